From an optimization exercise on the open Yosys and OpenROAD flow, aimed at small area, a short achievable clock period and few clock cycles; shortcuts taken in it are not production practice. In this exercise RTL edits were held to simulation tests only and were not proved equivalent to the original. The runs stand in the order in which they began. Some may have run side by side, so a run need not build on the results above it, and the first need not be the original design. The series may have gaps, and a smaller design here may also do less where the tests do not look.

**design.v**
```verilog
module rs_round_pack (
    input  wire               sign,
    input  wire signed [11:0] exp,
    input  wire        [47:0] man,
    input  wire               sticky_in,
    output reg         [31:0] y
);
    reg  [11:0] sh;
    reg  [95:0] wide;
    reg  [47:0] shifted;
    reg         sticky;
    reg  [23:0] mant;
    reg         guard;
    reg  [24:0] mr;
    reg  [11:0] e_out;
    always @* begin
        if (exp >= 12'sd1) begin
            sh = 12'd0;
        end else if (exp < -12'sd60) begin
            sh = 12'd61;
        end else begin
            sh = 12'd1 - exp;
        end
        wide    = {man, 48'd0} >> sh;
        shifted = wide[95:48];
        sticky  = (|wide[47:0]) | sticky_in | (|shifted[22:0]);
        mant    = shifted[47:24];
        guard   = shifted[23];
        mr      = {1'b0, mant} + {24'd0, guard & (sticky | mant[0])};
        if (exp >= 12'sd1)
            e_out = exp + {11'd0, mr[24]};
        else
            e_out = {11'd0, mr[23]};
        if (e_out >= 12'd255 && exp >= 12'sd1)
            y = {sign, 8'hff, 23'd0};
        else
            y = {sign, e_out[7:0], mr[22:0]};
    end
endmodule
module rs_fp_mul (
    input  wire [31:0] a,
    input  wire [31:0] b,
    output reg  [31:0] y
);
    wire       sa = a[31];
    wire       sb = b[31];
    wire [7:0] ea = a[30:23];
    wire [7:0] eb = b[30:23];
    wire [22:0] fa = a[22:0];
    wire [22:0] fb = b[22:0];
    wire a_nan  = (ea == 8'hff) && (fa != 23'd0);
    wire b_nan  = (eb == 8'hff) && (fb != 23'd0);
    wire a_inf  = (ea == 8'hff) && (fa == 23'd0);
    wire b_inf  = (eb == 8'hff) && (fb == 23'd0);
    wire a_zero = (ea == 8'h00) && (fa == 23'd0);
    wire b_zero = (eb == 8'h00) && (fb == 23'd0);
    wire s      = sa ^ sb;
    wire [23:0] ma = {ea != 8'h00, fa};
    wire [23:0] mb = {eb != 8'h00, fb};
    wire [11:0] xa = (ea == 8'h00) ? 12'd1 : {4'd0, ea};
    wire [11:0] xb = (eb == 8'h00) ? 12'd1 : {4'd0, eb};
    wire [47:0] p = ma * mb;
    reg [5:0] lz;
    integer i;
    always @* begin
        lz = 6'd48;
        for (i = 0; i < 48; i = i + 1)
            if (p[i]) lz = 6'd47 - i[5:0];
    end
    wire [47:0]        pn = p << lz;
    wire signed [11:0] er = $signed(xa + xb) - 12'sd126 - $signed({6'd0, lz});
    wire [31:0] rounded;
    rs_round_pack u_rp (
        .sign(s), .exp(er), .man(pn), .sticky_in(1'b0), .y(rounded)
    );
    always @* begin
        if (a_nan || b_nan || (a_inf && b_zero) || (b_inf && a_zero))
            y = 32'h7fc00000;
        else if (a_inf || b_inf)
            y = {s, 8'hff, 23'd0};
        else if (a_zero || b_zero)
            y = {s, 31'd0};
        else
            y = rounded;
    end
endmodule
module rs_fp_add (
    input  wire [31:0] a,
    input  wire [31:0] b,
    output reg  [31:0] y
);
    wire a_nan = (a[30:23] == 8'hff) && (a[22:0] != 23'd0);
    wire b_nan = (b[30:23] == 8'hff) && (b[22:0] != 23'd0);
    wire a_inf = (a[30:23] == 8'hff) && (a[22:0] == 23'd0);
    wire b_inf = (b[30:23] == 8'hff) && (b[22:0] == 23'd0);
    wire        swap = b[30:0] > a[30:0];
    wire [31:0] big  = swap ? b : a;
    wire [31:0] sml  = swap ? a : b;
    wire        sg = big[31];
    wire        ss = sml[31];
    wire [23:0] mg = {big[30:23] != 8'h00, big[22:0]};
    wire [23:0] ms = {sml[30:23] != 8'h00, sml[22:0]};
    wire [7:0]  xg = (big[30:23] == 8'h00) ? 8'd1 : big[30:23];
    wire [7:0]  xs = (sml[30:23] == 8'h00) ? 8'd1 : sml[30:23];
    wire [7:0]  d  = xg - xs;
    wire [49:0]  lg   = {mg, 26'd0};
    wire [99:0]  al   = {ms, 26'd0, 50'd0} >> ((d > 8'd50) ? 8'd51 : d);
    wire [49:0]  ls   = al[99:50] | {49'd0, |al[49:0]};
    wire [50:0]  sum  = (sg == ss) ? ({1'b0, lg} + {1'b0, ls})
                                   : ({1'b0, lg} - {1'b0, ls});
    reg [5:0] lz;
    integer i;
    always @* begin
        lz = 6'd51;
        for (i = 0; i < 51; i = i + 1)
            if (sum[i]) lz = 6'd50 - i[5:0];
    end
    wire [50:0]        sn = sum << lz;
    wire signed [11:0] er = $signed({4'd0, xg}) + 12'sd1 - $signed({6'd0, lz});
    wire [31:0] rounded;
    rs_round_pack u_rp (
        .sign(sg), .exp(er), .man(sn[50:3]), .sticky_in(|sn[2:0]), .y(rounded)
    );
    always @* begin
        if (a_nan || b_nan || (a_inf && b_inf && (a[31] != b[31])))
            y = 32'h7fc00000;
        else if (a_inf)
            y = a;
        else if (b_inf)
            y = b;
        else if (sum == 51'd0)
            y = {(sg == ss) ? sg : 1'b0, 31'd0};
        else
            y = rounded;
    end
endmodule
module rs_san (
    input  wire [31:0] a,
    output wire [31:0] y
);
    localparam [30:0] VLIM = 31'h47800000;
    wire is_nan = (a[30:23] == 8'hff) && (a[22:0] != 23'd0);
    assign y = is_nan           ? 32'h00000000 :
               (a[30:0] > VLIM) ? {a[31], VLIM} :
                                  a;
endmodule
module rs_kernel_rom (
    input  wire [4:0]  k_idx,
    input  wire [2:0]  g_idx,
    output reg  [31:0] k_val,
    output reg  [31:0] gu_val,
    output wire [31:0] gd_val
);
    assign gd_val = 32'h3dfcc9da;
    always @* begin
        case (k_idx)
            5'd0: k_val = 32'hb8a1d50d;
            5'd1: k_val = 32'hbb09aae6;
            5'd2: k_val = 32'hbc17b5c6;
            5'd3: k_val = 32'hbcb9c47e;
            5'd4: k_val = 32'hbd229d6a;
            5'd5: k_val = 32'hbd5a4d38;
            5'd6: k_val = 32'hbd5874bc;
            5'd7: k_val = 32'hbcd7ee5b;
            5'd8: k_val = 32'h3d14f45b;
            5'd9: k_val = 32'h3e0fc99c;
            5'd10: k_val = 32'h3e91022f;
            5'd11: k_val = 32'h3ee8381c;
            5'd12: k_val = 32'h3f21f1e5;
            5'd13: k_val = 32'h3f4c0356;
            5'd14: k_val = 32'h3f6c407f;
            5'd15: k_val = 32'h3f7dbeef;
            5'd16: k_val = 32'h3f7dbeef;
            5'd17: k_val = 32'h3f6c407f;
            5'd18: k_val = 32'h3f4c0356;
            5'd19: k_val = 32'h3f21f1e5;
            5'd20: k_val = 32'h3ee8381c;
            5'd21: k_val = 32'h3e91022f;
            5'd22: k_val = 32'h3e0fc99c;
            5'd23: k_val = 32'h3d14f45b;
            5'd24: k_val = 32'hbcd7ee5b;
            5'd25: k_val = 32'hbd5874bc;
            5'd26: k_val = 32'hbd5a4d38;
            5'd27: k_val = 32'hbd229d6a;
            5'd28: k_val = 32'hbcb9c47e;
            5'd29: k_val = 32'hbc17b5c6;
            5'd30: k_val = 32'hbb09aae6;
            5'd31: k_val = 32'hb8a1d50d;
            default: k_val = 32'h00000000;
        endcase
    end
    always @* begin
        case (g_idx)
            3'd0: gu_val = 32'h3f7fb661;
            3'd1: gu_val = 32'h3f7de293;
            3'd2: gu_val = 32'h3f7b932b;
            3'd3: gu_val = 32'h3f7a0e33;
            3'd4: gu_val = 32'h3f7a0e35;
            3'd5: gu_val = 32'h3f7b932b;
            3'd6: gu_val = 32'h3f7de293;
            3'd7: gu_val = 32'h3f7fb661;
            default: gu_val = 32'h00000000;
        endcase
    end
endmodule
module schlappi_resampler (
    input  wire         clk,
    input  wire         rst,
    input  wire         cmd_valid,
    output wire         cmd_ready,
    input  wire [31:0]  cmd,
    input  wire [255:0] din,
    output reg          done,
    output wire [255:0] dout,
    output reg          ill
);
    localparam N       = 8;
    localparam Q       = 4;
    localparam NUM_UPS = 2;
    localparam [1:0] S_IDLE = 2'd0,
                     S_MAC  = 2'd1,
                     S_GAIN = 2'd2;
    wire [7:0]  op   = cmd[31:24];
    wire [3:0]  fn   = cmd[23:20];
    wire [3:0]  inst = cmd[19:16];
    wire [15:0] imm  = cmd[15:0];
    wire c_nop = (cmd == 32'h00000000);
    wire c_rst = (cmd == 32'h01000000);
    wire c_ups = (op == 8'h10) && (fn == 4'd0) && (inst < NUM_UPS) && (imm == 16'd0);
    wire c_dec = (op == 8'h11) && (fn == 4'd0) && (inst == 4'd0) && (imm == 16'd0);
    reg [1:0]  state;
    reg        mode_dec;      
    reg        ups_inst;
    reg [2:0]  phase;         
    reg [4:0]  tap;           
    reg [31:0] acc;
    reg [31:0] h   [0:NUM_UPS-1][0:Q-1];    
    reg [31:0] z   [0:N*Q-1];               
    reg [31:0] dreg[0:N-1];                 
    assign cmd_ready = (state == S_IDLE);
    wire accept = cmd_valid && cmd_ready;
    genvar g;
    generate
        for (g = 0; g < N; g = g + 1) begin : g_dout
            assign dout[32*g +: 32] = dreg[g];
        end
    endgenerate
    wire [31:0] s_in [0:N-1];
    generate
        for (g = 0; g < N; g = g + 1) begin : g_san
            rs_san u_san (.a(din[32*g +: 32]), .y(s_in[g]));
        end
    endgenerate
    wire [31:0] k_val, gu_val, gd_val;
    wire [4:0]  k_idx = mode_dec ? tap : {tap[1:0], phase};
    rs_kernel_rom u_rom (
        .k_idx(k_idx), .g_idx(phase),
        .k_val(k_val), .gu_val(gu_val), .gd_val(gd_val)
    );
    wire [31:0] x_val = mode_dec ? z[tap] : h[ups_inst][tap[1:0]];
    wire [31:0] mul_a = (state == S_GAIN) ? (mode_dec ? gd_val : gu_val) : k_val;
    wire [31:0] mul_b = (state == S_GAIN) ? acc : x_val;
    wire [31:0] prod;
    wire [31:0] sum;
    wire [31:0] prod_san;
    rs_fp_mul u_mul (.a(mul_a), .b(mul_b), .y(prod));
    rs_fp_add u_add (.a(acc), .b(prod), .y(sum));
    rs_san    u_osan (.a(prod), .y(prod_san));
    wire mac_last = mode_dec ? (tap == 5'd31) : (tap[1:0] == 2'd3);
    integer u, j;
    always @(posedge clk) begin
        if (rst || (accept && c_rst)) begin
            state    <= S_IDLE;
            mode_dec <= 1'b0;
            ups_inst <= 1'b0;
            phase    <= 3'd0;
            tap      <= 5'd0;
            acc      <= 32'd0;
            ill      <= 1'b0;
            done     <= !rst;
            for (u = 0; u < NUM_UPS; u = u + 1)
                for (j = 0; j < Q; j = j + 1)
                    h[u][j] <= 32'd0;
            for (j = 0; j < N*Q; j = j + 1)
                z[j] <= 32'd0;
            for (j = 0; j < N; j = j + 1)
                dreg[j] <= 32'd0;
        end else begin
            done <= 1'b0;
            case (state)
                S_IDLE: begin
                    if (accept) begin
                        phase <= 3'd0;
                        tap   <= 5'd0;
                        acc   <= 32'd0;
                        if (c_ups) begin
                            mode_dec <= 1'b0;
                            ups_inst <= inst[0];
                            h[inst[0]][0] <= s_in[0];
                            for (j = 1; j < Q; j = j + 1)
                                h[inst[0]][j] <= h[inst[0]][j-1];
                            state <= S_MAC;
                        end else if (c_dec) begin
                            mode_dec <= 1'b1;
                            for (j = 0; j < N; j = j + 1)
                                z[j] <= s_in[N-1-j];
                            for (j = N; j < N*Q; j = j + 1)
                                z[j] <= z[j-N];
                            state <= S_MAC;
                        end else begin
                            if (!c_nop)
                                ill <= 1'b1;
                            done <= 1'b1;
                        end
                    end
                end
                S_MAC: begin
                    acc <= sum;
                    tap <= tap + 5'd1;
                    if (mac_last)
                        state <= S_GAIN;
                end
                S_GAIN: begin
                    acc <= 32'd0;
                    tap <= 5'd0;
                    if (mode_dec) begin
                        dreg[0] <= prod_san;
                        done    <= 1'b1;
                        state   <= S_IDLE;
                    end else begin
                        dreg[phase] <= prod_san;
                        phase       <= phase + 3'd1;
                        if (phase == 3'd7) begin
                            done  <= 1'b1;
                            state <= S_IDLE;
                        end else begin
                            state <= S_MAC;
                        end
                    end
                end
                default: state <= S_IDLE;
            endcase
        end
    end
endmodule
```
**run.sh**
```bash
#!/bin/bash
# synth_recipe.tcl (not shown) runs the flow's synth.tcl, then flattens the netlist and writes it again
# the make line also repeats each setting of config.mk as NAME=value (left out here)
make -C /OpenROAD-flow-scripts/flow DESIGN_CONFIG=/design/flow/config.mk WORK_HOME=/design/flow/orfs CLKGATE_MAP_FILE= SYNTH_SCRIPT=/design/flow/synth_recipe.tcl finish
```
**constraint.sdc**
```tcl
create_clock -name core_clock -period 40.0 [get_ports {clk}]
set_input_delay 8.0000 -clock core_clock [delete_from_list [all_inputs] [get_ports {clk}]]
set_output_delay 8.0000 -clock core_clock [all_outputs]
set_load 0.01 [all_outputs]
```
**config.mk**
```make
export PLATFORM = sky130hd
export DESIGN_NAME = schlappi_resampler
export DESIGN_NICKNAME = schlappi_resampler
export VERILOG_FILES = /design/flow/design.v
export SDC_FILE = /design/flow/constraint.sdc
export NUM_CORES = 4
export LEC_CHECK = 0
export CAP_MARGIN = 20
export CORE_MARGIN = 2
export CORE_UTILIZATION = 40
export SLEW_MARGIN = 20
```
==> flow_summary.yaml, run 1 <==
grt:
  grt_pass1_wl_um: 938000
  first_global_vias: 124000
  grt_overflow_total: 0
  grt_max_degree: 205
  antenna_found_initial: 61
  grtUsageTotal_pct: 42.7
min_path:
  min_path_type: "reg -> reg"
  worst_hold_startpoint: "z[16][5]$_SDFFE_PP0P_"
route:
  drt-initial-drc-count: 17200
  vias_per_cell: 6.32
  drt_pass1_iterations: 7
  antenna_left: 0
  wl_um: 674000
  wl_per_cell_um: 32.4
  vias: 132000
  drcViolationCount: 0
floorplanning:
  die_h_um: 552
  die-area_mm2: 0.304
  core_area_mm2: 0.299
  io_pins: 550
  die_x_um: 552
  rows: 201
  initial_core_util_pct: 40.1
critical_path:
  cp-startpoint: "tap[3]$_SDFFE_PP0P_"
  cp_data_required_time_ps: 40740
  critPathArrivalTime_ps: 39040
  r2r-start: "tap[3]$_SDFFE_PP0P_"
  cp_slowest_cell: "a222oi_1"
  path_buf_inv: 31
  path_max_fanout: 16
  slowest_delay_ps: 790
  critPathTopFamily: "compound AO/OA/AOI/OAI gates"
  cp_common_cell: "buf_4"
  critPathCaptureType: "flip-flop"
  start_kind: "flip-flop"
  crit_type: "reg -> reg"
clocking:
  cts_max_path_buffers: 4
  cts_tree: "built"
  numCtsBuffers: 179
  insertion_delay_ps: 930
  cts-hold-fix-buffers: 0
  htree_levels: 4
  cts_root_buf: "clkbuf_16"
  clk_pin_slew_ps: 60
  clock_sinks: 1594
timing:
  setup_viol: 0
  whs_ps: 405
  final.min_clock_period_ps: 38300
  period_share_pct: 95.7
  slew_headroom_pct: 12.3
  drv_slew: 0
  fin_skew_ps: 99.8
  fmax_mhz: 26.1
  hold_viol_final: 0
  worstMarginPinSlew_ps: 1310
synth:
  synth-compound-area-share_pct: 24.0
  synth_cell_types: 139
  avgSynthCellArea_um2: 7.96
  synthSimpleGateAreaFrac_pct: 23.4
  yosys_warnings: 7
  synth_top_flop_cell: "dfxtp_1"
  seq_area_frac_synth_pct: 30.9
  synth_comb_area_leader: "compound AO/OA/AOI/OAI gates"
  synth_fp_nets: 16200
  syn_inst: 15100
  ys_async_sr_fraction_pct: 0
  synth_area_mm2: 0.120
  synth-xor-area-share_pct: 1.31
  synth_adder_area_share_pct: 11.5
  synth-edff-count: 512
  synth_seq_cells: 1594
  muxShareOfSynthArea_pct: 3.37
cells_and_area:
  syn2layout_area_growth_pct: 24.6
  drive_gt1_share_pct: 17.3
  finalNetCount: 17800
placement:
  detailed_place_hpwl_um: 526000
  io_buffers: 549
  gp_congestion: 1.07
flow_run:
  maxCapViolations: 0
outcome:
  status: "finished clean"
[through the flow]
step | setup TNS (ps) | std cells | worst slack, ps | instance area, um^2 | util [%]
finish | 0 | 20800 | 1700 | 149000 | 50.0
global route | -2340 | 20800 | -162 | 149000 | 49.9
CTS | 0 | 20800 | 5.06 | 148000 | 49.5
detailed placement | -15.9 | 20400 | -15.9 | 142000 | 47.5
global placement | 0 | 20400 | 265 | 142000 | 47.5
floorplan | 0 | 15100 | 14.8 | 120000 | -
[routing by layer]
layer | global-route usage [%] | wire (um) | vias to the layer above
met3 | 9.34 | 60800 | 1843
li1 | - | - | 57600
met5 | 0.407 | 447 | -
met4 | 29.6 | 56900 | 44
met2 | 66.7 | 298000 | 7518
met1 | 52.6 | 258000 | 64700
[registers in the layout (all words and copies together), names as in the netlist]
| name | flops |
|---|---|
| acc | 32 |
| done | 1 |
| dreg | 256 |
| gu_val | 12 |
| h | 256 |
| ill | 1 |
| mode_dec | 1 |
| phase | 3 |
| state | 2 |
| tap | 5 |
| ups_inst | 1 |
| z | 1024 |
[worst paths after layout]
kind / to / slack (ps) / cells past startpoint
worst max register to register: acc[19]$_SDFFE_PP0P_ / 1700 / 197
worst min register to register: z[24][5]$_SDFFE_PP0P_ / 410 / 2
worst max-delay path: acc[19]$_SDFFE_PP0P_ / 1700 / 197
worst min-delay path: z[24][5]$_SDFFE_PP0P_ / 410 / 2
[cell usage in the layout, fill, tap and decap left out, types with 74 or more instances in the layout]
cell type,n
a31oi_1,112
nand2_1,2978
a211oi_1,132
a22o_1,85
nor2_1,1261
buf_4,1972
nand2b_1,74
fa_1,482
nand4_1,172
inv_1,559
mux2i_1,179
ha_1,309
o22ai_1,107
and2_1,357
edfxtp_1,512
and3_1,120
nand3_1,279
clkbuf_16,182
a21oi_1,1412
o211ai_1,169
a22oi_1,416
dfxtp_1,1076
o21ai_0,463
nor4_1,136
a21o_1,90
o21ai_1,84
xnor2_1,112
nor3_1,304
or3_1,84
a221oi_1,115
clkdlybuf4s50_1,549
[cells in the mapped netlist (42+ instances only)]
cell type / number / share of area, %
xnor2_1: 118 / 0.86
a311oi_1: 43 / 0.31
mux4_2: 73 / 1.4
nand3_1: 286 / 1.2
or3_1: 85 / 0.44
o32ai_1: 51 / 0.37
nor2_1: 1300 / 4.1
and3_1: 123 / 0.64
o211ai_1: 169 / 1.1
o22ai_1: 109 / 0.57
nor4_1: 149 / 0.78
o221ai_1: 69 / 0.50
o21bai_1: 42 / 0.26
a21o_1: 91 / 0.57
a31oi_1: 117 / 0.61
ha_1: 319 / 3.3
mux2i_1: 188 / 1.6
a21oi_1: 1452 / 6.1
o21a_1: 74 / 0.46
o21ai_0: 482 / 2.0
and2_1: 360 / 1.9
a211oi_1: 139 / 0.87
inv_1: 560 / 1.8
dfxtp_1: 1082 / 18
nor3_1: 321 / 1.3
nand4_1: 172 / 0.90
buf_2: 109 / 0.45
clkbuf_1: 869 / 2.7
nand2_1: 2990 / 9.4
edfxtp_1: 512 / 13
or2_2: 43 / 0.22
buf_1: 94 / 0.29
nor2b_1: 69 / 0.36
fa_1: 489 / 8.2
nand2b_1: 78 / 0.41
a22o_1: 85 / 0.62
xor2_1: 56 / 0.41
a221oi_1: 121 / 0.88
o21ai_1: 81 / 0.34
o31ai_1: 59 / 0.37
a211o_1: 49 / 0.36
a22oi_1: 419 / 2.6
[logic make-up (layout without fill, tap and decap cells)]
family / Yosys count / after routing
other cells: 0 / 28
buf+inv: 1683 / 3472
xor+xnor: 177 / 177
fa+ha+maj: 808 / 808
flops: 1594 / 1594
mux: 307 / 307
compound gates: 4276 / 4276
simple gates: 6217 / 6217
[tightest hold or removal path, delay by kind of cell (launching register included)]
| kind | cells | cell delay [ps] |
|---|---|---|
| flops | 1 | 320 |
| simple gates | 1 | 60 |
| compound gates | 1 | 50 |
[cell type report]
type | instances | area (um^2)
Fill cell | 29600 | 150000
Multi-Input combinational cell | 11800 | 77800
Sequential cell | 1594 | 37100
Timing Repair Buffer | 2579 | 21400
Clock buffer | 243 | 5020
Tap cell | 3958 | 4950
Inverter | 571 | 2150
Clock inverter | 79 | 945
Antenna cell | 28 | 70.1
[what timing repair did]
item	in CTS	in global routing
resized for setup	1	204
setup buffers	0	43
pin swaps	0	70
endpoints found under the setup margin	20	31
gates cloned	0	1
Testbench counts, summed over its fixed seeds: cycles 59,400.
Power of run 1 is not shown: the default activity estimate is doubtful for this run.
==> inputs of run 2 (changes only) <==
==> design.v (replaced) <==
module rs_round_pack (
    input  wire              sign,
    input  wire signed [9:0] e,
    input  wire       [47:0] w,
    output wire       [31:0] y
);
    wire        sub = (e < 10'sd1);
    wire [3:0]  d   = sub ? (4'd1 - e[3:0]) : 4'd0;    
    wire [62:0] sh  = {w, 15'd0} >> d;
    wire [23:0] m   = sh[62:39];
    wire        g   = sh[38];
    wire        st  = |sh[37:0];
    wire [7:0]  ef  = sub ? 8'd0 : (m[23] ? e[7:0] : 8'd0);
    wire        inc = g & (st | m[0]);
    wire [30:0] mag = {ef, m[22:0]} + {30'd0, inc};
    assign y = {sign, mag};
endmodule
module rs_fp_mul (
    input  wire        clk,
    input  wire [31:0] x,
    input  wire        cs,
    input  wire [7:0]  ce,
    input  wire [22:0] cf,
    output wire [31:0] y
);
    wire [7:0]  xe = x[30:23];
    wire [23:0] xm = {xe != 8'd0, x[22:0]};
    wire [26:0] cx = {2'b00, 1'b1, cf, 1'b0};      
    wire [47:0] r [0:14];
    wire [47:0] nb;
    genvar j;
    generate
        for (j = 0; j < 12; j = j + 1) begin : g_row
            wire [2:0]  t   = cx[2*j+2 : 2*j];
            wire        neg = t[2] & ~(t[1] & t[0]);
            wire        one = t[1] ^ t[0];
            wire        two = (t == 3'b100) | (t == 3'b011);
            wire [24:0] m   = ({25{one}} & {1'b0, xm}) | ({25{two}} & {xm, 1'b0});
            wire [25:0] row = {~neg, m ^ {25{neg}}};
            assign r[j] = {22'd0, row} << (2 * j);
            assign nb[2*j]   = neg;
            assign nb[2*j+1] = 1'b0;
        end
    endgenerate
    assign nb[47:24] = 24'd0;
    assign r[12] = {xm, 24'd0};                     
    assign r[13] = nb;
    assign r[14] = 48'h555556000000;                
    function [95:0] csa;
        input [47:0] a, b, c;
        begin
            csa[47:0]  = a ^ b ^ c;
            csa[95:48] = ((a & b) | (a & c) | (b & c)) << 1;
        end
    endfunction
    wire [95:0] l1a = csa(r[0], r[1], r[2]);
    wire [95:0] l1b = csa(r[3], r[4], r[5]);
    wire [95:0] l1c = csa(r[6], r[7], r[8]);
    wire [95:0] l1d = csa(r[9], r[10], r[11]);
    wire [95:0] l1e = csa(r[12], r[13], r[14]);
    wire [95:0] l2a = csa(l1a[47:0], l1a[95:48], l1b[47:0]);
    wire [95:0] l2b = csa(l1b[95:48], l1c[47:0], l1c[95:48]);
    wire [95:0] l2c = csa(l1d[47:0], l1d[95:48], l1e[47:0]);
    wire [95:0] l3a = csa(l2a[47:0], l2a[95:48], l2b[47:0]);
    wire [95:0] l3b = csa(l2b[95:48], l2c[47:0], l2c[95:48]);
    wire [95:0] l4a = csa(l3a[47:0], l3a[95:48], l3b[47:0]);
    wire [95:0] l5a = csa(l4a[47:0], l4a[95:48], l3b[95:48]);
    wire [95:0] l6a = csa(l5a[47:0], l5a[95:48], l1e[95:48]);
    wire [47:0] p0  = l6a[47:0] + l6a[95:48];
    wire signed [9:0] e0 = $signed({2'b0, ce}) + $signed({2'b0, (xe == 8'd0) ? 8'd1 : xe}) - 10'sd126;
    reg  [47:0] p;
    reg  signed [9:0] e47;
    reg         sgn;
    always @(posedge clk) begin
        p   <= p0;
        e47 <= e0;
        sgn <= x[31] ^ cs;
    end
    wire [47:0] w  = p[47] ? p : {p[46:0], 1'b0};
    wire signed [9:0] e = p[47] ? e47 : e47 - 10'sd1;
    rs_round_pack u_rp (.sign(sgn), .e(e), .w(w), .y(y));
endmodule
module rs_fp_add (
    input  wire [31:0] a,
    input  wire [31:0] b,
    output wire [31:0] y
);
    wire        anz  = a[30:23] != 8'd0;
    wire        bnz  = b[30:23] != 8'd0;
    wire [7:0]  xa   = {a[30:24], a[23] | ~anz};           
    wire [7:0]  xb   = {b[30:24], b[23] | ~bnz};
    wire [23:0] ma   = {anz, a[22:0]};
    wire [23:0] mb   = {bnz, b[22:0]};
    wire [8:0]  dab  = {1'b0, xa} - {1'b0, xb};
    wire [8:0]  dba  = {1'b0, xb} - {1'b0, xa};
    wire        sub  = a[31] ^ b[31];
    wire        fsw  = dab[8];                             
    wire [7:0]  da   = dab[7:0];
    wire [7:0]  db   = dba[7:0];
    wire [4:0]  sha  = (db > 8'd26) ? 5'd26 : db[4:0];     
    wire [4:0]  shb  = (da > 8'd26) ? 5'd26 : da[4:0];     
    wire [26:0] ala  = {ma, 3'd0} >> sha;
    wire [26:0] alb  = {mb, 3'd0} >> shb;
    reg  [23:0] mska, mskb;
    integer k;
    always @* begin
        for (k = 0; k < 24; k = k + 1) begin
            mska[k] = (db > k + 3);
            mskb[k] = (da > k + 3);
        end
    end
    wire        sta  = |(ma & mska);
    wire        stb  = |(mb & mskb);
    wire [26:0] ls   = fsw ? {ala[26:1], ala[0] | sta} : {alb[26:1], alb[0] | stb};
    wire [23:0] mgf  = fsw ? mb : ma;
    wire [7:0]  xgf  = fsw ? xb : xa;
    wire [27:0] lg   = {1'b0, mgf, 3'd0};
    wire [27:0] fs   = sub ? (lg - {1'b0, ls}) : (lg + {1'b0, ls});
    wire        fC   = fs[27];
    wire        fN   = !fs[27] && (fs[26] || !sub);
    wire [23:0] fm   = fC ? fs[27:4] : (fN ? fs[26:3] : fs[25:2]);
    wire        fg   = fC ? fs[3]    : (fN ? fs[2]    : fs[1]);
    wire        fst  = fC ? (|fs[2:0]) : (fN ? (|fs[1:0]) : fs[0]);
    wire [7:0]  fe   = fC ? xgf + 8'd1 : (fN ? (fs[26] ? xgf : 8'd0) : xgf - 8'd1);
    wire        fsg  = fsw ? b[31] : a[31];
    wire        fz   = (fs == 28'd0);
    wire        nsw  = b[30:0] > a[30:0];
    wire        nd1  = (xa != xb);
    wire [23:0] mX   = nsw ? mb : ma;
    wire [23:0] mY   = nsw ? ma : mb;
    wire [7:0]  xgn  = nsw ? xb : xa;
    wire [24:0] nD   = {mX, 1'b0} - (nd1 ? {1'b0, mY} : {mY, 1'b0});
    wire [24:0] lim  = (xgn > 8'd25) ? 25'd0 : (25'h1000000 >> (xgn - 8'd1));
    wire [24:0] srch = nD | lim;
    wire [31:0] sv   = {srch, 7'h7f};
    wire        z16  = (sv[31:16] == 16'd0);
    wire [15:0] s16  = z16 ? sv[15:0] : sv[31:16];
    wire        z8   = (s16[15:8] == 8'd0);
    wire [7:0]  s8   = z8 ? s16[7:0] : s16[15:8];
    wire        z4   = (s8[7:4] == 4'd0);
    wire [3:0]  s4   = z4 ? s8[3:0] : s8[7:4];
    wire        z2   = (s4[3:2] == 2'd0);
    wire [1:0]  s2   = z2 ? s4[1:0] : s4[3:2];
    wire        z1   = !s2[1];
    wire [4:0]  lz   = {z16, z8, z4, z2, z1};
    wire [24:0] nn   = nD << lz;
    wire [23:0] nm   = nn[24:1];
    wire        ng   = nn[0];
    wire [7:0]  ne   = nn[24] ? (xgn - {3'd0, lz}) : 8'd0;
    wire        nsg  = nsw ? b[31] : a[31];
    wire        nz   = (nD == 25'd0);
    wire        near = sub && (dab[8] ? (dba[7:0] <= 8'd1) : (dab[7:0] <= 8'd1));
    wire [23:0] m    = near ? nm  : fm;
    wire        g    = near ? ng  : fg;
    wire        st   = near ? 1'b0 : fst;
    wire [7:0]  ef   = near ? ne  : fe;
    wire        sg   = near ? nsg : fsg;
    wire        zero = near ? nz  : fz;
    wire        inc  = g & (st | m[0]);
    wire [30:0] mag  = {ef, m[22:0]} + {30'd0, inc};
    assign y = zero ? {a[31] & b[31], 31'd0} : {sg, mag};
endmodule
module rs_san (
    input  wire [31:0] a,
    output wire [31:0] y
);
    localparam [30:0] VLIM = 31'h47800000;
    wire is_nan = (a[30:23] == 8'hff) && (a[22:0] != 23'd0);
    assign y = is_nan           ? 32'h00000000 :
               (a[30:0] > VLIM) ? {a[31], VLIM} :
                                  a;
endmodule
module rs_kernel_rom (
    input  wire [4:0]  k_idx,
    input  wire [2:0]  g_idx,
    output reg  [31:0] k_val,
    output reg  [31:0] gu_val,
    output wire [31:0] gd_val
);
    assign gd_val = 32'h3dfcc9da;
    always @* begin
        case (k_idx)
            5'd0: k_val = 32'hb8a1d50d;
            5'd1: k_val = 32'hbb09aae6;
            5'd2: k_val = 32'hbc17b5c6;
            5'd3: k_val = 32'hbcb9c47e;
            5'd4: k_val = 32'hbd229d6a;
            5'd5: k_val = 32'hbd5a4d38;
            5'd6: k_val = 32'hbd5874bc;
            5'd7: k_val = 32'hbcd7ee5b;
            5'd8: k_val = 32'h3d14f45b;
            5'd9: k_val = 32'h3e0fc99c;
            5'd10: k_val = 32'h3e91022f;
            5'd11: k_val = 32'h3ee8381c;
            5'd12: k_val = 32'h3f21f1e5;
            5'd13: k_val = 32'h3f4c0356;
            5'd14: k_val = 32'h3f6c407f;
            5'd15: k_val = 32'h3f7dbeef;
            5'd16: k_val = 32'h3f7dbeef;
            5'd17: k_val = 32'h3f6c407f;
            5'd18: k_val = 32'h3f4c0356;
            5'd19: k_val = 32'h3f21f1e5;
            5'd20: k_val = 32'h3ee8381c;
            5'd21: k_val = 32'h3e91022f;
            5'd22: k_val = 32'h3e0fc99c;
            5'd23: k_val = 32'h3d14f45b;
            5'd24: k_val = 32'hbcd7ee5b;
            5'd25: k_val = 32'hbd5874bc;
            5'd26: k_val = 32'hbd5a4d38;
            5'd27: k_val = 32'hbd229d6a;
            5'd28: k_val = 32'hbcb9c47e;
            5'd29: k_val = 32'hbc17b5c6;
            5'd30: k_val = 32'hbb09aae6;
            5'd31: k_val = 32'hb8a1d50d;
            default: k_val = 32'h00000000;
        endcase
    end
    always @* begin
        case (g_idx)
            3'd0: gu_val = 32'h3f7fb661;
            3'd1: gu_val = 32'h3f7de293;
            3'd2: gu_val = 32'h3f7b932b;
            3'd3: gu_val = 32'h3f7a0e33;
            3'd4: gu_val = 32'h3f7a0e35;
            3'd5: gu_val = 32'h3f7b932b;
            3'd6: gu_val = 32'h3f7de293;
            3'd7: gu_val = 32'h3f7fb661;
            default: gu_val = 32'h00000000;
        endcase
    end
endmodule
module schlappi_resampler (
    input  wire         clk,
    input  wire         rst,
    input  wire         cmd_valid,
    output wire         cmd_ready,
    input  wire [31:0]  cmd,
    input  wire [255:0] din,
    output reg          done,
    output wire [255:0] dout,
    output reg          ill
);
    wire [7:0]  op   = cmd[31:24];
    wire [3:0]  fn   = cmd[23:20];
    wire [3:0]  inst = cmd[19:16];
    wire [15:0] imm  = cmd[15:0];
    wire c_nop = (cmd == 32'h00000000);
    wire c_rst = (cmd == 32'h01000000);
    wire c_ups = (op == 8'h10) && (fn == 4'd0) && (inst[3:1] == 3'd0) && (imm == 16'd0);
    wire c_dec = (op == 8'h11) && (fn == 4'd0) && (inst == 4'd0) && (imm == 16'd0);
    localparam [1:0] T_UPS = 2'd0, T_DEC = 2'd1, T_BUB = 2'd2;
    reg [4:0]  fq [0:7];
    reg [2:0]  fq_h, fq_t;
    reg [3:0]  fq_n;
    reg        u_busy;           
    reg [3:0]  u_cnt;
    reg        u_u;              
    reg        u_bank;
    reg [1:0]  u_base;           
    reg [2:0]  u_vc;             
    reg        up_v;             
    reg        up_u, up_bank;
    reg [31:0] up_x;
    reg        d_busy;           
    reg [4:0]  d_cnt;
    reg        d_id;
    reg [2:0]  d_base;           
    reg [2:0]  d_vc;             
    reg        dp_v;             
    reg        dp_id;
    reg [2:0]  dp_base, dp_vc;
    reg        ups_tog, dec_tog;    
    reg [1:0]  bank_used, bank_done;
    reg [1:0]  dr_used, dr_done;
    assign cmd_ready = !up_v && !dp_v && (fq_n[3] == 1'b0);
    wire accept = cmd_valid && cmd_ready;
    wire a_ups = accept && c_ups;
    wire a_dec = accept && c_dec;
    wire a_rst = accept && c_rst;
    reg [31:0] h [0:1][0:3];
    reg [1:0]  hwp [0:1];
    reg [2:0]  hcnt [0:1];
    reg [31:0] z [0:4][0:7];
    reg [2:0]  zwp;
    reg [2:0]  zcnt;
    wire [2:0] zwp_n = (zwp == 3'd4) ? 3'd0 : zwp + 3'd1;
    wire u_free   = !u_busy || (u_cnt == 4'd15);
    wire us_src_p = up_v;
    wire us_want  = up_v || a_ups;
    wire us_bank  = up_v ? up_bank : ups_tog;
    wire us_go    = us_want && u_free && !bank_used[us_bank];
    wire us_u     = up_v ? up_u : inst[0];
    wire [31:0] us_x = up_v ? up_x : din[31:0];
    wire d_free   = !d_busy || (d_cnt == 5'd31);
    wire ds_want  = dp_v || a_dec;
    wire ds_id    = dp_v ? dp_id : dec_tog;
    wire ds_go    = ds_want && d_free && !dr_used[ds_id];
    wire [2:0] ds_base = dp_v ? dp_base : zwp;
    wire [2:0] ds_vc   = dp_v ? dp_vc : ((zcnt == 3'd4) ? 3'd4 : zcnt + 3'd1);
    wire [4:0] fh = fq[fq_h];
    wire       f_any = (fq_n != 4'd0);
    wire       ret = f_any && ((fh[4:3] == T_UPS) ? bank_done[fh[2]] :
                               (fh[4:3] == T_DEC) ? dr_done[fh[2]] : 1'b1);
    wire       ret_ups = ret && (fh[4:3] == T_UPS);
    wire       ret_dec = ret && (fh[4:3] == T_DEC);
    wire       ret_bub = ret && (fh[4:3] == T_BUB);
    integer j, b;
    always @(posedge clk) begin
        if (us_go && !rst)
            h[us_u][hwp[us_u]] <= us_x;
        if (a_dec && !rst)
            for (j = 0; j < 8; j = j + 1)
                z[zwp][j] <= din[32*j +: 32];
        if (up_v == 1'b0 && a_ups && !us_go)
            up_x <= din[31:0];
    end
    always @(posedge clk) begin
        if (rst) begin
            fq_h <= 3'd0; fq_t <= 3'd0; fq_n <= 4'd0;
            u_busy <= 1'b0; up_v <= 1'b0;
            d_busy <= 1'b0; dp_v <= 1'b0;
            ups_tog <= 1'b0; dec_tog <= 1'b0;
            bank_used <= 2'b00; dr_used <= 2'b00;
            hwp[0] <= 2'd0; hwp[1] <= 2'd0; hcnt[0] <= 3'd0; hcnt[1] <= 3'd0;
            zwp <= 3'd0; zcnt <= 3'd0;
        end else begin
            if (accept) begin
                fq[fq_t] <= {c_ups ? T_UPS : (c_dec ? T_DEC : T_BUB),
                             c_ups ? ups_tog : dec_tog,
                             !(c_ups | c_dec | c_nop | c_rst), c_rst};
                fq_t <= fq_t + 3'd1;
            end
            if (ret) fq_h <= fq_h + 3'd1;
            fq_n <= fq_n + {3'd0, accept} - {3'd0, ret};
            if (a_ups) ups_tog <= !ups_tog;
            if (a_dec) dec_tog <= !dec_tog;
            if (us_go) begin
                u_busy <= 1'b1;
                u_cnt  <= 4'd0;
                u_u    <= us_u;
                u_bank <= us_bank;
                u_base <= hwp[us_u];
                u_vc   <= (a_rst) ? 3'd0 : ((hcnt[us_u] == 3'd4) ? 3'd4 : hcnt[us_u] + 3'd1);
                hwp[us_u] <= hwp[us_u] + 2'd1;
            end else if (u_busy) begin
                u_cnt <= u_cnt + 4'd1;
                if (u_cnt == 4'd15) u_busy <= 1'b0;
            end
            if (a_ups && !us_go) begin
                up_v <= 1'b1; up_u <= inst[0]; up_bank <= ups_tog;
            end else if (us_go) begin
                up_v <= 1'b0;
            end
            if (ds_go) begin
                d_busy <= 1'b1;
                d_cnt  <= 5'd0;
                d_id   <= ds_id;
                d_base <= ds_base;
                d_vc   <= ds_vc;
            end else if (d_busy) begin
                d_cnt <= d_cnt + 5'd1;
                if (d_cnt == 5'd31) d_busy <= 1'b0;
            end
            if (a_dec && !ds_go) begin
                dp_v <= 1'b1; dp_id <= dec_tog; dp_base <= zwp; dp_vc <= ds_vc;
            end else if (ds_go) begin
                dp_v <= 1'b0;
            end
            if (a_rst) begin
                hcnt[0] <= 3'd0; hcnt[1] <= 3'd0; zcnt <= 3'd0;
            end else begin
                if (us_go && hcnt[us_u] != 3'd4) hcnt[us_u] <= hcnt[us_u] + 3'd1;
                if (a_dec) begin
                    zwp <= zwp_n;
                    if (zcnt != 3'd4) zcnt <= zcnt + 3'd1;
                end
            end
            if (a_dec && a_rst) zwp <= zwp;  
            for (b = 0; b < 2; b = b + 1) begin
                if (us_go && us_bank == b[0]) bank_used[b] <= 1'b1;
                else if (ret_ups && fh[2] == b[0]) bank_used[b] <= 1'b0;
                if (ds_go && ds_id == b[0]) dr_used[b] <= 1'b1;
                else if (ret_dec && fh[2] == b[0]) dr_used[b] <= 1'b0;
            end
        end
    end
    wire [1:0]  uj    = u_cnt[1:0];
    wire [1:0]  uslot = u_base - uj;
    wire        uval  = {1'b0, uj} < u_vc;
    wire [31:0] uraw  = uval ? h[u_u][uslot] : 32'd0;
    wire [1:0]  dage  = d_cnt[4:3];
    wire [2:0]  dbank = (d_base >= {1'b0, dage}) ? d_base - {1'b0, dage} : d_base + 3'd5 - {1'b0, dage};
    wire [2:0]  dword = 3'd7 - d_cnt[2:0];
    wire        dval  = {1'b0, dage} < d_vc;
    wire [31:0] draw  = dval ? z[dbank][dword] : 32'd0;
    wire [31:0] usan, dsan;
    rs_san u_su (.a(uraw), .y(usan));
    rs_san u_sd (.a(draw), .y(dsan));
    reg        mu_v, md_v;
    reg [3:0]  mu_cnt;
    reg [4:0]  md_cnt;
    reg        mu_bank, md_id;
    reg [31:0] mu_x, md_x;
    always @(posedge clk) begin
        mu_x <= usan; md_x <= dsan;
        mu_cnt <= u_cnt; md_cnt <= d_cnt;
        mu_bank <= u_bank; md_id <= d_id;
        if (rst) begin
            mu_v <= 1'b0; md_v <= 1'b0;
        end else begin
            mu_v <= u_busy; md_v <= d_busy;
        end
    end
    wire [4:0]  kx = {mu_cnt[1:0], mu_cnt[3:2], 1'b0};
    wire [4:0]  ky = {mu_cnt[1:0], mu_cnt[3:2], 1'b1};
    wire [31:0] kvx, kvy, kvd;
    wire [31:0] ng0, ng1, ng2, nd0, nd1, nd2;
    rs_kernel_rom u_kx (.k_idx(kx), .g_idx(3'd0), .k_val(kvx), .gu_val(ng0), .gd_val(nd0));
    rs_kernel_rom u_ky (.k_idx(ky), .g_idx(3'd0), .k_val(kvy), .gu_val(ng1), .gd_val(nd1));
    rs_kernel_rom u_kd (.k_idx(md_cnt), .g_idx(3'd0), .k_val(kvd), .gu_val(ng2), .gd_val(nd2));
    wire [31:0] px, py, pd;
    rs_fp_mul u_mx (.clk(clk), .x(mu_x), .cs(kvx[31]), .ce(kvx[30:23]), .cf(kvx[22:0]), .y(px));
    rs_fp_mul u_my (.clk(clk), .x(mu_x), .cs(kvy[31]), .ce(kvy[30:23]), .cf(kvy[22:0]), .y(py));
    rs_fp_mul u_md (.clk(clk), .x(md_x), .cs(kvd[31]), .ce(kvd[30:23]), .cf(kvd[22:0]), .y(pd));
    reg        nu_v, nd_v;
    reg [3:0]  nu_cnt;
    reg [4:0]  nd_cnt;
    reg        nu_bank, nd_id;
    always @(posedge clk) begin
        nu_cnt <= mu_cnt; nd_cnt <= md_cnt;
        nu_bank <= mu_bank; nd_id <= md_id;
        if (rst) begin
            nu_v <= 1'b0; nd_v <= 1'b0;
        end else begin
            nu_v <= mu_v; nd_v <= md_v;
        end
    end
    reg        au_v, ad_v;
    reg [3:0]  au_cnt;
    reg [4:0]  ad_cnt;
    reg        au_bank, ad_id;
    reg [31:0] ap_x, ap_y, ap_d;
    always @(posedge clk) begin
        ap_x <= px; ap_y <= py; ap_d <= pd;
        au_cnt <= nu_cnt; ad_cnt <= nd_cnt;
        au_bank <= nu_bank; ad_id <= nd_id;
        if (rst) begin
            au_v <= 1'b0; ad_v <= 1'b0;
        end else begin
            au_v <= nu_v; ad_v <= nd_v;
        end
    end
    reg  [31:0] acc_x, acc_y, acc_d;
    wire [31:0] sx, sy, sd;
    rs_fp_add u_ax (.a((au_cnt[1:0] == 2'd0) ? 32'd0 : acc_x), .b(ap_x), .y(sx));
    rs_fp_add u_ay (.a((au_cnt[1:0] == 2'd0) ? 32'd0 : acc_y), .b(ap_y), .y(sy));
    rs_fp_add u_ad (.a((ad_cnt == 5'd0) ? 32'd0 : acc_d), .b(ap_d), .y(sd));
    wire fin_u = au_v && (au_cnt[1:0] == 2'd3);
    wire fin_d = ad_v && (ad_cnt == 5'd31);
    reg  [31:0] hold_y, hold_d;
    reg         gx_v, gy_v, gd_v;
    reg  [2:0]  gx_i, gy_i;
    reg         gx_bank, gy_bank, gd_id;
    wire        take_d = gd_v && !gx_v && !gy_v;
    always @(posedge clk) begin
        if (au_v) begin acc_x <= sx; acc_y <= sy; end
        if (ad_v) acc_d <= sd;
        if (fin_u) hold_y <= sy;
        if (fin_d) hold_d <= sd;
        gx_i <= {au_cnt[3:2], 1'b0};
        gx_bank <= au_bank;
        gy_i <= gx_i + 3'd1;
        gy_bank <= gx_bank;
        if (fin_d) gd_id <= ad_id;
        if (rst) begin
            gx_v <= 1'b0; gy_v <= 1'b0; gd_v <= 1'b0;
        end else begin
            gx_v <= fin_u;
            gy_v <= gx_v;
            if (fin_d) gd_v <= 1'b1;
            else if (take_d) gd_v <= 1'b0;
        end
    end
    wire [2:0]  gidx = gx_v ? gx_i : gy_i;
    wire [31:0] gin  = gx_v ? acc_x : (gy_v ? hold_y : hold_d);
    wire        gdec = !gx_v && !gy_v;
    wire [31:0] gu_v, gd_c, nk;
    rs_kernel_rom u_g (.k_idx(5'd0), .g_idx(gidx), .k_val(nk), .gu_val(gu_v), .gd_val(gd_c));
    wire [31:0] gk = gdec ? gd_c : gu_v;
    wire [31:0] gp, gy;
    rs_fp_mul u_mg (.clk(clk), .x(gin), .cs(gk[31]), .ce(gk[30:23]), .cf(gk[22:0]), .y(gp));
    rs_san    u_os (.a(gp), .y(gy));
    reg        w_sb, w_d, w_bank, w_id, w_last;
    reg [2:0]  w_i;
    always @(posedge clk) begin
        w_bank <= gx_v ? gx_bank : gy_bank;
        w_i    <= gidx;
        w_id   <= gd_id;
        w_last <= gy_v && (gy_i == 3'd7);
        if (rst) begin
            w_sb <= 1'b0; w_d <= 1'b0;
        end else begin
            w_sb <= gx_v || gy_v;
            w_d  <= take_d;
        end
    end
    reg [31:0] sb [0:1][0:7];
    reg [31:0] dr [0:1];
    always @(posedge clk) begin
        if (w_sb) sb[w_bank][w_i] <= gy;
        if (w_d) dr[w_id] <= gy;
    end
    always @(posedge clk) begin
        if (rst) begin
            bank_done <= 2'b00; dr_done <= 2'b00;
        end else begin
            for (b = 0; b < 2; b = b + 1) begin
                if (w_sb && w_last && w_bank == b[0]) bank_done[b] <= 1'b1;
                else if (ret_ups && fh[2] == b[0]) bank_done[b] <= 1'b0;
                if (w_d && w_id == b[0]) dr_done[b] <= 1'b1;
                else if (ret_dec && fh[2] == b[0]) dr_done[b] <= 1'b0;
            end
        end
    end
    reg [31:0] dreg [0:7];
    generate
        genvar g;
        for (g = 0; g < 8; g = g + 1) begin : g_dout
            assign dout[32*g +: 32] = dreg[g];
        end
    endgenerate
    wire clr = rst | (ret_bub & fh[0]);
    always @(posedge clk) begin
        for (b = 0; b < 8; b = b + 1) begin
            if (clr)
                dreg[b] <= 32'd0;
            else if (ret_ups)
                dreg[b] <= sb[fh[2]][b];
            else if (ret_dec && b == 0)
                dreg[b] <= dr[fh[2]];
        end
    end
    always @(posedge clk) begin
        if (rst) begin
            done <= 1'b0;
            ill  <= 1'b0;
        end else begin
            done <= ret;
            if (ret_bub && fh[0])      ill <= 1'b0;
            else if (ret_bub && fh[1]) ill <= 1'b1;
        end
    end
endmodule
--- a/config.mk
+++ b/config.mk
@@ -8,4 +8,4 @@
 export CAP_MARGIN = 20
 export CORE_MARGIN = 2
-export CORE_UTILIZATION = 40
+export CORE_UTILIZATION = 50
 export SLEW_MARGIN = 20
==> run 2 against run 1 <==
Effect of this change:
- sequential cell count grew 1616
- critical path depth shrank 152
- worst setup slack gained 24000 ps
- utilization grew 5.4 points
- synthesized area grew 95%
- highest routed layer unchanged
==> flow_summary.yaml, run 2 <==
critical_path:
  path_max_fanout: 45
  cp_common_cell: "nand2_1"
  critPathArrivalTime_ps: 15020
  r2r_slack_ps: 25670
  slowest_delay_ps: 690
  r2r_cells: 45
  crit_type: "reg -> reg"
  critPathCaptureType: "flip-flop"
  cp_data_required_time_ps: 40690
  cp_slowest_cell: "o21a_1"
  start_kind: "flip-flop"
route:
  wl_per_cell_um: 27.3
  drcViolationCount: 0
  drt-initial-drc-count: 20800
  vias: 183000
  antenna_left: 0
  vias_per_cell: 6.31
  drt_pass1_iterations: 7
  wl_um: 793000
grt:
  grt_pass1_wl_um: 1180000
  grtUsageTotal_pct: 32.8
  grt_max_degree: 141
  first_global_vias: 177000
  grt_overflow_total: 0
  antenna_found_initial: 69
timing:
  period_share_pct: 35.8
  fmax_mhz: 69.8
  final.min_clock_period_ps: 14330
  drv_slew: 0
  fin_skew_ps: 109
  rsz0062_at_grt: "no"
  fin_setup_tns_ps: 0
  setup_viol: 0
  slew_headroom_pct: 14.3
  worstMarginPinSlew_ps: 1270
  hold_viol_final: 0
cells_and_area:
  final_util_pct: 55.3
  most-common-layout-cells: "2383 x edfxtp_1, 1737 x inv_1, 1596 x nand2_1"
  largest_reg_flops: 1280
  drive_gt1_share_pct: 9.20
  syn2layout_area_growth_pct: 10.1
  finalNonFillerCells: 29000
  finalNetCount: 25000
  layout_commonest_cell: "edfxtp_1"
  top_register: "z"
clocking:
  cts_root_buf: "clkbuf_16"
  post_cts_buffers: 0
  cts_tree: "built"
  cts-hold-fix-buffers: 0
  htree_levels: 5
  cts_resized: 0
  clk_pin_slew_ps: 60
  numCtsBuffers: 344
  cts_max_path_buffers: 4
  insertion_delay_ps: 1010
  clock_sinks: 3210
synth:
  synth_largest_area_cell: "edfxtp_1"
  synth-edff-count: 2383
  synth_cell_types: 132
  ys_top_cells_by_area: "edfxtp_1 31%, fa_1 8.8%, dfxtp_1 7.1%"
  synth_area_mm2: 0.233
  yosysTopAreaCellShare_pct: 30.7
  avgSynthCellArea_um2: 10.3
  yosys-top-cells-count: "2383 x edfxtp_1, 1737 x inv_1, 1599 x nand2_1, 1581 x nor2_1, 1331 x xnor2_1"
  yosys_warnings: 6
  synth_top_flop_cell: "edfxtp_1"
  seq_area_frac_synth_pct: 37.8
  yosysMostFrequentCell: "edfxtp_1"
  ys_async_sr_fraction_pct: 0
  syn_inst: 22700
  synth_fp_nets: 25200
  synth_seq_cells: 3210
floorplanning:
  die_x_um: 687
  initial_core_util_pct: 50.3
  core_area_mm2: 0.464
  die_h_um: 687
  rows: 250
  io_pins: 550
  die-area_mm2: 0.472
min_path:
  worstHoldPathCells: 0
  min_path_type: "reg -> reg"
placement:
  detailed_place_hpwl_um: 571000
  dp.cells: 28400
  gp_congestion: 1.00
  io_buffers: 549
flow_run:
  maxCapViolations: 0
outcome:
  status: "finished clean"
==> run 2: cell types whose count changed in the layout (fill, tap and decap cells not counted), sizes merged, moves of 846 or more <==
cell	delta
xnor2	+1211
ha	+846
nand2	-1390
edfxtp	+1871
buf	-1484
inv	+1204
==> run 2: critical path: cells and delay by family (launching register included) <==
family                   cells  cell delay [ps]
multiplexers                 1              570
AND/OR/NAND/NOR             16             4700
AO/OA/AOI/OAI               19             5570
adder cells (fa/ha/maj)      2             1040
flip-flops                   1              300
buffers and inverters        7             1820
==> run 2: cell type report <==
cell class	count	area, um^2
Fill cell	40800	207000
Multi-Input combinational cell	16100	133000
Sequential cell	3210	88200
Timing Repair Buffer	1090	9750
Clock buffer	444	9370
Tap cell	6174	7720
Inverter	1768	6640
Clock inverter	178	1720
Antenna cell	23	57.6
==> run 2: cell families after synthesis <==
kind of cell / after synthesis / share of synthesized area (%)
AOI/OAI and AO/OA: 5423 / 15.6
DFF: 3210 / 37.8
and+or+nand+nor: 5335 / 10.7
buffers and inverters: 3330 / 5.43
muxes: 1494 / 9.07
xor gates and xnor gates: 1705 / 6.40
adders and majority gates: 2190 / 15.0
==> run 2: through the flow <==
stage,worst slack (ps),area [um^2],hold WS [ps]
floorplan,4870,233000,310
global placement,26050,245000,311
detailed placement,26050,245000,313
CTS,26010,257000,323
global route,24540,257000,336
finish,25670,257000,320
==> run 2: worst paths after layout <==
| path | from | end |
|---|---|---|
| max | ad_cnt[4]$_DFF_P_ | hold_d[28]$_DFFE_PP_ |
| max reg2reg | ad_cnt[4]$_DFF_P_ | hold_d[28]$_DFFE_PP_ |
| min | mu_cnt[0]$_DFF_P_ | nu_cnt[0]$_DFF_P_ |
| min reg2reg | mu_cnt[0]$_DFF_P_ | nu_cnt[0]$_DFF_P_ |
==> run 2: routing by layer <==
layer | vias up | wire, um | track usage [%]
met4 | 54 | 38600 | 13.6
met5 | - | 356 | 0
met2 | 8716 | 350000 | 50.3
met1 | 90500 | 333000 | 45.9
li1 | 82100 | - | -
met3 | 1765 | 70500 | 6.02
Testbench counts for the RTL of run 2, summed over its fixed seeds: cycles 16,584.
Power of run 2 is not shown: the default activity estimate is doubtful for this run.
==> inputs of run 3 (changes only) <==
--- a/design.v
+++ b/design.v
@@ -98,8 +98,6 @@
     wire [7:0]  da   = dab[7:0];
     wire [7:0]  db   = dba[7:0];
-    wire [4:0]  sha  = (db > 8'd26) ? 5'd26 : db[4:0];     
-    wire [4:0]  shb  = (da > 8'd26) ? 5'd26 : da[4:0];     
-    wire [26:0] ala  = {ma, 3'd0} >> sha;
-    wire [26:0] alb  = {mb, 3'd0} >> shb;
+    wire [26:0] ala  = (db > 8'd26) ? 27'd0 : ({ma, 3'd0} >> db[4:0]);    
+    wire [26:0] alb  = (da > 8'd26) ? 27'd0 : ({mb, 3'd0} >> da[4:0]);    
     reg  [23:0] mska, mskb;
     integer k;
@@ -112,9 +110,12 @@
     wire        sta  = |(ma & mska);
     wire        stb  = |(mb & mskb);
-    wire [26:0] ls   = fsw ? {ala[26:1], ala[0] | sta} : {alb[26:1], alb[0] | stb};
-    wire [23:0] mgf  = fsw ? mb : ma;
+    wire [27:0] lsa  = {1'b0, ala[26:1], ala[0] | sta};
+    wire [27:0] lsb  = {1'b0, alb[26:1], alb[0] | stb};
+    wire [27:0] lga  = {1'b0, ma, 3'd0};
+    wire [27:0] lgb  = {1'b0, mb, 3'd0};
+    wire [27:0] fsa  = sub ? (lga - lsb) : (lga + lsb);   
+    wire [27:0] fsb  = sub ? (lgb - lsa) : (lgb + lsa);   
     wire [7:0]  xgf  = fsw ? xb : xa;
-    wire [27:0] lg   = {1'b0, mgf, 3'd0};
-    wire [27:0] fs   = sub ? (lg - {1'b0, ls}) : (lg + {1'b0, ls});
+    wire [27:0] fs   = fsw ? fsb : fsa;
     wire        fC   = fs[27];
     wire        fN   = !fs[27] && (fs[26] || !sub);
@@ -298,6 +299,6 @@
     wire [2:0] ds_base = dp_v ? dp_base : zwp;
     wire [2:0] ds_vc   = dp_v ? dp_vc : ((zcnt == 3'd4) ? 3'd4 : zcnt + 3'd1);
-    wire [4:0] fh = fq[fq_h];
-    wire       f_any = (fq_n != 4'd0);
+    reg  [4:0] fh;
+    reg        f_any;
     wire       ret = f_any && ((fh[4:3] == T_UPS) ? bank_done[fh[2]] :
                                (fh[4:3] == T_DEC) ? dr_done[fh[2]] : 1'b1);
@@ -305,9 +306,14 @@
     wire       ret_dec = ret && (fh[4:3] == T_DEC);
     wire       ret_bub = ret && (fh[4:3] == T_BUB);
+    wire [4:0] fpush  = {c_ups ? T_UPS : (c_dec ? T_DEC : T_BUB),
+                         c_ups ? ups_tog : dec_tog,
+                         !(c_ups | c_dec | c_nop | c_rst), c_rst};
+    wire [2:0] fq_h_n = ret ? fq_h + 3'd1 : fq_h;
+    wire [3:0] fq_n_n = fq_n + {3'd0, accept} - {3'd0, ret};
     integer j, b;
     always @(posedge clk) begin
         if (us_go && !rst)
             h[us_u][hwp[us_u]] <= us_x;
-        if (a_dec && !rst)
+        if (!dp_v)
             for (j = 0; j < 8; j = j + 1)
                 z[zwp][j] <= din[32*j +: 32];
@@ -317,5 +323,5 @@
     always @(posedge clk) begin
         if (rst) begin
-            fq_h <= 3'd0; fq_t <= 3'd0; fq_n <= 4'd0;
+            fq_h <= 3'd0; fq_t <= 3'd0; fq_n <= 4'd0; f_any <= 1'b0;
             u_busy <= 1'b0; up_v <= 1'b0;
             d_busy <= 1'b0; dp_v <= 1'b0;
@@ -326,11 +332,11 @@
         end else begin
             if (accept) begin
-                fq[fq_t] <= {c_ups ? T_UPS : (c_dec ? T_DEC : T_BUB),
-                             c_ups ? ups_tog : dec_tog,
-                             !(c_ups | c_dec | c_nop | c_rst), c_rst};
+                fq[fq_t] <= fpush;
                 fq_t <= fq_t + 3'd1;
             end
             if (ret) fq_h <= fq_h + 3'd1;
-            fq_n <= fq_n + {3'd0, accept} - {3'd0, ret};
+            fq_n <= fq_n_n;
+            fh    <= (accept && fq_h_n == fq_t) ? fpush : fq[fq_h_n];
+            f_any <= (fq_n_n != 4'd0);
             if (a_ups) ups_tog <= !ups_tog;
             if (a_dec) dec_tog <= !dec_tog;
@@ -437,4 +443,5 @@
     end
     reg        au_v, ad_v;
+    reg        au_first, ad_first;
     reg [3:0]  au_cnt;
     reg [4:0]  ad_cnt;
@@ -444,4 +451,6 @@
         ap_x <= px; ap_y <= py; ap_d <= pd;
         au_cnt <= nu_cnt; ad_cnt <= nd_cnt;
+        au_first <= (nu_cnt[1:0] == 2'd0);
+        ad_first <= (nd_cnt == 5'd0);
         au_bank <= nu_bank; ad_id <= nd_id;
         if (rst) begin
@@ -453,7 +462,7 @@
     reg  [31:0] acc_x, acc_y, acc_d;
     wire [31:0] sx, sy, sd;
-    rs_fp_add u_ax (.a((au_cnt[1:0] == 2'd0) ? 32'd0 : acc_x), .b(ap_x), .y(sx));
-    rs_fp_add u_ay (.a((au_cnt[1:0] == 2'd0) ? 32'd0 : acc_y), .b(ap_y), .y(sy));
-    rs_fp_add u_ad (.a((ad_cnt == 5'd0) ? 32'd0 : acc_d), .b(ap_d), .y(sd));
+    rs_fp_add u_ax (.a(au_first ? 32'd0 : acc_x), .b(ap_x), .y(sx));
+    rs_fp_add u_ay (.a(au_first ? 32'd0 : acc_y), .b(ap_y), .y(sy));
+    rs_fp_add u_ad (.a(ad_first ? 32'd0 : acc_d), .b(ap_d), .y(sd));
     wire fin_u = au_v && (au_cnt[1:0] == 2'd3);
     wire fin_d = ad_v && (ad_cnt == 5'd31);
==> run 3 against run 2 <==
Effect of this change:
- still clean on timing, DRC and antenna
- register-to-register slack got worse by 270 ps
- cell count rose by 3.9%
- clock-buffer cell count fell by 11
- sequential share of layout area shrank 0.92 points
- synthesized cell count rose by 3.9%
- critical path type unchanged
- critical endpoint is now acc_x[30]$_SDFFCE_PP0P_
==> flow_summary.yaml, run 3 <==
floorplanning:
  initial_core_util_pct: 50.2
  die_h_um: 697
  die_x_um: 697
  rows: 254
  io_pins: 550
  die-area_mm2: 0.486
  core_area_mm2: 0.478
route:
  drcViolationCount: 0
  antenna_left: 0
  vias_per_cell: 6.23
  vias: 188000
  drt_pass1_iterations: 8
  wl_per_cell_um: 26.8
  drt-initial-drc-count: 20600
  wl_um: 809000
critical_path:
  critPathArrivalTime_ps: 15230
  r2r_slack_ps: 25410
  r2r_cells: 39
  start_kind: "flip-flop"
  cp_slowest_cell: "buf_4"
  critPathCaptureType: "flip-flop"
  cp_data_required_time_ps: 40640
  rr_endpoint: "acc_x[30]$_SDFFCE_PP0P_"
  slowest_delay_ps: 770
  cp_common_cell: "ha_1"
  crit_type: "reg -> reg"
  path_max_fanout: 90
  r2r-start: "au_first$_DFF_P_"
outcome:
  status: "finished clean"
timing:
  rsz0062_at_grt: "no"
  whs_ps: 323
  worstMarginPinSlew_ps: 1280
  setup_viol: 0
  period_share_pct: 36.5
  fmax_mhz: 68.5
  final.min_clock_period_ps: 14590
  fin_skew_ps: 103
  worst_slack_ps: 25410
  drv_slew: 0
  fin_setup_tns_ps: 0
  slew_headroom_pct: 13.3
  hold_viol_final: 0
clocking:
  post_cts_buffers: 0
  cts_root_buf: "clkbuf_16"
  insertion_delay_ps: 1000
  cts-hold-fix-buffers: 0
  cts_max_path_buffers: 4
  htree_levels: 5
  cts_resized: 0
  cts_tree: "built"
  clk_pin_slew_ps: 60
  clock_sinks: 3215
  numCtsBuffers: 342
synth:
  synth_fp_nets: 26200
  yosysTopAreaCellShare_pct: 29.9
  synthSimpleGateAreaFrac_pct: 11.2
  synth_comb_area_leader: "adder cells"
  synth_seq_cells: 3215
  synth_adder_area_share_pct: 15.4
  yosys-top-cells-count: "2388 x edfxtp_1, 1886 x inv_1, 1676 x nor2_1, 1646 x nand2_1, 1398 x xnor2_1"
  muxShareOfSynthArea_pct: 9.71
  synth_largest_area_cell: "edfxtp_1"
  synth-compound-area-share_pct: 15.0
  yosys_warnings: 6
  synth-xor-area-share_pct: 6.48
  syn_inst: 23600
  synth_area_mm2: 0.240
  ys_async_sr_fraction_pct: 0
  synth_cell_types: 124
  yosysMostFrequentCell: "edfxtp_1"
  avgSynthCellArea_um2: 10.2
  synth-edff-count: 2388
  synth_top_flop_cell: "edfxtp_1"
  ys_top_cells_by_area: "edfxtp_1 30%, fa_1 8.6%, dfxtp_1 6.9%"
  seq_area_frac_synth_pct: 36.8
placement:
  gp_congestion: 1.01
  io_buffers: 549
  pre_cts_slack_ps: 25780
  detailed_place_hpwl_um: 586000
min_path:
  worstHoldPathCells: 0
  min_path_type: "reg -> reg"
  min_to: "nd_cnt[4]$_DFF_P_"
  worst_hold_startpoint: "md_cnt[4]$_DFF_P_"
flow_run:
  maxCapViolations: 0
cells_and_area:
  multi_input_comb_area_mm2: 0.140
  seq_area_mm2: 0.0883
  syn2layout_area_growth_pct: 10.1
  top_register: "z"
  most-common-layout-cells: "2388 x edfxtp_1, 1885 x inv_1, 1641 x nand2_1, 1641 x nor2_1, 1386 x xnor2_1"
  layout_commonest_cell: "edfxtp_1"
  finalNetCount: 26100
  n_fill_cell: 41900
  drive_gt1_share_pct: 9.14
  largest_reg_flops: 1280
grt:
  grtUsageTotal_pct: 32.2
  grt_overflow_total: 0
  grt_max_degree: 187
  first_global_vias: 181000
  antenna_found_initial: 90
  grt_pass1_wl_um: 1200000
==> run 3: area by class of cell <==
class,count,area share [%]
clock buffer,433,3.47
timing repair buffer,1094,3.69
clock inverter,204,0.829
antenna,25,0.0237
inverter,1916,2.72
sequential,3215,33.4
multi-input combinational,16900,52.8
tap,6400,3.03
==> run 3: metrics by stage <==
stage | instance area [um^2] | instances | util [%]
floorplan | 240000 | 23600 | -
global placement | 253000 | 29500 | 52.8
detailed placement | 253000 | 29500 | 52.9
CTS | 264000 | 30100 | 55.2
global route | 264000 | 30200 | 55.3
finish | 264000 | 30200 | 55.3
==> run 3: cell families (layout without fill, tap and decap cells) <==
logic type | Yosys count | count (layout)
XOR/XNOR | 1776 | 1776
buffers and inverters | 3458 | 3647
multiplexers | 1665 | 1665
flip-flops | 3215 | 3215
AO/OA/AOI/OAI | 5394 | 5394
adder cells (fa/ha/maj) | 2340 | 2340
other | 0 | 25
AND/OR/NAND/NOR | 5714 | 5714
==> run 3: worst max-delay path by stage <==
stage / start / end / slack, ps
after floorplan: dp_v$_SDFFE_PP0P_ / z[0][0]$_DFFE_PP_ / 13630
after global placement: au_first$_DFF_P_ / acc_x[28]$_SDFFCE_PP0P_ / 26020
after detailed placement: au_first$_DFF_P_ / acc_x[28]$_SDFFCE_PP0P_ / 25780
after CTS: au_first$_DFF_P_ / acc_x[30]$_SDFFCE_PP0P_ / 25680
after global routing: au_first$_DFF_P_ / acc_x[30]$_SDFFCE_PP0P_ / 24370
final: au_first$_DFF_P_ / acc_x[30]$_SDFFCE_PP0P_ / 25410
==> run 3: layer usage <==
layer / vias up / part of all wire, % / track usage (%)
met5: - / 0.059 / 0.00980
met3: 1777 / 8.5 / 5.93
li1: 85000 / - / -
met4: 70 / 4.6 / 12.9
met1: 92800 / 42 / 43.9
met2: 8459 / 45 / 50.9
==> run 3: critical path: cells and delay by family, from the launching register on <==
kind | cells | cell delay (ps)
adder cells (fa/ha/maj) | 4 | 1770
flip-flops | 1 | 700
AO/OA/AOI/OAI | 15 | 4320
multiplexers | 1 | 440
buffers and inverters | 4 | 1440
AND/OR/NAND/NOR | 15 | 5490
Testbench counts for the RTL of run 3, summed over its fixed seeds: cycles 16,584.
Power of run 3 is not shown: the default activity estimate is doubtful for this run.
==> inputs of run 4 (changes only) <==
--- a/design.v
+++ b/design.v
@@ -27,45 +27,913 @@
     wire [23:0] xm = {xe != 8'd0, x[22:0]};
     wire [26:0] cx = {2'b00, 1'b1, cf, 1'b0};      
-    wire [47:0] r [0:14];
-    wire [47:0] nb;
+    wire [11:0] neg, one, two;
     genvar j;
     generate
-        for (j = 0; j < 12; j = j + 1) begin : g_row
-            wire [2:0]  t   = cx[2*j+2 : 2*j];
-            wire        neg = t[2] & ~(t[1] & t[0]);
-            wire        one = t[1] ^ t[0];
-            wire        two = (t == 3'b100) | (t == 3'b011);
-            wire [24:0] m   = ({25{one}} & {1'b0, xm}) | ({25{two}} & {xm, 1'b0});
-            wire [25:0] row = {~neg, m ^ {25{neg}}};
-            assign r[j] = {22'd0, row} << (2 * j);
-            assign nb[2*j]   = neg;
-            assign nb[2*j+1] = 1'b0;
+        for (j = 0; j < 12; j = j + 1) begin : g_booth
+            wire [2:0] t = cx[2*j+2 : 2*j];
+            assign neg[j] = t[2] & ~(t[1] & t[0]);
+            assign one[j] = t[1] ^ t[0];
+            assign two[j] = (t == 3'b100) | (t == 3'b011);
         end
     endgenerate
-    assign nb[47:24] = 24'd0;
-    assign r[12] = {xm, 24'd0};                     
-    assign r[13] = nb;
-    assign r[14] = 48'h555556000000;                
-    function [95:0] csa;
-        input [47:0] a, b, c;
-        begin
-            csa[47:0]  = a ^ b ^ c;
-            csa[95:48] = ((a & b) | (a & c) | (b & c)) << 1;
-        end
-    endfunction
-    wire [95:0] l1a = csa(r[0], r[1], r[2]);
-    wire [95:0] l1b = csa(r[3], r[4], r[5]);
-    wire [95:0] l1c = csa(r[6], r[7], r[8]);
-    wire [95:0] l1d = csa(r[9], r[10], r[11]);
-    wire [95:0] l1e = csa(r[12], r[13], r[14]);
-    wire [95:0] l2a = csa(l1a[47:0], l1a[95:48], l1b[47:0]);
-    wire [95:0] l2b = csa(l1b[95:48], l1c[47:0], l1c[95:48]);
-    wire [95:0] l2c = csa(l1d[47:0], l1d[95:48], l1e[47:0]);
-    wire [95:0] l3a = csa(l2a[47:0], l2a[95:48], l2b[47:0]);
-    wire [95:0] l3b = csa(l2b[95:48], l2c[47:0], l2c[95:48]);
-    wire [95:0] l4a = csa(l3a[47:0], l3a[95:48], l3b[47:0]);
-    wire [95:0] l5a = csa(l4a[47:0], l4a[95:48], l3b[95:48]);
-    wire [95:0] l6a = csa(l5a[47:0], l5a[95:48], l1e[95:48]);
-    wire [47:0] p0  = l6a[47:0] + l6a[95:48];
+    wire pp0_0 = ((one[0] & xm[0]) | (two[0] & 1'b0)) ^ neg[0];
+    wire pp0_1 = ((one[0] & xm[1]) | (two[0] & xm[0])) ^ neg[0];
+    wire pp0_2 = ((one[0] & xm[2]) | (two[0] & xm[1])) ^ neg[0];
+    wire pp0_3 = ((one[0] & xm[3]) | (two[0] & xm[2])) ^ neg[0];
+    wire pp0_4 = ((one[0] & xm[4]) | (two[0] & xm[3])) ^ neg[0];
+    wire pp0_5 = ((one[0] & xm[5]) | (two[0] & xm[4])) ^ neg[0];
+    wire pp0_6 = ((one[0] & xm[6]) | (two[0] & xm[5])) ^ neg[0];
+    wire pp0_7 = ((one[0] & xm[7]) | (two[0] & xm[6])) ^ neg[0];
+    wire pp0_8 = ((one[0] & xm[8]) | (two[0] & xm[7])) ^ neg[0];
+    wire pp0_9 = ((one[0] & xm[9]) | (two[0] & xm[8])) ^ neg[0];
+    wire pp0_10 = ((one[0] & xm[10]) | (two[0] & xm[9])) ^ neg[0];
+    wire pp0_11 = ((one[0] & xm[11]) | (two[0] & xm[10])) ^ neg[0];
+    wire pp0_12 = ((one[0] & xm[12]) | (two[0] & xm[11])) ^ neg[0];
+    wire pp0_13 = ((one[0] & xm[13]) | (two[0] & xm[12])) ^ neg[0];
+    wire pp0_14 = ((one[0] & xm[14]) | (two[0] & xm[13])) ^ neg[0];
+    wire pp0_15 = ((one[0] & xm[15]) | (two[0] & xm[14])) ^ neg[0];
+    wire pp0_16 = ((one[0] & xm[16]) | (two[0] & xm[15])) ^ neg[0];
+    wire pp0_17 = ((one[0] & xm[17]) | (two[0] & xm[16])) ^ neg[0];
+    wire pp0_18 = ((one[0] & xm[18]) | (two[0] & xm[17])) ^ neg[0];
+    wire pp0_19 = ((one[0] & xm[19]) | (two[0] & xm[18])) ^ neg[0];
+    wire pp0_20 = ((one[0] & xm[20]) | (two[0] & xm[19])) ^ neg[0];
+    wire pp0_21 = ((one[0] & xm[21]) | (two[0] & xm[20])) ^ neg[0];
+    wire pp0_22 = ((one[0] & xm[22]) | (two[0] & xm[21])) ^ neg[0];
+    wire pp0_23 = ((one[0] & xm[23]) | (two[0] & xm[22])) ^ neg[0];
+    wire pp0_24 = ((one[0] & 1'b0) | (two[0] & xm[23])) ^ neg[0];
+    wire pp1_0 = ((one[1] & xm[0]) | (two[1] & 1'b0)) ^ neg[1];
+    wire pp1_1 = ((one[1] & xm[1]) | (two[1] & xm[0])) ^ neg[1];
+    wire pp1_2 = ((one[1] & xm[2]) | (two[1] & xm[1])) ^ neg[1];
+    wire pp1_3 = ((one[1] & xm[3]) | (two[1] & xm[2])) ^ neg[1];
+    wire pp1_4 = ((one[1] & xm[4]) | (two[1] & xm[3])) ^ neg[1];
+    wire pp1_5 = ((one[1] & xm[5]) | (two[1] & xm[4])) ^ neg[1];
+    wire pp1_6 = ((one[1] & xm[6]) | (two[1] & xm[5])) ^ neg[1];
+    wire pp1_7 = ((one[1] & xm[7]) | (two[1] & xm[6])) ^ neg[1];
+    wire pp1_8 = ((one[1] & xm[8]) | (two[1] & xm[7])) ^ neg[1];
+    wire pp1_9 = ((one[1] & xm[9]) | (two[1] & xm[8])) ^ neg[1];
+    wire pp1_10 = ((one[1] & xm[10]) | (two[1] & xm[9])) ^ neg[1];
+    wire pp1_11 = ((one[1] & xm[11]) | (two[1] & xm[10])) ^ neg[1];
+    wire pp1_12 = ((one[1] & xm[12]) | (two[1] & xm[11])) ^ neg[1];
+    wire pp1_13 = ((one[1] & xm[13]) | (two[1] & xm[12])) ^ neg[1];
+    wire pp1_14 = ((one[1] & xm[14]) | (two[1] & xm[13])) ^ neg[1];
+    wire pp1_15 = ((one[1] & xm[15]) | (two[1] & xm[14])) ^ neg[1];
+    wire pp1_16 = ((one[1] & xm[16]) | (two[1] & xm[15])) ^ neg[1];
+    wire pp1_17 = ((one[1] & xm[17]) | (two[1] & xm[16])) ^ neg[1];
+    wire pp1_18 = ((one[1] & xm[18]) | (two[1] & xm[17])) ^ neg[1];
+    wire pp1_19 = ((one[1] & xm[19]) | (two[1] & xm[18])) ^ neg[1];
+    wire pp1_20 = ((one[1] & xm[20]) | (two[1] & xm[19])) ^ neg[1];
+    wire pp1_21 = ((one[1] & xm[21]) | (two[1] & xm[20])) ^ neg[1];
+    wire pp1_22 = ((one[1] & xm[22]) | (two[1] & xm[21])) ^ neg[1];
+    wire pp1_23 = ((one[1] & xm[23]) | (two[1] & xm[22])) ^ neg[1];
+    wire pp1_24 = ((one[1] & 1'b0) | (two[1] & xm[23])) ^ neg[1];
+    wire pp2_0 = ((one[2] & xm[0]) | (two[2] & 1'b0)) ^ neg[2];
+    wire pp2_1 = ((one[2] & xm[1]) | (two[2] & xm[0])) ^ neg[2];
+    wire pp2_2 = ((one[2] & xm[2]) | (two[2] & xm[1])) ^ neg[2];
+    wire pp2_3 = ((one[2] & xm[3]) | (two[2] & xm[2])) ^ neg[2];
+    wire pp2_4 = ((one[2] & xm[4]) | (two[2] & xm[3])) ^ neg[2];
+    wire pp2_5 = ((one[2] & xm[5]) | (two[2] & xm[4])) ^ neg[2];
+    wire pp2_6 = ((one[2] & xm[6]) | (two[2] & xm[5])) ^ neg[2];
+    wire pp2_7 = ((one[2] & xm[7]) | (two[2] & xm[6])) ^ neg[2];
+    wire pp2_8 = ((one[2] & xm[8]) | (two[2] & xm[7])) ^ neg[2];
+    wire pp2_9 = ((one[2] & xm[9]) | (two[2] & xm[8])) ^ neg[2];
+    wire pp2_10 = ((one[2] & xm[10]) | (two[2] & xm[9])) ^ neg[2];
+    wire pp2_11 = ((one[2] & xm[11]) | (two[2] & xm[10])) ^ neg[2];
+    wire pp2_12 = ((one[2] & xm[12]) | (two[2] & xm[11])) ^ neg[2];
+    wire pp2_13 = ((one[2] & xm[13]) | (two[2] & xm[12])) ^ neg[2];
+    wire pp2_14 = ((one[2] & xm[14]) | (two[2] & xm[13])) ^ neg[2];
+    wire pp2_15 = ((one[2] & xm[15]) | (two[2] & xm[14])) ^ neg[2];
+    wire pp2_16 = ((one[2] & xm[16]) | (two[2] & xm[15])) ^ neg[2];
+    wire pp2_17 = ((one[2] & xm[17]) | (two[2] & xm[16])) ^ neg[2];
+    wire pp2_18 = ((one[2] & xm[18]) | (two[2] & xm[17])) ^ neg[2];
+    wire pp2_19 = ((one[2] & xm[19]) | (two[2] & xm[18])) ^ neg[2];
+    wire pp2_20 = ((one[2] & xm[20]) | (two[2] & xm[19])) ^ neg[2];
+    wire pp2_21 = ((one[2] & xm[21]) | (two[2] & xm[20])) ^ neg[2];
+    wire pp2_22 = ((one[2] & xm[22]) | (two[2] & xm[21])) ^ neg[2];
+    wire pp2_23 = ((one[2] & xm[23]) | (two[2] & xm[22])) ^ neg[2];
+    wire pp2_24 = ((one[2] & 1'b0) | (two[2] & xm[23])) ^ neg[2];
+    wire pp3_0 = ((one[3] & xm[0]) | (two[3] & 1'b0)) ^ neg[3];
+    wire pp3_1 = ((one[3] & xm[1]) | (two[3] & xm[0])) ^ neg[3];
+    wire pp3_2 = ((one[3] & xm[2]) | (two[3] & xm[1])) ^ neg[3];
+    wire pp3_3 = ((one[3] & xm[3]) | (two[3] & xm[2])) ^ neg[3];
+    wire pp3_4 = ((one[3] & xm[4]) | (two[3] & xm[3])) ^ neg[3];
+    wire pp3_5 = ((one[3] & xm[5]) | (two[3] & xm[4])) ^ neg[3];
+    wire pp3_6 = ((one[3] & xm[6]) | (two[3] & xm[5])) ^ neg[3];
+    wire pp3_7 = ((one[3] & xm[7]) | (two[3] & xm[6])) ^ neg[3];
+    wire pp3_8 = ((one[3] & xm[8]) | (two[3] & xm[7])) ^ neg[3];
+    wire pp3_9 = ((one[3] & xm[9]) | (two[3] & xm[8])) ^ neg[3];
+    wire pp3_10 = ((one[3] & xm[10]) | (two[3] & xm[9])) ^ neg[3];
+    wire pp3_11 = ((one[3] & xm[11]) | (two[3] & xm[10])) ^ neg[3];
+    wire pp3_12 = ((one[3] & xm[12]) | (two[3] & xm[11])) ^ neg[3];
+    wire pp3_13 = ((one[3] & xm[13]) | (two[3] & xm[12])) ^ neg[3];
+    wire pp3_14 = ((one[3] & xm[14]) | (two[3] & xm[13])) ^ neg[3];
+    wire pp3_15 = ((one[3] & xm[15]) | (two[3] & xm[14])) ^ neg[3];
+    wire pp3_16 = ((one[3] & xm[16]) | (two[3] & xm[15])) ^ neg[3];
+    wire pp3_17 = ((one[3] & xm[17]) | (two[3] & xm[16])) ^ neg[3];
+    wire pp3_18 = ((one[3] & xm[18]) | (two[3] & xm[17])) ^ neg[3];
+    wire pp3_19 = ((one[3] & xm[19]) | (two[3] & xm[18])) ^ neg[3];
+    wire pp3_20 = ((one[3] & xm[20]) | (two[3] & xm[19])) ^ neg[3];
+    wire pp3_21 = ((one[3] & xm[21]) | (two[3] & xm[20])) ^ neg[3];
+    wire pp3_22 = ((one[3] & xm[22]) | (two[3] & xm[21])) ^ neg[3];
+    wire pp3_23 = ((one[3] & xm[23]) | (two[3] & xm[22])) ^ neg[3];
+    wire pp3_24 = ((one[3] & 1'b0) | (two[3] & xm[23])) ^ neg[3];
+    wire pp4_0 = ((one[4] & xm[0]) | (two[4] & 1'b0)) ^ neg[4];
+    wire pp4_1 = ((one[4] & xm[1]) | (two[4] & xm[0])) ^ neg[4];
+    wire pp4_2 = ((one[4] & xm[2]) | (two[4] & xm[1])) ^ neg[4];
+    wire pp4_3 = ((one[4] & xm[3]) | (two[4] & xm[2])) ^ neg[4];
+    wire pp4_4 = ((one[4] & xm[4]) | (two[4] & xm[3])) ^ neg[4];
+    wire pp4_5 = ((one[4] & xm[5]) | (two[4] & xm[4])) ^ neg[4];
+    wire pp4_6 = ((one[4] & xm[6]) | (two[4] & xm[5])) ^ neg[4];
+    wire pp4_7 = ((one[4] & xm[7]) | (two[4] & xm[6])) ^ neg[4];
+    wire pp4_8 = ((one[4] & xm[8]) | (two[4] & xm[7])) ^ neg[4];
+    wire pp4_9 = ((one[4] & xm[9]) | (two[4] & xm[8])) ^ neg[4];
+    wire pp4_10 = ((one[4] & xm[10]) | (two[4] & xm[9])) ^ neg[4];
+    wire pp4_11 = ((one[4] & xm[11]) | (two[4] & xm[10])) ^ neg[4];
+    wire pp4_12 = ((one[4] & xm[12]) | (two[4] & xm[11])) ^ neg[4];
+    wire pp4_13 = ((one[4] & xm[13]) | (two[4] & xm[12])) ^ neg[4];
+    wire pp4_14 = ((one[4] & xm[14]) | (two[4] & xm[13])) ^ neg[4];
+    wire pp4_15 = ((one[4] & xm[15]) | (two[4] & xm[14])) ^ neg[4];
+    wire pp4_16 = ((one[4] & xm[16]) | (two[4] & xm[15])) ^ neg[4];
+    wire pp4_17 = ((one[4] & xm[17]) | (two[4] & xm[16])) ^ neg[4];
+    wire pp4_18 = ((one[4] & xm[18]) | (two[4] & xm[17])) ^ neg[4];
+    wire pp4_19 = ((one[4] & xm[19]) | (two[4] & xm[18])) ^ neg[4];
+    wire pp4_20 = ((one[4] & xm[20]) | (two[4] & xm[19])) ^ neg[4];
+    wire pp4_21 = ((one[4] & xm[21]) | (two[4] & xm[20])) ^ neg[4];
+    wire pp4_22 = ((one[4] & xm[22]) | (two[4] & xm[21])) ^ neg[4];
+    wire pp4_23 = ((one[4] & xm[23]) | (two[4] & xm[22])) ^ neg[4];
+    wire pp4_24 = ((one[4] & 1'b0) | (two[4] & xm[23])) ^ neg[4];
+    wire pp5_0 = ((one[5] & xm[0]) | (two[5] & 1'b0)) ^ neg[5];
+    wire pp5_1 = ((one[5] & xm[1]) | (two[5] & xm[0])) ^ neg[5];
+    wire pp5_2 = ((one[5] & xm[2]) | (two[5] & xm[1])) ^ neg[5];
+    wire pp5_3 = ((one[5] & xm[3]) | (two[5] & xm[2])) ^ neg[5];
+    wire pp5_4 = ((one[5] & xm[4]) | (two[5] & xm[3])) ^ neg[5];
+    wire pp5_5 = ((one[5] & xm[5]) | (two[5] & xm[4])) ^ neg[5];
+    wire pp5_6 = ((one[5] & xm[6]) | (two[5] & xm[5])) ^ neg[5];
+    wire pp5_7 = ((one[5] & xm[7]) | (two[5] & xm[6])) ^ neg[5];
+    wire pp5_8 = ((one[5] & xm[8]) | (two[5] & xm[7])) ^ neg[5];
+    wire pp5_9 = ((one[5] & xm[9]) | (two[5] & xm[8])) ^ neg[5];
+    wire pp5_10 = ((one[5] & xm[10]) | (two[5] & xm[9])) ^ neg[5];
+    wire pp5_11 = ((one[5] & xm[11]) | (two[5] & xm[10])) ^ neg[5];
+    wire pp5_12 = ((one[5] & xm[12]) | (two[5] & xm[11])) ^ neg[5];
+    wire pp5_13 = ((one[5] & xm[13]) | (two[5] & xm[12])) ^ neg[5];
+    wire pp5_14 = ((one[5] & xm[14]) | (two[5] & xm[13])) ^ neg[5];
+    wire pp5_15 = ((one[5] & xm[15]) | (two[5] & xm[14])) ^ neg[5];
+    wire pp5_16 = ((one[5] & xm[16]) | (two[5] & xm[15])) ^ neg[5];
+    wire pp5_17 = ((one[5] & xm[17]) | (two[5] & xm[16])) ^ neg[5];
+    wire pp5_18 = ((one[5] & xm[18]) | (two[5] & xm[17])) ^ neg[5];
+    wire pp5_19 = ((one[5] & xm[19]) | (two[5] & xm[18])) ^ neg[5];
+    wire pp5_20 = ((one[5] & xm[20]) | (two[5] & xm[19])) ^ neg[5];
+    wire pp5_21 = ((one[5] & xm[21]) | (two[5] & xm[20])) ^ neg[5];
+    wire pp5_22 = ((one[5] & xm[22]) | (two[5] & xm[21])) ^ neg[5];
+    wire pp5_23 = ((one[5] & xm[23]) | (two[5] & xm[22])) ^ neg[5];
+    wire pp5_24 = ((one[5] & 1'b0) | (two[5] & xm[23])) ^ neg[5];
+    wire pp6_0 = ((one[6] & xm[0]) | (two[6] & 1'b0)) ^ neg[6];
+    wire pp6_1 = ((one[6] & xm[1]) | (two[6] & xm[0])) ^ neg[6];
+    wire pp6_2 = ((one[6] & xm[2]) | (two[6] & xm[1])) ^ neg[6];
+    wire pp6_3 = ((one[6] & xm[3]) | (two[6] & xm[2])) ^ neg[6];
+    wire pp6_4 = ((one[6] & xm[4]) | (two[6] & xm[3])) ^ neg[6];
+    wire pp6_5 = ((one[6] & xm[5]) | (two[6] & xm[4])) ^ neg[6];
+    wire pp6_6 = ((one[6] & xm[6]) | (two[6] & xm[5])) ^ neg[6];
+    wire pp6_7 = ((one[6] & xm[7]) | (two[6] & xm[6])) ^ neg[6];
+    wire pp6_8 = ((one[6] & xm[8]) | (two[6] & xm[7])) ^ neg[6];
+    wire pp6_9 = ((one[6] & xm[9]) | (two[6] & xm[8])) ^ neg[6];
+    wire pp6_10 = ((one[6] & xm[10]) | (two[6] & xm[9])) ^ neg[6];
+    wire pp6_11 = ((one[6] & xm[11]) | (two[6] & xm[10])) ^ neg[6];
+    wire pp6_12 = ((one[6] & xm[12]) | (two[6] & xm[11])) ^ neg[6];
+    wire pp6_13 = ((one[6] & xm[13]) | (two[6] & xm[12])) ^ neg[6];
+    wire pp6_14 = ((one[6] & xm[14]) | (two[6] & xm[13])) ^ neg[6];
+    wire pp6_15 = ((one[6] & xm[15]) | (two[6] & xm[14])) ^ neg[6];
+    wire pp6_16 = ((one[6] & xm[16]) | (two[6] & xm[15])) ^ neg[6];
+    wire pp6_17 = ((one[6] & xm[17]) | (two[6] & xm[16])) ^ neg[6];
+    wire pp6_18 = ((one[6] & xm[18]) | (two[6] & xm[17])) ^ neg[6];
+    wire pp6_19 = ((one[6] & xm[19]) | (two[6] & xm[18])) ^ neg[6];
+    wire pp6_20 = ((one[6] & xm[20]) | (two[6] & xm[19])) ^ neg[6];
+    wire pp6_21 = ((one[6] & xm[21]) | (two[6] & xm[20])) ^ neg[6];
+    wire pp6_22 = ((one[6] & xm[22]) | (two[6] & xm[21])) ^ neg[6];
+    wire pp6_23 = ((one[6] & xm[23]) | (two[6] & xm[22])) ^ neg[6];
+    wire pp6_24 = ((one[6] & 1'b0) | (two[6] & xm[23])) ^ neg[6];
+    wire pp7_0 = ((one[7] & xm[0]) | (two[7] & 1'b0)) ^ neg[7];
+    wire pp7_1 = ((one[7] & xm[1]) | (two[7] & xm[0])) ^ neg[7];
+    wire pp7_2 = ((one[7] & xm[2]) | (two[7] & xm[1])) ^ neg[7];
+    wire pp7_3 = ((one[7] & xm[3]) | (two[7] & xm[2])) ^ neg[7];
+    wire pp7_4 = ((one[7] & xm[4]) | (two[7] & xm[3])) ^ neg[7];
+    wire pp7_5 = ((one[7] & xm[5]) | (two[7] & xm[4])) ^ neg[7];
+    wire pp7_6 = ((one[7] & xm[6]) | (two[7] & xm[5])) ^ neg[7];
+    wire pp7_7 = ((one[7] & xm[7]) | (two[7] & xm[6])) ^ neg[7];
+    wire pp7_8 = ((one[7] & xm[8]) | (two[7] & xm[7])) ^ neg[7];
+    wire pp7_9 = ((one[7] & xm[9]) | (two[7] & xm[8])) ^ neg[7];
+    wire pp7_10 = ((one[7] & xm[10]) | (two[7] & xm[9])) ^ neg[7];
+    wire pp7_11 = ((one[7] & xm[11]) | (two[7] & xm[10])) ^ neg[7];
+    wire pp7_12 = ((one[7] & xm[12]) | (two[7] & xm[11])) ^ neg[7];
+    wire pp7_13 = ((one[7] & xm[13]) | (two[7] & xm[12])) ^ neg[7];
+    wire pp7_14 = ((one[7] & xm[14]) | (two[7] & xm[13])) ^ neg[7];
+    wire pp7_15 = ((one[7] & xm[15]) | (two[7] & xm[14])) ^ neg[7];
+    wire pp7_16 = ((one[7] & xm[16]) | (two[7] & xm[15])) ^ neg[7];
+    wire pp7_17 = ((one[7] & xm[17]) | (two[7] & xm[16])) ^ neg[7];
+    wire pp7_18 = ((one[7] & xm[18]) | (two[7] & xm[17])) ^ neg[7];
+    wire pp7_19 = ((one[7] & xm[19]) | (two[7] & xm[18])) ^ neg[7];
+    wire pp7_20 = ((one[7] & xm[20]) | (two[7] & xm[19])) ^ neg[7];
+    wire pp7_21 = ((one[7] & xm[21]) | (two[7] & xm[20])) ^ neg[7];
+    wire pp7_22 = ((one[7] & xm[22]) | (two[7] & xm[21])) ^ neg[7];
+    wire pp7_23 = ((one[7] & xm[23]) | (two[7] & xm[22])) ^ neg[7];
+    wire pp7_24 = ((one[7] & 1'b0) | (two[7] & xm[23])) ^ neg[7];
+    wire pp8_0 = ((one[8] & xm[0]) | (two[8] & 1'b0)) ^ neg[8];
+    wire pp8_1 = ((one[8] & xm[1]) | (two[8] & xm[0])) ^ neg[8];
+    wire pp8_2 = ((one[8] & xm[2]) | (two[8] & xm[1])) ^ neg[8];
+    wire pp8_3 = ((one[8] & xm[3]) | (two[8] & xm[2])) ^ neg[8];
+    wire pp8_4 = ((one[8] & xm[4]) | (two[8] & xm[3])) ^ neg[8];
+    wire pp8_5 = ((one[8] & xm[5]) | (two[8] & xm[4])) ^ neg[8];
+    wire pp8_6 = ((one[8] & xm[6]) | (two[8] & xm[5])) ^ neg[8];
+    wire pp8_7 = ((one[8] & xm[7]) | (two[8] & xm[6])) ^ neg[8];
+    wire pp8_8 = ((one[8] & xm[8]) | (two[8] & xm[7])) ^ neg[8];
+    wire pp8_9 = ((one[8] & xm[9]) | (two[8] & xm[8])) ^ neg[8];
+    wire pp8_10 = ((one[8] & xm[10]) | (two[8] & xm[9])) ^ neg[8];
+    wire pp8_11 = ((one[8] & xm[11]) | (two[8] & xm[10])) ^ neg[8];
+    wire pp8_12 = ((one[8] & xm[12]) | (two[8] & xm[11])) ^ neg[8];
+    wire pp8_13 = ((one[8] & xm[13]) | (two[8] & xm[12])) ^ neg[8];
+    wire pp8_14 = ((one[8] & xm[14]) | (two[8] & xm[13])) ^ neg[8];
+    wire pp8_15 = ((one[8] & xm[15]) | (two[8] & xm[14])) ^ neg[8];
+    wire pp8_16 = ((one[8] & xm[16]) | (two[8] & xm[15])) ^ neg[8];
+    wire pp8_17 = ((one[8] & xm[17]) | (two[8] & xm[16])) ^ neg[8];
+    wire pp8_18 = ((one[8] & xm[18]) | (two[8] & xm[17])) ^ neg[8];
+    wire pp8_19 = ((one[8] & xm[19]) | (two[8] & xm[18])) ^ neg[8];
+    wire pp8_20 = ((one[8] & xm[20]) | (two[8] & xm[19])) ^ neg[8];
+    wire pp8_21 = ((one[8] & xm[21]) | (two[8] & xm[20])) ^ neg[8];
+    wire pp8_22 = ((one[8] & xm[22]) | (two[8] & xm[21])) ^ neg[8];
+    wire pp8_23 = ((one[8] & xm[23]) | (two[8] & xm[22])) ^ neg[8];
+    wire pp8_24 = ((one[8] & 1'b0) | (two[8] & xm[23])) ^ neg[8];
+    wire pp9_0 = ((one[9] & xm[0]) | (two[9] & 1'b0)) ^ neg[9];
+    wire pp9_1 = ((one[9] & xm[1]) | (two[9] & xm[0])) ^ neg[9];
+    wire pp9_2 = ((one[9] & xm[2]) | (two[9] & xm[1])) ^ neg[9];
+    wire pp9_3 = ((one[9] & xm[3]) | (two[9] & xm[2])) ^ neg[9];
+    wire pp9_4 = ((one[9] & xm[4]) | (two[9] & xm[3])) ^ neg[9];
+    wire pp9_5 = ((one[9] & xm[5]) | (two[9] & xm[4])) ^ neg[9];
+    wire pp9_6 = ((one[9] & xm[6]) | (two[9] & xm[5])) ^ neg[9];
+    wire pp9_7 = ((one[9] & xm[7]) | (two[9] & xm[6])) ^ neg[9];
+    wire pp9_8 = ((one[9] & xm[8]) | (two[9] & xm[7])) ^ neg[9];
+    wire pp9_9 = ((one[9] & xm[9]) | (two[9] & xm[8])) ^ neg[9];
+    wire pp9_10 = ((one[9] & xm[10]) | (two[9] & xm[9])) ^ neg[9];
+    wire pp9_11 = ((one[9] & xm[11]) | (two[9] & xm[10])) ^ neg[9];
+    wire pp9_12 = ((one[9] & xm[12]) | (two[9] & xm[11])) ^ neg[9];
+    wire pp9_13 = ((one[9] & xm[13]) | (two[9] & xm[12])) ^ neg[9];
+    wire pp9_14 = ((one[9] & xm[14]) | (two[9] & xm[13])) ^ neg[9];
+    wire pp9_15 = ((one[9] & xm[15]) | (two[9] & xm[14])) ^ neg[9];
+    wire pp9_16 = ((one[9] & xm[16]) | (two[9] & xm[15])) ^ neg[9];
+    wire pp9_17 = ((one[9] & xm[17]) | (two[9] & xm[16])) ^ neg[9];
+    wire pp9_18 = ((one[9] & xm[18]) | (two[9] & xm[17])) ^ neg[9];
+    wire pp9_19 = ((one[9] & xm[19]) | (two[9] & xm[18])) ^ neg[9];
+    wire pp9_20 = ((one[9] & xm[20]) | (two[9] & xm[19])) ^ neg[9];
+    wire pp9_21 = ((one[9] & xm[21]) | (two[9] & xm[20])) ^ neg[9];
+    wire pp9_22 = ((one[9] & xm[22]) | (two[9] & xm[21])) ^ neg[9];
+    wire pp9_23 = ((one[9] & xm[23]) | (two[9] & xm[22])) ^ neg[9];
+    wire pp9_24 = ((one[9] & 1'b0) | (two[9] & xm[23])) ^ neg[9];
+    wire pp10_0 = ((one[10] & xm[0]) | (two[10] & 1'b0)) ^ neg[10];
+    wire pp10_1 = ((one[10] & xm[1]) | (two[10] & xm[0])) ^ neg[10];
+    wire pp10_2 = ((one[10] & xm[2]) | (two[10] & xm[1])) ^ neg[10];
+    wire pp10_3 = ((one[10] & xm[3]) | (two[10] & xm[2])) ^ neg[10];
+    wire pp10_4 = ((one[10] & xm[4]) | (two[10] & xm[3])) ^ neg[10];
+    wire pp10_5 = ((one[10] & xm[5]) | (two[10] & xm[4])) ^ neg[10];
+    wire pp10_6 = ((one[10] & xm[6]) | (two[10] & xm[5])) ^ neg[10];
+    wire pp10_7 = ((one[10] & xm[7]) | (two[10] & xm[6])) ^ neg[10];
+    wire pp10_8 = ((one[10] & xm[8]) | (two[10] & xm[7])) ^ neg[10];
+    wire pp10_9 = ((one[10] & xm[9]) | (two[10] & xm[8])) ^ neg[10];
+    wire pp10_10 = ((one[10] & xm[10]) | (two[10] & xm[9])) ^ neg[10];
+    wire pp10_11 = ((one[10] & xm[11]) | (two[10] & xm[10])) ^ neg[10];
+    wire pp10_12 = ((one[10] & xm[12]) | (two[10] & xm[11])) ^ neg[10];
+    wire pp10_13 = ((one[10] & xm[13]) | (two[10] & xm[12])) ^ neg[10];
+    wire pp10_14 = ((one[10] & xm[14]) | (two[10] & xm[13])) ^ neg[10];
+    wire pp10_15 = ((one[10] & xm[15]) | (two[10] & xm[14])) ^ neg[10];
+    wire pp10_16 = ((one[10] & xm[16]) | (two[10] & xm[15])) ^ neg[10];
+    wire pp10_17 = ((one[10] & xm[17]) | (two[10] & xm[16])) ^ neg[10];
+    wire pp10_18 = ((one[10] & xm[18]) | (two[10] & xm[17])) ^ neg[10];
+    wire pp10_19 = ((one[10] & xm[19]) | (two[10] & xm[18])) ^ neg[10];
+    wire pp10_20 = ((one[10] & xm[20]) | (two[10] & xm[19])) ^ neg[10];
+    wire pp10_21 = ((one[10] & xm[21]) | (two[10] & xm[20])) ^ neg[10];
+    wire pp10_22 = ((one[10] & xm[22]) | (two[10] & xm[21])) ^ neg[10];
+    wire pp10_23 = ((one[10] & xm[23]) | (two[10] & xm[22])) ^ neg[10];
+    wire pp10_24 = ((one[10] & 1'b0) | (two[10] & xm[23])) ^ neg[10];
+    wire pp11_0 = ((one[11] & xm[0]) | (two[11] & 1'b0)) ^ neg[11];
+    wire pp11_1 = ((one[11] & xm[1]) | (two[11] & xm[0])) ^ neg[11];
+    wire pp11_2 = ((one[11] & xm[2]) | (two[11] & xm[1])) ^ neg[11];
+    wire pp11_3 = ((one[11] & xm[3]) | (two[11] & xm[2])) ^ neg[11];
+    wire pp11_4 = ((one[11] & xm[4]) | (two[11] & xm[3])) ^ neg[11];
+    wire pp11_5 = ((one[11] & xm[5]) | (two[11] & xm[4])) ^ neg[11];
+    wire pp11_6 = ((one[11] & xm[6]) | (two[11] & xm[5])) ^ neg[11];
+    wire pp11_7 = ((one[11] & xm[7]) | (two[11] & xm[6])) ^ neg[11];
+    wire pp11_8 = ((one[11] & xm[8]) | (two[11] & xm[7])) ^ neg[11];
+    wire pp11_9 = ((one[11] & xm[9]) | (two[11] & xm[8])) ^ neg[11];
+    wire pp11_10 = ((one[11] & xm[10]) | (two[11] & xm[9])) ^ neg[11];
+    wire pp11_11 = ((one[11] & xm[11]) | (two[11] & xm[10])) ^ neg[11];
+    wire pp11_12 = ((one[11] & xm[12]) | (two[11] & xm[11])) ^ neg[11];
+    wire pp11_13 = ((one[11] & xm[13]) | (two[11] & xm[12])) ^ neg[11];
+    wire pp11_14 = ((one[11] & xm[14]) | (two[11] & xm[13])) ^ neg[11];
+    wire pp11_15 = ((one[11] & xm[15]) | (two[11] & xm[14])) ^ neg[11];
+    wire pp11_16 = ((one[11] & xm[16]) | (two[11] & xm[15])) ^ neg[11];
+    wire pp11_17 = ((one[11] & xm[17]) | (two[11] & xm[16])) ^ neg[11];
+    wire pp11_18 = ((one[11] & xm[18]) | (two[11] & xm[17])) ^ neg[11];
+    wire pp11_19 = ((one[11] & xm[19]) | (two[11] & xm[18])) ^ neg[11];
+    wire pp11_20 = ((one[11] & xm[20]) | (two[11] & xm[19])) ^ neg[11];
+    wire pp11_21 = ((one[11] & xm[21]) | (two[11] & xm[20])) ^ neg[11];
+    wire pp11_22 = ((one[11] & xm[22]) | (two[11] & xm[21])) ^ neg[11];
+    wire pp11_23 = ((one[11] & xm[23]) | (two[11] & xm[22])) ^ neg[11];
+    wire pp11_24 = ((one[11] & 1'b0) | (two[11] & xm[23])) ^ neg[11];
+    wire hs0 = ~neg[0] ^ pp1_23;
+    wire hc0 = ~neg[0] & pp1_23;
+    wire hs1 = pp1_24 ^ pp2_22;
+    wire hc1 = pp1_24 & pp2_22;
+    wire hs2 = pp0_16 ^ pp1_14;
+    wire hc2 = pp0_16 & pp1_14;
+    wire hs3 = pp0_17 ^ pp1_15;
+    wire hc3 = pp0_17 & pp1_15;
+    wire fs4 = pp0_18 ^ pp1_16 ^ pp2_14;
+    wire fc4 = (pp0_18 & pp1_16) | (pp0_18 & pp2_14) | (pp1_16 & pp2_14);
+    wire hs5 = pp3_12 ^ pp4_10;
+    wire hc5 = pp3_12 & pp4_10;
+    wire fs6 = pp0_19 ^ pp1_17 ^ pp2_15;
+    wire fc6 = (pp0_19 & pp1_17) | (pp0_19 & pp2_15) | (pp1_17 & pp2_15);
+    wire hs7 = pp3_13 ^ pp4_11;
+    wire hc7 = pp3_13 & pp4_11;
+    wire fs8 = pp0_20 ^ pp1_18 ^ pp2_16;
+    wire fc8 = (pp0_20 & pp1_18) | (pp0_20 & pp2_16) | (pp1_18 & pp2_16);
+    wire fs9 = pp3_14 ^ pp4_12 ^ pp5_10;
+    wire fc9 = (pp3_14 & pp4_12) | (pp3_14 & pp5_10) | (pp4_12 & pp5_10);
+    wire hs10 = pp6_8 ^ pp7_6;
+    wire hc10 = pp6_8 & pp7_6;
+    wire fs11 = pp0_21 ^ pp1_19 ^ pp2_17;
+    wire fc11 = (pp0_21 & pp1_19) | (pp0_21 & pp2_17) | (pp1_19 & pp2_17);
+    wire fs12 = pp3_15 ^ pp4_13 ^ pp5_11;
+    wire fc12 = (pp3_15 & pp4_13) | (pp3_15 & pp5_11) | (pp4_13 & pp5_11);
+    wire hs13 = pp6_9 ^ pp7_7;
+    wire hc13 = pp6_9 & pp7_7;
+    wire fs14 = pp0_22 ^ pp1_20 ^ pp2_18;
+    wire fc14 = (pp0_22 & pp1_20) | (pp0_22 & pp2_18) | (pp1_20 & pp2_18);
+    wire fs15 = pp3_16 ^ pp4_14 ^ pp5_12;
+    wire fc15 = (pp3_16 & pp4_14) | (pp3_16 & pp5_12) | (pp4_14 & pp5_12);
+    wire fs16 = pp6_10 ^ pp7_8 ^ pp8_6;
+    wire fc16 = (pp6_10 & pp7_8) | (pp6_10 & pp8_6) | (pp7_8 & pp8_6);
+    wire hs17 = pp9_4 ^ pp10_2;
+    wire hc17 = pp9_4 & pp10_2;
+    wire fs18 = pp0_23 ^ pp1_21 ^ pp2_19;
+    wire fc18 = (pp0_23 & pp1_21) | (pp0_23 & pp2_19) | (pp1_21 & pp2_19);
+    wire fs19 = pp3_17 ^ pp4_15 ^ pp5_13;
+    wire fc19 = (pp3_17 & pp4_15) | (pp3_17 & pp5_13) | (pp4_15 & pp5_13);
+    wire fs20 = pp6_11 ^ pp7_9 ^ pp8_7;
+    wire fc20 = (pp6_11 & pp7_9) | (pp6_11 & pp8_7) | (pp7_9 & pp8_7);
+    wire hs21 = pp9_5 ^ pp10_3;
+    wire hc21 = pp9_5 & pp10_3;
+    wire fs22 = pp0_24 ^ pp1_22 ^ pp2_20;
+    wire fc22 = (pp0_24 & pp1_22) | (pp0_24 & pp2_20) | (pp1_22 & pp2_20);
+    wire fs23 = pp3_18 ^ pp4_16 ^ pp5_14;
+    wire fc23 = (pp3_18 & pp4_16) | (pp3_18 & pp5_14) | (pp4_16 & pp5_14);
+    wire fs24 = pp6_12 ^ pp7_10 ^ pp8_8;
+    wire fc24 = (pp6_12 & pp7_10) | (pp6_12 & pp8_8) | (pp7_10 & pp8_8);
+    wire fs25 = pp9_6 ^ pp10_4 ^ pp11_2;
+    wire fc25 = (pp9_6 & pp10_4) | (pp9_6 & pp11_2) | (pp10_4 & pp11_2);
+    wire fs26 = hs0 ^ pp2_21 ^ pp3_19;
+    wire fc26 = (hs0 & pp2_21) | (hs0 & pp3_19) | (pp2_21 & pp3_19);
+    wire fs27 = pp4_17 ^ pp5_15 ^ pp6_13;
+    wire fc27 = (pp4_17 & pp5_15) | (pp4_17 & pp6_13) | (pp5_15 & pp6_13);
+    wire fs28 = pp7_11 ^ pp8_9 ^ pp9_7;
+    wire fc28 = (pp7_11 & pp8_9) | (pp7_11 & pp9_7) | (pp8_9 & pp9_7);
+    wire fs29 = pp10_5 ^ pp11_3 ^ xm[1];
+    wire fc29 = (pp10_5 & pp11_3) | (pp10_5 & xm[1]) | (pp11_3 & xm[1]);
+    wire fs30 = hc0 ^ hs1 ^ pp3_20;
+    wire fc30 = (hc0 & hs1) | (hc0 & pp3_20) | (hs1 & pp3_20);
+    wire fs31 = pp4_18 ^ pp5_16 ^ pp6_14;
+    wire fc31 = (pp4_18 & pp5_16) | (pp4_18 & pp6_14) | (pp5_16 & pp6_14);
+    wire fs32 = pp7_12 ^ pp8_10 ^ pp9_8;
+    wire fc32 = (pp7_12 & pp8_10) | (pp7_12 & pp9_8) | (pp8_10 & pp9_8);
+    wire fs33 = pp10_6 ^ pp11_4 ^ xm[2];
+    wire fc33 = (pp10_6 & pp11_4) | (pp10_6 & xm[2]) | (pp11_4 & xm[2]);
+    wire fs34 = hc1 ^ ~neg[1] ^ pp2_23;
+    wire fc34 = (hc1 & ~neg[1]) | (hc1 & pp2_23) | (~neg[1] & pp2_23);
+    wire fs35 = pp3_21 ^ pp4_19 ^ pp5_17;
+    wire fc35 = (pp3_21 & pp4_19) | (pp3_21 & pp5_17) | (pp4_19 & pp5_17);
+    wire fs36 = pp6_15 ^ pp7_13 ^ pp8_11;
+    wire fc36 = (pp6_15 & pp7_13) | (pp6_15 & pp8_11) | (pp7_13 & pp8_11);
+    wire fs37 = pp9_9 ^ pp10_7 ^ pp11_5;
+    wire fc37 = (pp9_9 & pp10_7) | (pp9_9 & pp11_5) | (pp10_7 & pp11_5);
+    wire fs38 = pp2_24 ^ pp3_22 ^ pp4_20;
+    wire fc38 = (pp2_24 & pp3_22) | (pp2_24 & pp4_20) | (pp3_22 & pp4_20);
+    wire fs39 = pp5_18 ^ pp6_16 ^ pp7_14;
+    wire fc39 = (pp5_18 & pp6_16) | (pp5_18 & pp7_14) | (pp6_16 & pp7_14);
+    wire fs40 = pp8_12 ^ pp9_10 ^ pp10_8;
+    wire fc40 = (pp8_12 & pp9_10) | (pp8_12 & pp10_8) | (pp9_10 & pp10_8);
+    wire hs41 = pp11_6 ^ xm[4];
+    wire hc41 = pp11_6 & xm[4];
+    wire fs42 = ~neg[2] ^ pp3_23 ^ pp4_21;
+    wire fc42 = (~neg[2] & pp3_23) | (~neg[2] & pp4_21) | (pp3_23 & pp4_21);
+    wire fs43 = pp5_19 ^ pp6_17 ^ pp7_15;
+    wire fc43 = (pp5_19 & pp6_17) | (pp5_19 & pp7_15) | (pp6_17 & pp7_15);
+    wire fs44 = pp8_13 ^ pp9_11 ^ pp10_9;
+    wire fc44 = (pp8_13 & pp9_11) | (pp8_13 & pp10_9) | (pp9_11 & pp10_9);
+    wire fs45 = pp3_24 ^ pp4_22 ^ pp5_20;
+    wire fc45 = (pp3_24 & pp4_22) | (pp3_24 & pp5_20) | (pp4_22 & pp5_20);
+    wire fs46 = pp6_18 ^ pp7_16 ^ pp8_14;
+    wire fc46 = (pp6_18 & pp7_16) | (pp6_18 & pp8_14) | (pp7_16 & pp8_14);
+    wire hs47 = pp9_12 ^ pp10_10;
+    wire hc47 = pp9_12 & pp10_10;
+    wire fs48 = ~neg[3] ^ pp4_23 ^ pp5_21;
+    wire fc48 = (~neg[3] & pp4_23) | (~neg[3] & pp5_21) | (pp4_23 & pp5_21);
+    wire fs49 = pp6_19 ^ pp7_17 ^ pp8_15;
+    wire fc49 = (pp6_19 & pp7_17) | (pp6_19 & pp8_15) | (pp7_17 & pp8_15);
+    wire fs50 = pp4_24 ^ pp5_22 ^ pp6_20;
+    wire fc50 = (pp4_24 & pp5_22) | (pp4_24 & pp6_20) | (pp5_22 & pp6_20);
+    wire hs51 = pp7_18 ^ pp8_16;
+    wire hc51 = pp7_18 & pp8_16;
+    wire fs52 = ~neg[4] ^ pp5_23 ^ pp6_21;
+    wire fc52 = (~neg[4] & pp5_23) | (~neg[4] & pp6_21) | (pp5_23 & pp6_21);
+    wire hs53 = pp5_24 ^ pp6_22;
+    wire hc53 = pp5_24 & pp6_22;
+    wire hs54 = pp0_10 ^ pp1_8;
+    wire hc54 = pp0_10 & pp1_8;
+    wire hs55 = pp0_11 ^ pp1_9;
+    wire hc55 = pp0_11 & pp1_9;
+    wire fs56 = pp0_12 ^ pp1_10 ^ pp2_8;
+    wire fc56 = (pp0_12 & pp1_10) | (pp0_12 & pp2_8) | (pp1_10 & pp2_8);
+    wire hs57 = pp3_6 ^ pp4_4;
+    wire hc57 = pp3_6 & pp4_4;
+    wire fs58 = pp0_13 ^ pp1_11 ^ pp2_9;
+    wire fc58 = (pp0_13 & pp1_11) | (pp0_13 & pp2_9) | (pp1_11 & pp2_9);
+    wire hs59 = pp3_7 ^ pp4_5;
+    wire hc59 = pp3_7 & pp4_5;
+    wire fs60 = pp0_14 ^ pp1_12 ^ pp2_10;
+    wire fc60 = (pp0_14 & pp1_12) | (pp0_14 & pp2_10) | (pp1_12 & pp2_10);
+    wire fs61 = pp3_8 ^ pp4_6 ^ pp5_4;
+    wire fc61 = (pp3_8 & pp4_6) | (pp3_8 & pp5_4) | (pp4_6 & pp5_4);
+    wire hs62 = pp6_2 ^ pp7_0;
+    wire hc62 = pp6_2 & pp7_0;
+    wire fs63 = pp0_15 ^ pp1_13 ^ pp2_11;
+    wire fc63 = (pp0_15 & pp1_13) | (pp0_15 & pp2_11) | (pp1_13 & pp2_11);
+    wire fs64 = pp3_9 ^ pp4_7 ^ pp5_5;
+    wire fc64 = (pp3_9 & pp4_7) | (pp3_9 & pp5_5) | (pp4_7 & pp5_5);
+    wire hs65 = pp6_3 ^ pp7_1;
+    wire hc65 = pp6_3 & pp7_1;
+    wire fs66 = hs2 ^ pp2_12 ^ pp3_10;
+    wire fc66 = (hs2 & pp2_12) | (hs2 & pp3_10) | (pp2_12 & pp3_10);
+    wire fs67 = pp4_8 ^ pp5_6 ^ pp6_4;
+    wire fc67 = (pp4_8 & pp5_6) | (pp4_8 & pp6_4) | (pp5_6 & pp6_4);
+    wire fs68 = pp7_2 ^ pp8_0 ^ neg[8];
+    wire fc68 = (pp7_2 & pp8_0) | (pp7_2 & neg[8]) | (pp8_0 & neg[8]);
+    wire fs69 = hc2 ^ hs3 ^ pp2_13;
+    wire fc69 = (hc2 & hs3) | (hc2 & pp2_13) | (hs3 & pp2_13);
+    wire fs70 = pp3_11 ^ pp4_9 ^ pp5_7;
+    wire fc70 = (pp3_11 & pp4_9) | (pp3_11 & pp5_7) | (pp4_9 & pp5_7);
+    wire fs71 = pp6_5 ^ pp7_3 ^ pp8_1;
+    wire fc71 = (pp6_5 & pp7_3) | (pp6_5 & pp8_1) | (pp7_3 & pp8_1);
+    wire fs72 = hc3 ^ fs4 ^ hs5;
+    wire fc72 = (hc3 & fs4) | (hc3 & hs5) | (fs4 & hs5);
+    wire fs73 = pp5_8 ^ pp6_6 ^ pp7_4;
+    wire fc73 = (pp5_8 & pp6_6) | (pp5_8 & pp7_4) | (pp6_6 & pp7_4);
+    wire fs74 = pp8_2 ^ pp9_0 ^ neg[9];
+    wire fc74 = (pp8_2 & pp9_0) | (pp8_2 & neg[9]) | (pp9_0 & neg[9]);
+    wire fs75 = fc4 ^ hc5 ^ fs6;
+    wire fc75 = (fc4 & hc5) | (fc4 & fs6) | (hc5 & fs6);
+    wire fs76 = hs7 ^ pp5_9 ^ pp6_7;
+    wire fc76 = (hs7 & pp5_9) | (hs7 & pp6_7) | (pp5_9 & pp6_7);
+    wire fs77 = pp7_5 ^ pp8_3 ^ pp9_1;
+    wire fc77 = (pp7_5 & pp8_3) | (pp7_5 & pp9_1) | (pp8_3 & pp9_1);
+    wire fs78 = fc6 ^ hc7 ^ fs8;
+    wire fc78 = (fc6 & hc7) | (fc6 & fs8) | (hc7 & fs8);
+    wire fs79 = fs9 ^ hs10 ^ pp8_4;
+    wire fc79 = (fs9 & hs10) | (fs9 & pp8_4) | (hs10 & pp8_4);
+    wire fs80 = pp9_2 ^ pp10_0 ^ neg[10];
+    wire fc80 = (pp9_2 & pp10_0) | (pp9_2 & neg[10]) | (pp10_0 & neg[10]);
+    wire fs81 = fc8 ^ fc9 ^ hc10;
+    wire fc81 = (fc8 & fc9) | (fc8 & hc10) | (fc9 & hc10);
+    wire fs82 = fs11 ^ fs12 ^ hs13;
+    wire fc82 = (fs11 & fs12) | (fs11 & hs13) | (fs12 & hs13);
+    wire fs83 = pp8_5 ^ pp9_3 ^ pp10_1;
+    wire fc83 = (pp8_5 & pp9_3) | (pp8_5 & pp10_1) | (pp9_3 & pp10_1);
+    wire fs84 = fc11 ^ fc12 ^ hc13;
+    wire fc84 = (fc11 & fc12) | (fc11 & hc13) | (fc12 & hc13);
+    wire fs85 = fs14 ^ fs15 ^ fs16;
+    wire fc85 = (fs14 & fs15) | (fs14 & fs16) | (fs15 & fs16);
+    wire fs86 = hs17 ^ pp11_0 ^ neg[11];
+    wire fc86 = (hs17 & pp11_0) | (hs17 & neg[11]) | (pp11_0 & neg[11]);
+    wire fs87 = fc14 ^ fc15 ^ fc16;
+    wire fc87 = (fc14 & fc15) | (fc14 & fc16) | (fc15 & fc16);
+    wire fs88 = hc17 ^ fs18 ^ fs19;
+    wire fc88 = (hc17 & fs18) | (hc17 & fs19) | (fs18 & fs19);
+    wire fs89 = fs20 ^ hs21 ^ pp11_1;
+    wire fc89 = (fs20 & hs21) | (fs20 & pp11_1) | (hs21 & pp11_1);
+    wire fs90 = fc18 ^ fc19 ^ fc20;
+    wire fc90 = (fc18 & fc19) | (fc18 & fc20) | (fc19 & fc20);
+    wire fs91 = hc21 ^ fs22 ^ fs23;
+    wire fc91 = (hc21 & fs22) | (hc21 & fs23) | (fs22 & fs23);
+    wire fs92 = fs24 ^ fs25 ^ xm[0];
+    wire fc92 = (fs24 & fs25) | (fs24 & xm[0]) | (fs25 & xm[0]);
+    wire fs93 = fc22 ^ fc23 ^ fc24;
+    wire fc93 = (fc22 & fc23) | (fc22 & fc24) | (fc23 & fc24);
+    wire fs94 = fc25 ^ fs26 ^ fs27;
+    wire fc94 = (fc25 & fs26) | (fc25 & fs27) | (fs26 & fs27);
+    wire fs95 = fs28 ^ fs29 ^ 1'b1;
+    wire fc95 = (fs28 & fs29) | (fs28 & 1'b1) | (fs29 & 1'b1);
+    wire fs96 = fc26 ^ fc27 ^ fc28;
+    wire fc96 = (fc26 & fc27) | (fc26 & fc28) | (fc27 & fc28);
+    wire fs97 = fc29 ^ fs30 ^ fs31;
+    wire fc97 = (fc29 & fs30) | (fc29 & fs31) | (fs30 & fs31);
+    wire fs98 = fs32 ^ fs33 ^ 1'b1;
+    wire fc98 = (fs32 & fs33) | (fs32 & 1'b1) | (fs33 & 1'b1);
+    wire fs99 = fc30 ^ fc31 ^ fc32;
+    wire fc99 = (fc30 & fc31) | (fc30 & fc32) | (fc31 & fc32);
+    wire fs100 = fc33 ^ fs34 ^ fs35;
+    wire fc100 = (fc33 & fs34) | (fc33 & fs35) | (fs34 & fs35);
+    wire fs101 = fs36 ^ fs37 ^ xm[3];
+    wire fc101 = (fs36 & fs37) | (fs36 & xm[3]) | (fs37 & xm[3]);
+    wire fs102 = fc34 ^ fc35 ^ fc36;
+    wire fc102 = (fc34 & fc35) | (fc34 & fc36) | (fc35 & fc36);
+    wire fs103 = fc37 ^ fs38 ^ fs39;
+    wire fc103 = (fc37 & fs38) | (fc37 & fs39) | (fs38 & fs39);
+    wire fs104 = fs40 ^ hs41 ^ 1'b1;
+    wire fc104 = (fs40 & hs41) | (fs40 & 1'b1) | (hs41 & 1'b1);
+    wire fs105 = fc38 ^ fc39 ^ fc40;
+    wire fc105 = (fc38 & fc39) | (fc38 & fc40) | (fc39 & fc40);
+    wire fs106 = hc41 ^ fs42 ^ fs43;
+    wire fc106 = (hc41 & fs42) | (hc41 & fs43) | (fs42 & fs43);
+    wire fs107 = fs44 ^ pp11_7 ^ xm[5];
+    wire fc107 = (fs44 & pp11_7) | (fs44 & xm[5]) | (pp11_7 & xm[5]);
+    wire fs108 = fc42 ^ fc43 ^ fc44;
+    wire fc108 = (fc42 & fc43) | (fc42 & fc44) | (fc43 & fc44);
+    wire fs109 = fs45 ^ fs46 ^ hs47;
+    wire fc109 = (fs45 & fs46) | (fs45 & hs47) | (fs46 & hs47);
+    wire fs110 = pp11_8 ^ xm[6] ^ 1'b1;
+    wire fc110 = (pp11_8 & xm[6]) | (pp11_8 & 1'b1) | (xm[6] & 1'b1);
+    wire fs111 = fc45 ^ fc46 ^ hc47;
+    wire fc111 = (fc45 & fc46) | (fc45 & hc47) | (fc46 & hc47);
+    wire fs112 = fs48 ^ fs49 ^ pp9_13;
+    wire fc112 = (fs48 & fs49) | (fs48 & pp9_13) | (fs49 & pp9_13);
+    wire fs113 = pp10_11 ^ pp11_9 ^ xm[7];
+    wire fc113 = (pp10_11 & pp11_9) | (pp10_11 & xm[7]) | (pp11_9 & xm[7]);
+    wire fs114 = fc48 ^ fc49 ^ fs50;
+    wire fc114 = (fc48 & fc49) | (fc48 & fs50) | (fc49 & fs50);
+    wire fs115 = hs51 ^ pp9_14 ^ pp10_12;
+    wire fc115 = (hs51 & pp9_14) | (hs51 & pp10_12) | (pp9_14 & pp10_12);
+    wire fs116 = pp11_10 ^ xm[8] ^ 1'b1;
+    wire fc116 = (pp11_10 & xm[8]) | (pp11_10 & 1'b1) | (xm[8] & 1'b1);
+    wire fs117 = fc50 ^ hc51 ^ fs52;
+    wire fc117 = (fc50 & hc51) | (fc50 & fs52) | (hc51 & fs52);
+    wire fs118 = pp7_19 ^ pp8_17 ^ pp9_15;
+    wire fc118 = (pp7_19 & pp8_17) | (pp7_19 & pp9_15) | (pp8_17 & pp9_15);
+    wire fs119 = pp10_13 ^ pp11_11 ^ xm[9];
+    wire fc119 = (pp10_13 & pp11_11) | (pp10_13 & xm[9]) | (pp11_11 & xm[9]);
+    wire fs120 = fc52 ^ hs53 ^ pp7_20;
+    wire fc120 = (fc52 & hs53) | (fc52 & pp7_20) | (hs53 & pp7_20);
+    wire fs121 = pp8_18 ^ pp9_16 ^ pp10_14;
+    wire fc121 = (pp8_18 & pp9_16) | (pp8_18 & pp10_14) | (pp9_16 & pp10_14);
+    wire fs122 = pp11_12 ^ xm[10] ^ 1'b1;
+    wire fc122 = (pp11_12 & xm[10]) | (pp11_12 & 1'b1) | (xm[10] & 1'b1);
+    wire fs123 = hc53 ^ ~neg[5] ^ pp6_23;
+    wire fc123 = (hc53 & ~neg[5]) | (hc53 & pp6_23) | (~neg[5] & pp6_23);
+    wire fs124 = pp7_21 ^ pp8_19 ^ pp9_17;
+    wire fc124 = (pp7_21 & pp8_19) | (pp7_21 & pp9_17) | (pp8_19 & pp9_17);
+    wire fs125 = pp10_15 ^ pp11_13 ^ xm[11];
+    wire fc125 = (pp10_15 & pp11_13) | (pp10_15 & xm[11]) | (pp11_13 & xm[11]);
+    wire fs126 = pp6_24 ^ pp7_22 ^ pp8_20;
+    wire fc126 = (pp6_24 & pp7_22) | (pp6_24 & pp8_20) | (pp7_22 & pp8_20);
+    wire fs127 = pp9_18 ^ pp10_16 ^ pp11_14;
+    wire fc127 = (pp9_18 & pp10_16) | (pp9_18 & pp11_14) | (pp10_16 & pp11_14);
+    wire hs128 = xm[12] ^ 1'b1;
+    wire hc128 = xm[12] & 1'b1;
+    wire fs129 = ~neg[6] ^ pp7_23 ^ pp8_21;
+    wire fc129 = (~neg[6] & pp7_23) | (~neg[6] & pp8_21) | (pp7_23 & pp8_21);
+    wire fs130 = pp9_19 ^ pp10_17 ^ pp11_15;
+    wire fc130 = (pp9_19 & pp10_17) | (pp9_19 & pp11_15) | (pp10_17 & pp11_15);
+    wire fs131 = pp7_24 ^ pp8_22 ^ pp9_20;
+    wire fc131 = (pp7_24 & pp8_22) | (pp7_24 & pp9_20) | (pp8_22 & pp9_20);
+    wire hs132 = pp10_18 ^ pp11_16;
+    wire hc132 = pp10_18 & pp11_16;
+    wire fs133 = ~neg[7] ^ pp8_23 ^ pp9_21;
+    wire fc133 = (~neg[7] & pp8_23) | (~neg[7] & pp9_21) | (pp8_23 & pp9_21);
+    wire hs134 = pp8_24 ^ pp9_22;
+    wire hc134 = pp8_24 & pp9_22;
+    wire hs135 = pp0_6 ^ pp1_4;
+    wire hc135 = pp0_6 & pp1_4;
+    wire hs136 = pp0_7 ^ pp1_5;
+    wire hc136 = pp0_7 & pp1_5;
+    wire fs137 = pp0_8 ^ pp1_6 ^ pp2_4;
+    wire fc137 = (pp0_8 & pp1_6) | (pp0_8 & pp2_4) | (pp1_6 & pp2_4);
+    wire hs138 = pp3_2 ^ pp4_0;
+    wire hc138 = pp3_2 & pp4_0;
+    wire fs139 = pp0_9 ^ pp1_7 ^ pp2_5;
+    wire fc139 = (pp0_9 & pp1_7) | (pp0_9 & pp2_5) | (pp1_7 & pp2_5);
+    wire hs140 = pp3_3 ^ pp4_1;
+    wire hc140 = pp3_3 & pp4_1;
+    wire fs141 = hs54 ^ pp2_6 ^ pp3_4;
+    wire fc141 = (hs54 & pp2_6) | (hs54 & pp3_4) | (pp2_6 & pp3_4);
+    wire fs142 = pp4_2 ^ pp5_0 ^ neg[5];
+    wire fc142 = (pp4_2 & pp5_0) | (pp4_2 & neg[5]) | (pp5_0 & neg[5]);
+    wire fs143 = hc54 ^ hs55 ^ pp2_7;
+    wire fc143 = (hc54 & hs55) | (hc54 & pp2_7) | (hs55 & pp2_7);
+    wire fs144 = pp3_5 ^ pp4_3 ^ pp5_1;
+    wire fc144 = (pp3_5 & pp4_3) | (pp3_5 & pp5_1) | (pp4_3 & pp5_1);
+    wire fs145 = hc55 ^ fs56 ^ hs57;
+    wire fc145 = (hc55 & fs56) | (hc55 & hs57) | (fs56 & hs57);
+    wire fs146 = pp5_2 ^ pp6_0 ^ neg[6];
+    wire fc146 = (pp5_2 & pp6_0) | (pp5_2 & neg[6]) | (pp6_0 & neg[6]);
+    wire fs147 = fc56 ^ hc57 ^ fs58;
+    wire fc147 = (fc56 & hc57) | (fc56 & fs58) | (hc57 & fs58);
+    wire fs148 = hs59 ^ pp5_3 ^ pp6_1;
+    wire fc148 = (hs59 & pp5_3) | (hs59 & pp6_1) | (pp5_3 & pp6_1);
+    wire fs149 = fc58 ^ hc59 ^ fs60;
+    wire fc149 = (fc58 & hc59) | (fc58 & fs60) | (hc59 & fs60);
+    wire fs150 = fs61 ^ hs62 ^ neg[7];
+    wire fc150 = (fs61 & hs62) | (fs61 & neg[7]) | (hs62 & neg[7]);
+    wire fs151 = fc60 ^ fc61 ^ hc62;
+    wire fc151 = (fc60 & fc61) | (fc60 & hc62) | (fc61 & hc62);
+    wire fs152 = fs63 ^ fs64 ^ hs65;
+    wire fc152 = (fs63 & fs64) | (fs63 & hs65) | (fs64 & hs65);
+    wire fs153 = fc63 ^ fc64 ^ hc65;
+    wire fc153 = (fc63 & fc64) | (fc63 & hc65) | (fc64 & hc65);
+    wire fs154 = fs66 ^ fs67 ^ fs68;
+    wire fc154 = (fs66 & fs67) | (fs66 & fs68) | (fs67 & fs68);
+    wire fs155 = fc66 ^ fc67 ^ fc68;
+    wire fc155 = (fc66 & fc67) | (fc66 & fc68) | (fc67 & fc68);
+    wire fs156 = fs69 ^ fs70 ^ fs71;
+    wire fc156 = (fs69 & fs70) | (fs69 & fs71) | (fs70 & fs71);
+    wire fs157 = fc69 ^ fc70 ^ fc71;
+    wire fc157 = (fc69 & fc70) | (fc69 & fc71) | (fc70 & fc71);
+    wire fs158 = fs72 ^ fs73 ^ fs74;
+    wire fc158 = (fs72 & fs73) | (fs72 & fs74) | (fs73 & fs74);
+    wire fs159 = fc72 ^ fc73 ^ fc74;
+    wire fc159 = (fc72 & fc73) | (fc72 & fc74) | (fc73 & fc74);
+    wire fs160 = fs75 ^ fs76 ^ fs77;
+    wire fc160 = (fs75 & fs76) | (fs75 & fs77) | (fs76 & fs77);
+    wire fs161 = fc75 ^ fc76 ^ fc77;
+    wire fc161 = (fc75 & fc76) | (fc75 & fc77) | (fc76 & fc77);
+    wire fs162 = fs78 ^ fs79 ^ fs80;
+    wire fc162 = (fs78 & fs79) | (fs78 & fs80) | (fs79 & fs80);
+    wire fs163 = fc78 ^ fc79 ^ fc80;
+    wire fc163 = (fc78 & fc79) | (fc78 & fc80) | (fc79 & fc80);
+    wire fs164 = fs81 ^ fs82 ^ fs83;
+    wire fc164 = (fs81 & fs82) | (fs81 & fs83) | (fs82 & fs83);
+    wire fs165 = fc81 ^ fc82 ^ fc83;
+    wire fc165 = (fc81 & fc82) | (fc81 & fc83) | (fc82 & fc83);
+    wire fs166 = fs84 ^ fs85 ^ fs86;
+    wire fc166 = (fs84 & fs85) | (fs84 & fs86) | (fs85 & fs86);
+    wire fs167 = fc84 ^ fc85 ^ fc86;
+    wire fc167 = (fc84 & fc85) | (fc84 & fc86) | (fc85 & fc86);
+    wire fs168 = fs87 ^ fs88 ^ fs89;
+    wire fc168 = (fs87 & fs88) | (fs87 & fs89) | (fs88 & fs89);
+    wire fs169 = fc87 ^ fc88 ^ fc89;
+    wire fc169 = (fc87 & fc88) | (fc87 & fc89) | (fc88 & fc89);
+    wire fs170 = fs90 ^ fs91 ^ fs92;
+    wire fc170 = (fs90 & fs91) | (fs90 & fs92) | (fs91 & fs92);
+    wire fs171 = fc90 ^ fc91 ^ fc92;
+    wire fc171 = (fc90 & fc91) | (fc90 & fc92) | (fc91 & fc92);
+    wire fs172 = fs93 ^ fs94 ^ fs95;
+    wire fc172 = (fs93 & fs94) | (fs93 & fs95) | (fs94 & fs95);
+    wire fs173 = fc93 ^ fc94 ^ fc95;
+    wire fc173 = (fc93 & fc94) | (fc93 & fc95) | (fc94 & fc95);
+    wire fs174 = fs96 ^ fs97 ^ fs98;
+    wire fc174 = (fs96 & fs97) | (fs96 & fs98) | (fs97 & fs98);
+    wire fs175 = fc96 ^ fc97 ^ fc98;
+    wire fc175 = (fc96 & fc97) | (fc96 & fc98) | (fc97 & fc98);
+    wire fs176 = fs99 ^ fs100 ^ fs101;
+    wire fc176 = (fs99 & fs100) | (fs99 & fs101) | (fs100 & fs101);
+    wire fs177 = fc99 ^ fc100 ^ fc101;
+    wire fc177 = (fc99 & fc100) | (fc99 & fc101) | (fc100 & fc101);
+    wire fs178 = fs102 ^ fs103 ^ fs104;
+    wire fc178 = (fs102 & fs103) | (fs102 & fs104) | (fs103 & fs104);
+    wire fs179 = fc102 ^ fc103 ^ fc104;
+    wire fc179 = (fc102 & fc103) | (fc102 & fc104) | (fc103 & fc104);
+    wire fs180 = fs105 ^ fs106 ^ fs107;
+    wire fc180 = (fs105 & fs106) | (fs105 & fs107) | (fs106 & fs107);
+    wire fs181 = fc105 ^ fc106 ^ fc107;
+    wire fc181 = (fc105 & fc106) | (fc105 & fc107) | (fc106 & fc107);
+    wire fs182 = fs108 ^ fs109 ^ fs110;
+    wire fc182 = (fs108 & fs109) | (fs108 & fs110) | (fs109 & fs110);
+    wire fs183 = fc108 ^ fc109 ^ fc110;
+    wire fc183 = (fc108 & fc109) | (fc108 & fc110) | (fc109 & fc110);
+    wire fs184 = fs111 ^ fs112 ^ fs113;
+    wire fc184 = (fs111 & fs112) | (fs111 & fs113) | (fs112 & fs113);
+    wire fs185 = fc111 ^ fc112 ^ fc113;
+    wire fc185 = (fc111 & fc112) | (fc111 & fc113) | (fc112 & fc113);
+    wire fs186 = fs114 ^ fs115 ^ fs116;
+    wire fc186 = (fs114 & fs115) | (fs114 & fs116) | (fs115 & fs116);
+    wire fs187 = fc114 ^ fc115 ^ fc116;
+    wire fc187 = (fc114 & fc115) | (fc114 & fc116) | (fc115 & fc116);
+    wire fs188 = fs117 ^ fs118 ^ fs119;
+    wire fc188 = (fs117 & fs118) | (fs117 & fs119) | (fs118 & fs119);
+    wire fs189 = fc117 ^ fc118 ^ fc119;
+    wire fc189 = (fc117 & fc118) | (fc117 & fc119) | (fc118 & fc119);
+    wire fs190 = fs120 ^ fs121 ^ fs122;
+    wire fc190 = (fs120 & fs121) | (fs120 & fs122) | (fs121 & fs122);
+    wire fs191 = fc120 ^ fc121 ^ fc122;
+    wire fc191 = (fc120 & fc121) | (fc120 & fc122) | (fc121 & fc122);
+    wire fs192 = fs123 ^ fs124 ^ fs125;
+    wire fc192 = (fs123 & fs124) | (fs123 & fs125) | (fs124 & fs125);
+    wire fs193 = fc123 ^ fc124 ^ fc125;
+    wire fc193 = (fc123 & fc124) | (fc123 & fc125) | (fc124 & fc125);
+    wire fs194 = fs126 ^ fs127 ^ hs128;
+    wire fc194 = (fs126 & fs127) | (fs126 & hs128) | (fs127 & hs128);
+    wire fs195 = fc126 ^ fc127 ^ hc128;
+    wire fc195 = (fc126 & fc127) | (fc126 & hc128) | (fc127 & hc128);
+    wire fs196 = fs129 ^ fs130 ^ xm[13];
+    wire fc196 = (fs129 & fs130) | (fs129 & xm[13]) | (fs130 & xm[13]);
+    wire fs197 = fc129 ^ fc130 ^ fs131;
+    wire fc197 = (fc129 & fc130) | (fc129 & fs131) | (fc130 & fs131);
+    wire fs198 = hs132 ^ xm[14] ^ 1'b1;
+    wire fc198 = (hs132 & xm[14]) | (hs132 & 1'b1) | (xm[14] & 1'b1);
+    wire fs199 = fc131 ^ hc132 ^ fs133;
+    wire fc199 = (fc131 & hc132) | (fc131 & fs133) | (hc132 & fs133);
+    wire fs200 = pp10_19 ^ pp11_17 ^ xm[15];
+    wire fc200 = (pp10_19 & pp11_17) | (pp10_19 & xm[15]) | (pp11_17 & xm[15]);
+    wire fs201 = fc133 ^ hs134 ^ pp10_20;
+    wire fc201 = (fc133 & hs134) | (fc133 & pp10_20) | (hs134 & pp10_20);
+    wire fs202 = pp11_18 ^ xm[16] ^ 1'b1;
+    wire fc202 = (pp11_18 & xm[16]) | (pp11_18 & 1'b1) | (xm[16] & 1'b1);
+    wire fs203 = hc134 ^ ~neg[8] ^ pp9_23;
+    wire fc203 = (hc134 & ~neg[8]) | (hc134 & pp9_23) | (~neg[8] & pp9_23);
+    wire fs204 = pp10_21 ^ pp11_19 ^ xm[17];
+    wire fc204 = (pp10_21 & pp11_19) | (pp10_21 & xm[17]) | (pp11_19 & xm[17]);
+    wire fs205 = pp9_24 ^ pp10_22 ^ pp11_20;
+    wire fc205 = (pp9_24 & pp10_22) | (pp9_24 & pp11_20) | (pp10_22 & pp11_20);
+    wire hs206 = xm[18] ^ 1'b1;
+    wire hc206 = xm[18] & 1'b1;
+    wire fs207 = ~neg[9] ^ pp10_23 ^ pp11_21;
+    wire fc207 = (~neg[9] & pp10_23) | (~neg[9] & pp11_21) | (pp10_23 & pp11_21);
+    wire hs208 = pp10_24 ^ pp11_22;
+    wire hc208 = pp10_24 & pp11_22;
+    wire hs209 = pp0_4 ^ pp1_2;
+    wire hc209 = pp0_4 & pp1_2;
+    wire hs210 = pp0_5 ^ pp1_3;
+    wire hc210 = pp0_5 & pp1_3;
+    wire fs211 = hs135 ^ pp2_2 ^ pp3_0;
+    wire fc211 = (hs135 & pp2_2) | (hs135 & pp3_0) | (pp2_2 & pp3_0);
+    wire fs212 = hc135 ^ hs136 ^ pp2_3;
+    wire fc212 = (hc135 & hs136) | (hc135 & pp2_3) | (hs136 & pp2_3);
+    wire fs213 = hc136 ^ fs137 ^ hs138;
+    wire fc213 = (hc136 & fs137) | (hc136 & hs138) | (fs137 & hs138);
+    wire fs214 = fc137 ^ hc138 ^ fs139;
+    wire fc214 = (fc137 & hc138) | (fc137 & fs139) | (hc138 & fs139);
+    wire fs215 = fc139 ^ hc140 ^ fs141;
+    wire fc215 = (fc139 & hc140) | (fc139 & fs141) | (hc140 & fs141);
+    wire fs216 = fc141 ^ fc142 ^ fs143;
+    wire fc216 = (fc141 & fc142) | (fc141 & fs143) | (fc142 & fs143);
+    wire fs217 = fc143 ^ fc144 ^ fs145;
+    wire fc217 = (fc143 & fc144) | (fc143 & fs145) | (fc144 & fs145);
+    wire fs218 = fc145 ^ fc146 ^ fs147;
+    wire fc218 = (fc145 & fc146) | (fc145 & fs147) | (fc146 & fs147);
+    wire fs219 = fc147 ^ fc148 ^ fs149;
+    wire fc219 = (fc147 & fc148) | (fc147 & fs149) | (fc148 & fs149);
+    wire fs220 = fc149 ^ fc150 ^ fs151;
+    wire fc220 = (fc149 & fc150) | (fc149 & fs151) | (fc150 & fs151);
+    wire fs221 = fc151 ^ fc152 ^ fs153;
+    wire fc221 = (fc151 & fc152) | (fc151 & fs153) | (fc152 & fs153);
+    wire fs222 = fc153 ^ fc154 ^ fs155;
+    wire fc222 = (fc153 & fc154) | (fc153 & fs155) | (fc154 & fs155);
+    wire fs223 = fc155 ^ fc156 ^ fs157;
+    wire fc223 = (fc155 & fc156) | (fc155 & fs157) | (fc156 & fs157);
+    wire fs224 = fc157 ^ fc158 ^ fs159;
+    wire fc224 = (fc157 & fc158) | (fc157 & fs159) | (fc158 & fs159);
+    wire fs225 = fc159 ^ fc160 ^ fs161;
+    wire fc225 = (fc159 & fc160) | (fc159 & fs161) | (fc160 & fs161);
+    wire fs226 = fc161 ^ fc162 ^ fs163;
+    wire fc226 = (fc161 & fc162) | (fc161 & fs163) | (fc162 & fs163);
+    wire fs227 = fc163 ^ fc164 ^ fs165;
+    wire fc227 = (fc163 & fc164) | (fc163 & fs165) | (fc164 & fs165);
+    wire fs228 = fc165 ^ fc166 ^ fs167;
+    wire fc228 = (fc165 & fc166) | (fc165 & fs167) | (fc166 & fs167);
+    wire fs229 = fc167 ^ fc168 ^ fs169;
+    wire fc229 = (fc167 & fc168) | (fc167 & fs169) | (fc168 & fs169);
+    wire fs230 = fc169 ^ fc170 ^ fs171;
+    wire fc230 = (fc169 & fc170) | (fc169 & fs171) | (fc170 & fs171);
+    wire fs231 = fc171 ^ fc172 ^ fs173;
+    wire fc231 = (fc171 & fc172) | (fc171 & fs173) | (fc172 & fs173);
+    wire fs232 = fc173 ^ fc174 ^ fs175;
+    wire fc232 = (fc173 & fc174) | (fc173 & fs175) | (fc174 & fs175);
+    wire fs233 = fc175 ^ fc176 ^ fs177;
+    wire fc233 = (fc175 & fc176) | (fc175 & fs177) | (fc176 & fs177);
+    wire fs234 = fc177 ^ fc178 ^ fs179;
+    wire fc234 = (fc177 & fc178) | (fc177 & fs179) | (fc178 & fs179);
+    wire fs235 = fc179 ^ fc180 ^ fs181;
+    wire fc235 = (fc179 & fc180) | (fc179 & fs181) | (fc180 & fs181);
+    wire fs236 = fc181 ^ fc182 ^ fs183;
+    wire fc236 = (fc181 & fc182) | (fc181 & fs183) | (fc182 & fs183);
+    wire fs237 = fc183 ^ fc184 ^ fs185;
+    wire fc237 = (fc183 & fc184) | (fc183 & fs185) | (fc184 & fs185);
+    wire fs238 = fc185 ^ fc186 ^ fs187;
+    wire fc238 = (fc185 & fc186) | (fc185 & fs187) | (fc186 & fs187);
+    wire fs239 = fc187 ^ fc188 ^ fs189;
+    wire fc239 = (fc187 & fc188) | (fc187 & fs189) | (fc188 & fs189);
+    wire fs240 = fc189 ^ fc190 ^ fs191;
+    wire fc240 = (fc189 & fc190) | (fc189 & fs191) | (fc190 & fs191);
+    wire fs241 = fc191 ^ fc192 ^ fs193;
+    wire fc241 = (fc191 & fc192) | (fc191 & fs193) | (fc192 & fs193);
+    wire fs242 = fc193 ^ fc194 ^ fs195;
+    wire fc242 = (fc193 & fc194) | (fc193 & fs195) | (fc194 & fs195);
+    wire fs243 = fc195 ^ fc196 ^ fs197;
+    wire fc243 = (fc195 & fc196) | (fc195 & fs197) | (fc196 & fs197);
+    wire fs244 = fc197 ^ fc198 ^ fs199;
+    wire fc244 = (fc197 & fc198) | (fc197 & fs199) | (fc198 & fs199);
+    wire fs245 = fc199 ^ fc200 ^ fs201;
+    wire fc245 = (fc199 & fc200) | (fc199 & fs201) | (fc200 & fs201);
+    wire fs246 = fc201 ^ fc202 ^ fs203;
+    wire fc246 = (fc201 & fc202) | (fc201 & fs203) | (fc202 & fs203);
+    wire fs247 = fc203 ^ fc204 ^ fs205;
+    wire fc247 = (fc203 & fc204) | (fc203 & fs205) | (fc204 & fs205);
+    wire fs248 = fc205 ^ hc206 ^ fs207;
+    wire fc248 = (fc205 & hc206) | (fc205 & fs207) | (hc206 & fs207);
+    wire fs249 = fc207 ^ hs208 ^ xm[20];
+    wire fc249 = (fc207 & hs208) | (fc207 & xm[20]) | (hs208 & xm[20]);
+    wire fs250 = hc208 ^ ~neg[10] ^ pp11_23;
+    wire fc250 = (hc208 & ~neg[10]) | (hc208 & pp11_23) | (~neg[10] & pp11_23);
+    wire hs251 = pp11_24 ^ xm[22];
+    wire hc251 = pp11_24 & xm[22];
+    wire hs252 = pp0_2 ^ pp1_0;
+    wire hc252 = pp0_2 & pp1_0;
+    wire hs253 = pp0_3 ^ pp1_1;
+    wire hc253 = pp0_3 & pp1_1;
+    wire fs254 = hs209 ^ pp2_0 ^ neg[2];
+    wire fc254 = (hs209 & pp2_0) | (hs209 & neg[2]) | (pp2_0 & neg[2]);
+    wire fs255 = hc209 ^ hs210 ^ pp2_1;
+    wire fc255 = (hc209 & hs210) | (hc209 & pp2_1) | (hs210 & pp2_1);
+    wire fs256 = hc210 ^ fs211 ^ neg[3];
+    wire fc256 = (hc210 & fs211) | (hc210 & neg[3]) | (fs211 & neg[3]);
+    wire fs257 = fc211 ^ fs212 ^ pp3_1;
+    wire fc257 = (fc211 & fs212) | (fc211 & pp3_1) | (fs212 & pp3_1);
+    wire fs258 = fc212 ^ fs213 ^ neg[4];
+    wire fc258 = (fc212 & fs213) | (fc212 & neg[4]) | (fs213 & neg[4]);
+    wire fs259 = fc213 ^ fs214 ^ hs140;
+    wire fc259 = (fc213 & fs214) | (fc213 & hs140) | (fs214 & hs140);
+    wire fs260 = fc214 ^ fs215 ^ fs142;
+    wire fc260 = (fc214 & fs215) | (fc214 & fs142) | (fs215 & fs142);
+    wire fs261 = fc215 ^ fs216 ^ fs144;
+    wire fc261 = (fc215 & fs216) | (fc215 & fs144) | (fs216 & fs144);
+    wire fs262 = fc216 ^ fs217 ^ fs146;
+    wire fc262 = (fc216 & fs217) | (fc216 & fs146) | (fs217 & fs146);
+    wire fs263 = fc217 ^ fs218 ^ fs148;
+    wire fc263 = (fc217 & fs218) | (fc217 & fs148) | (fs218 & fs148);
+    wire fs264 = fc218 ^ fs219 ^ fs150;
+    wire fc264 = (fc218 & fs219) | (fc218 & fs150) | (fs219 & fs150);
+    wire fs265 = fc219 ^ fs220 ^ fs152;
+    wire fc265 = (fc219 & fs220) | (fc219 & fs152) | (fs220 & fs152);
+    wire fs266 = fc220 ^ fs221 ^ fs154;
+    wire fc266 = (fc220 & fs221) | (fc220 & fs154) | (fs221 & fs154);
+    wire fs267 = fc221 ^ fs222 ^ fs156;
+    wire fc267 = (fc221 & fs222) | (fc221 & fs156) | (fs222 & fs156);
+    wire fs268 = fc222 ^ fs223 ^ fs158;
+    wire fc268 = (fc222 & fs223) | (fc222 & fs158) | (fs223 & fs158);
+    wire fs269 = fc223 ^ fs224 ^ fs160;
+    wire fc269 = (fc223 & fs224) | (fc223 & fs160) | (fs224 & fs160);
+    wire fs270 = fc224 ^ fs225 ^ fs162;
+    wire fc270 = (fc224 & fs225) | (fc224 & fs162) | (fs225 & fs162);
+    wire fs271 = fc225 ^ fs226 ^ fs164;
+    wire fc271 = (fc225 & fs226) | (fc225 & fs164) | (fs226 & fs164);
+    wire fs272 = fc226 ^ fs227 ^ fs166;
+    wire fc272 = (fc226 & fs227) | (fc226 & fs166) | (fs227 & fs166);
+    wire fs273 = fc227 ^ fs228 ^ fs168;
+    wire fc273 = (fc227 & fs228) | (fc227 & fs168) | (fs228 & fs168);
+    wire fs274 = fc228 ^ fs229 ^ fs170;
+    wire fc274 = (fc228 & fs229) | (fc228 & fs170) | (fs229 & fs170);
+    wire fs275 = fc229 ^ fs230 ^ fs172;
+    wire fc275 = (fc229 & fs230) | (fc229 & fs172) | (fs230 & fs172);
+    wire fs276 = fc230 ^ fs231 ^ fs174;
+    wire fc276 = (fc230 & fs231) | (fc230 & fs174) | (fs231 & fs174);
+    wire fs277 = fc231 ^ fs232 ^ fs176;
+    wire fc277 = (fc231 & fs232) | (fc231 & fs176) | (fs232 & fs176);
+    wire fs278 = fc232 ^ fs233 ^ fs178;
+    wire fc278 = (fc232 & fs233) | (fc232 & fs178) | (fs233 & fs178);
+    wire fs279 = fc233 ^ fs234 ^ fs180;
+    wire fc279 = (fc233 & fs234) | (fc233 & fs180) | (fs234 & fs180);
+    wire fs280 = fc234 ^ fs235 ^ fs182;
+    wire fc280 = (fc234 & fs235) | (fc234 & fs182) | (fs235 & fs182);
+    wire fs281 = fc235 ^ fs236 ^ fs184;
+    wire fc281 = (fc235 & fs236) | (fc235 & fs184) | (fs236 & fs184);
+    wire fs282 = fc236 ^ fs237 ^ fs186;
+    wire fc282 = (fc236 & fs237) | (fc236 & fs186) | (fs237 & fs186);
+    wire fs283 = fc237 ^ fs238 ^ fs188;
+    wire fc283 = (fc237 & fs238) | (fc237 & fs188) | (fs238 & fs188);
+    wire fs284 = fc238 ^ fs239 ^ fs190;
+    wire fc284 = (fc238 & fs239) | (fc238 & fs190) | (fs239 & fs190);
+    wire fs285 = fc239 ^ fs240 ^ fs192;
+    wire fc285 = (fc239 & fs240) | (fc239 & fs192) | (fs240 & fs192);
+    wire fs286 = fc240 ^ fs241 ^ fs194;
+    wire fc286 = (fc240 & fs241) | (fc240 & fs194) | (fs241 & fs194);
+    wire fs287 = fc241 ^ fs242 ^ fs196;
+    wire fc287 = (fc241 & fs242) | (fc241 & fs196) | (fs242 & fs196);
+    wire fs288 = fc242 ^ fs243 ^ fs198;
+    wire fc288 = (fc242 & fs243) | (fc242 & fs198) | (fs243 & fs198);
+    wire fs289 = fc243 ^ fs244 ^ fs200;
+    wire fc289 = (fc243 & fs244) | (fc243 & fs200) | (fs244 & fs200);
+    wire fs290 = fc244 ^ fs245 ^ fs202;
+    wire fc290 = (fc244 & fs245) | (fc244 & fs202) | (fs245 & fs202);
+    wire fs291 = fc245 ^ fs246 ^ fs204;
+    wire fc291 = (fc245 & fs246) | (fc245 & fs204) | (fs246 & fs204);
+    wire fs292 = fc246 ^ fs247 ^ hs206;
+    wire fc292 = (fc246 & fs247) | (fc246 & hs206) | (fs247 & hs206);
+    wire fs293 = fc247 ^ fs248 ^ xm[19];
+    wire fc293 = (fc247 & fs248) | (fc247 & xm[19]) | (fs248 & xm[19]);
+    wire fs294 = fc248 ^ fs249 ^ 1'b1;
+    wire fc294 = (fc248 & fs249) | (fc248 & 1'b1) | (fs249 & 1'b1);
+    wire fs295 = fc249 ^ fs250 ^ xm[21];
+    wire fc295 = (fc249 & fs250) | (fc249 & xm[21]) | (fs250 & xm[21]);
+    wire fs296 = fc250 ^ hs251 ^ 1'b1;
+    wire fc296 = (fc250 & hs251) | (fc250 & 1'b1) | (hs251 & 1'b1);
+    wire fs297 = hc251 ^ ~neg[11] ^ xm[23];
+    wire fc297 = (hc251 & ~neg[11]) | (hc251 & xm[23]) | (~neg[11] & xm[23]);
+    wire [47:0] ra = {fc296, fc295, fc294, fc293, fc292, fc291, fc290, fc289, fc288, fc287, fc286, fc285, fc284, fc283, fc282, fc281, fc280, fc279, fc278, fc277, fc276, fc275, fc274, fc273, fc272, fc271, fc270, fc269, fc268, fc267, fc266, fc265, fc264, fc263, fc262, fc261, fc260, fc259, fc258, fc257, fc256, fc255, fc254, hc253, hc252, hs252, pp0_1, pp0_0};
+    wire [47:0] rb = {fs297, fs296, fs295, fs294, fs293, fs292, fs291, fs290, fs289, fs288, fs287, fs286, fs285, fs284, fs283, fs282, fs281, fs280, fs279, fs278, fs277, fs276, fs275, fs274, fs273, fs272, fs271, fs270, fs269, fs268, fs267, fs266, fs265, fs264, fs263, fs262, fs261, fs260, fs259, fs258, fs257, fs256, fs255, fs254, hs253, neg[1], 1'b0, neg[0]};
+    wire [47:0] p0 = ra + rb;
     wire signed [9:0] e0 = $signed({2'b0, ce}) + $signed({2'b0, (xe == 8'd0) ? 8'd1 : xe}) - 10'sd126;
     reg  [47:0] p;
@@ -110,12 +978,9 @@
     wire        sta  = |(ma & mska);
     wire        stb  = |(mb & mskb);
-    wire [27:0] lsa  = {1'b0, ala[26:1], ala[0] | sta};
-    wire [27:0] lsb  = {1'b0, alb[26:1], alb[0] | stb};
-    wire [27:0] lga  = {1'b0, ma, 3'd0};
-    wire [27:0] lgb  = {1'b0, mb, 3'd0};
-    wire [27:0] fsa  = sub ? (lga - lsb) : (lga + lsb);   
-    wire [27:0] fsb  = sub ? (lgb - lsa) : (lgb + lsa);   
+    wire [26:0] ls   = fsw ? {ala[26:1], ala[0] | sta} : {alb[26:1], alb[0] | stb};
+    wire [23:0] mgf  = fsw ? mb : ma;
     wire [7:0]  xgf  = fsw ? xb : xa;
-    wire [27:0] fs   = fsw ? fsb : fsa;
+    wire [27:0] lg   = {1'b0, mgf, 3'd0};
+    wire [27:0] fs   = sub ? (lg - {1'b0, ls}) : (lg + {1'b0, ls});
     wire        fC   = fs[27];
     wire        fN   = !fs[27] && (fs[26] || !sub);
@@ -443,5 +1308,4 @@
     end
     reg        au_v, ad_v;
-    reg        au_first, ad_first;
     reg [3:0]  au_cnt;
     reg [4:0]  ad_cnt;
@@ -451,6 +1315,4 @@
         ap_x <= px; ap_y <= py; ap_d <= pd;
         au_cnt <= nu_cnt; ad_cnt <= nd_cnt;
-        au_first <= (nu_cnt[1:0] == 2'd0);
-        ad_first <= (nd_cnt == 5'd0);
         au_bank <= nu_bank; ad_id <= nd_id;
         if (rst) begin
@@ -462,10 +1324,10 @@
     reg  [31:0] acc_x, acc_y, acc_d;
     wire [31:0] sx, sy, sd;
-    rs_fp_add u_ax (.a(au_first ? 32'd0 : acc_x), .b(ap_x), .y(sx));
-    rs_fp_add u_ay (.a(au_first ? 32'd0 : acc_y), .b(ap_y), .y(sy));
-    rs_fp_add u_ad (.a(ad_first ? 32'd0 : acc_d), .b(ap_d), .y(sd));
+    rs_fp_add u_ax (.a(acc_x), .b(ap_x), .y(sx));
+    rs_fp_add u_ay (.a(acc_y), .b(ap_y), .y(sy));
+    rs_fp_add u_ad (.a(acc_d), .b(ap_d), .y(sd));
     wire fin_u = au_v && (au_cnt[1:0] == 2'd3);
     wire fin_d = ad_v && (ad_cnt == 5'd31);
-    reg  [31:0] hold_y, hold_d;
+    reg  [31:0] hold_x, hold_y, hold_d;
     reg         gx_v, gy_v, gd_v;
     reg  [2:0]  gx_i, gy_i;
@@ -473,6 +1335,14 @@
     wire        take_d = gd_v && !gx_v && !gy_v;
     always @(posedge clk) begin
-        if (au_v) begin acc_x <= sx; acc_y <= sy; end
-        if (ad_v) acc_d <= sd;
+        if (rst) begin
+            acc_x <= 32'd0; acc_y <= 32'd0; acc_d <= 32'd0;
+        end else begin
+            if (au_v) begin
+                acc_x <= fin_u ? 32'd0 : sx;
+                acc_y <= fin_u ? 32'd0 : sy;
+            end
+            if (ad_v) acc_d <= fin_d ? 32'd0 : sd;
+        end
+        if (fin_u) hold_x <= sx;
         if (fin_u) hold_y <= sy;
         if (fin_d) hold_d <= sd;
@@ -492,5 +1362,5 @@
     end
     wire [2:0]  gidx = gx_v ? gx_i : gy_i;
-    wire [31:0] gin  = gx_v ? acc_x : (gy_v ? hold_y : hold_d);
+    wire [31:0] gin  = gx_v ? hold_x : (gy_v ? hold_y : hold_d);
     wire        gdec = !gx_v && !gy_v;
     wire [31:0] gu_v, gd_c, nk;
==> run 4 against run 3 <==
Effect of this change:
- largest cell class unchanged
- utilization up 0.099 points
- register-to-register slack better by 1200 ps
- synthesized cell count down 4.9%
- critical path depth unchanged
- sequential share of layout area up 1.3 points
- synthesized area down 4.1%
- first-iteration DRC count down 2.4%
- via count down 3.8%
- die area down 4.1%
- still clean on timing, DRC and antenna
==> flow_summary.yaml, run 4 <==
outcome:
  status: "finished clean"
floorplanning:
  rows: 249
  die-area_mm2: 0.466
  die_h_um: 683
  core_area_mm2: 0.459
  initial_core_util_pct: 50.1
  io_pins: 550
  die_x_um: 683
synth:
  syn_inst: 22400
  synth_area_mm2: 0.230
  yosys-top-cells-count: "2324 x edfxtp_1, 1746 x inv_1, 1641 x nor2_1, 1617 x nand2_1, 1241 x xnor2_1"
  yosysTopAreaCellShare_pct: 30.3
  ys_top_cells_by_area: "edfxtp_1 30%, fa_1 8.2%, dfxtp_1 8.0%"
  synth_fp_nets: 24500
  synth-edff-count: 2324
  yosysMostFrequentCell: "edfxtp_1"
  synth_cell_types: 146
  synth_top_flop_cell: "edfxtp_1"
  synth_seq_cells: 3245
  synth_largest_area_cell: "edfxtp_1"
  yosys_warnings: 6
  seq_area_frac_synth_pct: 38.3
  ys_async_sr_fraction_pct: 0
  avgSynthCellArea_um2: 10.3
critical_path:
  cp_data_required_time_ps: 40640
  crit_type: "reg -> reg"
  rr_endpoint: "hold_y[20]$_DFFE_PP_"
  cp_common_cell: "o31ai_1"
  r2r-start: "ap_y[25]$_DFF_P_"
  critPathCaptureType: "flip-flop"
  critPathArrivalTime_ps: 13990
  path_max_fanout: 63
  r2r_cells: 39
  cp_slowest_cell: "ha_1"
  cp-startpoint: "ap_y[25]$_DFF_P_"
  r2r_slack_ps: 26650
  slowest_delay_ps: 770
  start_kind: "flip-flop"
timing:
  worstMarginPinSlew_ps: 1250
  hold_viol_final: 0
  final.min_clock_period_ps: 13350
  slew_headroom_pct: 15.6
  rsz0062_at_grt: "no"
  period_share_pct: 33.4
  setup_viol: 0
  fin_skew_ps: 87.3
  drv_slew: 0
  fin_setup_tns_ps: 0
  fmax_mhz: 74.9
cells_and_area:
  finalNetCount: 24500
  seq_area_mm2: 0.0883
  largest_reg_flops: 1280
  layout_commonest_cell: "edfxtp_1"
  most-common-layout-cells: "2324 x edfxtp_1, 1744 x inv_1, 1613 x nand2_1"
  n_fill_cell: 40300
  syn2layout_area_growth_pct: 10.4
  drive_gt1_share_pct: 10.0
  top_register: "z"
  multi_input_comb_area_mm2: 0.130
clocking:
  numCtsBuffers: 347
  cts_root_buf: "clkbuf_16"
  clock_sinks: 3245
  clk_pin_slew_ps: 60
  post_cts_buffers: 0
  cts_resized: 0
  cts_max_path_buffers: 4
  cts_tree: "built"
  insertion_delay_ps: 970
  cts-hold-fix-buffers: 0
  htree_levels: 5
route:
  vias_per_cell: 6.28
  drt-initial-drc-count: 20200
  wl_per_cell_um: 27.4
  drcViolationCount: 0
  drt_pass1_iterations: 8
  antenna_left: 0
  vias: 181000
  wl_um: 790000
min_path:
  min_to: "nd_cnt[1]$_DFF_P_"
  worst_hold_startpoint: "md_cnt[1]$_DFF_P_"
  worstHoldPathCells: 0
  min_path_type: "reg -> reg"
grt:
  grtUsageTotal_pct: 32.9
  grt_pass1_wl_um: 1160000
  antenna_found_initial: 86
  first_global_vias: 173000
  grt_overflow_total: 0
  grt_max_degree: 238
placement:
  detailed_place_hpwl_um: 563000
  io_buffers: 549
  gp_congestion: 1.00
flow_run:
  maxCapViolations: 0
[run 4: cell types whose count changed after synthesis, moves of 91 or more]
cell      previous run  this run
xor2_1             378       476
inv_1             1886      1746
dfxtp_1            827       921
a21oi_1           1252      1129
xnor2_1           1398      1241
nand2b_1           238       147
ha_1              1310       887
[run 4: metal layers]
| metal | track usage [%] | vias to the layer above | share of wire (%) |
|---|---|---|---|
| li1 | - | 81100 | - |
| met1 | 45.2 | 89200 | 41 |
| met2 | 50.8 | 8829 | 44 |
| met3 | 6.91 | 1762 | 9.4 |
| met4 | 13.8 | 56 | 4.9 |
| met5 | 0 | - | 0.045 |
[run 4: layout make-up]
| type | count | share of cell area, % |
|---|---|---|
| multi-input combinational | 15900 | 51.2 |
| sequential | 3245 | 34.7 |
| timing repair buffer | 1099 | 3.88 |
| clock buffer | 446 | 3.69 |
| tap | 6149 | 3.03 |
| inverter | 1788 | 2.64 |
| clock inverter | 201 | 0.855 |
| antenna | 22 | 0.0217 |
[run 4: kinds of logic after synthesis]
family                     synth area share, %
buffers and inverters                     5.53
adders and majority gates                 13.1
xor gates and xnor gates                  6.54
DFF                                       38.3
AOI/OAI and AO/OA                         15.4
muxes                                     10.2
and+or+nand+nor                           11.0
[run 4: stage by stage]
stage               instances  worst slack [ps]  cell area (um^2)  hold WS, ps  util, %
finish                  28800             26650            254000          321     55.4
global route            28800             25730            254000          323     55.4
CTS                     28800             26920            254000          325     55.3
detailed placement      28100             26960            242000          312     52.8
global placement        28100             27280            242000          311     52.8
floorplan               22400             13630            230000          310        -
[run 4: critical path, delay by kind of cell, from the launching register on]
family | cells | cell delay, ps
AOI/OAI and AO/OA | 18 | 4440
and+or+nand+nor | 14 | 4980
xor gates and xnor gates | 2 | 890
DFF | 1 | 620
adders and majority gates | 3 | 1420
buffers and inverters | 2 | 680
[run 4: worst max path at each step]
stage	to	slack, ps	depth (start not counted)
4_1_cts	hold_y[20]$_DFFE_PP_	26920	39
5_1_grt	hold_y[20]$_DFFE_PP_	25730	39
2_1_floorplan	z[0][0]$_DFFE_PP_	13630	3
6_report	hold_y[20]$_DFFE_PP_	26650	39
3_5_place_dp	hold_y[20]$_DFFE_PP_	26960	39
3_3_place_gp	hold_y[28]$_DFFE_PP_	27280	38
Testbench counts for the RTL of run 4, summed over its fixed seeds: cycles 16,584.
Power of run 4 is not shown: the default activity estimate is doubtful for this run.
==> inputs of run 5 (changes only) <==
--- a/design.v
+++ b/design.v
@@ -7,8 +7,14 @@
     wire        sub = (e < 10'sd1);
     wire [3:0]  d   = sub ? (4'd1 - e[3:0]) : 4'd0;    
-    wire [62:0] sh  = {w, 15'd0} >> d;
-    wire [23:0] m   = sh[62:39];
-    wire        g   = sh[38];
-    wire        st  = |sh[37:0];
+    wire [24:0] mg  = w[47:23] >> d;
+    wire [23:0] m   = mg[24:1];
+    wire        g   = mg[0];
+    reg  [14:0] lost;
+    integer k;
+    always @* begin
+        for (k = 0; k < 15; k = k + 1)
+            lost[k] = w[23 + k] & (k < d);
+    end
+    wire        st  = (|w[22:0]) | (|lost);
     wire [7:0]  ef  = sub ? 8'd0 : (m[23] ? e[7:0] : 8'd0);
     wire        inc = g & (st | m[0]);
@@ -985,8 +991,15 @@
     wire        fC   = fs[27];
     wire        fN   = !fs[27] && (fs[26] || !sub);
-    wire [23:0] fm   = fC ? fs[27:4] : (fN ? fs[26:3] : fs[25:2]);
-    wire        fg   = fC ? fs[3]    : (fN ? fs[2]    : fs[1]);
-    wire        fst  = fC ? (|fs[2:0]) : (fN ? (|fs[1:0]) : fs[0]);
-    wire [7:0]  fe   = fC ? xgf + 8'd1 : (fN ? (fs[26] ? xgf : 8'd0) : xgf - 8'd1);
+    wire [30:0] vC   = {xgf + 8'd1, fs[26:4]};
+    wire        iC   = fs[3] & ((|fs[2:0]) | fs[4]);
+    wire [30:0] vN   = {fs[26] ? xgf : 8'd0, fs[25:3]};
+    wire        iN   = fs[2] & ((|fs[1:0]) | fs[3]);
+    wire [30:0] vL   = {xgf - 8'd1, fs[24:2]};
+    wire        iL   = fs[1] & (fs[0] | fs[2]);
+    wire [30:0] rC, rN, rL;
+    rs_inc u_iC (.v(vC), .inc(iC), .y(rC));
+    rs_inc u_iN (.v(vN), .inc(iN), .y(rN));
+    rs_inc u_iL (.v(vL), .inc(iL), .y(rL));
+    wire [30:0] fr   = fC ? rC : (fN ? rN : rL);
     wire        fsg  = fsw ? b[31] : a[31];
     wire        fz   = (fs == 28'd0);
@@ -1016,15 +1029,29 @@
     wire        nsg  = nsw ? b[31] : a[31];
     wire        nz   = (nD == 25'd0);
+    wire [30:0] vn0  = {nD[24] ? xgn : 8'd0, nD[23:1]};
+    wire [30:0] rn0;
+    rs_inc u_in (.v(vn0), .inc(nD[0] & nD[1]), .y(rn0));
+    wire [30:0] rn   = srch[24] ? rn0 : {ne, nm[22:0]};
     wire        near = sub && (dab[8] ? (dba[7:0] <= 8'd1) : (dab[7:0] <= 8'd1));
-    wire [23:0] m    = near ? nm  : fm;
-    wire        g    = near ? ng  : fg;
-    wire        st   = near ? 1'b0 : fst;
-    wire [7:0]  ef   = near ? ne  : fe;
+    wire [30:0] mag  = near ? rn  : fr;
     wire        sg   = near ? nsg : fsg;
     wire        zero = near ? nz  : fz;
-    wire        inc  = g & (st | m[0]);
-    wire [30:0] mag  = {ef, m[22:0]} + {30'd0, inc};
     assign y = zero ? {a[31] & b[31], 31'd0} : {sg, mag};
 endmodule
+module rs_inc (
+    input  wire [30:0] v,
+    input  wire        inc,
+    output wire [30:0] y
+);
+    wire [30:0] c;
+    assign c[0] = 1'b1;
+    genvar q;
+    generate
+        for (q = 1; q < 31; q = q + 1) begin : g_c
+            assign c[q] = &v[q-1:0];
+        end
+    endgenerate
+    assign y = v ^ (c & {31{inc}});
+endmodule
 module rs_san (
     input  wire [31:0] a,
@@ -1123,9 +1150,8 @@
     reg        u_u;              
     reg        u_bank;
-    reg [1:0]  u_base;           
+    reg [2:0]  u_base;           
     reg [2:0]  u_vc;             
     reg        up_v;             
     reg        up_u, up_bank;
-    reg [31:0] up_x;
     reg        d_busy;           
     reg [4:0]  d_cnt;
@@ -1144,6 +1170,6 @@
     wire a_dec = accept && c_dec;
     wire a_rst = accept && c_rst;
-    reg [31:0] h [0:1][0:3];
-    reg [1:0]  hwp [0:1];
+    reg [31:0] h [0:1][0:4];
+    reg [2:0]  hwp [0:1];
     reg [2:0]  hcnt [0:1];
     reg [31:0] z [0:4][0:7];
@@ -1151,4 +1177,6 @@
     reg [2:0]  zcnt;
     wire [2:0] zwp_n = (zwp == 3'd4) ? 3'd0 : zwp + 3'd1;
+    wire [2:0] hwp0_n = (hwp[0] == 3'd4) ? 3'd0 : hwp[0] + 3'd1;
+    wire [2:0] hwp1_n = (hwp[1] == 3'd4) ? 3'd0 : hwp[1] + 3'd1;
     wire u_free   = !u_busy || (u_cnt == 4'd15);
     wire us_src_p = up_v;
@@ -1157,5 +1185,4 @@
     wire us_go    = us_want && u_free && !bank_used[us_bank];
     wire us_u     = up_v ? up_u : inst[0];
-    wire [31:0] us_x = up_v ? up_x : din[31:0];
     wire d_free   = !d_busy || (d_cnt == 5'd31);
     wire ds_want  = dp_v || a_dec;
@@ -1177,12 +1204,14 @@
     wire [3:0] fq_n_n = fq_n + {3'd0, accept} - {3'd0, ret};
     integer j, b;
+    reg rst_r;
+    always @(posedge clk) rst_r <= rst;
     always @(posedge clk) begin
-        if (us_go && !rst)
-            h[us_u][hwp[us_u]] <= us_x;
+        if (!up_v) begin
+            h[0][hwp[0]] <= din[31:0];
+            h[1][hwp[1]] <= din[31:0];
+        end
         if (!dp_v)
             for (j = 0; j < 8; j = j + 1)
                 z[zwp][j] <= din[32*j +: 32];
-        if (up_v == 1'b0 && a_ups && !us_go)
-            up_x <= din[31:0];
     end
     always @(posedge clk) begin
@@ -1193,5 +1222,5 @@
             ups_tog <= 1'b0; dec_tog <= 1'b0;
             bank_used <= 2'b00; dr_used <= 2'b00;
-            hwp[0] <= 2'd0; hwp[1] <= 2'd0; hcnt[0] <= 3'd0; hcnt[1] <= 3'd0;
+            hwp[0] <= 3'd0; hwp[1] <= 3'd0; hcnt[0] <= 3'd0; hcnt[1] <= 3'd0;
             zwp <= 3'd0; zcnt <= 3'd0;
         end else begin
@@ -1213,5 +1242,6 @@
                 u_base <= hwp[us_u];
                 u_vc   <= (a_rst) ? 3'd0 : ((hcnt[us_u] == 3'd4) ? 3'd4 : hcnt[us_u] + 3'd1);
-                hwp[us_u] <= hwp[us_u] + 2'd1;
+                if (us_u) hwp[1] <= hwp1_n;
+                else      hwp[0] <= hwp0_n;
             end else if (u_busy) begin
                 u_cnt <= u_cnt + 4'd1;
@@ -1257,5 +1287,5 @@
     end
     wire [1:0]  uj    = u_cnt[1:0];
-    wire [1:0]  uslot = u_base - uj;
+    wire [2:0]  uslot = (u_base >= {1'b0, uj}) ? u_base - {1'b0, uj} : u_base + 3'd5 - {1'b0, uj};
     wire        uval  = {1'b0, uj} < u_vc;
     wire [31:0] uraw  = uval ? h[u_u][uslot] : 32'd0;
@@ -1335,5 +1365,5 @@
     wire        take_d = gd_v && !gx_v && !gy_v;
     always @(posedge clk) begin
-        if (rst) begin
+        if (rst_r) begin
             acc_x <= 32'd0; acc_y <= 32'd0; acc_d <= 32'd0;
         end else begin
@@ -1409,5 +1439,5 @@
         end
     endgenerate
-    wire clr = rst | (ret_bub & fh[0]);
+    wire clr = rst_r | (ret_bub & fh[0]);
     always @(posedge clk) begin
         for (b = 0; b < 8; b = b + 1) begin
==> run 5 against run 4 <==
Effect of this change:
- utilization is 0.11 points lower
- sequential cell count is 36 higher
- worst hold slack improved by 3.6 ps
- maximum frequency increased by 4.5%
- sequential share of layout area decreased by 0.33 points
- first-iteration DRC count is 6.6% higher
- still clean
- critical path depth grew 2
==> flow_summary.yaml, run 5 <==
outcome:
  status: "finished clean"
clocking:
  clock_sinks: 3281
  numCtsBuffers: 354
  cts_resized: 0
  insertion_delay_ps: 1020
  htree_levels: 5
  cts_max_path_buffers: 4
  cts_tree: "built"
  post_cts_buffers: 0
  clk_pin_slew_ps: 60
  cts-hold-fix-buffers: 0
  cts_root_buf: "clkbuf_16"
timing:
  worstMarginPinSlew_ps: 1280
  fin_skew_ps: 112
  slew_headroom_pct: 14.0
  worst_slack_ps: 27220
  period_share_pct: 31.9
  final.min_clock_period_ps: 12780
  setup_viol: 0
  fmax_mhz: 78.3
  fin_setup_tns_ps: 0
  rsz0062_at_grt: "no"
  hold_viol_final: 0
  drv_slew: 0
critical_path:
  path_max_fanout: 71
  start_kind: "flip-flop"
  cp_slowest_cell: "xor2_1"
  cp_data_required_time_ps: 40660
  r2r-start: "ap_y[30]$_DFF_P_"
  r2r_cells: 41
  crit_type: "reg -> reg"
  rr_endpoint: "hold_y[30]$_DFFE_PP_"
  r2r_slack_ps: 27220
  critPathTopFamily: "compound AO/OA/AOI/OAI gates"
  cp_common_cell: "o21ai_0"
  slowest_delay_ps: 820
  critPathCaptureType: "flip-flop"
  critPathArrivalTime_ps: 13430
  path_buf_inv: 6
cells_and_area:
  finalNetCount: 25300
  drive_gt1_share_pct: 9.48
  syn2layout_area_growth_pct: 10.2
  design_area_mm2: 0.260
  finalNonFillerCells: 29600
  top_register: "z"
  largest_reg_flops: 1280
  most-common-layout-cells: "2357 x edfxtp_1, 1828 x inv_1, 1686 x nand2_1"
  layout_commonest_cell: "edfxtp_1"
route:
  antenna_left: 0
  wl_per_cell_um: 27.1
  drt-initial-drc-count: 21500
  drcViolationCount: 0
  drt_pass1_iterations: 10
  wl_um: 802000
  vias: 186000
  vias_per_cell: 6.29
synth:
  synth-edff-count: 2357
  synth_seq_cells: 3281
  ys_async_sr_fraction_pct: 0
  avgSynthCellArea_um2: 10.2
  synth_fp_nets: 25400
  yosysTopAreaCellShare_pct: 30.0
  synth_cell_types: 150
  syn_inst: 23200
  synth_largest_area_cell: "edfxtp_1"
  yosys_warnings: 7
  synth_top_flop_cell: "edfxtp_1"
  synth_area_mm2: 0.236
  ys_top_cells_by_area: "edfxtp_1 30%, fa_1 8.0%, dfxtp_1 7.8%"
  seq_area_frac_synth_pct: 37.9
  yosys-top-cells-count: "2357 x edfxtp_1, 1830 x inv_1, 1690 x nand2_1, 1625 x nor2_1, 1392 x xnor2_1"
  yosysMostFrequentCell: "edfxtp_1"
floorplanning:
  core_area_mm2: 0.470
  rows: 252
  io_pins: 550
  initial_core_util_pct: 50.1
  die_x_um: 691
  die-area_mm2: 0.477
  die_h_um: 691
grt:
  grtUsageTotal_pct: 32.6
  grt_max_degree: 223
  antenna_found_initial: 100
  first_global_vias: 179000
  grt_overflow_total: 0
  grt_pass1_wl_um: 1190000
placement:
  pre_cts_slack_ps: 27490
  place_area_mm2: 0.248
  io_buffers: 549
  detailed_place_hpwl_um: 568000
  dp.cells: 28900
  gp_congestion: 0.993
min_path:
  min_path_type: "reg -> reg"
  worstHoldPathCells: 0
  worst_hold_startpoint: "u_md.sgn$_DFF_P_"
  min_to: "ap_d[31]$_DFF_P_"
flow_run:
  maxCapViolations: 0
run 5: worst max-delay path by stage:
stage,startpoint,to,cells after the start
after floorplan,dp_v$_SDFFE_PP0P_,z[16][0]$_DFFE_PP_,3
after global placement,ap_y[30]$_DFF_P_,hold_y[30]$_DFFE_PP_,41
after detailed placement,ap_y[30]$_DFF_P_,hold_y[30]$_DFFE_PP_,41
after CTS,ap_y[30]$_DFF_P_,hold_y[30]$_DFFE_PP_,41
after global routing,ap_y[30]$_DFF_P_,hold_y[30]$_DFFE_PP_,41
final,ap_y[30]$_DFF_P_,hold_y[30]$_DFFE_PP_,41
run 5: cells by family after synthesis:
| group | count (synthesis) | share of synthesized area [%] |
|---|---|---|
| fa+ha+maj | 1939 | 13.3 |
| flops | 3281 | 37.9 |
| buf+inv | 3406 | 5.52 |
| xor+xnor | 1934 | 7.20 |
| mux | 1524 | 9.17 |
| simple gates | 5549 | 11.0 |
| compound gates | 5518 | 15.9 |
run 5: layer usage:
layer  up-vias  share of wire [%]  track usage (%)
met3      1657                9.0             6.28
li1      83600                  -                -
met5         -              0.080                0
met2      8692                 45             50.9
met1     92000                 42             45.5
met4       100                3.8             10.7
run 5: final cells by class:
class	count	area (um^2)
clock inverter	195	2220
sequential	3281	89300
antenna	16	40.0
inverter	1858	6990
fill	41300	210000
multi-input combinational	16500	134000
timing repair buffer	1081	9610
tap	6223	7790
clock buffer	464	9440
run 5: worst reg2reg max path: cells and delay by family, from the launching register on:
kind | cells | cell delay (ps)
AO/OA/AOI/OAI | 17 | 4510
XOR/XNOR | 2 | 910
adder cells (fa/ha/maj) | 3 | 1230
buffers and inverters | 6 | 2040
flip-flops | 1 | 350
AND/OR/NAND/NOR | 13 | 3480
run 5: stage by stage:
| step | hold slack [ps] | utilization [%] |
|---|---|---|
| 6_report | 325 | 55.3 |
| 5_1_grt | 329 | 55.3 |
| 3_3_place_gp | 310 | 52.8 |
| 3_5_place_dp | 312 | 52.8 |
| 4_1_cts | 325 | 55.2 |
| 2_1_floorplan | 310 | - |
Testbench counts for the RTL of run 5, summed over its fixed seeds: cycles 16,584.
Power of run 5 is not shown: the default activity estimate is doubtful for this run.
==> inputs of run 6 (changes only) <==
--- a/config.mk
+++ b/config.mk
@@ -8,4 +8,4 @@
 export CAP_MARGIN = 20
 export CORE_MARGIN = 2
-export CORE_UTILIZATION = 50
+export CORE_UTILIZATION = 62
 export SLEW_MARGIN = 20
==> run 6 against run 5 <==
Effect of this change:
- still clean on timing, DRC and antenna
- final area fell by 0.72%
- non-clock buffer count fell by 10
- routed wire length rose by 1.0%
- sequential cell count did not move
- synthesized area did not move
- worst hold slack improved by 1.1 ps
- die area fell by 19%
- critical path type unchanged
- clock-buffer cell count fell by 17
- via count rose by 3.7%
- clock skew fell by 17 ps
- worst setup slack improved by 110 ps
- utilization rose by 13 points
==> flow_summary.yaml, run 6 <==
synth:
  yosysTopAreaCellShare_pct: 30.0
  synth-edff-count: 2357
  yosys-top-cells-count: "2357 x edfxtp_1, 1830 x inv_1, 1690 x nand2_1, 1625 x nor2_1, 1392 x xnor2_1"
  yosysMostFrequentCell: "edfxtp_1"
  ys_async_sr_fraction_pct: 0
  synth_cell_types: 150
  avgSynthCellArea_um2: 10.2
  yosys_warnings: 7
  synth_seq_cells: 3281
  ys_top_cells_by_area: "edfxtp_1 30%, fa_1 8.0%, dfxtp_1 7.8%"
  synth_top_flop_cell: "edfxtp_1"
  syn_inst: 23200
  synth_area_mm2: 0.236
  seq_area_frac_synth_pct: 37.9
  synth_fp_nets: 25400
  synth_largest_area_cell: "edfxtp_1"
clocking:
  cts-hold-fix-buffers: 0
  clk_pin_slew_ps: 70
  clock_sinks: 3281
  insertion_delay_ps: 1010
  cts_resized: 0
  cts_tree: "built"
  cts_max_path_buffers: 4
  cts_root_buf: "clkbuf_16"
  htree_levels: 5
  post_cts_buffers: 0
  numCtsBuffers: 337
timing:
  slew_headroom_pct: 12.3
  hold_viol_final: 0
  worstMarginPinSlew_ps: 1300
  period_share_pct: 31.7
  fmax_mhz: 79.0
  final.min_clock_period_ps: 12660
  setup_viol: 0
  rsz0062_at_grt: "no"
  fin_skew_ps: 95.0
  fin_setup_tns_ps: 0
  drv_slew: 0
flow_run:
  maxCapViolations: 0
critical_path:
  slowest_delay_ps: 750
  crit_type: "reg -> reg"
  path_max_fanout: 73
  cp_data_required_time_ps: 40650
  start_kind: "flip-flop"
  path_buf_inv: 5
  critPathTopFamily: "compound AO/OA/AOI/OAI gates"
  critPathArrivalTime_ps: 13310
  critPathCaptureType: "flip-flop"
  cp_common_cell: "o21ai_0"
  cp_slowest_cell: "xor2_1"
route:
  drcViolationCount: 0
  drt-initial-drc-count: 26400
  wl_um: 810000
  antenna_left: 0
  vias_per_cell: 6.80
  vias: 193000
  wl_per_cell_um: 28.6
  drt_pass1_iterations: 9
cells_and_area:
  finalNetCount: 25200
  multi_input_comb_area_mm2: 0.134
  layout_commonest_cell: "edfxtp_1"
  n_fill_cell: 28400
  seq_area_mm2: 0.0893
  most-common-layout-cells: "2357 x edfxtp_1, 1828 x inv_1, 1686 x nand2_1"
  drive_gt1_share_pct: 9.42
  syn2layout_area_growth_pct: 9.43
  top_register: "z"
  largest_reg_flops: 1280
grt:
  grtUsageTotal_pct: 41.0
  grt_pass1_wl_um: 1190000
  first_global_vias: 184000
  grt_max_degree: 230
  antenna_found_initial: 85
  grt_overflow_total: 0
floorplanning:
  die-area_mm2: 0.385
  initial_core_util_pct: 62.3
  die_h_um: 621
  io_pins: 550
  die_x_um: 621
  rows: 226
  core_area_mm2: 0.379
placement:
  gp_congestion: 1.02
  detailed_place_hpwl_um: 554000
  io_buffers: 549
min_path:
  min_path_type: "reg -> reg"
outcome:
  status: "finished clean"
run 6: cell counts after synthesis:
Identical to the previous run, type by type.
run 6: final cells by class:
class                           instances  area share, %
Antenna cell                           42         0.0407
Clock buffer                          447           3.61
Clock inverter                        180          0.767
Inverter                             1858           2.71
Multi-Input combinational cell      16500           52.1
Sequential cell                      3281           34.6
Tap cell                             5016           2.43
Timing Repair Buffer                 1071           3.72
run 6: per-stage QoR:
step	setup WS, ps	hold slack (ps)	cell area [um^2]	instances	util, %
2_1_floorplan	13600	310	236000	23200	-
6_report	27340	326	258000	28400	68.1
3_3_place_gp	27630	310	246000	27700	65.1
5_1_grt	26660	324	258000	28300	68.1
4_1_cts	27580	327	258000	28300	68.1
3_5_place_dp	27600	312	246000	27700	65.1
run 6: cells by family (layout without fill, tap and decap cells):
| family | count (synthesis) | after routing | synth area share [%] |
|---|---|---|---|
| and+or+nand+nor | 5549 | 5549 | 11.0 |
| AOI/OAI and AO/OA | 5518 | 5518 | 15.9 |
| buffers and inverters | 3406 | 3556 | 5.52 |
| DFF | 3281 | 3281 | 37.9 |
| adders and majority gates | 1939 | 1939 | 13.3 |
| xor gates and xnor gates | 1934 | 1934 | 7.20 |
| muxes | 1524 | 1524 | 9.17 |
| other | 0 | 42 | 0 |
run 6: routing by layer:
metal | GRT usage, % | vias to the layer above | part of all wire, % | routed length (um)
li1 | - | 83600 | - | -
met1 | 55.5 | 93900 | 38 | 312000
met2 | 62.0 | 12900 | 44 | 356000
met3 | 10.1 | 2454 | 12 | 97100
met4 | 19.3 | 86 | 5.4 | 44100
met5 | 0.455 | - | 0.10 | 838
run 6: path summary, 6_finish.rpt:
| path | slack [ps] | from | cells past startpoint | endpoint |
|---|---|---|---|---|
| max | 27340 | ap_y[26]$_DFF_P_ | 39 | hold_y[30]$_DFFE_PP_ |
| min | 330 | md_cnt[2]$_DFF_P_ | 0 | nd_cnt[2]$_DFF_P_ |
| max reg2reg | 27340 | ap_y[26]$_DFF_P_ | 39 | hold_y[30]$_DFFE_PP_ |
| min reg2reg | 330 | md_cnt[2]$_DFF_P_ | 0 | nd_cnt[2]$_DFF_P_ |
Power of run 6 is not shown: the default activity estimate is doubtful for this run.

==> port drivers added, routing unchanged <==
No port has a modelled driver above. Below, the same layouts with a new extraction and two added sets of constraints. Step 1: set_driving_cell puts a clkbuf_16 on clk and a buf_2 on each other input, an assumption about the parent block. Step 2 also shifts input and output timing later by t, the mid clock arrival at the registers, as if the neighbouring blocks saw the same clock. a / b / c = no drivers / after step 1 / after step 2; a / b = the first two.
run | t (ns) | setup slack, ns | worst hold slack (ns) | clock arrival spread, ns | worst slew at a driven data input, ns
run 1 | 0.986 | 1.701 / 1.701 / 1.701 | 0.405 / 0.405 / 0.405 | 0.104 / 0.103 | 0.27
run 2 | 1.082 | 25.672 / 25.672 / 25.672 | 0.320 / 0.320 / 0.320 | 0.132 / 0.131 | 0.27
run 3 | 1.076 | 25.405 / 25.405 / 25.405 | 0.323 / 0.323 / 0.323 | 0.124 / 0.124 | 0.19
run 4 | 1.047 | 26.652 / 26.652 / 26.652 | 0.321 / 0.321 / 0.321 | 0.108 / 0.108 | 0.19
run 5 | 1.072 | 27.224 / 27.224 / 27.224 | 0.325 / 0.325 / 0.325 | 0.132 / 0.132 | 0.27
run 6 | 1.082 | 27.337 / 27.337 / 27.337 | 0.326 / 0.326 / 0.326 | 0.138 / 0.138 | 0.19
After both steps setup and hold are still met in every run listed.
